This design comes from an exercise in tuning for small area on the open sky130 flow, not from production work. Only simulation tests tie the RTL to the original design; equivalence was not proved. Runs are listed by start time; runs that overlapped did not see each other's results, and the first one shown may already differ from the original design. Not every run is shown, and edits may drop behaviour that the tests do not exercise.

$ cat config.mk
export PLATFORM = sky130hd
export DESIGN_NAME = jbc_cc
export DESIGN_NICKNAME = jbc_cc
export VERILOG_FILES = /design/flow/design.v
export SDC_FILE = /design/flow/constraint.sdc
export NUM_CORES = 4
export LEC_CHECK = 0
export ABC_AREA = 1
export CAP_MARGIN = 20
export CORE_MARGIN = 2
export CORE_UTILIZATION = 40
export SLEW_MARGIN = 20
$ cat design.v
module jbc_cc (
    input  wire        clk,
    input  wire        rst,
    input  wire        ev_valid,
    input  wire [31:0] ev_word,
    output wire        ev_ready,
    output reg         ev_done,
    output wire        heater,
    output reg         adc_start,
    output reg         enc_wr,
    output wire [15:0] enc_wr_val,
    output wire [15:0] rd_data
);
    localparam [1:0]  M_ACTIVE = 2'd0, M_HOLDER = 2'd1, M_REMOVED = 2'd2, M_DISC = 2'd3;
    localparam [19:0] C_LO  = 20'd523466;
    localparam [19:0] K_FLT = 20'd87937;
    localparam [19:0] K_D10 = 20'd3277;
    function gt16;
        input [15:0] a;
        input [15:0] b;
        integer i;
        reg g;
        begin
            g = 1'b0;
            for (i = 0; i < 16; i = i + 1)
                g = (a[i] & ~b[i]) | (~(a[i] ^ b[i]) & g);
            gt16 = g;
        end
    endfunction
    reg  [3:0]  slot;
    reg  [3:0]  dc;              
    reg  [3:0]  dfc;             
    reg         out_en;
    reg  [1:0]  warmup;
    reg  [6:0]  q;               
    reg  [10:0] err0;            
    reg  [7:0]  integ;           
    reg         tip_removed;
    reg         iron_disc;
    reg         iron_holder;
    reg         runaway;
    reg         blink_phase;
    reg  [1:0]  mode_state;
    reg  [8:0]  backup_sp;
    reg         sp_cap;          
    reg         dsp_cap;         
    reg  [2:0]  hold_periods;
    reg  [6:0]  dq;              
    reg  [3:0]  ddc;             
    reg  [31:0] ms_clock;
    reg  [8:0]  blink_ms;
    reg  [15:0] kp100, ki100, kd100;
    reg  [5:0]  cnt;
    reg         kind_rfr;
    reg         kind_tick;
    reg         enc_hi;
    reg  [19:0] H;
    reg  [12:0] M;
    wire idle   = (cnt == 6'd0);
    assign ev_ready = idle;
    wire accept = ev_valid & idle & ~rst;
    wire [3:0] op = ev_word[31:28];
    wire is_zcm  = (op == 4'd1) && (ev_word[27:15] == 13'd0);
    wire is_zcd  = (ev_word == 32'h2000_0000);
    wire is_tick = (ev_word == 32'h3000_0000);
    wire is_rfr  = (op == 4'd4) && (ev_word[27:18] == 10'd0);
    wire is_wrg  = (op == 4'd5) && (ev_word[27:20] == 8'd0);
    wire is_rds  = (op == 4'd6) && (ev_word[27:20] == 8'd0) && (ev_word[15:0] == 16'd0);
    wire is_rst  = (ev_word == 32'h7000_0000);
    wire [11:0] z_sample = ev_word[11:0];
    wire acq_fail = ~ev_word[12] | gt16({4'd0, z_sample}, 16'd3500);
    wire slot0    = (slot == 4'd0);
    wire z_eval   = is_zcm & slot0 & ~acq_fail;
    wire        r_neg   = ev_word[15];
    wire        r_big   = ~ev_word[15] & gt16({1'b0, ev_word[14:0]}, 16'd4500);
    wire [1:0]  r_mode  = tip_removed ? M_REMOVED :
                          ev_word[17] ? M_DISC    :
                          ev_word[16] ? M_HOLDER  : M_ACTIVE;
    wire        bsp_gt150 = gt16({7'd0, backup_sp}, 16'd150);
    wire [8:0]  setpoint  = (sp_cap  & bsp_gt150) ? 9'd150 : backup_sp;
    wire [8:0]  disp_sp   = (dsp_cap & bsp_gt150) ? 9'd150 : backup_sp;
    assign heater     = out_en & ~slot0 & ~gt16({12'd0, slot}, {12'd0, dc});
    assign enc_wr_val = enc_hi ? 16'd4500 : 16'd0;
    assign rd_data    = H[15:0];
    wire [15:0] status = {3'd0, (hold_periods != 3'd0), mode_state, warmup,
                          blink_phase, 1'b0, runaway, iron_holder, iron_disc,
                          tip_removed, out_en, heater};
    wire [3:0] ridx = ev_word[19:16];
    wire [6:0] rq   = ridx[3] ? dq : q;
    wire [7:0] r5q_hi;
    rca #(.W(8)) u_r5q (.a({1'b0, rq}), .b({3'd0, rq[6:2]}), .ci(1'b0),
                        .s(r5q_hi), .co());
    wire [15:0] r5qf = {6'd0, r5q_hi, rq[1:0]};
    wire [3:0] rdc  = (ridx == 4'd5) ? dc : (ridx == 4'd6) ? dfc : ddc;
    wire [4:0] rx5_hi;
    rca #(.W(5)) u_rx5 (.a({1'b0, rdc}), .b({3'd0, rdc[3:2]}), .ci(1'b0),
                        .s(rx5_hi), .co());
    wire [15:0] rx10f = {8'd0, rx5_hi[4:0], rdc[1:0], 1'b0};
    reg [15:0] rsel;
    always @(*) begin
        case (ridx)
            4'd0:  rsel = kp100;
            4'd1:  rsel = ki100;
            4'd2:  rsel = kd100;
            4'd3:  rsel = {12'd0, slot};
            4'd4:  rsel = status;
            4'd5:  rsel = rx10f;
            4'd6:  rsel = rx10f;
            4'd7:  rsel = r5qf;
            4'd8:  rsel = {7'd0, setpoint};
            4'd9:  rsel = {7'd0, backup_sp};
            4'd10: rsel = {7'd0, disp_sp};
            4'd11: rsel = r5qf;
            4'd12: rsel = rx10f;
            4'd13: rsel = {13'd0, hold_periods};
            4'd14: rsel = ms_clock[15:0];
            default: rsel = ms_clock[31:16];
        endcase
    end
    wire [10:0] pid_dec;
    assign pid_dec[0] = (cnt == 6'd21) | (cnt == 6'd24) | (cnt == 6'd27) | (cnt == 6'd30) | (cnt == 6'd33) | (cnt == 6'd36) | (cnt == 6'd39) | (cnt == 6'd42) | (cnt == 6'd45) | (cnt == 6'd48) | (cnt == 6'd51) | (cnt == 6'd54);
    assign pid_dec[1] = (cnt == 6'd22) | (cnt == 6'd25) | (cnt == 6'd28) | (cnt == 6'd31) | (cnt == 6'd34) | (cnt == 6'd37) | (cnt == 6'd40) | (cnt == 6'd43) | (cnt == 6'd46) | (cnt == 6'd49) | (cnt == 6'd52) | (cnt == 6'd55);
    assign pid_dec[2] = (cnt == 6'd23) | (cnt == 6'd24) | (cnt == 6'd25) | (cnt == 6'd29) | (cnt == 6'd30) | (cnt == 6'd31) | (cnt == 6'd35) | (cnt == 6'd36) | (cnt == 6'd37) | (cnt == 6'd41) | (cnt == 6'd42) | (cnt == 6'd43) | (cnt == 6'd44) | (cnt == 6'd45) | (cnt == 6'd46) | (cnt == 6'd47) | (cnt == 6'd48) | (cnt == 6'd49) | (cnt == 6'd50) | (cnt == 6'd51) | (cnt == 6'd52) | (cnt == 6'd53) | (cnt == 6'd54) | (cnt == 6'd55);
    assign pid_dec[3] = (cnt == 6'd26) | (cnt == 6'd27) | (cnt == 6'd28) | (cnt == 6'd29) | (cnt == 6'd30) | (cnt == 6'd31) | (cnt == 6'd38) | (cnt == 6'd39) | (cnt == 6'd40) | (cnt == 6'd41) | (cnt == 6'd42) | (cnt == 6'd43) | (cnt == 6'd44) | (cnt == 6'd45) | (cnt == 6'd46) | (cnt == 6'd47) | (cnt == 6'd48) | (cnt == 6'd49) | (cnt == 6'd50) | (cnt == 6'd51) | (cnt == 6'd52) | (cnt == 6'd53) | (cnt == 6'd54) | (cnt == 6'd55);
    assign pid_dec[4] = (cnt == 6'd32) | (cnt == 6'd33) | (cnt == 6'd34) | (cnt == 6'd35) | (cnt == 6'd36) | (cnt == 6'd37) | (cnt == 6'd38) | (cnt == 6'd39) | (cnt == 6'd40) | (cnt == 6'd41) | (cnt == 6'd42) | (cnt == 6'd43) | (cnt == 6'd44) | (cnt == 6'd45) | (cnt == 6'd46) | (cnt == 6'd47) | (cnt == 6'd48) | (cnt == 6'd49) | (cnt == 6'd50) | (cnt == 6'd51) | (cnt == 6'd52) | (cnt == 6'd53) | (cnt == 6'd54) | (cnt == 6'd55);
    assign pid_dec[5] = (cnt == 6'd23) | (cnt == 6'd24) | (cnt == 6'd25) | (cnt == 6'd29) | (cnt == 6'd30) | (cnt == 6'd31) | (cnt == 6'd35) | (cnt == 6'd36) | (cnt == 6'd37) | (cnt == 6'd41) | (cnt == 6'd42) | (cnt == 6'd43) | (cnt == 6'd47) | (cnt == 6'd48) | (cnt == 6'd49);
    assign pid_dec[6] = (cnt == 6'd26) | (cnt == 6'd27) | (cnt == 6'd28) | (cnt == 6'd29) | (cnt == 6'd30) | (cnt == 6'd31) | (cnt == 6'd38) | (cnt == 6'd39) | (cnt == 6'd40) | (cnt == 6'd41) | (cnt == 6'd42) | (cnt == 6'd43) | (cnt == 6'd50) | (cnt == 6'd51) | (cnt == 6'd52) | (cnt == 6'd53) | (cnt == 6'd54) | (cnt == 6'd55);
    assign pid_dec[7] = (cnt == 6'd32) | (cnt == 6'd33) | (cnt == 6'd34) | (cnt == 6'd35) | (cnt == 6'd36) | (cnt == 6'd37) | (cnt == 6'd38) | (cnt == 6'd39) | (cnt == 6'd40) | (cnt == 6'd41) | (cnt == 6'd42) | (cnt == 6'd43);
    assign pid_dec[8] = (cnt == 6'd44) | (cnt == 6'd45) | (cnt == 6'd46) | (cnt == 6'd47) | (cnt == 6'd48) | (cnt == 6'd49) | (cnt == 6'd50) | (cnt == 6'd51) | (cnt == 6'd52) | (cnt == 6'd53) | (cnt == 6'd54) | (cnt == 6'd55);
    assign pid_dec[9] = (cnt == 6'd53) | (cnt == 6'd54) | (cnt == 6'd55);
    assign pid_dec[10] = (cnt == 6'd20) | (cnt == 6'd21) | (cnt == 6'd22) | (cnt == 6'd23) | (cnt == 6'd24) | (cnt == 6'd25) | (cnt == 6'd26) | (cnt == 6'd27) | (cnt == 6'd28) | (cnt == 6'd29) | (cnt == 6'd30) | (cnt == 6'd31) | (cnt == 6'd32) | (cnt == 6'd33) | (cnt == 6'd34) | (cnt == 6'd35) | (cnt == 6'd36) | (cnt == 6'd37) | (cnt == 6'd38) | (cnt == 6'd39) | (cnt == 6'd40) | (cnt == 6'd41) | (cnt == 6'd42) | (cnt == 6'd43) | (cnt == 6'd44) | (cnt == 6'd45) | (cnt == 6'd46) | (cnt == 6'd47) | (cnt == 6'd48) | (cnt == 6'd49) | (cnt == 6'd50) | (cnt == 6'd51) | (cnt == 6'd52) | (cnt == 6'd53) | (cnt == 6'd54) | (cnt == 6'd55);
    wire       p_neg = pid_dec[9];
    wire [3:0] p_ei  = pid_dec[8:5];
    wire [2:0] p_ii  = pid_dec[4:2];
    wire [1:0] p_ts  = pid_dec[1:0];
    wire busy_z = ~idle & ~kind_rfr & ~kind_tick;
    wire c_mac  = (cnt[5:4] == 2'd0) & (cnt[3:2] != 2'b11);    
    wire s_12   = (cnt == 6'd12), s_13 = (cnt == 6'd13), s_14 = (cnt == 6'd14);
    wire s_15   = (cnt == 6'd15), s_16 = (cnt == 6'd16), s_17 = (cnt == 6'd17);
    wire s_18   = (cnt == 6'd18), s_19 = (cnt == 6'd19), s_20 = (cnt == 6'd20);
    wire s_56   = (cnt == 6'd56), s_57 = (cnt == 6'd57), s_58 = (cnt == 6'd58);
    wire s_59   = (cnt == 6'd59);
    wire z_mac  = busy_z & (c_mac | s_12);
    wire z_pid  = busy_z & pid_dec[10];
    wire p_kp = z_pid & (p_ts == 2'd0);
    wire p_ki = z_pid & (p_ts == 2'd1);
    wire p_kd = z_pid & (p_ts == 2'd2);
    wire [19:0] err0_x = {{9{err0[10]}}, err0};
    wire e_bit = err0[p_ei];
    wire i_bit = integ[p_ii];
    wire k_clo  = idle & ~is_rds & ~is_tick & ~is_rfr;
    wire k_rsel = idle & is_rds;
    wire k_mslo = idle & is_tick;
    wire k_mshi = ~idle & kind_tick;
    wire k_d10  = ~idle & kind_rfr & M[0];
    wire k_flt  = z_mac & M[0];
    wire k_q9   = busy_z & s_13;
    wire k_sp   = busy_z & (s_14 | s_56);
    wire k_q2   = busy_z & s_15;
    wire k_q    = busy_z & s_16;
    wire k_e    = busy_z & (s_17 | s_19);
    wire k_i    = busy_z & s_18;
    wire k_e8   = busy_z & s_57;
    wire k_e2   = busy_z & s_58;
    wire k_kp   = p_kp & e_bit;
    wire k_ki   = p_ki & i_bit;
    wire k_kd   = p_kd & M[0];
    wire [19:0] d_k =
          ({20{k_clo}}  & C_LO)
        | ({20{k_rsel}} & {4'd0, rsel})
        | ({20{k_mslo}} & {4'd0, ms_clock[15:0]})
        | ({20{k_mshi}} & {4'd0, ms_clock[31:16]})
        | ({20{k_d10}}  & K_D10)
        | ({20{k_flt}}  & K_FLT)
        | ({20{k_q9}}   & {4'd0, q, 9'd0})
        | ({20{k_sp}}   & {11'd0, setpoint})
        | ({20{k_q2}}   & {11'd0, q, 2'd0})
        | ({20{k_q}}    & {13'd0, q})
        | ({20{k_e}}    & err0_x)
        | ({20{k_i}}    & {{12{integ[7]}}, integ})
        | ({20{k_e8}}   & {err0_x[16:0], 3'd0})
        | ({20{k_e2}}   & {err0_x[18:0], 1'd0})
        | ({20{k_kp}}   & {4'd0, kp100})
        | ({20{k_ki}}   & {4'd0, ki100})
        | ({20{k_kd}}   & {4'd0, kd100});
    wire d_neg   = (busy_z & (s_15 | s_16 | s_17)) | ((k_kp | k_ki | k_kd) & p_neg);
    wire d_load  = idle | k_mshi | (busy_z & (s_14 | s_18 | s_20 | s_56));
    wire d_shift = (~idle & kind_rfr) | z_mac | p_kd;
    wire d_cin   = d_neg | k_mslo | (k_mshi & H[16]);
    wire [19:0] k_x  = d_neg ? ~d_k : d_k;
    wire [19:0] h_in = d_load ? 20'd0 : H;
    wire [20:0] sum;
    rca #(.W(21)) u_add (.a({h_in[19], h_in}), .b({k_x[19], k_x}), .ci(d_cin),
                         .s(sum), .co());
    wire [9:0] w = H[17:8];
    wire [6:0] q_new;
    reg  [2:0] rem;
    reg  [3:0] t;
    reg  [10:0] wq;
    integer b;
    always @(*) begin
        rem = 3'd0;
        wq  = 11'd0;
        for (b = 9; b >= 0; b = b - 1) begin
            t = {rem, w[b]};
            wq[b] = t[3] | (t[2] & (t[1] | t[0]));           
            case (t)
                4'd5: rem = 3'd0;
                4'd6: rem = 3'd1;
                4'd7: rem = 3'd2;
                4'd8: rem = 3'd3;
                4'd9: rem = 3'd4;
                default: rem = t[2:0];
            endcase
        end
    end
    rca #(.W(7)) u_qn (.a(wq[6:0]), .b(7'd2), .ci(rem != 3'd0), .s(q_new), .co());
    wire i_hi = ~H[11] & gt16({5'd0, H[10:0]}, 16'd100);
    wire i_lo =  H[11] & ~gt16({5'd0, H[10:0]}, 16'd1947);
    wire [7:0] integ_new = i_hi ? 8'd100 : i_lo ? 8'h9c : H[7:0];
    wire        u_neg  = H[19];
    wire        u_zero = (H == 20'd0) && (M[12:1] == 12'd0);
    wire        u_big  = (H[18:2] != 17'd0) || (H[1] & H[0]);
    wire [15:0] u_lo   = {2'd0, H[1:0], M[12:1]};
    wire [3:0]  u_div  = gt16(u_lo,  16'd9999) ? 4'd10 :
                         gt16(u_lo,  16'd8999) ? 4'd9  :
                         gt16(u_lo,  16'd7999) ? 4'd8  :
                         gt16(u_lo,  16'd6999) ? 4'd7  :
                         gt16(u_lo,  16'd5999) ? 4'd6  :
                         gt16(u_lo,  16'd4999) ? 4'd5  :
                         gt16(u_lo,  16'd3999) ? 4'd4  :
                         gt16(u_lo,  16'd2999) ? 4'd3  :
                         gt16(u_lo,  16'd1999) ? 4'd2  :
                         gt16(u_lo,  16'd999)  ? 4'd1  : 4'd0;
    wire [3:0]  dc_new = (u_neg | u_zero) ? 4'd0 : u_big ? 4'd10 : u_div;
    wire [4:0]  dsum;
    rca #(.W(4)) u_dsum (.a(dc_new), .b(dfc), .ci(1'b0), .s(dsum[3:0]), .co(dsum[4]));
    wire [8:0]  r_raw    = H[10:2];
    wire        r_change = (r_raw != backup_sp);
    wire [5:0] cnt_inc;
    rca #(.W(6)) u_cnt (.a(cnt), .b(6'd0), .ci(1'b1), .s(cnt_inc), .co());
    wire [3:0] slot_inc;
    rca #(.W(4)) u_slot (.a(slot), .b(4'd0), .ci(1'b1), .s(slot_inc), .co());
    wire [8:0] blink_inc;
    rca #(.W(9)) u_blk (.a(blink_ms), .b(9'd0), .ci(1'b1), .s(blink_inc), .co());
    wire last = kind_tick ? (cnt == 6'd2) : kind_rfr ? (cnt == 6'd14) : s_59;
    always @(posedge clk) begin
        H <= d_shift ? sum[20:1] : sum[19:0];
        if (idle)
            M <= is_rfr ? (r_neg ? 13'd0 : r_big ? 13'd4500 : ev_word[12:0]) :
                 {1'b0, z_sample};
        else if (d_shift)
            M <= {sum[0], M[12:1]};
        else if (busy_z & (s_17 | s_18))
            M <= H[12:0];
        if (idle) begin
            enc_wr    <= is_rfr & (r_neg | r_big);
            enc_hi    <= r_big;
            adc_start <= is_zcm & slot0;
            kind_rfr  <= is_rfr;
            kind_tick <= is_tick;
        end
    end
    always @(posedge clk) begin
        if (rst || (accept && is_rst)) begin
            ev_done      <= accept & ~rst;
            cnt          <= 6'd0;
            slot         <= 4'd0;
            dc           <= 4'd0;
            dfc          <= 4'd0;
            out_en       <= 1'b0;
            warmup       <= 2'd0;
            q            <= 7'd0;
            err0         <= 11'd0;
            integ        <= 8'd0;
            tip_removed  <= 1'b0;
            iron_disc    <= 1'b0;
            iron_holder  <= 1'b0;
            runaway      <= 1'b0;
            blink_phase  <= 1'b0;
            mode_state   <= M_ACTIVE;
            backup_sp    <= 9'd0;
            sp_cap       <= 1'b0;
            dsp_cap      <= 1'b0;
            hold_periods <= 3'd0;
            dq           <= 7'd0;
            ddc          <= 4'd0;
            ms_clock     <= 32'd0;
            blink_ms     <= 9'd0;
            kp100        <= 16'd170;
            ki100        <= 16'd15;
            kd100        <= 16'd50;
        end else if (idle) begin
            ev_done <= accept & ~z_eval & ~is_rfr & ~is_tick;
            if (accept) begin
                if (is_zcm && slot0) begin
                    iron_disc   <= ev_word[13];
                    iron_holder <= ev_word[14];
                    tip_removed <= acq_fail;
                    if (acq_fail) begin
                        runaway <= 1'b0;
                        out_en  <= 1'b0;
                        dc      <= 4'd0;
                        dfc     <= 4'd0;
                    end else begin
                        cnt <= 6'd1;
                    end
                end
                if (is_zcd)
                    slot <= (slot == 4'd10) ? 4'd0 : slot_inc;
                if (is_tick) begin
                    cnt <= 6'd1;
                    if (blink_ms == 9'd499) begin
                        blink_ms    <= 9'd0;
                        blink_phase <= ~blink_phase;
                        if (hold_periods != 3'd0)
                            hold_periods <= hold_periods - 3'd1;
                    end else begin
                        blink_ms <= blink_inc;
                    end
                end
                if (is_rfr) begin
                    cnt        <= 6'd1;
                    sp_cap     <= ev_word[16];
                    mode_state <= r_mode;
                    dq         <= q;
                    ddc        <= r_mode[1] ? 4'd0 : dfc;
                end
                if (is_wrg) begin
                    case (ev_word[19:16])
                        4'd0:  kp100 <= ev_word[15:0];
                        4'd1:  ki100 <= ev_word[15:0];
                        4'd2:  kd100 <= ev_word[15:0];
                        4'd14: ms_clock[15:0]  <= ev_word[15:0];
                        4'd15: ms_clock[31:16] <= ev_word[15:0];
                        default: ;
                    endcase
                end
            end
        end else begin
            cnt     <= last ? 6'd0 : cnt_inc;
            ev_done <= last;
            if (kind_tick) begin
                if (cnt == 6'd1)
                    ms_clock[15:0] <= H[15:0];
                else
                    ms_clock[31:16] <= H[15:0];
            end else if (kind_rfr) begin
                if (last) begin
                    backup_sp <= r_raw;
                    if (r_change)
                        hold_periods <= 3'd4;
                    dsp_cap <= (mode_state == M_HOLDER) && !r_change && (hold_periods == 3'd0);
                end
            end else begin
                if (s_14)
                    q <= q_new;
                if (s_18)
                    err0 <= M[10:0];
                if (s_20)
                    integ <= integ_new;
                if (s_56) begin
                    if (iron_disc) begin
                        dc  <= 4'd0;
                        dfc <= 4'd0;
                    end else begin
                        dc  <= dc_new;
                        dfc <= dsum[4:1];
                    end
                end
                if (s_59) begin
                    runaway <= H[19];
                    if (warmup != 2'd3)
                        warmup <= warmup + 2'd1;
                    out_en <= ~iron_disc & (warmup == 2'd3) & ~H[19];
                end
            end
        end
    end
endmodule
module rca #(parameter W = 8) (
    input  wire [W-1:0] a,
    input  wire [W-1:0] b,
    input  wire         ci,
    output wire [W-1:0] s,
    output wire         co
);
    wire [W:0] c;
    assign c[0] = ci;
    genvar i;
    generate
        for (i = 0; i < W; i = i + 1) begin : g_fa
            assign s[i]   = a[i] ^ b[i] ^ c[i];
            assign c[i+1] = (a[i] & b[i]) | (c[i] & (a[i] ^ b[i]));
        end
    endgenerate
    assign co = c[W];
endmodule
$ cat run.sh
#!/bin/bash
# synth_recipe.tcl (not shown) runs the flow's synth.tcl, then flattens the netlist and writes it again
# the make line also repeats each setting of config.mk as NAME=value (left out here)
make -C /OpenROAD-flow-scripts/flow DESIGN_CONFIG=/design/flow/config.mk WORK_HOME=/design/flow/orfs CLKGATE_MAP_FILE= SYNTH_SCRIPT=/design/flow/synth_recipe.tcl finish
$ cat constraint.sdc
create_clock -name core_clock -period 48.0 [get_ports {clk}]
set_input_delay 9.6000 -clock core_clock [delete_from_list [all_inputs] [get_ports {clk}]]
set_output_delay 9.6000 -clock core_clock [all_outputs]
set_load 0.01 [all_outputs]
==> impl_metrics.env, run 1 <==
export IMPL_worst_slack_ps=28050
export IMPL_path_common_cell="fa_1"
export IMPL_fillers=3777
export IMPL_netlist_instances=2206
export IMPL_cts_made_buffers=24
export IMPL_synth_flop_cell="dfxtp_1"
export IMPL_syn2layout_area_growth_pct=11.7
export IMPL_drtIter0Drc=1868
export IMPL_cts_root_buf="clkbuf_16"
export IMPL_place_congestion=1.04
export IMPL_yosysUniqueCellTypes=60
export IMPL_critical_path_class="in -> reg"
export IMPL_fin_skew_ps=15.2
export IMPL_setup_viol=0
export IMPL_synth_area_per_cell_um2=6.49
export IMPL_hold_viol=0
export IMPL_die_y_um=193
export IMPL_wl_per_cell_um=23.3
export IMPL_vias=15800
export IMPL_utilization_pct=45.2
export IMPL_drive_gt1_share_pct=4.96
export IMPL_fmax_mhz=50.1
export IMPL_finalMaxSlewViolations=0
export IMPL_critPathCaptureType="flop"
export IMPL_period_share_pct=41.6
export IMPL_wl_um=63000
export IMPL_grt_pass1_vias=14700
export IMPL_ys_ff_latch=207
export IMPL_outcome="no timing/DRC/antenna violations"
export IMPL_clock_sinks=207
export IMPL_worstPathMaxFanout=12
export IMPL_post_cts_setup_buffer_count=0
export IMPL_die_x_um=193
export IMPL_vias_per_cell=5.84
export IMPL_clkTransAtPathRegs_ps=60
export IMPL_synth_common_cells="nand2_1, inv_1, nor2_1, o21ai_0, dfxtp_1"
export IMPL_seq_area_frac_synth_pct=30.2
export IMPL_yosys_warnings=1
export IMPL_synth_edf_count=18
export IMPL_cts_max_path_buffers=3
export IMPL_ios=72
export IMPL_post_synth_top_area_fraction_pct=26.4
export IMPL_worst_slew_pin_transition_ps=1000
export IMPL_cts_hold_buf=0
export IMPL_synth_most_common_cell="nand2_1"
export IMPL_grt_overflow=0
export IMPL_finalSetupTns_ps=0
export IMPL_pre_cts_ws_ps=27590
export IMPL_critPathLaunchType="input pin"
export IMPL_drv_cap=0
export IMPL_final_seq_area_um2=4320
export IMPL_grt_use_total_pct=33.8
export IMPL_multi_input_area_um2=8250
export IMPL_dpl_cell_count=2655
export IMPL_final_cells=2700
export IMPL_critPathMaxStageDelay_ps=720
export IMPL_required_ps=48410
export IMPL_synth_area_um2=14300
export IMPL_crit_buf_inv=8
export IMPL_crit_slowest_cell="clkdlybuf4s50_1"
export IMPL_arrival_ps=20360
export IMPL_io_buffers=60
export IMPL_min_period_ps=19950
export IMPL_start_util_pct=40.4
export IMPL_num_rows=69
export IMPL_ant_nets=0
export IMPL_tritoncts="built"
export IMPL_grt_max_degree=91
export IMPL_insertion_delay_ps=550
export IMPL_die_area_um2=37300
export IMPL_drt_pass1_iter_count=6
export IMPL_critical_path_top_delay_family="adder cells"
export IMPL_dpl_hpwl_um=49400
export IMPL_cts_max_level=1
export IMPL_antenna_found_initial=0
export IMPL_ctsResizeCount=0
export IMPL_finalNetCount=2317
export IMPL_slew_headroom_pct=33.2
export IMPL_coreArea_um2=35400
export IMPL_min_path_type="reg -> reg"
export IMPL_grt_setup_unrepaired="false"
export IMPL_yosys_area_top_type="dfxtp_1"
export IMPL_synthTopCellsByArea="dfxtp_1, nand2_1, inv_1"
export IMPL_grt_first_pass_wirelength_um=93700
export IMPL_async_flop_share_pct=0
export IMPL_drc=0
registers in the layout, summed over array words and instances, names as in the netlist, 11 cells and up:
register / count
kd100: 16
ms_clock: 32
ki100: 16
kp100: 16
err0: 11
M: 13
H: 20
cell usage in the layout, fill, tap and decap left out, types with 5 or more instances in the layout:
cell type          n
nand2_1          478
inv_1            310
nor2_1           223
o21ai_0          223
dfxtp_1          189
a21oi_1          188
nand3_1           94
clkdlybuf4s50_1   60
o22ai_1           38
ha_1              33
nand4_1           31
o211ai_1          31
fa_1              29
nor3_1            26
clkbuf_16         25
buf_4             22
edfxtp_1          18
a211oi_1          17
nor4_1            16
clkinv_1          14
inv_2             13
o21ai_1           13
a221oi_1          11
conb_1            11
nand2_2           10
nand3b_1           9
a22oi_1            9
o2111ai_1          7
or2_2              6
a31oi_1            5
nor2_2             5
final timing paths:
| path | to | slack (ps) | cells past startpoint | start |
|---|---|---|---|---|
| hold / removal | hold_periods[0] | 460 | 1 | hold_periods[0] |
| setup reg to reg | H[19] | 36150 | 46 | cnt[1] |
| hold reg to reg | hold_periods[0] | 460 | 1 | hold_periods[0] |
| setup / recovery | H[19] | 28050 | 41 | ev_word[19] |
stage by stage:
stage	hold WS (ps)	area, um2
5_1_grt	493	16000
2_1_floorplan	422	14400
6_report	460	16000
4_1_cts	456	16000
3_5_place_dp	445	15200
3_3_place_gp	442	15200
cells by family after synthesis:
kind of cell / Yosys count / share of synthesized area (%)
xor+xnor: 6 / 0.367
flops: 207 / 30.2
simple gates: 916 / 27.1
mux: 3 / 0.210
buf+inv: 440 / 12.6
fa+ha+maj: 62 / 6.94
compound gates: 571 / 22.6
other cells: 1 / 0.0262
area by class of cell:
type                       count  share of cell area [%]
clock buffer                  29                    4.01
antenna                        1                  0.0157
clock inverter                15                    1.04
sequential                   207                    27.0
multi-input combinational   1569                    51.6
timing repair buffer          82                    4.79
inverter                     336                    7.89
tap                          461                    3.61
layer usage:
layer	global-route usage, %	vias up	share of wire, %
met2	51.6	829	42
met5	0	-	0
met3	5.18	190	9.3
li1	-	7299	-
met4	16.4	0	5.8
met1	46.7	7445	43
Power of run 1 is not shown: the default activity estimate is doubtful for this run.
==> inputs of run 2 (changes only) <==
--- a/design.v
+++ b/design.v
@@ -13,4 +13,5 @@
 );
     localparam [1:0]  M_ACTIVE = 2'd0, M_HOLDER = 2'd1, M_REMOVED = 2'd2, M_DISC = 2'd3;
+    localparam [1:0]  K_ZCM = 2'd0, K_RFR = 2'd1, K_TICK = 2'd2, K_ACC = 2'd3;
     localparam [19:0] C_LO  = 20'd523466;
     localparam [19:0] K_FLT = 20'd87937;
@@ -48,10 +49,11 @@
     reg  [6:0]  dq;              
     reg  [3:0]  ddc;             
-    reg  [31:0] ms_clock;
+    reg  [15:0] msring [0:1];
+    reg         msph;            
     reg  [8:0]  blink_ms;
-    reg  [15:0] kp100, ki100, kd100;
+    reg  [15:0] kring [0:2];
+    reg  [1:0]  kph;             
     reg  [5:0]  cnt;
-    reg         kind_rfr;
-    reg         kind_tick;
+    reg  [1:0]  kind;
     reg         enc_hi;
     reg  [19:0] H;
@@ -60,4 +62,8 @@
     assign ev_ready = idle;
     wire accept = ev_valid & idle & ~rst;
+    wire b_zcm  = ~idle & (kind == K_ZCM);
+    wire b_rfr  = ~idle & (kind == K_RFR);
+    wire b_tick = ~idle & (kind == K_TICK);
+    wire b_acc  = ~idle & (kind == K_ACC);
     wire [3:0] op = ev_word[31:28];
     wire is_zcm  = (op == 4'd1) && (ev_word[27:15] == 13'd0);
@@ -68,4 +74,8 @@
     wire is_rds  = (op == 4'd6) && (ev_word[27:20] == 8'd0) && (ev_word[15:0] == 16'd0);
     wire is_rst  = (ev_word == 32'h7000_0000);
+    wire [3:0] ridx = ev_word[19:16];
+    wire r_ring  = (ridx[3:2] == 2'b00 & ridx[1:0] != 2'b11) | (ridx[3:1] == 3'b111);
+    wire w_multi = is_wrg & r_ring;
+    wire a_multi = (is_rds | is_wrg) & r_ring;
     wire [11:0] z_sample = ev_word[11:0];
     wire acq_fail = ~ev_word[12] | gt16({4'd0, z_sample}, 16'd3500);
@@ -78,6 +88,6 @@
                           ev_word[16] ? M_HOLDER  : M_ACTIVE;
     wire        bsp_gt150 = gt16({7'd0, backup_sp}, 16'd150);
-    wire [8:0]  setpoint  = (sp_cap  & bsp_gt150) ? 9'd150 : backup_sp;
-    wire [8:0]  disp_sp   = (dsp_cap & bsp_gt150) ? 9'd150 : backup_sp;
+    wire        sp_sel    = idle ? ((ridx == 4'd8) & sp_cap) | ((ridx == 4'd10) & dsp_cap) : sp_cap;
+    wire [8:0]  sp_val    = (sp_sel & bsp_gt150) ? 9'd150 : backup_sp;
     assign heater     = out_en & ~slot0 & ~gt16({12'd0, slot}, {12'd0, dc});
     assign enc_wr_val = enc_hi ? 16'd4500 : 16'd0;
@@ -86,34 +96,26 @@
                           blink_phase, 1'b0, runaway, iron_holder, iron_disc,
                           tip_removed, out_en, heater};
-    wire [3:0] ridx = ev_word[19:16];
-    wire [6:0] rq   = ridx[3] ? dq : q;
+    wire [6:0] rq   = (idle & ridx[3]) ? dq : q;
     wire [7:0] r5q_hi;
     rca #(.W(8)) u_r5q (.a({1'b0, rq}), .b({3'd0, rq[6:2]}), .ci(1'b0),
                         .s(r5q_hi), .co());
-    wire [15:0] r5qf = {6'd0, r5q_hi, rq[1:0]};
+    wire [9:0] r5q = {r5q_hi, rq[1:0]};
     wire [3:0] rdc  = (ridx == 4'd5) ? dc : (ridx == 4'd6) ? dfc : ddc;
     wire [4:0] rx5_hi;
     rca #(.W(5)) u_rx5 (.a({1'b0, rdc}), .b({3'd0, rdc[3:2]}), .ci(1'b0),
                         .s(rx5_hi), .co());
-    wire [15:0] rx10f = {8'd0, rx5_hi[4:0], rdc[1:0], 1'b0};
-    reg [15:0] rsel;
+    wire [7:0] rx10 = {rx5_hi[4:0], rdc[1:0], 1'b0};
+    reg [12:0] rsel;
     always @(*) begin
         case (ridx)
-            4'd0:  rsel = kp100;
-            4'd1:  rsel = ki100;
-            4'd2:  rsel = kd100;
-            4'd3:  rsel = {12'd0, slot};
-            4'd4:  rsel = status;
-            4'd5:  rsel = rx10f;
-            4'd6:  rsel = rx10f;
-            4'd7:  rsel = r5qf;
-            4'd8:  rsel = {7'd0, setpoint};
-            4'd9:  rsel = {7'd0, backup_sp};
-            4'd10: rsel = {7'd0, disp_sp};
-            4'd11: rsel = r5qf;
-            4'd12: rsel = rx10f;
-            4'd13: rsel = {13'd0, hold_periods};
-            4'd14: rsel = ms_clock[15:0];
-            default: rsel = ms_clock[31:16];
+            4'd3:  rsel = {9'd0, slot};
+            4'd4:  rsel = status[12:0];
+            4'd5:  rsel = {5'd0, rx10};
+            4'd6:  rsel = {5'd0, rx10};
+            4'd7:  rsel = {3'd0, r5q};
+            4'd11: rsel = {3'd0, r5q};
+            4'd12: rsel = {5'd0, rx10};
+            4'd13: rsel = {10'd0, hold_periods};
+            default: rsel = 13'd0;
         endcase
     end
@@ -134,6 +136,4 @@
     wire [2:0] p_ii  = pid_dec[4:2];
     wire [1:0] p_ts  = pid_dec[1:0];
-    wire busy_z = ~idle & ~kind_rfr & ~kind_tick;
-    wire c_mac  = (cnt[5:4] == 2'd0) & (cnt[3:2] != 2'b11);    
     wire s_12   = (cnt == 6'd12), s_13 = (cnt == 6'd13), s_14 = (cnt == 6'd14);
     wire s_15   = (cnt == 6'd15), s_16 = (cnt == 6'd16), s_17 = (cnt == 6'd17);
@@ -141,51 +141,58 @@
     wire s_56   = (cnt == 6'd56), s_57 = (cnt == 6'd57), s_58 = (cnt == 6'd58);
     wire s_59   = (cnt == 6'd59);
-    wire z_mac  = busy_z & (c_mac | s_12);
-    wire z_pid  = busy_z & pid_dec[10];
-    wire p_kp = z_pid & (p_ts == 2'd0);
-    wire p_ki = z_pid & (p_ts == 2'd1);
-    wire p_kd = z_pid & (p_ts == 2'd2);
+    wire c_mac  = ((cnt[5:4] == 2'd0) & (cnt[3:2] != 2'b11)) | s_12;    
+    wire z_mac  = b_zcm & c_mac;
+    wire z_pid  = b_zcm & pid_dec[10];
+    wire p_kp = z_pid & (kph == 2'd0);
+    wire p_ki = z_pid & (kph == 2'd1);
+    wire p_kd = z_pid & (kph == 2'd2);
+    wire p_end = z_pid & (p_ts == 2'd2);
     wire [19:0] err0_x = {{9{err0[10]}}, err0};
     wire e_bit = err0[p_ei];
     wire i_bit = integ[p_ii];
-    wire k_clo  = idle & ~is_rds & ~is_tick & ~is_rfr;
-    wire k_rsel = idle & is_rds;
-    wire k_mslo = idle & is_tick;
-    wire k_mshi = ~idle & kind_tick;
-    wire k_d10  = ~idle & kind_rfr & M[0];
+    wire m_kp  = p_kp & e_bit;
+    wire m_ki  = p_ki & i_bit;
+    wire m_kd  = p_kd & M[0];
+    wire rd_any = idle & is_rds;
+    wire k_clo  = idle & ~is_rds & ~is_rfr & ~is_wrg;
+    wire k_word = idle & (is_wrg | (is_rds & r_ring));
+    wire k_rsel = rd_any & ~r_ring;
+    wire a_isms  = H[19];
+    wire a_at0   = a_isms ? (msph == H[16]) : (kph == H[17:16]);
+    wire a_at1   = a_isms ? (msph != H[16]) : (kph == (H[17:16] == 2'd0 ? 2'd2 : H[17:16] - 2'd1));
+    wire a_rd    = b_acc & (cnt == 6'd1) & a_at0;
+    wire a_wr    = b_acc & (cnt == 6'd2) & a_at1;
+    wire t_go    = b_tick & (cnt == 6'd1) & ~msph;
+    wire k_ms    = t_go | (b_tick & (cnt == 6'd2)) | (a_rd & a_isms);
+    wire k_d10  = b_rfr & M[0];
     wire k_flt  = z_mac & M[0];
-    wire k_q9   = busy_z & s_13;
-    wire k_sp   = busy_z & (s_14 | s_56);
-    wire k_q2   = busy_z & s_15;
-    wire k_q    = busy_z & s_16;
-    wire k_e    = busy_z & (s_17 | s_19);
-    wire k_i    = busy_z & s_18;
-    wire k_e8   = busy_z & s_57;
-    wire k_e2   = busy_z & s_58;
-    wire k_kp   = p_kp & e_bit;
-    wire k_ki   = p_ki & i_bit;
-    wire k_kd   = p_kd & M[0];
+    wire k_q9   = b_zcm & s_13;
+    wire k_sp   = (b_zcm & (s_14 | s_56)) |
+                  (rd_any & (ridx[3:2] == 2'b10) & (ridx[1:0] != 2'b11));
+    wire k_q5   = b_zcm & s_15;
+    wire k_e    = b_zcm & (s_16 | s_18);
+    wire k_i    = b_zcm & s_17;
+    wire k_e8   = b_zcm & s_57;
+    wire k_e2   = b_zcm & s_58;
+    wire k_ring = m_kp | m_ki | m_kd | (a_rd & ~a_isms);
     wire [19:0] d_k =
           ({20{k_clo}}  & C_LO)
-        | ({20{k_rsel}} & {4'd0, rsel})
-        | ({20{k_mslo}} & {4'd0, ms_clock[15:0]})
-        | ({20{k_mshi}} & {4'd0, ms_clock[31:16]})
+        | ({20{k_word}} & ev_word[19:0])
+        | ({20{k_rsel}} & {7'd0, rsel})
+        | ({20{k_ms}}   & {4'd0, msring[0]})
         | ({20{k_d10}}  & K_D10)
         | ({20{k_flt}}  & K_FLT)
         | ({20{k_q9}}   & {4'd0, q, 9'd0})
-        | ({20{k_sp}}   & {11'd0, setpoint})
-        | ({20{k_q2}}   & {11'd0, q, 2'd0})
-        | ({20{k_q}}    & {13'd0, q})
+        | ({20{k_sp}}   & {11'd0, sp_val})
+        | ({20{k_q5}}   & {10'd0, r5q})
         | ({20{k_e}}    & err0_x)
         | ({20{k_i}}    & {{12{integ[7]}}, integ})
         | ({20{k_e8}}   & {err0_x[16:0], 3'd0})
         | ({20{k_e2}}   & {err0_x[18:0], 1'd0})
-        | ({20{k_kp}}   & {4'd0, kp100})
-        | ({20{k_ki}}   & {4'd0, ki100})
-        | ({20{k_kd}}   & {4'd0, kd100});
-    wire d_neg   = (busy_z & (s_15 | s_16 | s_17)) | ((k_kp | k_ki | k_kd) & p_neg);
-    wire d_load  = idle | k_mshi | (busy_z & (s_14 | s_18 | s_20 | s_56));
-    wire d_shift = (~idle & kind_rfr) | z_mac | p_kd;
-    wire d_cin   = d_neg | k_mslo | (k_mshi & H[16]);
+        | ({20{k_ring}} & {4'd0, kring[0]});
+    wire d_neg   = (b_zcm & (s_15 | s_16)) | (p_neg & (m_kp | m_ki | m_kd));
+    wire d_load  = idle | t_go | (b_tick & (cnt == 6'd2)) | a_rd | (b_zcm & (s_14 | s_17 | s_20 | s_56));
+    wire d_shift = b_rfr | z_mac | p_end;
+    wire d_cin   = d_neg | t_go | (b_tick & (cnt == 6'd2) & H[16]);
     wire [19:0] k_x  = d_neg ? ~d_k : d_k;
     wire [19:0] h_in = d_load ? 20'd0 : H;
@@ -194,12 +201,11 @@
                          .s(sum), .co());
     wire [9:0] w = H[17:8];
-    wire [6:0] q_new;
     reg  [2:0] rem;
     reg  [3:0] t;
-    reg  [10:0] wq;
+    reg  [9:0] wq;
     integer b;
     always @(*) begin
         rem = 3'd0;
-        wq  = 11'd0;
+        wq  = 10'd0;
         for (b = 9; b >= 0; b = b - 1) begin
             t = {rem, w[b]};
@@ -215,4 +221,5 @@
         end
     end
+    wire [6:0] q_new;
     rca #(.W(7)) u_qn (.a(wq[6:0]), .b(7'd2), .ci(rem != 3'd0), .s(q_new), .co());
     wire i_hi = ~H[11] & gt16({5'd0, H[10:0]}, 16'd100);
@@ -244,5 +251,6 @@
     wire [8:0] blink_inc;
     rca #(.W(9)) u_blk (.a(blink_ms), .b(9'd0), .ci(1'b1), .s(blink_inc), .co());
-    wire last = kind_tick ? (cnt == 6'd2) : kind_rfr ? (cnt == 6'd14) : s_59;
+    wire last = a_rd | a_wr | (b_tick & (cnt == 6'd3)) | (b_rfr & (cnt == 6'd14)) | (b_zcm & s_59);
+    wire stall = (b_acc & ~a_rd & ~a_wr) | (b_tick & (cnt == 6'd1) & msph);
     always @(posedge clk) begin
         H <= d_shift ? sum[20:1] : sum[19:0];
@@ -252,5 +260,5 @@
         else if (d_shift)
             M <= {sum[0], M[12:1]};
-        else if (busy_z & (s_17 | s_18))
+        else if (b_zcm & (s_16 | s_17))
             M <= H[12:0];
         if (idle) begin
@@ -258,6 +266,29 @@
             enc_hi    <= r_big;
             adc_start <= is_zcm & slot0;
-            kind_rfr  <= is_rfr;
-            kind_tick <= is_tick;
+            kind      <= is_rfr  ? K_RFR :
+                         is_tick ? K_TICK :
+                         a_multi ? K_ACC : K_ZCM;
+        end
+    end
+    wire k_wr  = a_wr & ~a_isms;
+    wire ms_wr = (a_wr & a_isms) | (b_tick & ((cnt == 6'd2) | (cnt == 6'd3)));
+    wire ring_rst = rst | (accept & is_rst);
+    always @(posedge clk) begin
+        if (ring_rst) begin
+            kring[0] <= 16'd170;
+            kring[1] <= 16'd15;
+            kring[2] <= 16'd50;
+            kph      <= 2'd0;
+            msring[0] <= 16'd0;
+            msring[1] <= 16'd0;
+            msph     <= 1'b0;
+        end else begin
+            kring[0] <= k_wr ? H[15:0] : kring[1];
+            kring[1] <= kring[2];
+            kring[2] <= kring[0];
+            kph      <= (kph == 2'd2) ? 2'd0 : kph + 2'd1;
+            msring[0] <= ms_wr ? H[15:0] : msring[1];
+            msring[1] <= msring[0];
+            msph     <= ~msph;
         end
     end
@@ -286,11 +317,7 @@
             dq           <= 7'd0;
             ddc          <= 4'd0;
-            ms_clock     <= 32'd0;
             blink_ms     <= 9'd0;
-            kp100        <= 16'd170;
-            ki100        <= 16'd15;
-            kd100        <= 16'd50;
         end else if (idle) begin
-            ev_done <= accept & ~z_eval & ~is_rfr & ~is_tick;
+            ev_done <= accept & ~z_eval & ~is_rfr & ~is_tick & ~a_multi;
             if (accept) begin
                 if (is_zcm && slot0) begin
@@ -327,36 +354,22 @@
                     ddc        <= r_mode[1] ? 4'd0 : dfc;
                 end
-                if (is_wrg) begin
-                    case (ev_word[19:16])
-                        4'd0:  kp100 <= ev_word[15:0];
-                        4'd1:  ki100 <= ev_word[15:0];
-                        4'd2:  kd100 <= ev_word[15:0];
-                        4'd14: ms_clock[15:0]  <= ev_word[15:0];
-                        4'd15: ms_clock[31:16] <= ev_word[15:0];
-                        default: ;
-                    endcase
-                end
+                if (a_multi)
+                    cnt <= is_wrg ? 6'd2 : 6'd1;
             end
         end else begin
-            cnt     <= last ? 6'd0 : cnt_inc;
+            cnt     <= last ? 6'd0 : stall ? cnt : cnt_inc;
             ev_done <= last;
-            if (kind_tick) begin
-                if (cnt == 6'd1)
-                    ms_clock[15:0] <= H[15:0];
-                else
-                    ms_clock[31:16] <= H[15:0];
-            end else if (kind_rfr) begin
-                if (last) begin
-                    backup_sp <= r_raw;
-                    if (r_change)
-                        hold_periods <= 3'd4;
-                    dsp_cap <= (mode_state == M_HOLDER) && !r_change && (hold_periods == 3'd0);
-                end
-            end else begin
+            if (b_rfr & last) begin
+                backup_sp <= r_raw;
+                if (r_change)
+                    hold_periods <= 3'd4;
+                dsp_cap <= (mode_state == M_HOLDER) && !r_change && (hold_periods == 3'd0);
+            end
+            if (b_zcm) begin
                 if (s_14)
                     q <= q_new;
-                if (s_18)
+                if (s_17)
                     err0 <= M[10:0];
-                if (s_20)
+                if (s_19)
                     integ <= integ_new;
                 if (s_56) begin
==> impl_metrics.env, run 2 <==
export IMPL_fin_skew_ps=20.5
export IMPL_vias_per_cell=5.40
export IMPL_grt_overflow=0
export IMPL_outcome="no timing/DRC/antenna violations"
export IMPL_grt_setup_unrepaired="false"
export IMPL_met2_usage_pct=43.7
export IMPL_fmax_mhz=49.2
export IMPL_wl_per_cell_um=19.7
export IMPL_yosys_warnings=3
export IMPL_yosysUniqueCellTypes=61
export IMPL_synth_most_common_cell="nand2_1"
export IMPL_pre_cts_ws_ps=27260
export IMPL_clkTransAtPathRegs_ps=60
export IMPL_path_common_cell="fa_1"
export IMPL_critical_path_class="in -> reg"
export IMPL_place_congestion=1.03
export IMPL_drtIter0Drc=1289
export IMPL_num_rows=67
export IMPL_drt_pass1_iter_count=6
export IMPL_arrival_ps=20760
export IMPL_yosys_area_top_type="dfxtp_1"
export IMPL_synthTopCellsByArea="dfxtp_1, nand2_1, inv_1"
export IMPL_synth_area_um2=13500
export IMPL_antenna_found_initial=0
export IMPL_largest_register_ffs=48
export IMPL_critPathMaxStageDelay_ps=740
export IMPL_drc=0
export IMPL_coreArea_um2=33400
export IMPL_regMostFlops="kring"
export IMPL_drive_gt1_share_pct=6.54
export IMPL_ios=72
export IMPL_async_flop_share_pct=0
export IMPL_tritoncts="built"
export IMPL_crit_slowest_cell="o32ai_1"
export IMPL_slew_headroom_pct=22.5
export IMPL_grt_util_met1_pct=35.9
export IMPL_worstPathMaxFanout=7
export IMPL_insertion_delay_ps=550
export IMPL_worst_slack_ps=27660
export IMPL_setup_viol=0
export IMPL_die_area_um2=35200
export IMPL_final_cells=2466
export IMPL_grt_use_total_pct=27.1
export IMPL_vias=13300
export IMPL_start_util_pct=40.4
export IMPL_syn2layout_area_growth_pct=12.8
export IMPL_wl_um=48500
export IMPL_final_common_cell="nand2_1"
export IMPL_min_period_ps=20340
export IMPL_netlist_instances=1976
export IMPL_required_ps=48420
export IMPL_diodes=0
export IMPL_seq_area_frac_synth_pct=32.5
export IMPL_synth_edf_count=18
export IMPL_min_path_type="reg -> reg"
export IMPL_critPathCaptureType="flop"
export IMPL_worst_slew_pin_transition_ps=1130
export IMPL_finalSetupTns_ps=0
export IMPL_top_usage_layer="met2"
export IMPL_grt_max_degree=82
export IMPL_post_synth_top_area_fraction_pct=28.5
export IMPL_clock_sinks=210
export IMPL_ys_ff_latch=210
export IMPL_finalNetCount=2105
export IMPL_period_share_pct=42.4
export IMPL_finalMaxSlewViolations=0
export IMPL_drv_cap=0
export IMPL_dpl_cell_count=2423
export IMPL_synth_area_per_cell_um2=6.82
export IMPL_cts_max_path_buffers=3
export IMPL_die_x_um=188
export IMPL_critPathLaunchType="input pin"
export IMPL_grt_pass1_vias=12500
export IMPL_reg_top3="kring: 48 flops, msring: 32 flops, H: 20 flops"
export IMPL_die_y_um=188
export IMPL_synth_common_cells="nand2_1, inv_1, nor2_1, dfxtp_1, o21ai_0"
export IMPL_worst_r2r_setup_slack_ps=35610
export IMPL_hold_viol=0
export IMPL_cts_root_buf="clkbuf_16"
export IMPL_cts_hold_buf=0
export IMPL_final_cell_mix="nand2_1, inv_1, nor2_1"
export IMPL_post_cts_setup_buffer_count=0
export IMPL_use_met3_pct=4.64
export IMPL_cts_max_level=1
export IMPL_io_buffers=60
export IMPL_cts_made_buffers=25
export IMPL_synth_flop_cell="dfxtp_1"
export IMPL_dpl_hpwl_um=37900
export IMPL_ctsResizeCount=0
export IMPL_ant_nets=0
export IMPL_grt_first_pass_wirelength_um=73400
run 2: path summary, 6_finish.rpt:
check,startpoint,to,cells past startpoint
hold / removal,kring[2][10],kring[1][10],2
setup / recovery,ev_word[8],H[19],34
setup reg to reg,cnt[0],H[19],43
hold reg to reg,kring[2][10],kring[1][10],2
run 2: worst max-delay path: cells and delay by family:
family | cells | cell delay (ps)
buffers and inverters | 4 | 830
and+or+nand+nor | 7 | 1590
adders and majority gates | 20 | 7830
AOI/OAI and AO/OA | 3 | 930
run 2: stage by stage:
stage	area, um2	hold slack, ps	util (%)
2_1_floorplan	13500	393	-
3_3_place_gp	14400	395	43.1
3_5_place_dp	14400	398	43.1
4_1_cts	15200	409	45.6
5_1_grt	15200	423	45.6
6_report	15200	407	45.6
run 2: kinds of logic after synthesis:
group | count (synthesis) | synth area share, %
AOI/OAI and AO/OA | 421 | 18.6
xor gates and xnor gates | 7 | 0.455
adders and majority gates | 68 | 7.93
buffers and inverters | 408 | 12.3
DFF | 210 | 32.5
muxes | 1 | 0.0742
other | 1 | 0.0278
and+or+nand+nor | 860 | 28.1
run 2: final cells by class:
type / instances / area (um2)
inverters: 322 / 1210
repair buffers: 75 / 713
fillers: 3511 / 18200
multi-input cells: 1368 / 7510
well taps: 448 / 561
flip-flops and latches: 210 / 4380
clock inverters: 7 / 104
clock buffers: 36 / 727
run 2: routing by layer:
metal	share of wire (%)	vias to the layer above
li1	-	6503
met1	44	6258
met2	45	450
met3	6.7	96
met4	4.3	0
met5	0	-
Power of run 2 is not shown: the default activity estimate is doubtful for this run.
==> inputs of run 3 (changes only) <==
--- a/design.v
+++ b/design.v
@@ -120,16 +120,19 @@
         endcase
     end
+    wire i_hi = ~H[11] & gt16({5'd0, H[10:0]}, 16'd100);
+    wire i_lo =  H[11] & ~gt16({5'd0, H[10:0]}, 16'd1947);
+    wire [7:0] integ_new = i_hi ? 8'd100 : i_lo ? 8'h9c : H[7:0];
     wire [10:0] pid_dec;
-    assign pid_dec[0] = (cnt == 6'd21) | (cnt == 6'd24) | (cnt == 6'd27) | (cnt == 6'd30) | (cnt == 6'd33) | (cnt == 6'd36) | (cnt == 6'd39) | (cnt == 6'd42) | (cnt == 6'd45) | (cnt == 6'd48) | (cnt == 6'd51) | (cnt == 6'd54);
-    assign pid_dec[1] = (cnt == 6'd22) | (cnt == 6'd25) | (cnt == 6'd28) | (cnt == 6'd31) | (cnt == 6'd34) | (cnt == 6'd37) | (cnt == 6'd40) | (cnt == 6'd43) | (cnt == 6'd46) | (cnt == 6'd49) | (cnt == 6'd52) | (cnt == 6'd55);
-    assign pid_dec[2] = (cnt == 6'd23) | (cnt == 6'd24) | (cnt == 6'd25) | (cnt == 6'd29) | (cnt == 6'd30) | (cnt == 6'd31) | (cnt == 6'd35) | (cnt == 6'd36) | (cnt == 6'd37) | (cnt == 6'd41) | (cnt == 6'd42) | (cnt == 6'd43) | (cnt == 6'd44) | (cnt == 6'd45) | (cnt == 6'd46) | (cnt == 6'd47) | (cnt == 6'd48) | (cnt == 6'd49) | (cnt == 6'd50) | (cnt == 6'd51) | (cnt == 6'd52) | (cnt == 6'd53) | (cnt == 6'd54) | (cnt == 6'd55);
-    assign pid_dec[3] = (cnt == 6'd26) | (cnt == 6'd27) | (cnt == 6'd28) | (cnt == 6'd29) | (cnt == 6'd30) | (cnt == 6'd31) | (cnt == 6'd38) | (cnt == 6'd39) | (cnt == 6'd40) | (cnt == 6'd41) | (cnt == 6'd42) | (cnt == 6'd43) | (cnt == 6'd44) | (cnt == 6'd45) | (cnt == 6'd46) | (cnt == 6'd47) | (cnt == 6'd48) | (cnt == 6'd49) | (cnt == 6'd50) | (cnt == 6'd51) | (cnt == 6'd52) | (cnt == 6'd53) | (cnt == 6'd54) | (cnt == 6'd55);
-    assign pid_dec[4] = (cnt == 6'd32) | (cnt == 6'd33) | (cnt == 6'd34) | (cnt == 6'd35) | (cnt == 6'd36) | (cnt == 6'd37) | (cnt == 6'd38) | (cnt == 6'd39) | (cnt == 6'd40) | (cnt == 6'd41) | (cnt == 6'd42) | (cnt == 6'd43) | (cnt == 6'd44) | (cnt == 6'd45) | (cnt == 6'd46) | (cnt == 6'd47) | (cnt == 6'd48) | (cnt == 6'd49) | (cnt == 6'd50) | (cnt == 6'd51) | (cnt == 6'd52) | (cnt == 6'd53) | (cnt == 6'd54) | (cnt == 6'd55);
-    assign pid_dec[5] = (cnt == 6'd23) | (cnt == 6'd24) | (cnt == 6'd25) | (cnt == 6'd29) | (cnt == 6'd30) | (cnt == 6'd31) | (cnt == 6'd35) | (cnt == 6'd36) | (cnt == 6'd37) | (cnt == 6'd41) | (cnt == 6'd42) | (cnt == 6'd43) | (cnt == 6'd47) | (cnt == 6'd48) | (cnt == 6'd49);
-    assign pid_dec[6] = (cnt == 6'd26) | (cnt == 6'd27) | (cnt == 6'd28) | (cnt == 6'd29) | (cnt == 6'd30) | (cnt == 6'd31) | (cnt == 6'd38) | (cnt == 6'd39) | (cnt == 6'd40) | (cnt == 6'd41) | (cnt == 6'd42) | (cnt == 6'd43) | (cnt == 6'd50) | (cnt == 6'd51) | (cnt == 6'd52) | (cnt == 6'd53) | (cnt == 6'd54) | (cnt == 6'd55);
-    assign pid_dec[7] = (cnt == 6'd32) | (cnt == 6'd33) | (cnt == 6'd34) | (cnt == 6'd35) | (cnt == 6'd36) | (cnt == 6'd37) | (cnt == 6'd38) | (cnt == 6'd39) | (cnt == 6'd40) | (cnt == 6'd41) | (cnt == 6'd42) | (cnt == 6'd43);
-    assign pid_dec[8] = (cnt == 6'd44) | (cnt == 6'd45) | (cnt == 6'd46) | (cnt == 6'd47) | (cnt == 6'd48) | (cnt == 6'd49) | (cnt == 6'd50) | (cnt == 6'd51) | (cnt == 6'd52) | (cnt == 6'd53) | (cnt == 6'd54) | (cnt == 6'd55);
-    assign pid_dec[9] = (cnt == 6'd53) | (cnt == 6'd54) | (cnt == 6'd55);
-    assign pid_dec[10] = (cnt == 6'd20) | (cnt == 6'd21) | (cnt == 6'd22) | (cnt == 6'd23) | (cnt == 6'd24) | (cnt == 6'd25) | (cnt == 6'd26) | (cnt == 6'd27) | (cnt == 6'd28) | (cnt == 6'd29) | (cnt == 6'd30) | (cnt == 6'd31) | (cnt == 6'd32) | (cnt == 6'd33) | (cnt == 6'd34) | (cnt == 6'd35) | (cnt == 6'd36) | (cnt == 6'd37) | (cnt == 6'd38) | (cnt == 6'd39) | (cnt == 6'd40) | (cnt == 6'd41) | (cnt == 6'd42) | (cnt == 6'd43) | (cnt == 6'd44) | (cnt == 6'd45) | (cnt == 6'd46) | (cnt == 6'd47) | (cnt == 6'd48) | (cnt == 6'd49) | (cnt == 6'd50) | (cnt == 6'd51) | (cnt == 6'd52) | (cnt == 6'd53) | (cnt == 6'd54) | (cnt == 6'd55);
+    assign pid_dec[0] = (cnt == 6'd27) | (cnt == 6'd30) | (cnt == 6'd33) | (cnt == 6'd36) | (cnt == 6'd39) | (cnt == 6'd42) | (cnt == 6'd45) | (cnt == 6'd48) | (cnt == 6'd51) | (cnt == 6'd54) | (cnt == 6'd57) | (cnt == 6'd60);
+    assign pid_dec[1] = (cnt == 6'd28) | (cnt == 6'd31) | (cnt == 6'd34) | (cnt == 6'd37) | (cnt == 6'd40) | (cnt == 6'd43) | (cnt == 6'd46) | (cnt == 6'd49) | (cnt == 6'd52) | (cnt == 6'd55) | (cnt == 6'd58) | (cnt == 6'd61);
+    assign pid_dec[2] = (cnt == 6'd29) | (cnt == 6'd30) | (cnt == 6'd31) | (cnt == 6'd35) | (cnt == 6'd36) | (cnt == 6'd37) | (cnt == 6'd41) | (cnt == 6'd42) | (cnt == 6'd43) | (cnt == 6'd47) | (cnt == 6'd48) | (cnt == 6'd49) | (cnt == 6'd50) | (cnt == 6'd51) | (cnt == 6'd52) | (cnt == 6'd53) | (cnt == 6'd54) | (cnt == 6'd55) | (cnt == 6'd56) | (cnt == 6'd57) | (cnt == 6'd58) | (cnt == 6'd59) | (cnt == 6'd60) | (cnt == 6'd61);
+    assign pid_dec[3] = (cnt == 6'd32) | (cnt == 6'd33) | (cnt == 6'd34) | (cnt == 6'd35) | (cnt == 6'd36) | (cnt == 6'd37) | (cnt == 6'd44) | (cnt == 6'd45) | (cnt == 6'd46) | (cnt == 6'd47) | (cnt == 6'd48) | (cnt == 6'd49) | (cnt == 6'd50) | (cnt == 6'd51) | (cnt == 6'd52) | (cnt == 6'd53) | (cnt == 6'd54) | (cnt == 6'd55) | (cnt == 6'd56) | (cnt == 6'd57) | (cnt == 6'd58) | (cnt == 6'd59) | (cnt == 6'd60) | (cnt == 6'd61);
+    assign pid_dec[4] = (cnt == 6'd38) | (cnt == 6'd39) | (cnt == 6'd40) | (cnt == 6'd41) | (cnt == 6'd42) | (cnt == 6'd43) | (cnt == 6'd44) | (cnt == 6'd45) | (cnt == 6'd46) | (cnt == 6'd47) | (cnt == 6'd48) | (cnt == 6'd49) | (cnt == 6'd50) | (cnt == 6'd51) | (cnt == 6'd52) | (cnt == 6'd53) | (cnt == 6'd54) | (cnt == 6'd55) | (cnt == 6'd56) | (cnt == 6'd57) | (cnt == 6'd58) | (cnt == 6'd59) | (cnt == 6'd60) | (cnt == 6'd61);
+    assign pid_dec[5] = (cnt == 6'd29) | (cnt == 6'd30) | (cnt == 6'd31) | (cnt == 6'd35) | (cnt == 6'd36) | (cnt == 6'd37) | (cnt == 6'd41) | (cnt == 6'd42) | (cnt == 6'd43) | (cnt == 6'd47) | (cnt == 6'd48) | (cnt == 6'd49) | (cnt == 6'd53) | (cnt == 6'd54) | (cnt == 6'd55);
+    assign pid_dec[6] = (cnt == 6'd32) | (cnt == 6'd33) | (cnt == 6'd34) | (cnt == 6'd35) | (cnt == 6'd36) | (cnt == 6'd37) | (cnt == 6'd44) | (cnt == 6'd45) | (cnt == 6'd46) | (cnt == 6'd47) | (cnt == 6'd48) | (cnt == 6'd49) | (cnt == 6'd56) | (cnt == 6'd57) | (cnt == 6'd58) | (cnt == 6'd59) | (cnt == 6'd60) | (cnt == 6'd61);
+    assign pid_dec[7] = (cnt == 6'd38) | (cnt == 6'd39) | (cnt == 6'd40) | (cnt == 6'd41) | (cnt == 6'd42) | (cnt == 6'd43) | (cnt == 6'd44) | (cnt == 6'd45) | (cnt == 6'd46) | (cnt == 6'd47) | (cnt == 6'd48) | (cnt == 6'd49);
+    assign pid_dec[8] = (cnt == 6'd50) | (cnt == 6'd51) | (cnt == 6'd52) | (cnt == 6'd53) | (cnt == 6'd54) | (cnt == 6'd55) | (cnt == 6'd56) | (cnt == 6'd57) | (cnt == 6'd58) | (cnt == 6'd59) | (cnt == 6'd60) | (cnt == 6'd61);
+    assign pid_dec[9] = (cnt == 6'd59) | (cnt == 6'd60) | (cnt == 6'd61);
+    assign pid_dec[10] = (cnt == 6'd26) | (cnt == 6'd27) | (cnt == 6'd28) | (cnt == 6'd29) | (cnt == 6'd30) | (cnt == 6'd31) | (cnt == 6'd32) | (cnt == 6'd33) | (cnt == 6'd34) | (cnt == 6'd35) | (cnt == 6'd36) | (cnt == 6'd37) | (cnt == 6'd38) | (cnt == 6'd39) | (cnt == 6'd40) | (cnt == 6'd41) | (cnt == 6'd42) | (cnt == 6'd43) | (cnt == 6'd44) | (cnt == 6'd45) | (cnt == 6'd46) | (cnt == 6'd47) | (cnt == 6'd48) | (cnt == 6'd49) | (cnt == 6'd50) | (cnt == 6'd51) | (cnt == 6'd52) | (cnt == 6'd53) | (cnt == 6'd54) | (cnt == 6'd55) | (cnt == 6'd56) | (cnt == 6'd57) | (cnt == 6'd58) | (cnt == 6'd59) | (cnt == 6'd60) | (cnt == 6'd61);
     wire       p_neg = pid_dec[9];
     wire [3:0] p_ei  = pid_dec[8:5];
@@ -137,8 +140,9 @@
     wire [1:0] p_ts  = pid_dec[1:0];
     wire s_12   = (cnt == 6'd12), s_13 = (cnt == 6'd13), s_14 = (cnt == 6'd14);
-    wire s_15   = (cnt == 6'd15), s_16 = (cnt == 6'd16), s_17 = (cnt == 6'd17);
-    wire s_18   = (cnt == 6'd18), s_19 = (cnt == 6'd19), s_20 = (cnt == 6'd20);
-    wire s_56   = (cnt == 6'd56), s_57 = (cnt == 6'd57), s_58 = (cnt == 6'd58);
-    wire s_59   = (cnt == 6'd59);
+    wire s_21   = (cnt == 6'd21), s_22 = (cnt == 6'd22), s_23 = (cnt == 6'd23);
+    wire s_24   = (cnt == 6'd24), s_25 = (cnt == 6'd25), s_26 = (cnt == 6'd26);
+    wire s_62   = (cnt == 6'd62);
+    wire c_div  = (cnt[5:1] == 5'b00111) | ((cnt[5:3] == 3'b010) & ~(cnt[2] & (cnt[1] | cnt[0])));   
+    wire z_div  = b_zcm & c_div;
     wire c_mac  = ((cnt[5:4] == 2'd0) & (cnt[3:2] != 2'b11)) | s_12;    
     wire z_mac  = b_zcm & c_mac;
@@ -150,5 +154,5 @@
     wire [19:0] err0_x = {{9{err0[10]}}, err0};
     wire e_bit = err0[p_ei];
-    wire i_bit = integ[p_ii];
+    wire i_bit = s_26 ? integ_new[0] : integ[p_ii];
     wire m_kp  = p_kp & e_bit;
     wire m_ki  = p_ki & i_bit;
@@ -168,11 +172,16 @@
     wire k_flt  = z_mac & M[0];
     wire k_q9   = b_zcm & s_13;
-    wire k_sp   = (b_zcm & (s_14 | s_56)) |
+    wire k_sp   = (b_zcm & s_21) |
                   (rd_any & (ridx[3:2] == 2'b10) & (ridx[1:0] != 2'b11));
-    wire k_q5   = b_zcm & s_15;
-    wire k_e    = b_zcm & (s_16 | s_18);
-    wire k_i    = b_zcm & s_17;
-    wire k_e8   = b_zcm & s_57;
-    wire k_e2   = b_zcm & s_58;
+    wire k_q5   = b_zcm & s_22;
+    wire k_e    = b_zcm & (s_23 | s_25);
+    wire k_i    = b_zcm & s_24;
+    wire [19:0] div_k = ({20{s_14}}          & 20'd78336)
+                      | ({20{cnt == 6'd15}}  & 20'd40960)
+                      | ({20{cnt == 6'd16}}  & 20'd20480)
+                      | ({20{cnt == 6'd17}}  & 20'd10240)
+                      | ({20{cnt == 6'd18}}  & 20'd5120)
+                      | ({20{cnt == 6'd19}}  & 20'd2560)
+                      | ({20{cnt == 6'd20}}  & 20'd1280);
     wire k_ring = m_kp | m_ki | m_kd | (a_rd & ~a_isms);
     wire [19:0] d_k =
@@ -188,9 +197,8 @@
         | ({20{k_e}}    & err0_x)
         | ({20{k_i}}    & {{12{integ[7]}}, integ})
-        | ({20{k_e8}}   & {err0_x[16:0], 3'd0})
-        | ({20{k_e2}}   & {err0_x[18:0], 1'd0})
+        | ({20{z_div}}  & div_k)
         | ({20{k_ring}} & {4'd0, kring[0]});
-    wire d_neg   = (b_zcm & (s_15 | s_16)) | (p_neg & (m_kp | m_ki | m_kd));
-    wire d_load  = idle | t_go | (b_tick & (cnt == 6'd2)) | a_rd | (b_zcm & (s_14 | s_17 | s_20 | s_56));
+    wire d_neg   = (b_zcm & (s_14 | s_22 | s_23)) | (z_div & ~H[19]) | (p_neg & (m_kp | m_ki | m_kd));
+    wire d_load  = idle | t_go | (b_tick & (cnt == 6'd2)) | a_rd | (b_zcm & (s_21 | s_24 | s_26));
     wire d_shift = b_rfr | z_mac | p_end;
     wire d_cin   = d_neg | t_go | (b_tick & (cnt == 6'd2) & H[16]);
@@ -200,48 +208,30 @@
     rca #(.W(21)) u_add (.a({h_in[19], h_in}), .b({k_x[19], k_x}), .ci(d_cin),
                          .s(sum), .co());
-    wire [9:0] w = H[17:8];
-    reg  [2:0] rem;
-    reg  [3:0] t;
-    reg  [9:0] wq;
-    integer b;
-    always @(*) begin
-        rem = 3'd0;
-        wq  = 10'd0;
-        for (b = 9; b >= 0; b = b - 1) begin
-            t = {rem, w[b]};
-            wq[b] = t[3] | (t[2] & (t[1] | t[0]));           
-            case (t)
-                4'd5: rem = 3'd0;
-                4'd6: rem = 3'd1;
-                4'd7: rem = 3'd2;
-                4'd8: rem = 3'd3;
-                4'd9: rem = 3'd4;
-                default: rem = t[2:0];
-            endcase
-        end
-    end
-    wire [6:0] q_new;
-    rca #(.W(7)) u_qn (.a(wq[6:0]), .b(7'd2), .ci(rem != 3'd0), .s(q_new), .co());
-    wire i_hi = ~H[11] & gt16({5'd0, H[10:0]}, 16'd100);
-    wire i_lo =  H[11] & ~gt16({5'd0, H[10:0]}, 16'd1947);
-    wire [7:0] integ_new = i_hi ? 8'd100 : i_lo ? 8'h9c : H[7:0];
+    wire [5:0] r_t;                                   
+    rca #(.W(6)) u_rt (.a(~H[5:0]), .b(6'd0), .ci(1'b1), .s(r_t), .co());
+    wire [8:0] r_t5;                                 
+    rca #(.W(7)) u_rt10 (.a({1'b0, r_t}), .b({3'd0, r_t[5:2]}), .ci(1'b0),
+                         .s(r_t5[8:2]), .co());
+    assign r_t5[1:0] = {r_t[1:0]};
+    wire run_far  = ~gt16({5'd0, H[10:0]}, 16'd2002);    
+    wire runaway_new = H[10] & (run_far | gt16({6'd0, r_t5, 1'b0}, {7'd0, sp_val}));
     wire        u_neg  = H[19];
     wire        u_zero = (H == 20'd0) && (M[12:1] == 12'd0);
     wire        u_big  = (H[18:2] != 17'd0) || (H[1] & H[0]);
-    wire [15:0] u_lo   = {2'd0, H[1:0], M[12:1]};
-    wire [3:0]  u_div  = gt16(u_lo,  16'd9999) ? 4'd10 :
-                         gt16(u_lo,  16'd8999) ? 4'd9  :
-                         gt16(u_lo,  16'd7999) ? 4'd8  :
-                         gt16(u_lo,  16'd6999) ? 4'd7  :
-                         gt16(u_lo,  16'd5999) ? 4'd6  :
-                         gt16(u_lo,  16'd4999) ? 4'd5  :
-                         gt16(u_lo,  16'd3999) ? 4'd4  :
-                         gt16(u_lo,  16'd2999) ? 4'd3  :
-                         gt16(u_lo,  16'd1999) ? 4'd2  :
-                         gt16(u_lo,  16'd999)  ? 4'd1  : 4'd0;
+    wire [15:0] u_8    = {5'd0, H[1:0], M[12:4]};
+    wire [3:0]  u_div  = gt16(u_8, 16'd1249) ? 4'd10 :
+                         gt16(u_8, 16'd1124) ? 4'd9  :
+                         gt16(u_8, 16'd999)  ? 4'd8  :
+                         gt16(u_8, 16'd874)  ? 4'd7  :
+                         gt16(u_8, 16'd749)  ? 4'd6  :
+                         gt16(u_8, 16'd624)  ? 4'd5  :
+                         gt16(u_8, 16'd499)  ? 4'd4  :
+                         gt16(u_8, 16'd374)  ? 4'd3  :
+                         gt16(u_8, 16'd249)  ? 4'd2  :
+                         gt16(u_8, 16'd124)  ? 4'd1  : 4'd0;
     wire [3:0]  dc_new = (u_neg | u_zero) ? 4'd0 : u_big ? 4'd10 : u_div;
     wire [4:0]  dsum;
     rca #(.W(4)) u_dsum (.a(dc_new), .b(dfc), .ci(1'b0), .s(dsum[3:0]), .co(dsum[4]));
-    wire [8:0]  r_raw    = H[10:2];
+    wire [8:0]  r_raw    = enc_wr ? (enc_hi ? 9'd450 : 9'd0) : H[10:2];
     wire        r_change = (r_raw != backup_sp);
     wire [5:0] cnt_inc;
@@ -251,14 +241,13 @@
     wire [8:0] blink_inc;
     rca #(.W(9)) u_blk (.a(blink_ms), .b(9'd0), .ci(1'b1), .s(blink_inc), .co());
-    wire last = a_rd | a_wr | (b_tick & (cnt == 6'd3)) | (b_rfr & (cnt == 6'd14)) | (b_zcm & s_59);
+    wire last = a_rd | a_wr | (b_tick & (cnt == 6'd3)) | (b_rfr & (cnt == 6'd14)) | (b_zcm & s_62);
     wire stall = (b_acc & ~a_rd & ~a_wr) | (b_tick & (cnt == 6'd1) & msph);
     always @(posedge clk) begin
         H <= d_shift ? sum[20:1] : sum[19:0];
         if (idle)
-            M <= is_rfr ? (r_neg ? 13'd0 : r_big ? 13'd4500 : ev_word[12:0]) :
-                 {1'b0, z_sample};
+            M <= ev_word[12:0];
         else if (d_shift)
             M <= {sum[0], M[12:1]};
-        else if (b_zcm & (s_16 | s_17))
+        else if (b_zcm & s_24)
             M <= H[12:0];
         if (idle) begin
@@ -367,11 +356,13 @@
             end
             if (b_zcm) begin
-                if (s_14)
-                    q <= q_new;
-                if (s_17)
-                    err0 <= M[10:0];
-                if (s_19)
+                if (z_div)
+                    q <= {q[5:0], ~sum[20]};
+                if (s_23) begin
+                    runaway <= runaway_new;
+                    err0    <= H[10:0];
+                end
+                if (s_26)
                     integ <= integ_new;
-                if (s_56) begin
+                if (s_62) begin
                     if (iron_disc) begin
                         dc  <= 4'd0;
@@ -381,10 +372,7 @@
                         dfc <= dsum[4:1];
                     end
-                end
-                if (s_59) begin
-                    runaway <= H[19];
                     if (warmup != 2'd3)
                         warmup <= warmup + 2'd1;
-                    out_en <= ~iron_disc & (warmup == 2'd3) & ~H[19];
+                    out_en <= ~iron_disc & (warmup == 2'd3) & ~runaway;
                 end
             end
==> impl_metrics.env, run 3 <==
export IMPL_crit_slowest_cell="clkdlybuf4s50_1"
export IMPL_critical_path_top_delay_family="adder cells"
export IMPL_place_congestion=0.961
export IMPL_min_period_ps=19940
export IMPL_drc=0
export IMPL_cts_root_buf="clkbuf_16"
export IMPL_async_flop_share_pct=0
export IMPL_min_path_type="reg -> reg"
export IMPL_coreArea_um2=31600
export IMPL_yosysUniqueCellTypes=62
export IMPL_grt_overflow=0
export IMPL_critical_path_class="in -> reg"
export IMPL_outcome="no timing/DRC/antenna violations"
export IMPL_final_cell_mix="nand2_1, inv_1, nor2_1"
export IMPL_regMostFlops="kring"
export IMPL_stdcell_area_um2=14400
export IMPL_dpl_hpwl_um=34600
export IMPL_ant_nets=0
export IMPL_largest_register_ffs=48
export IMPL_seq_area_frac_synth_pct=34.1
export IMPL_synth_most_common_cell="nand2_1"
export IMPL_synth_edf_count=18
export IMPL_cts_max_level=1
export IMPL_antenna_found_initial=0
export IMPL_fin_skew_ps=21.7
export IMPL_tritoncts="built"
export IMPL_ctsResizeCount=0
export IMPL_cts_max_path_buffers=3
export IMPL_utilization_pct=45.7
export IMPL_vias=12400
export IMPL_critPathCaptureType="flop"
export IMPL_yosys_warnings=3
export IMPL_synthTopCellsByArea="dfxtp_1, nand2_1, inv_1"
export IMPL_start_util_pct=40.7
export IMPL_synth_area_per_cell_um2=6.99
export IMPL_hold_viol=0
export IMPL_drive_gt1_share_pct=4.79
export IMPL_diodes=0
export IMPL_setup_viol=0
export IMPL_io_buffers=60
export IMPL_final_seq_area_um2=4380
export IMPL_vias_per_cell=5.44
export IMPL_synth_common_cells="nand2_1, inv_1, nor2_1, dfxtp_1, o21ai_0"
export IMPL_wl_per_cell_um=19.7
export IMPL_insertion_delay_ps=530
export IMPL_critPathLaunchType="input pin"
export IMPL_path_common_cell="fa_1"
export IMPL_period_share_pct=41.5
export IMPL_die_area_um2=33600
export IMPL_drv_cap=0
export IMPL_worstPathMaxFanout=6
export IMPL_die_y_um=183
export IMPL_synth_area_um2=12800
export IMPL_die_x_um=183
export IMPL_fillers=3286
export IMPL_reg_top3="kring: 48 flops, msring: 32 flops, H: 20 flops"
export IMPL_post_synth_top_area_fraction_pct=29.9
export IMPL_arrival_ps=20330
export IMPL_ios=72
export IMPL_slew_headroom_pct=31.3
export IMPL_required_ps=48390
export IMPL_fmax_mhz=50.1
export IMPL_clock_sinks=210
export IMPL_drtIter0Drc=1152
export IMPL_yosys_area_top_type="dfxtp_1"
export IMPL_worst_slew_pin_transition_ps=1000
export IMPL_final_common_cell="nand2_1"
export IMPL_finalSetupTns_ps=0
export IMPL_final_cells=2279
export IMPL_grt_setup_unrepaired="false"
export IMPL_grt_pass1_vias=11800
export IMPL_netlist_instances=1838
export IMPL_cts_hold_buf=0
export IMPL_syn2layout_area_growth_pct=12.4
export IMPL_crit_buf_inv=6
export IMPL_finalMaxSlewViolations=0
export IMPL_finalNetCount=1972
export IMPL_grt_max_degree=78
export IMPL_critPathMaxStageDelay_ps=500
export IMPL_clkTransAtPathRegs_ps=60
export IMPL_ys_ff_latch=210
export IMPL_multi_input_area_um2=6920
export IMPL_post_cts_setup_buffer_count=0
export IMPL_wl_um=44800
export IMPL_grt_first_pass_wirelength_um=68400
export IMPL_num_rows=65
export IMPL_cts_made_buffers=25
export IMPL_synth_flop_cell="dfxtp_1"
export IMPL_dpl_cell_area_um2=13600
export IMPL_dpl_cell_count=2234
export IMPL_grt_use_total_pct=26.7
export IMPL_drt_pass1_iter_count=6
[run 3: per-stage QoR]
| step | hold slack, ps | worst slack (ps) |
|---|---|---|
| global placement | 395 | 27880 |
| floorplan | 393 | 29030 |
| detailed placement | 400 | 27660 |
| finish | 404 | 28060 |
| global route | 424 | 27530 |
| CTS | 409 | 28190 |
[run 3: cell families (layout without fill, tap and decap cells)]
| logic type | after synthesis | in the layout | synth area share, % |
|---|---|---|---|
| flip-flops | 210 | 210 | 34.1 |
| XOR/XNOR | 16 | 16 | 1.09 |
| AO/OA/AOI/OAI | 398 | 398 | 18.1 |
| adder cells (fa/ha/maj) | 78 | 78 | 9.41 |
| other | 1 | 11 | 0.0292 |
| AND/OR/NAND/NOR | 749 | 749 | 24.7 |
| buffers and inverters | 384 | 413 | 12.4 |
| multiplexers | 2 | 2 | 0.156 |
[run 3: routing by layer]
metal	GRT usage, %	part of all wire [%]	vias to the layer above
li1	-	-	6014
met1	35.4	44	5799
met2	43.4	45	491
met3	5.46	8.1	93
met4	8.77	3.5	0
met5	0	0	-
[run 3: final cells by class]
class / instances / area share [%]
multi-input combinational: 1254 / 47.9
clock buffer: 41 / 5.45
inverter: 299 / 7.77
tap: 402 / 3.48
sequential: 210 / 30.4
clock inverter: 4 / 0.364
timing repair buffer: 69 / 4.63
[run 3: final timing paths]
| kind | startpoint | endpoint | slack, ps | depth (start not counted) |
|---|---|---|---|---|
| max | ev_word[0] | H[19] | 28060 | 38 |
| min reg2reg | kring[2][1] | kring[1][1] | 400 | 1 |
| max reg2reg | H[0] | H[19] | 35870 | 44 |
| min | kring[2][1] | kring[1][1] | 400 | 1 |
Power of run 3 is not shown: the default activity estimate is doubtful for this run.
==> inputs of run 4 (changes only) <==
--- a/design.v
+++ b/design.v
@@ -113,6 +113,4 @@
             4'd5:  rsel = {5'd0, rx10};
             4'd6:  rsel = {5'd0, rx10};
-            4'd7:  rsel = {3'd0, r5q};
-            4'd11: rsel = {3'd0, r5q};
             4'd12: rsel = {5'd0, rx10};
             4'd13: rsel = {10'd0, hold_periods};
@@ -174,5 +172,5 @@
     wire k_sp   = (b_zcm & s_21) |
                   (rd_any & (ridx[3:2] == 2'b10) & (ridx[1:0] != 2'b11));
-    wire k_q5   = b_zcm & s_22;
+    wire k_q5   = (b_zcm & s_22) | (rd_any & (ridx[1:0] == 2'b11) & (ridx[3] ^ ridx[2]));    
     wire k_e    = b_zcm & (s_23 | s_25);
     wire k_i    = b_zcm & s_24;
@@ -263,22 +261,24 @@
     wire ms_wr = (a_wr & a_isms) | (b_tick & ((cnt == 6'd2) | (cnt == 6'd3)));
     wire ring_rst = rst | (accept & is_rst);
+    reg  rpend;
     always @(posedge clk) begin
         if (ring_rst) begin
-            kring[0] <= 16'd170;
-            kring[1] <= 16'd15;
-            kring[2] <= 16'd50;
-            kph      <= 2'd0;
+            kring[0]  <= 16'd170;
+            kph       <= 2'd0;
             msring[0] <= 16'd0;
-            msring[1] <= 16'd0;
-            msph     <= 1'b0;
+            msph      <= 1'b0;
+            rpend     <= 1'b1;
         end else begin
-            kring[0] <= k_wr ? H[15:0] : kring[1];
-            kring[1] <= kring[2];
-            kring[2] <= kring[0];
-            kph      <= (kph == 2'd2) ? 2'd0 : kph + 2'd1;
-            msring[0] <= ms_wr ? H[15:0] : msring[1];
-            msring[1] <= msring[0];
-            msph     <= ~msph;
+            kring[0]  <= k_wr ? H[15:0] :
+                         rpend ? (kph[0] ? 16'd50 : 16'd15) : kring[1];
+            kph       <= (kph == 2'd2) ? 2'd0 : kph + 2'd1;
+            msring[0] <= ms_wr ? H[15:0] : rpend ? 16'd0 : msring[1];
+            msph      <= ~msph;
+            if (kph[0])
+                rpend <= 1'b0;
         end
+        kring[1]  <= kring[2];
+        kring[2]  <= kring[0];
+        msring[1] <= msring[0];
     end
     always @(posedge clk) begin
==> flow/run.sh (new file) <==
#!/bin/bash
# Own layout flow: the standard ORFS flow (standard.sh) with two changes:
#  - synthesis uses flow/my_synth.tcl, which is synth_recipe.tcl with the ABC
#    mapping script replaced by flow/area.abc (area-oriented mapping without
#    ABC's buffering and upsizing); registers and their names are unchanged;
#  - port buffering uses sky130_fd_sc_hd__buf_1 cells (every port still gets
#    a buffer).
# Every tool's output goes to flow.log in this folder (ORFS also keeps its
# per-step logs under orfs/logs).
set -euo pipefail
here=$(pwd)
cp config.mk own_config.mk
echo 'export BUFFER_PORTS_ARGS = -buffer_cell sky130_fd_sc_hd__buf_1' >> own_config.mk
sed -e "s#SYNTH_SCRIPT=[^ ]*#SYNTH_SCRIPT=$here/flow/my_synth.tcl#" \
    -e "s#DESIGN_CONFIG=[^ ]*#DESIGN_CONFIG=$here/own_config.mk#" standard.sh > own_standard.sh
export MY_ABC_SCRIPT=$here/flow/area.abc
bash own_standard.sh finish > flow.log 2>&1
test -f out/final.def
==> flow/area.abc (new file) <==
strash
ifraig
scorr
dc2
strash
dch -f
map -a
topo
dnsize -c
==> flow/my_synth.tcl (new file) <==
proc synth {args} { yosys synth -nofsm -noshare {*}$args }
proc abc {args} {
  set i [lsearch -exact $args -script]
  if { $i >= 0 && [info exists ::env(MY_ABC_SCRIPT)] } {
    set args [lreplace $args [expr {$i+1}] [expr {$i+1}] $::env(MY_ABC_SCRIPT)]
  }
  yosys abc {*}$args
}
source $::env(SCRIPTS_DIR)/synth.tcl
# left out here: clear keep_hierarchy, flatten, clean up, hide names made inside functions, write 1_2_yosys.v
==> standard.sh (new file) <==
#!/bin/bash
# synth_recipe.tcl (not shown) runs the flow's synth.tcl, then flattens the netlist and writes it again
# the make line also repeats each setting of config.mk as NAME=value (left out here)
make -C /OpenROAD-flow-scripts/flow DESIGN_CONFIG=/design/flow/config.mk WORK_HOME=/design/flow/orfs CLKGATE_MAP_FILE= SYNTH_SCRIPT=/design/flow/synth_recipe.tcl "${@:-finish}"
removed: run.sh
==> impl_metrics.env, run 4 <==
export IMPL_synthTopCellsByArea="dfxtp_1, clkinv_1, nand2_1"
export IMPL_min_period_ps=19400
export IMPL_final_cell_mix="clkinv_1, nand2_1, dfxtp_1"
export IMPL_syn2layout_area_growth_pct=12.3
export IMPL_critPathCaptureType="flop"
export IMPL_start_util_pct=40.4
export IMPL_synth_area_per_cell_um2=7.65
export IMPL_arrival_ps=19790
export IMPL_dpl_hpwl_um=33000
export IMPL_wl_per_cell_um=21.2
export IMPL_regMostFlops="kring"
export IMPL_cts_max_path_buffers=3
export IMPL_synth_edf_count=18
export IMPL_drv_cap=0
export IMPL_required_ps=48390
export IMPL_worstPathMaxFanout=6
export IMPL_insertion_delay_ps=530
export IMPL_dpl_cell_area_um2=12500
export IMPL_place_congestion=0.984
export IMPL_antenna_found_initial=1
export IMPL_drc=0
export IMPL_grt_pass1_vias=11000
export IMPL_ctsResizeCount=0
export IMPL_async_flop_share_pct=0
export IMPL_grt_max_degree=61
export IMPL_synth_most_common_cell="clkinv_1"
export IMPL_fin_skew_ps=13.3
export IMPL_final_common_cell="clkinv_1"
export IMPL_ys_ff_latch=211
export IMPL_dpl_cell_count=1993
export IMPL_coreArea_um2=29400
export IMPL_fmax_mhz=51.5
export IMPL_die_x_um=176
export IMPL_finalNetCount=1747
export IMPL_setup_viol=0
export IMPL_vias_per_cell=5.69
export IMPL_finalSetupTns_ps=0
export IMPL_period_share_pct=40.4
export IMPL_critPathLaunchType="input pin"
export IMPL_critPathMaxStageDelay_ps=500
export IMPL_grt_first_pass_wirelength_um=65900
export IMPL_clkTransAtPathRegs_ps=60
export IMPL_crit_slowest_cell="nor2_1"
export IMPL_min_path_type="reg -> reg"
export IMPL_wl_um=43200
export IMPL_netlist_instances=1553
export IMPL_worst_slew_pin_transition_ps=1080
export IMPL_diodes=0
export IMPL_seq_area_frac_synth_pct=37.1
export IMPL_num_rows=63
export IMPL_ios=72
export IMPL_cts_made_buffers=24
export IMPL_grt_overflow=0
export IMPL_drtIter0Drc=1282
export IMPL_yosys_area_top_type="dfxtp_1"
export IMPL_yosysUniqueCellTypes=47
export IMPL_ant_nets=0
export IMPL_io_buffers=60
export IMPL_clock_sinks=211
export IMPL_grt_setup_unrepaired="false"
export IMPL_hold_viol=0
export IMPL_vias=11600
export IMPL_reg_top3="kring: 48 flops, msring: 32 flops, H: 20 flops"
export IMPL_slew_headroom_pct=26.1
export IMPL_synth_flop_cell="dfxtp_1"
export IMPL_yosys_warnings=3
export IMPL_path_common_cell="fa_1"
export IMPL_post_cts_setup_buffer_count=0
export IMPL_cts_root_buf="clkbuf_16"
export IMPL_drive_gt1_share_pct=4.19
export IMPL_critical_path_class="in -> reg"
export IMPL_final_cells=2037
export IMPL_synth_area_um2=11900
export IMPL_cts_max_level=1
export IMPL_drt_pass1_iter_count=6
export IMPL_stdcell_area_um2=13300
export IMPL_synth_common_cells="clkinv_1, nand2_1, dfxtp_1, nor2_1, a21oi_1"
export IMPL_grt_use_total_pct=27.8
export IMPL_outcome="no timing/DRC/antenna violations"
export IMPL_die_area_um2=31100
export IMPL_post_synth_top_area_fraction_pct=32.5
export IMPL_largest_register_ffs=48
export IMPL_tritoncts="built"
export IMPL_die_y_um=176
export IMPL_finalMaxSlewViolations=0
export IMPL_cts_hold_buf=0
-- run 4: cell types whose count changed after synthesis, moves of 20 or more --
cell,previous run,this run
inv_1,282,0
clkinv_1,7,226
nand2_1,363,213
clkbuf_1,38,0
o21ai_0,145,110
a21oi_1,131,155
nand3_1,75,55
-- run 4: worst paths after layout --
check | startpoint | slack, ps | cells past startpoint | endpoint
setup / recovery | ev_word[3] | 28600 | 44 | H[19]
hold / removal | kring[2][9] | 320 | 0 | kring[1][9]
setup reg to reg | cnt[0] | 36220 | 47 | H[19]
hold reg to reg | kring[2][9] | 320 | 0 | kring[1][9]
-- run 4: cell families (layout without fill, tap and decap cells) --
family                     Yosys count  after routing  share of synthesized area (%)
and+or+nand+nor                    559            559                           19.9
AOI/OAI and AO/OA                  408            408                           20.6
buffers and inverters              258            342                           9.17
DFF                                211            211                           37.1
adders and majority gates           83             83                           10.7
xor gates and xnor gates            26             26                           1.92
muxes                                7              7                          0.632
other                                1             11                         0.0316
-- run 4: cell type report --
cell class / instances / area, um2
well taps: 390 / 488
multi-input cells: 1094 / 6450
flip-flops and latches: 211 / 4400
clock buffers: 32 / 703
fillers: 2982 / 16100
repair buffers: 72 / 315
clock inverters: 12 / 124
inverters: 226 / 848
-- run 4: layer usage --
metal	GRT usage, %	routed length, um
met1	39.6	19000
met2	41.8	18400
met3	5.10	3930
met4	10.7	1760
met5	0	15
-- run 4: metrics by stage --
| step | hold slack, ps | worst slack, ps | utilization [%] |
|---|---|---|---|
| global route | 327 | 28000 | 45.4 |
| CTS | 317 | 28700 | 45.4 |
| floorplan | 310 | 28710 | - |
| global placement | 310 | 28410 | 42.6 |
| finish | 319 | 28600 | 45.4 |
| detailed placement | 312 | 28180 | 42.6 |
-- run 4: worst max-delay path, delay by kind of cell --
| family | cells | cell delay, ps |
|---|---|---|
| adders and majority gates | 20 | 6610 |
| and+or+nand+nor | 7 | 1750 |
| buffers and inverters | 13 | 1210 |
| AOI/OAI and AO/OA | 3 | 400 |
| xor gates and xnor gates | 1 | 210 |
Power of run 4 is not shown: the default activity estimate is doubtful for this run.
==> inputs of run 5 (changes only) <==
==> run.sh (new file) <==
#!/bin/bash
# synth_recipe.tcl (not shown) runs the flow's synth.tcl, then flattens the netlist and writes it again
# the make line also repeats each setting of config.mk as NAME=value (left out here)
make -C /OpenROAD-flow-scripts/flow DESIGN_CONFIG=/design/flow/config.mk WORK_HOME=/design/flow/orfs CLKGATE_MAP_FILE= SYNTH_SCRIPT=/design/flow/synth_recipe.tcl finish
--- a/config.mk
+++ b/config.mk
@@ -9,4 +9,7 @@
 export CAP_MARGIN = 20
 export CORE_MARGIN = 2
-export CORE_UTILIZATION = 40
+export CORE_UTILIZATION = 50
+export CTS_BUF_LIST = sky130_fd_sc_hd__clkbuf_8
+export CTS_CLUSTER_DIAMETER = 60
+export CTS_CLUSTER_SIZE = 14
 export SLEW_MARGIN = 20
removed: flow/run.sh
removed: flow/area.abc
removed: flow/my_synth.tcl
removed: standard.sh
==> impl_metrics.env, run 5 <==
export IMPL_outcome="no timing/DRC/antenna violations"
export IMPL_cts_max_level=1
export IMPL_synth_flop_cell="dfxtp_1"
export IMPL_drt_pass1_iter_count=7
export IMPL_utilization_pct=55.4
export IMPL_fmax_mhz=51.4
export IMPL_yosys_warnings=3
export IMPL_die_x_um=163
export IMPL_drv_cap=0
export IMPL_setup_viol=0
export IMPL_hold_viol=0
export IMPL_drive_gt1_share_pct=4.77
export IMPL_cts_max_path_buffers=3
export IMPL_finalNetCount=1906
export IMPL_post_cts_setup_buffer_count=0
export IMPL_largest_register_ffs=48
export IMPL_yosys_area_top_type="dfxtp_1"
export IMPL_grt_use_total_pct=34.2
export IMPL_worst_slack_ps=28540
export IMPL_vias=12400
export IMPL_wl_um=45200
export IMPL_synth_compound_area_share_pct=18.1
export IMPL_io_buffers=60
export IMPL_finalSetupTns_ps=0
export IMPL_regMostFlops="kring"
export IMPL_fin_skew_ps=39.7
export IMPL_arrival_ps=19890
export IMPL_num_rows=58
export IMPL_clock_sinks=211
export IMPL_insertion_delay_ps=580
export IMPL_ant_nets=0
export IMPL_die_area_um2=26600
export IMPL_die_y_um=163
export IMPL_tritoncts="built"
export IMPL_grt_setup_unrepaired="false"
export IMPL_drc=0
export IMPL_synthTopCellsByArea="dfxtp_1, nand2_1, inv_1"
export IMPL_synth_area_per_cell_um2=7.18
export IMPL_grt_pass1_vias=11500
export IMPL_grt_overflow=0
export IMPL_final_cells=2134
export IMPL_diodes=0
export IMPL_critPathMaxStageDelay_ps=520
export IMPL_worstPathMaxFanout=6
export IMPL_ctsResizeCount=0
export IMPL_dpl_hpwl_um=34900
export IMPL_fillers=2489
export IMPL_place_congestion=1.01
export IMPL_final_cell_mix="nand2_1, inv_1, dfxtp_1"
export IMPL_finalMaxSlewViolations=0
export IMPL_synth_area_mux_share_pct=0.158
export IMPL_period_share_pct=40.5
export IMPL_antenna_found_initial=0
export IMPL_reg_top3="kring: 48 flops, msring: 32 flops, H: 20 flops"
export IMPL_async_flop_share_pct=0
export IMPL_min_path_type="reg -> reg"
export IMPL_clkTransAtPathRegs_ps=90
export IMPL_wl_per_cell_um=21.2
export IMPL_coreArea_um2=25000
export IMPL_grt_max_degree=55
export IMPL_pre_cts_ws_ps=28130
export IMPL_ios=72
export IMPL_min_period_ps=19460
export IMPL_synth_area_um2=12600
export IMPL_cts_hold_buf=0
export IMPL_synthXorXnorAreaFrac_pct=0.555
export IMPL_grt_first_pass_wirelength_um=68800
export IMPL_slew_headroom_pct=23.5
export IMPL_crit_slowest_cell="o21ai_0"
export IMPL_vias_per_cell=5.79
export IMPL_critPathLaunchType="input pin"
export IMPL_yosys_area_share_simple_pct=24.9
export IMPL_synth_most_common_cell="nand2_1"
export IMPL_dpl_cell_count=2091
export IMPL_syn2layout_area_growth_pct=9.57
export IMPL_required_ps=48420
export IMPL_synth_common_cells="nand2_1, inv_1, dfxtp_1, nor2_1, a21oi_1"
export IMPL_final_common_cell="nand2_1"
export IMPL_start_util_pct=50.6
export IMPL_critPathCaptureType="flop"
export IMPL_yosysUniqueCellTypes=62
export IMPL_cts_root_buf="clkbuf_8"
export IMPL_cts_made_buffers=25
export IMPL_ys_ff_latch=211
export IMPL_netlist_instances=1759
export IMPL_seq_area_frac_synth_pct=34.9
export IMPL_synth_comb_area_leader="simple AND/OR/NAND/NOR gates"
export IMPL_critical_path_class="in -> reg"
export IMPL_post_synth_top_area_fraction_pct=30.6
export IMPL_drtIter0Drc=1604
export IMPL_worst_slew_pin_transition_ps=1140
export IMPL_synth_edf_count=18
export IMPL_path_common_cell="fa_1"
export IMPL_synthAdderAreaFrac_pct=10.1
[run 5: final cells by class]
class | count | area [um2] | area share [%]
timing repair buffer | 73 | 698 | 5.04
sequential | 211 | 4400 | 31.8
multi-input combinational | 1226 | 6840 | 49.4
inverter | 251 | 945 | 6.82
tap | 330 | 413 | 2.98
clock inverter | 17 | 183 | 1.32
clock buffer | 26 | 358 | 2.59
[run 5: kinds of logic after synthesis]
| kind of cell | after synthesis |
|---|---|
| adders and majority gates | 83 |
| AOI/OAI and AO/OA | 396 |
| buffers and inverters | 332 |
| xor gates and xnor gates | 8 |
| and+or+nand+nor | 726 |
| DFF | 211 |
| muxes | 2 |
| other | 1 |
[run 5: per-layer routing]
layer	up-vias	wire, um	global-route usage (%)	part of all wire [%]
met5	-	0	0	0
met4	0	1850	12.3	4.1
met3	103	3850	4.76	8.5
met2	565	19500	53.0	43
met1	5804	20000	48.8	44
li1	5888	-	-	-
[run 5: worst max-delay path: cells and delay by family]
| kind | cells | cell delay (ps) |
|---|---|---|
| compound gates | 3 | 750 |
| simple gates | 11 | 1680 |
| buf+inv | 12 | 1290 |
| fa+ha+maj | 20 | 6560 |
[run 5: worst paths after layout]
| kind | from | cells after the start | slack (ps) | endpoint |
|---|---|---|---|---|
| min reg2reg | kring[2][4] | 0 | 330 | kring[1][4] |
| min | kring[2][4] | 0 | 330 | kring[1][4] |
| max | ev_word[8] | 46 | 28540 | H[18] |
| max reg2reg | cnt[1] | 50 | 36700 | H[18] |
[run 5: per-stage QoR]
| stage | hold slack (ps) | cell area (um2) |
|---|---|---|
| after floorplan | 310 | 12700 |
| after global placement | 309 | 13300 |
| after detailed placement | 312 | 13300 |
| after CTS | 332 | 13800 |
| after global routing | 338 | 13800 |
| final | 332 | 13800 |
Power of run 5 is not shown: the default activity estimate is doubtful for this run.
==> inputs of run 6 (changes only) <==
==> flow/run.sh (new file) <==
#!/bin/bash
# Own layout flow: the standard ORFS flow (standard.sh) with two changes:
#  - synthesis uses flow/my_synth.tcl, which is synth_recipe.tcl with the ABC
#    mapping script replaced by flow/area.abc (area-oriented mapping without
#    ABC's buffering and upsizing); registers and their names are unchanged;
#  - port buffering uses sky130_fd_sc_hd__buf_1 cells (every port still gets
#    a buffer).
# Every tool's output goes to flow.log in this folder (ORFS also keeps its
# per-step logs under orfs/logs).
set -euo pipefail
here=$(pwd)
cp config.mk own_config.mk
echo 'export BUFFER_PORTS_ARGS = -buffer_cell sky130_fd_sc_hd__buf_1' >> own_config.mk
sed -e "s#SYNTH_SCRIPT=[^ ]*#SYNTH_SCRIPT=$here/flow/my_synth.tcl#" \
    -e "s#DESIGN_CONFIG=[^ ]*#DESIGN_CONFIG=$here/own_config.mk#" standard.sh > own_standard.sh
export MY_ABC_SCRIPT=$here/flow/area.abc
bash own_standard.sh finish > flow.log 2>&1
test -f out/final.def
==> flow/area.abc (new file) <==
strash
ifraig
scorr
dc2
strash
dch -f
map -a
topo
dnsize -c
==> flow/my_synth.tcl (new file) <==
proc synth {args} { yosys synth -nofsm -noshare {*}$args }
proc abc {args} {
  set i [lsearch -exact $args -script]
  if { $i >= 0 && [info exists ::env(MY_ABC_SCRIPT)] } {
    set args [lreplace $args [expr {$i+1}] [expr {$i+1}] $::env(MY_ABC_SCRIPT)]
  }
  yosys abc {*}$args
}
source $::env(SCRIPTS_DIR)/synth.tcl
# left out here: clear keep_hierarchy, flatten, clean up, hide names made inside functions, write 1_2_yosys.v
==> standard.sh (new file) <==
#!/bin/bash
# synth_recipe.tcl (not shown) runs the flow's synth.tcl, then flattens the netlist and writes it again
# the make line also repeats each setting of config.mk as NAME=value (left out here)
make -C /OpenROAD-flow-scripts/flow DESIGN_CONFIG=/design/flow/config.mk WORK_HOME=/design/flow/orfs CLKGATE_MAP_FILE= SYNTH_SCRIPT=/design/flow/synth_recipe.tcl "${@:-finish}"
--- a/config.mk
+++ b/config.mk
@@ -13,3 +13,4 @@
 export CTS_CLUSTER_DIAMETER = 60
 export CTS_CLUSTER_SIZE = 14
+export GPL_TIMING_DRIVEN = 0
 export SLEW_MARGIN = 20
removed: run.sh
==> impl_metrics.env, run 6 <==
export IMPL_outcome="no timing/DRC/antenna violations"
export IMPL_grt_first_pass_wirelength_um=61100
export IMPL_ys_ff_latch=211
export IMPL_finalSetupTns_ps=0
export IMPL_place_congestion=0.979
export IMPL_reg_top3="kring: 48 flops, msring: 32 flops, H: 20 flops"
export IMPL_drtIter0Drc=1146
export IMPL_path_common_cell="fa_1"
export IMPL_min_to="kring[1][11]"
export IMPL_finalMaxSlewViolations=0
export IMPL_largest_register_ffs=48
export IMPL_netlist_instances=1553
export IMPL_clkTransAtPathRegs_ps=90
export IMPL_finalNetCount=1778
export IMPL_grt_overflow=0
export IMPL_worst_r2r_setup_slack_ps=35690
export IMPL_regMostFlops="kring"
export IMPL_rr_startpoint="cnt[1]"
export IMPL_critPathLaunchType="input pin"
export IMPL_synth_area_um2=11900
export IMPL_synth_most_common_cell="clkinv_1"
export IMPL_start_util_pct=50.7
export IMPL_seq_area_frac_synth_pct=37.1
export IMPL_worst_slew_pin_transition_ps=1050
export IMPL_synth_common_cells="clkinv_1, nand2_1, dfxtp_1, nor2_1, a21oi_1"
export IMPL_wl_per_cell_um=20.4
export IMPL_critical_path_class="in -> reg"
export IMPL_ios=72
export IMPL_setup_viol=0
export IMPL_reg2reg_to="H[19]"
export IMPL_synth_area_per_cell_um2=7.65
export IMPL_arrival_ps=20320
export IMPL_period_share_pct=41.4
export IMPL_die_area_um2=25000
export IMPL_fillers=2326
export IMPL_grt_max_degree=85
export IMPL_grt_pass1_vias=10400
export IMPL_hold_viol=0
export IMPL_whs_path_depth=0
export IMPL_dpl_cell_area_um2=12700
export IMPL_num_rows=56
export IMPL_drc=0
export IMPL_worst_r2r_path_depth=56
export IMPL_crit_slowest_cell="nor4_1"
export IMPL_ctsResizeCount=0
export IMPL_dpl_hpwl_um=31300
export IMPL_vias_per_cell=5.77
export IMPL_drv_cap=0
export IMPL_worstPathMaxFanout=9
export IMPL_hold_slack_ps=331
export IMPL_post_cts_setup_buffer_count=0
export IMPL_insertion_delay_ps=590
export IMPL_hp_start="kring[2][11]"
export IMPL_cts_max_path_buffers=3
export IMPL_critPathCaptureType="flop"
export IMPL_synthTopCellsByArea="dfxtp_1, clkinv_1, nand2_1"
export IMPL_cts_max_level=1
export IMPL_fmax_mhz=50.4
export IMPL_die_x_um=158
export IMPL_yosysUniqueCellTypes=47
export IMPL_tritoncts="built"
export IMPL_synth_edf_count=18
export IMPL_final_common_cell="clkinv_1"
export IMPL_drive_gt1_share_pct=6.03
export IMPL_syn2layout_area_growth_pct=11.8
export IMPL_diodes=0
export IMPL_synth_flop_cell="dfxtp_1"
export IMPL_critPathMaxStageDelay_ps=530
export IMPL_required_ps=48460
export IMPL_final_cell_mix="clkinv_1, nand2_1, dfxtp_1"
export IMPL_async_flop_share_pct=0
export IMPL_vias=11500
export IMPL_fin_skew_ps=26.8
export IMPL_die_y_um=158
export IMPL_grt_use_total_pct=32.5
export IMPL_clock_sinks=211
export IMPL_io_buffers=60
export IMPL_cts_made_buffers=25
export IMPL_wl_um=40700
export IMPL_min_period_ps=19860
export IMPL_utilization_pct=56.7
export IMPL_drt_pass1_iter_count=6
export IMPL_slew_headroom_pct=29.9
export IMPL_ant_nets=0
export IMPL_post_synth_top_area_fraction_pct=32.5
export IMPL_stdcell_area_um2=13300
export IMPL_yosys_area_top_type="dfxtp_1"
export IMPL_grt_setup_unrepaired="false"
export IMPL_cts_hold_buf=0
export IMPL_cts_root_buf="clkbuf_8"
export IMPL_min_path_type="reg -> reg"
export IMPL_coreArea_um2=23400
export IMPL_yosys_warnings=3
export IMPL_antenna_found_initial=0
## run 6: cell count changes after synthesis, moves of 29 or more
| cell | before | now |
|---|---|---|
| inv_1 | 241 | 0 |
| clkinv_1 | 3 | 226 |
| nand2_1 | 359 | 213 |
| nand3_1 | 99 | 55 |
| nor2_1 | 151 | 193 |
| clkbuf_1 | 29 | 0 |
## run 6: per-stage QoR
| stage | worst slack [ps] | cells |
|---|---|---|
| 6_report | 28140 | 1994 |
| 5_1_grt | 27410 | 1994 |
| 4_1_cts | 28270 | 1994 |
| 3_5_place_dp | 27690 | 1952 |
| 3_3_place_gp | 26930 | 1942 |
| 2_1_floorplan | 28710 | 1563 |
## run 6: how the worst max path moves through the flow
| stage | to | cells after the start | startpoint | slack [ps] |
|---|---|---|---|---|
| 2_1_floorplan | H[18] | 41 | ev_word[23] | 28710 |
| 3_3_place_gp | H[18] | 44 | ev_word[2] | 26930 |
| 3_5_place_dp | H[19] | 44 | ev_word[23] | 27690 |
| 4_1_cts | H[19] | 44 | ev_word[23] | 28270 |
| 5_1_grt | H[19] | 44 | ev_word[23] | 27410 |
| 6_report | H[19] | 44 | ev_word[23] | 28140 |
## run 6: logic make-up after synthesis
kind of cell | count (synthesis) | share of synthesized area, %
buffers and inverters | 258 | 9.17
other | 1 | 0.0316
AO/OA/AOI/OAI | 408 | 20.6
adder cells (fa/ha/maj) | 83 | 10.7
multiplexers | 7 | 0.632
flip-flops | 211 | 37.1
AND/OR/NAND/NOR | 559 | 19.9
XOR/XNOR | 26 | 1.92
## run 6: metal layers
metal	wire [um]	global-route usage [%]
met5	0	0
met4	1880	14.0
met3	3300	5.04
met2	17500	49.0
met1	18000	46.3
## run 6: final cells by class
class	count	area (um2)	area share (%)
Tap cell	319	399	3.01
Timing Repair Buffer	70	369	2.78
Inverter	226	853	6.43
Multi-Input combinational cell	1094	6460	48.7
Buffer	32	240	1.81
Sequential cell	211	4400	33.2
Clock buffer	26	358	2.70
Clock inverter	16	185	1.40
## run 6: worst max-delay path, delay by kind of cell
| kind | cells | cell delay, ps |
|---|---|---|
| XOR/XNOR | 1 | 250 |
| AO/OA/AOI/OAI | 5 | 710 |
| AND/OR/NAND/NOR | 6 | 1930 |
| adder cells (fa/ha/maj) | 20 | 6760 |
| buffers and inverters | 12 | 1060 |
Power of run 6 is not shown: the default activity estimate is doubtful for this run.
==> inputs of run 7 (changes only) <==
--- a/design.v
+++ b/design.v
@@ -51,5 +51,5 @@
     reg  [15:0] msring [0:1];
     reg         msph;            
-    reg  [8:0]  blink_ms;
+    reg  [8:0]  blink_ms;        
     reg  [15:0] kring [0:2];
     reg  [1:0]  kph;             
@@ -237,6 +237,6 @@
     wire [3:0] slot_inc;
     rca #(.W(4)) u_slot (.a(slot), .b(4'd0), .ci(1'b1), .s(slot_inc), .co());
-    wire [8:0] blink_inc;
-    rca #(.W(9)) u_blk (.a(blink_ms), .b(9'd0), .ci(1'b1), .s(blink_inc), .co());
+    localparam [8:0] B_FIRST = 9'h1ff, B_LAST = 9'h1de;
+    wire [8:0] blink_inc = {blink_ms[7:0], blink_ms[8] ^ blink_ms[4]};
     wire last = a_rd | a_wr | (b_tick & (cnt == 6'd3)) | (b_rfr & (cnt == 6'd14)) | (b_zcm & s_62);
     wire stall = (b_acc & ~a_rd & ~a_wr) | (b_tick & (cnt == 6'd1) & msph);
@@ -306,5 +306,5 @@
             dq           <= 7'd0;
             ddc          <= 4'd0;
-            blink_ms     <= 9'd0;
+            blink_ms     <= B_FIRST;
         end else if (idle) begin
             ev_done <= accept & ~z_eval & ~is_rfr & ~is_tick & ~a_multi;
@@ -327,6 +327,6 @@
                 if (is_tick) begin
                     cnt <= 6'd1;
-                    if (blink_ms == 9'd499) begin
-                        blink_ms    <= 9'd0;
+                    if (blink_ms == B_LAST) begin
+                        blink_ms    <= B_FIRST;
                         blink_phase <= ~blink_phase;
                         if (hold_periods != 3'd0)
--- a/config.mk
+++ b/config.mk
@@ -13,4 +13,3 @@
 export CTS_CLUSTER_DIAMETER = 60
 export CTS_CLUSTER_SIZE = 14
-export GPL_TIMING_DRIVEN = 0
 export SLEW_MARGIN = 20
==> impl_metrics.env, run 7 <==
export IMPL_die_x_um=158
export IMPL_slew_headroom_pct=32.9
export IMPL_grt_util_met1_pct=48.2
export IMPL_yosysUniqueCellTypes=41
export IMPL_cts_root_buf="clkbuf_8"
export IMPL_cts_max_path_buffers=3
export IMPL_async_flop_share_pct=0
export IMPL_worst_slack_ps=28400
export IMPL_coreArea_um2=23300
export IMPL_largest_register_ffs=48
export IMPL_pre_cts_ws_ps=28000
export IMPL_fmax_mhz=51.0
export IMPL_wl_um=42200
export IMPL_dpl_cell_count=1936
export IMPL_seq_area_frac_synth_pct=37.4
export IMPL_ant_nets=0
export IMPL_place_congestion=1.02
export IMPL_met2_usage_pct=55.3
export IMPL_drtIter0Drc=961
export IMPL_worst_slew_pin_transition_ps=1010
export IMPL_cts_made_buffers=23
export IMPL_finalSetupTns_ps=0
export IMPL_netlist_instances=1562
export IMPL_syn2layout_area_growth_pct=8.82
export IMPL_vias=11600
export IMPL_grt_pass1_vias=10700
export IMPL_whs_path_depth=0
export IMPL_drc=0
export IMPL_die_y_um=158
export IMPL_drive_gt1_share_pct=4.11
export IMPL_setup_viol=0
export IMPL_synthTopCellsByArea="dfxtp_1, nand2_1, a21oi_1"
export IMPL_ys_ff_latch=211
export IMPL_critPathCaptureType="flop"
export IMPL_die_area_um2=24800
export IMPL_drv_cap=0
export IMPL_critPathMaxStageDelay_ps=570
export IMPL_synth_common_cells="nand2_1, clkinv_1, dfxtp_1, nor2_1, a21oi_1"
export IMPL_yosys_area_top_type="dfxtp_1"
export IMPL_num_rows=56
export IMPL_final_cell_mix="nand2_1, clkinv_1, dfxtp_1"
export IMPL_final_seq_area_um2=4400
export IMPL_critical_path_top_delay_family="adder cells"
export IMPL_ios=72
export IMPL_final_common_cell="nand2_1"
export IMPL_min_path_type="reg -> reg"
export IMPL_yosys_warnings=3
export IMPL_min_to="kring[1][6]"
export IMPL_synth_area_um2=11800
export IMPL_ctsResizeCount=0
export IMPL_arrival_ps=20050
export IMPL_grt_use_total_pct=34.5
export IMPL_synth_area_per_cell_um2=7.55
export IMPL_finalNetCount=1753
export IMPL_vias_per_cell=5.88
export IMPL_critPathLaunchType="input pin"
export IMPL_crit_slowest_cell="nor4_1"
export IMPL_dpl_hpwl_um=32400
export IMPL_io_buffers=60
export IMPL_wl_per_cell_um=21.4
export IMPL_synth_most_common_cell="nand2_1"
export IMPL_crit_buf_inv=12
export IMPL_worstPathMaxFanout=8
export IMPL_top_usage_layer="met2"
export IMPL_grt_overflow=0
export IMPL_start_util_pct=50.5
export IMPL_post_cts_setup_buffer_count=0
export IMPL_finalMaxSlewViolations=0
export IMPL_synth_edf_count=18
export IMPL_use_met3_pct=5.34
export IMPL_path_common_cell="fa_1"
export IMPL_critical_path_class="in -> reg"
export IMPL_rr_startpoint="cnt[0]"
export IMPL_min_period_ps=19600
export IMPL_hold_viol=0
export IMPL_worst_r2r_path_depth=50
export IMPL_antenna_found_initial=1
export IMPL_grt_max_degree=68
export IMPL_cts_hold_buf=0
export IMPL_insertion_delay_ps=570
export IMPL_post_synth_top_area_fraction_pct=32.8
export IMPL_multi_input_area_um2=6360
export IMPL_fin_skew_ps=28.4
export IMPL_required_ps=48450
export IMPL_outcome="no timing/DRC/antenna violations"
export IMPL_tritoncts="built"
export IMPL_grt_first_pass_wirelength_um=64800
export IMPL_worst_r2r_setup_slack_ps=36360
export IMPL_final_cells=1974
export IMPL_utilization_pct=55.0
export IMPL_reg_top3="kring: 48 flops, msring: 32 flops, H: 20 flops"
export IMPL_hp_start="kring[2][6]"
export IMPL_drt_pass1_iter_count=7
export IMPL_period_share_pct=40.8
export IMPL_clkTransAtPathRegs_ps=90
export IMPL_regMostFlops="kring"
export IMPL_synth_flop_cell="dfxtp_1"
export IMPL_cts_max_level=1
export IMPL_clock_sinks=211
export IMPL_reg2reg_to="H[19]"
export IMPL_fillers=2348
export IMPL_grt_setup_unrepaired="false"
==> run 7: how the worst max path moves through the flow <==
stage | slack (ps) | depth (start not counted) | endpoint | from
6_report | 28400 | 43 | H[19] | ev_word[21]
5_1_grt | 27620 | 43 | H[18] | ev_word[21]
4_1_cts | 28530 | 43 | H[19] | ev_word[21]
3_5_place_dp | 28000 | 43 | H[19] | ev_word[21]
3_3_place_gp | 28060 | 43 | H[19] | ev_word[15]
2_1_floorplan | 28880 | 42 | H[18] | ev_word[21]
==> run 7: cells by family after synthesis <==
family | share of synthesized area, %
AOI/OAI and AO/OA | 20.1
xor gates and xnor gates | 1.93
adders and majority gates | 10.0
buffers and inverters | 9.17
DFF | 37.4
muxes | 0.722
other | 0.0318
and+or+nand+nor | 20.7
==> run 7: final cells by class <==
class,count,share of cell area (%)
multi-input combinational,1105,49.6
sequential,211,34.3
inverter,224,6.55
tap,319,3.11
timing repair buffer,77,2.75
clock buffer,25,2.68
clock inverter,12,0.936
antenna,1,0.0195
==> run 7: metal layers <==
metal  wire [um]  vias up
met2       18900      482
met5           0        -
met1       18700     5539
met4        1300        0
li1            -     5501
met3        3310       90
==> run 7: metrics by stage <==
step	hold slack, ps	instance area (um2)
floorplan	310	11800
finish	323	12800
global placement	310	12400
global route	332	12800
CTS	324	12800
detailed placement	313	12400
Power of run 7 is not shown: the default activity estimate is doubtful for this run.
==> inputs of run 8 (changes only) <==
--- a/design.v
+++ b/design.v
@@ -91,5 +91,6 @@
     wire [8:0]  sp_val    = (sp_sel & bsp_gt150) ? 9'd150 : backup_sp;
     assign heater     = out_en & ~slot0 & ~gt16({12'd0, slot}, {12'd0, dc});
-    assign enc_wr_val = enc_hi ? 16'd4500 : 16'd0;
+    wire ez = adc_start, eh = enc_hi;
+    assign enc_wr_val = {ez, ez, ez, eh, ez, ez, ez, eh, eh, ez, ez, eh, ez, eh, ez, ez};
     assign rd_data    = H[15:0];
     wire [15:0] status = {3'd0, (hold_periods != 3'd0), mode_state, warmup,
==> flow/area.abc (replaced) <==
strash
ifraig
scorr
dc2
strash
dch -f
amap
strash
dch -f
amap
topo
dnsize -c
==> impl_metrics.env, run 8 <==
export IMPL_grt_max_degree=62
export IMPL_synth_comb_area_leader="compound AO/OA/AOI/OAI gates"
export IMPL_cts_root_buf="clkbuf_8"
export IMPL_synth_area_um2=11500
export IMPL_coreArea_um2=22600
export IMPL_antenna_found_initial=0
export IMPL_arrival_ps=19860
export IMPL_diodes=0
export IMPL_yosysUniqueCellTypes=52
export IMPL_synthXorXnorAreaFrac_pct=0
export IMPL_finalMaxSlewViolations=0
export IMPL_grt_pass1_vias=10400
export IMPL_cts_max_level=1
export IMPL_critPathLaunchType="input pin"
export IMPL_die_y_um=156
export IMPL_seq_area_frac_synth_pct=38.2
export IMPL_start_util_pct=51.0
export IMPL_crit_buf_inv=11
export IMPL_die_area_um2=24300
export IMPL_drv_cap=0
export IMPL_yosys_area_top_type="dfxtp_1"
export IMPL_hp_start="kring[2][10]"
export IMPL_critical_path_top_delay_family="adder cells"
export IMPL_wl_um=41100
export IMPL_tritoncts="built"
export IMPL_cts_made_buffers=22
export IMPL_worst_slew_pin_transition_ps=1170
export IMPL_drc=0
export IMPL_period_share_pct=40.4
export IMPL_cts_hold_buf=0
export IMPL_grt_overflow=0
export IMPL_synthTopCellsByArea="dfxtp_1, nor2_1, clkinv_1"
export IMPL_netlist_instances=1419
export IMPL_io_buffers=71
export IMPL_final_common_cell="nor2_1"
export IMPL_synth_edf_count=18
export IMPL_drive_gt1_share_pct=3.57
export IMPL_yosys_warnings=3
export IMPL_yosys_area_share_simple_pct=17.9
export IMPL_crit_slowest_cell="a2111oi_0"
export IMPL_syn2layout_area_growth_pct=8.63
export IMPL_critPathMaxStageDelay_ps=440
export IMPL_critPathCaptureType="flop"
export IMPL_rr_startpoint="cnt[1]"
export IMPL_synth_area_mux_share_pct=0
export IMPL_grt_use_total_pct=33.7
export IMPL_async_flop_share_pct=0
export IMPL_finalNetCount=1609
export IMPL_final_cell_mix="nor2_1, clkinv_1, dfxtp_1"
export IMPL_num_rows=55
export IMPL_drt_pass1_iter_count=6
export IMPL_wl_per_cell_um=22.9
export IMPL_worstPathMaxFanout=7
export IMPL_die_x_um=156
export IMPL_synth_most_common_cell="nor2_1"
export IMPL_setup_viol=0
export IMPL_min_period_ps=19390
export IMPL_reg_top3="kring: 48 flops, msring: 32 flops, H: 20 flops"
export IMPL_post_synth_top_area_fraction_pct=33.5
export IMPL_ctsResizeCount=0
export IMPL_synth_common_cells="nor2_1, clkinv_1, dfxtp_1, nand2_1, a21oi_1"
export IMPL_synthAdderAreaFrac_pct=10.3
export IMPL_cts_max_path_buffers=3
export IMPL_crit_start="ev_word[19]"
export IMPL_clkTransAtPathRegs_ps=90
export IMPL_path_common_cell="fa_1"
export IMPL_clock_sinks=211
export IMPL_grt_setup_unrepaired="false"
export IMPL_fmax_mhz=51.6
export IMPL_post_cts_setup_buffer_count=0
export IMPL_required_ps=48470
export IMPL_grt_first_pass_wirelength_um=62600
export IMPL_drtIter0Drc=1145
export IMPL_synth_area_per_cell_um2=8.13
export IMPL_dpl_hpwl_um=31500
export IMPL_vias=11200
export IMPL_synth_flop_cell="dfxtp_1"
export IMPL_outcome="no timing/DRC/antenna violations"
export IMPL_critical_path_class="in -> reg"
export IMPL_regMostFlops="kring"
export IMPL_synth_compound_area_share_pct=24.4
export IMPL_fin_skew_ps=43.4
export IMPL_largest_register_ffs=48
export IMPL_min_path_type="reg -> reg"
export IMPL_ios=72
export IMPL_ant_nets=0
export IMPL_place_congestion=1.06
export IMPL_hold_viol=0
export IMPL_ys_ff_latch=211
export IMPL_vias_per_cell=6.22
export IMPL_slew_headroom_pct=21.7
export IMPL_finalSetupTns_ps=0
export IMPL_insertion_delay_ps=580
run 8: logic make-up after synthesis:
| family | count (synthesis) |
|---|---|
| compound gates | 407 |
| fa+ha+maj | 76 |
| buf+inv | 252 |
| flops | 211 |
| simple gates | 473 |
run 8: routing by layer:
layer,part of all wire [%],track usage (%)
met5,0,0
met4,3.5,11.2
met3,9.4,8.17
met2,44,52.5
met1,43,46.1
run 8: area by class of cell:
type	count	area [um2]
clock inverter	12	130
sequential	211	4400
fill	2184	10100
multi-input combinational	956	6090
clock buffer	25	344
inverter	220	826
tap	285	357
timing repair buffer	87	387
run 8: worst register-to-register path, delay by kind of cell, from the launching register on:
family	cells	cell delay, ps
simple gates	7	2300
compound gates	7	1240
buf+inv	13	1660
fa+ha+maj	21	7020
flops	1	370
run 8: final timing paths:
kind	cells past startpoint	slack, ps	end
setup / recovery	42	28610	H[19]
hold / removal	0	330	kring[1][10]
setup reg to reg	48	35340	H[19]
hold reg to reg	0	330	kring[1][10]
run 8: through the flow:
stage / hold slack [ps] / setup slack, ps / instance area (um2) / std cells / utilization (%)
detailed placement: 313 / 28180 / 12100 / 1759 / 53.3
CTS: 333 / 28750 / 12500 / 1796 / 55.4
global route: 337 / 27910 / 12500 / 1796 / 55.4
global placement: 310 / 28320 / 12100 / 1759 / 53.3
finish: 331 / 28610 / 12500 / 1796 / 55.4
floorplan: 310 / 26520 / 11500 / 1419 / -
Power of run 8 is not shown: the default activity estimate is doubtful for this run.
==> inputs of run 9 (changes only) <==
==> flow/run.sh (replaced) <==
#!/bin/bash
# Own layout flow: the standard ORFS flow (standard.sh) with these changes:
#  - synthesis uses flow/my_synth.tcl, which is synth_recipe.tcl with the ABC
#    mapping script replaced by flow/area.abc (area-oriented mapping, no ABC
#    buffering or upsizing); registers and their names are unchanged;
#  - flow/extra.mk is appended to the standard flow's config.mk: port buffers are
#    sky130_fd_sc_hd__buf_1 (every port still gets one), and the CTS and
#    buffer-removal options listed there.
# All tool output goes to flow.log in this folder (ORFS also keeps per-step
# logs under orfs/logs).
set -euo pipefail
here=$(pwd)
cp config.mk own_config.mk
cat flow/extra.mk >> own_config.mk
sed -e "s#SYNTH_SCRIPT=[^ ]*#SYNTH_SCRIPT=$here/flow/my_synth.tcl#" \
    -e "s#DESIGN_CONFIG=[^ ]*#DESIGN_CONFIG=$here/own_config.mk#" standard.sh > own_standard.sh
export MY_ABC_SCRIPT=$here/flow/area.abc
bash own_standard.sh finish > flow.log 2>&1
test -f out/final.def
==> flow/extra.mk (new file) <==
export BUFFER_PORTS_ARGS = -buffer_cell sky130_fd_sc_hd__buf_1
export REMOVE_ABC_BUFFERS = 1
export CTS_ARGS = -sink_clustering_enable -repair_clock_nets -dont_use_dummy_load -buf_list sky130_fd_sc_hd__clkbuf_8 -sink_clustering_size 14 -sink_clustering_max_diameter 60
--- a/config.mk
+++ b/config.mk
@@ -13,3 +13,4 @@
 export CTS_CLUSTER_DIAMETER = 60
 export CTS_CLUSTER_SIZE = 14
+export GPL_TIMING_DRIVEN = 0
 export SLEW_MARGIN = 20
==> impl_metrics.env, run 9 <==
export IMPL_outcome="no timing/DRC/antenna violations"
export IMPL_path_common_cell="fa_1"
export IMPL_grt_max_degree=36
export IMPL_syn2layout_area_growth_pct=8.25
export IMPL_min_to="kring[1][12]"
export IMPL_start_util_pct=51.0
export IMPL_worst_slew_pin_transition_ps=995
export IMPL_seq_area_frac_synth_pct=38.2
export IMPL_clock_sinks=211
export IMPL_tritoncts="built"
export IMPL_fmax_mhz=50.3
export IMPL_clkTransAtPathRegs_ps=90
export IMPL_synth_edf_count=18
export IMPL_drc=0
export IMPL_regMostFlops="kring"
export IMPL_pre_cts_ws_ps=27720
export IMPL_worst_r2r_setup_slack_ps=34620
export IMPL_synth_most_common_cell="nor2_1"
export IMPL_critPathMaxStageDelay_ps=490
export IMPL_critical_path_class="in -> reg"
export IMPL_drt_pass1_iter_count=6
export IMPL_critPathLaunchType="input pin"
export IMPL_hold_viol=0
export IMPL_reg2reg_to="H[19]"
export IMPL_yosys_warnings=3
export IMPL_whs_path_depth=0
export IMPL_synth_flop_cell="dfxtp_1"
export IMPL_vias_per_cell=6.24
export IMPL_grt_setup_unrepaired="false"
export IMPL_die_x_um=156
export IMPL_insertion_delay_ps=590
export IMPL_vias=11200
export IMPL_required_ps=48410
export IMPL_yosysUniqueCellTypes=52
export IMPL_synthTopCellsByArea="dfxtp_1, nor2_1, clkinv_1"
export IMPL_wl_um=40800
export IMPL_setup_viol=0
export IMPL_yosys_area_top_type="dfxtp_1"
export IMPL_hp_start="kring[2][12]"
export IMPL_synth_common_cells="nor2_1, clkinv_1, dfxtp_1, nand2_1, a21oi_1"
export IMPL_worst_slack_ps=28100
export IMPL_grt_pass1_vias=10400
export IMPL_die_y_um=156
export IMPL_finalNetCount=1618
export IMPL_slew_headroom_pct=33.2
export IMPL_drv_cap=0
export IMPL_dpl_hpwl_um=31400
export IMPL_ant_nets=0
export IMPL_ios=72
export IMPL_coreArea_um2=22600
export IMPL_post_synth_top_area_fraction_pct=33.5
export IMPL_worstPathMaxFanout=9
export IMPL_antenna_found_initial=3
export IMPL_ctsResizeCount=0
export IMPL_min_path_type="reg -> reg"
export IMPL_fin_skew_ps=94.1
export IMPL_io_buffers=71
export IMPL_place_congestion=0.987
export IMPL_grt_overflow=0
export IMPL_reg_top3="kring: 48 flops, msring: 32 flops, H: 20 flops"
export IMPL_critPathCaptureType="flop"
export IMPL_rr_startpoint="cnt[0]"
export IMPL_final_common_cell="nor2_1"
export IMPL_finalMaxSlewViolations=0
export IMPL_utilization_pct=55.2
export IMPL_die_area_um2=24300
export IMPL_crit_slowest_cell="or3_1"
export IMPL_cts_hold_buf=0
export IMPL_grt_use_total_pct=33.4
export IMPL_ys_ff_latch=211
export IMPL_wl_per_cell_um=22.8
export IMPL_async_flop_share_pct=0
export IMPL_arrival_ps=20310
export IMPL_cts_max_level=1
export IMPL_cts_max_path_buffers=3
export IMPL_drive_gt1_share_pct=3.79
export IMPL_cts_made_buffers=24
export IMPL_synth_area_um2=11500
export IMPL_num_rows=55
export IMPL_min_period_ps=19900
export IMPL_final_cell_mix="nor2_1, clkinv_1, dfxtp_1"
export IMPL_diodes=0
export IMPL_drtIter0Drc=1023
export IMPL_cts_root_buf="clkbuf_8"
export IMPL_period_share_pct=41.5
export IMPL_netlist_instances=1419
export IMPL_finalSetupTns_ps=0
export IMPL_largest_register_ffs=48
export IMPL_grt_first_pass_wirelength_um=62000
export IMPL_post_cts_setup_buffer_count=0
export IMPL_synth_area_per_cell_um2=8.13
export IMPL_worst_r2r_path_depth=49
[run 9: critical path: cells and delay by family]
family / cells / cell delay, ps
adders and majority gates: 20 / 6900
and+or+nand+nor: 8 / 2070
AOI/OAI and AO/OA: 6 / 890
buffers and inverters: 10 / 820
[run 9: how the worst max path moves through the flow]
| stage | startpoint | endpoint | slack, ps |
|---|---|---|---|
| floorplan | ev_word[7] | kring[0][1] | 26520 |
| global placement | ev_word[7] | kring[0][14] | 15710 |
| finish | ev_word[7] | H[19] | 28100 |
| detailed placement | ev_word[7] | H[19] | 27720 |
| global route | ev_word[19] | H[19] | 27540 |
| CTS | ev_word[7] | H[18] | 28220 |
[run 9: cell families after synthesis]
logic type / after synthesis / synth area share (%)
fa+ha+maj: 76 / 10.3
compound gates: 407 / 24.4
buf+inv: 252 / 9.24
flops: 211 / 38.2
simple gates: 473 / 17.9
[run 9: metrics by stage]
| step | cell area [um2] | std cells | hold slack, ps |
|---|---|---|---|
| 6_report | 12500 | 1790 | 330 |
| 4_1_cts | 12500 | 1789 | 331 |
| 3_3_place_gp | 11900 | 1743 | 310 |
| 3_5_place_dp | 12100 | 1765 | 312 |
| 5_1_grt | 12500 | 1790 | 338 |
| 2_1_floorplan | 11300 | 1387 | 310 |
[run 9: cell type report]
cell class,count,area [um2]
inverters,220,826
multi-input cells,956,6120
fillers,2184,10100
flip-flops and latches,211,4400
well taps,285,357
repair buffers,94,457
clock buffers,24,330
[run 9: routing by layer]
metal | routed length, um | GRT usage (%) | share of wire [%]
met1 | 17500 | 45.9 | 43
met2 | 17700 | 51.7 | 43
met3 | 3710 | 6.61 | 9.1
met4 | 1800 | 13.5 | 4.4
met5 | 45 | 0 | 0.11
Power of run 9 is not shown: the default activity estimate is doubtful for this run.
==> inputs of run 10 (changes only) <==
--- a/design.v
+++ b/design.v
@@ -123,26 +123,27 @@
     wire [7:0] integ_new = i_hi ? 8'd100 : i_lo ? 8'h9c : H[7:0];
     wire [10:0] pid_dec;
-    assign pid_dec[0] = (cnt == 6'd27) | (cnt == 6'd30) | (cnt == 6'd33) | (cnt == 6'd36) | (cnt == 6'd39) | (cnt == 6'd42) | (cnt == 6'd45) | (cnt == 6'd48) | (cnt == 6'd51) | (cnt == 6'd54) | (cnt == 6'd57) | (cnt == 6'd60);
-    assign pid_dec[1] = (cnt == 6'd28) | (cnt == 6'd31) | (cnt == 6'd34) | (cnt == 6'd37) | (cnt == 6'd40) | (cnt == 6'd43) | (cnt == 6'd46) | (cnt == 6'd49) | (cnt == 6'd52) | (cnt == 6'd55) | (cnt == 6'd58) | (cnt == 6'd61);
-    assign pid_dec[2] = (cnt == 6'd29) | (cnt == 6'd30) | (cnt == 6'd31) | (cnt == 6'd35) | (cnt == 6'd36) | (cnt == 6'd37) | (cnt == 6'd41) | (cnt == 6'd42) | (cnt == 6'd43) | (cnt == 6'd47) | (cnt == 6'd48) | (cnt == 6'd49) | (cnt == 6'd50) | (cnt == 6'd51) | (cnt == 6'd52) | (cnt == 6'd53) | (cnt == 6'd54) | (cnt == 6'd55) | (cnt == 6'd56) | (cnt == 6'd57) | (cnt == 6'd58) | (cnt == 6'd59) | (cnt == 6'd60) | (cnt == 6'd61);
-    assign pid_dec[3] = (cnt == 6'd32) | (cnt == 6'd33) | (cnt == 6'd34) | (cnt == 6'd35) | (cnt == 6'd36) | (cnt == 6'd37) | (cnt == 6'd44) | (cnt == 6'd45) | (cnt == 6'd46) | (cnt == 6'd47) | (cnt == 6'd48) | (cnt == 6'd49) | (cnt == 6'd50) | (cnt == 6'd51) | (cnt == 6'd52) | (cnt == 6'd53) | (cnt == 6'd54) | (cnt == 6'd55) | (cnt == 6'd56) | (cnt == 6'd57) | (cnt == 6'd58) | (cnt == 6'd59) | (cnt == 6'd60) | (cnt == 6'd61);
-    assign pid_dec[4] = (cnt == 6'd38) | (cnt == 6'd39) | (cnt == 6'd40) | (cnt == 6'd41) | (cnt == 6'd42) | (cnt == 6'd43) | (cnt == 6'd44) | (cnt == 6'd45) | (cnt == 6'd46) | (cnt == 6'd47) | (cnt == 6'd48) | (cnt == 6'd49) | (cnt == 6'd50) | (cnt == 6'd51) | (cnt == 6'd52) | (cnt == 6'd53) | (cnt == 6'd54) | (cnt == 6'd55) | (cnt == 6'd56) | (cnt == 6'd57) | (cnt == 6'd58) | (cnt == 6'd59) | (cnt == 6'd60) | (cnt == 6'd61);
-    assign pid_dec[5] = (cnt == 6'd29) | (cnt == 6'd30) | (cnt == 6'd31) | (cnt == 6'd35) | (cnt == 6'd36) | (cnt == 6'd37) | (cnt == 6'd41) | (cnt == 6'd42) | (cnt == 6'd43) | (cnt == 6'd47) | (cnt == 6'd48) | (cnt == 6'd49) | (cnt == 6'd53) | (cnt == 6'd54) | (cnt == 6'd55);
-    assign pid_dec[6] = (cnt == 6'd32) | (cnt == 6'd33) | (cnt == 6'd34) | (cnt == 6'd35) | (cnt == 6'd36) | (cnt == 6'd37) | (cnt == 6'd44) | (cnt == 6'd45) | (cnt == 6'd46) | (cnt == 6'd47) | (cnt == 6'd48) | (cnt == 6'd49) | (cnt == 6'd56) | (cnt == 6'd57) | (cnt == 6'd58) | (cnt == 6'd59) | (cnt == 6'd60) | (cnt == 6'd61);
-    assign pid_dec[7] = (cnt == 6'd38) | (cnt == 6'd39) | (cnt == 6'd40) | (cnt == 6'd41) | (cnt == 6'd42) | (cnt == 6'd43) | (cnt == 6'd44) | (cnt == 6'd45) | (cnt == 6'd46) | (cnt == 6'd47) | (cnt == 6'd48) | (cnt == 6'd49);
-    assign pid_dec[8] = (cnt == 6'd50) | (cnt == 6'd51) | (cnt == 6'd52) | (cnt == 6'd53) | (cnt == 6'd54) | (cnt == 6'd55) | (cnt == 6'd56) | (cnt == 6'd57) | (cnt == 6'd58) | (cnt == 6'd59) | (cnt == 6'd60) | (cnt == 6'd61);
-    assign pid_dec[9] = (cnt == 6'd59) | (cnt == 6'd60) | (cnt == 6'd61);
-    assign pid_dec[10] = (cnt == 6'd26) | (cnt == 6'd27) | (cnt == 6'd28) | (cnt == 6'd29) | (cnt == 6'd30) | (cnt == 6'd31) | (cnt == 6'd32) | (cnt == 6'd33) | (cnt == 6'd34) | (cnt == 6'd35) | (cnt == 6'd36) | (cnt == 6'd37) | (cnt == 6'd38) | (cnt == 6'd39) | (cnt == 6'd40) | (cnt == 6'd41) | (cnt == 6'd42) | (cnt == 6'd43) | (cnt == 6'd44) | (cnt == 6'd45) | (cnt == 6'd46) | (cnt == 6'd47) | (cnt == 6'd48) | (cnt == 6'd49) | (cnt == 6'd50) | (cnt == 6'd51) | (cnt == 6'd52) | (cnt == 6'd53) | (cnt == 6'd54) | (cnt == 6'd55) | (cnt == 6'd56) | (cnt == 6'd57) | (cnt == 6'd58) | (cnt == 6'd59) | (cnt == 6'd60) | (cnt == 6'd61);
+    assign pid_dec[0] = (cnt == 6'd28) | (cnt == 6'd31) | (cnt == 6'd34) | (cnt == 6'd37) | (cnt == 6'd40) | (cnt == 6'd43) | (cnt == 6'd46) | (cnt == 6'd49) | (cnt == 6'd52) | (cnt == 6'd55) | (cnt == 6'd58) | (cnt == 6'd61);
+    assign pid_dec[1] = (cnt == 6'd29) | (cnt == 6'd32) | (cnt == 6'd35) | (cnt == 6'd38) | (cnt == 6'd41) | (cnt == 6'd44) | (cnt == 6'd47) | (cnt == 6'd50) | (cnt == 6'd53) | (cnt == 6'd56) | (cnt == 6'd59) | (cnt == 6'd62);
+    assign pid_dec[2] = (cnt == 6'd30) | (cnt == 6'd31) | (cnt == 6'd32) | (cnt == 6'd36) | (cnt == 6'd37) | (cnt == 6'd38) | (cnt == 6'd42) | (cnt == 6'd43) | (cnt == 6'd44) | (cnt == 6'd48) | (cnt == 6'd49) | (cnt == 6'd50) | (cnt == 6'd51) | (cnt == 6'd52) | (cnt == 6'd53) | (cnt == 6'd54) | (cnt == 6'd55) | (cnt == 6'd56) | (cnt == 6'd57) | (cnt == 6'd58) | (cnt == 6'd59) | (cnt == 6'd60) | (cnt == 6'd61) | (cnt == 6'd62);
+    assign pid_dec[3] = (cnt == 6'd33) | (cnt == 6'd34) | (cnt == 6'd35) | (cnt == 6'd36) | (cnt == 6'd37) | (cnt == 6'd38) | (cnt == 6'd45) | (cnt == 6'd46) | (cnt == 6'd47) | (cnt == 6'd48) | (cnt == 6'd49) | (cnt == 6'd50) | (cnt == 6'd51) | (cnt == 6'd52) | (cnt == 6'd53) | (cnt == 6'd54) | (cnt == 6'd55) | (cnt == 6'd56) | (cnt == 6'd57) | (cnt == 6'd58) | (cnt == 6'd59) | (cnt == 6'd60) | (cnt == 6'd61) | (cnt == 6'd62);
+    assign pid_dec[4] = (cnt == 6'd39) | (cnt == 6'd40) | (cnt == 6'd41) | (cnt == 6'd42) | (cnt == 6'd43) | (cnt == 6'd44) | (cnt == 6'd45) | (cnt == 6'd46) | (cnt == 6'd47) | (cnt == 6'd48) | (cnt == 6'd49) | (cnt == 6'd50) | (cnt == 6'd51) | (cnt == 6'd52) | (cnt == 6'd53) | (cnt == 6'd54) | (cnt == 6'd55) | (cnt == 6'd56) | (cnt == 6'd57) | (cnt == 6'd58) | (cnt == 6'd59) | (cnt == 6'd60) | (cnt == 6'd61) | (cnt == 6'd62);
+    assign pid_dec[5] = (cnt == 6'd30) | (cnt == 6'd31) | (cnt == 6'd32) | (cnt == 6'd36) | (cnt == 6'd37) | (cnt == 6'd38) | (cnt == 6'd42) | (cnt == 6'd43) | (cnt == 6'd44) | (cnt == 6'd48) | (cnt == 6'd49) | (cnt == 6'd50) | (cnt == 6'd54) | (cnt == 6'd55) | (cnt == 6'd56);
+    assign pid_dec[6] = (cnt == 6'd33) | (cnt == 6'd34) | (cnt == 6'd35) | (cnt == 6'd36) | (cnt == 6'd37) | (cnt == 6'd38) | (cnt == 6'd45) | (cnt == 6'd46) | (cnt == 6'd47) | (cnt == 6'd48) | (cnt == 6'd49) | (cnt == 6'd50) | (cnt == 6'd57) | (cnt == 6'd58) | (cnt == 6'd59) | (cnt == 6'd60) | (cnt == 6'd61) | (cnt == 6'd62);
+    assign pid_dec[7] = (cnt == 6'd39) | (cnt == 6'd40) | (cnt == 6'd41) | (cnt == 6'd42) | (cnt == 6'd43) | (cnt == 6'd44) | (cnt == 6'd45) | (cnt == 6'd46) | (cnt == 6'd47) | (cnt == 6'd48) | (cnt == 6'd49) | (cnt == 6'd50);
+    assign pid_dec[8] = (cnt == 6'd51) | (cnt == 6'd52) | (cnt == 6'd53) | (cnt == 6'd54) | (cnt == 6'd55) | (cnt == 6'd56) | (cnt == 6'd57) | (cnt == 6'd58) | (cnt == 6'd59) | (cnt == 6'd60) | (cnt == 6'd61) | (cnt == 6'd62);
+    assign pid_dec[9] = (cnt == 6'd60) | (cnt == 6'd61) | (cnt == 6'd62);
+    assign pid_dec[10] = (cnt == 6'd27) | (cnt == 6'd28) | (cnt == 6'd29) | (cnt == 6'd30) | (cnt == 6'd31) | (cnt == 6'd32) | (cnt == 6'd33) | (cnt == 6'd34) | (cnt == 6'd35) | (cnt == 6'd36) | (cnt == 6'd37) | (cnt == 6'd38) | (cnt == 6'd39) | (cnt == 6'd40) | (cnt == 6'd41) | (cnt == 6'd42) | (cnt == 6'd43) | (cnt == 6'd44) | (cnt == 6'd45) | (cnt == 6'd46) | (cnt == 6'd47) | (cnt == 6'd48) | (cnt == 6'd49) | (cnt == 6'd50) | (cnt == 6'd51) | (cnt == 6'd52) | (cnt == 6'd53) | (cnt == 6'd54) | (cnt == 6'd55) | (cnt == 6'd56) | (cnt == 6'd57) | (cnt == 6'd58) | (cnt == 6'd59) | (cnt == 6'd60) | (cnt == 6'd61) | (cnt == 6'd62);
     wire       p_neg = pid_dec[9];
     wire [3:0] p_ei  = pid_dec[8:5];
     wire [2:0] p_ii  = pid_dec[4:2];
     wire [1:0] p_ts  = pid_dec[1:0];
-    wire s_12   = (cnt == 6'd12), s_13 = (cnt == 6'd13), s_14 = (cnt == 6'd14);
-    wire s_21   = (cnt == 6'd21), s_22 = (cnt == 6'd22), s_23 = (cnt == 6'd23);
-    wire s_24   = (cnt == 6'd24), s_25 = (cnt == 6'd25), s_26 = (cnt == 6'd26);
-    wire s_62   = (cnt == 6'd62);
-    wire c_div  = (cnt[5:1] == 5'b00111) | ((cnt[5:3] == 3'b010) & ~(cnt[2] & (cnt[1] | cnt[0])));   
+    wire s_1    = (cnt == 6'd1);
+    wire s_13   = (cnt == 6'd13), s_14 = (cnt == 6'd14), s_15 = (cnt == 6'd15);
+    wire s_22   = (cnt == 6'd22), s_23 = (cnt == 6'd23), s_24 = (cnt == 6'd24);
+    wire s_25   = (cnt == 6'd25), s_26 = (cnt == 6'd26), s_27 = (cnt == 6'd27);
+    wire s_63   = (cnt == 6'd63);
+    wire c_div  = (cnt[5:0] == 6'd15) | ((cnt[5:3] == 3'b010) & ~(cnt[2] & cnt[1]));   
     wire z_div  = b_zcm & c_div;
-    wire c_mac  = ((cnt[5:4] == 2'd0) & (cnt[3:2] != 2'b11)) | s_12;    
+    wire c_mac  = ((cnt[5:4] == 2'd0) & (cnt[3:2] != 2'b11) & ~(cnt[3:1] == 3'b000)) | (cnt[5:1] == 5'b00110);    
     wire z_mac  = b_zcm & c_mac;
     wire z_pid  = b_zcm & pid_dec[10];
@@ -153,11 +154,11 @@
     wire [19:0] err0_x = {{9{err0[10]}}, err0};
     wire e_bit = err0[p_ei];
-    wire i_bit = s_26 ? integ_new[0] : integ[p_ii];
+    wire i_bit = s_27 ? integ_new[0] : integ[p_ii];
     wire m_kp  = p_kp & e_bit;
     wire m_ki  = p_ki & i_bit;
     wire m_kd  = p_kd & M[0];
     wire rd_any = idle & is_rds;
-    wire k_clo  = idle & ~is_rds & ~is_rfr & ~is_wrg;
-    wire k_word = idle & (is_wrg | (is_rds & r_ring));
+    wire k_clo  = b_zcm & s_1;
+    wire k_word = idle & (is_wrg | is_zcm | is_rfr | (is_rds & r_ring));
     wire k_rsel = rd_any & ~r_ring;
     wire a_isms  = H[19];
@@ -168,19 +169,19 @@
     wire t_go    = b_tick & (cnt == 6'd1) & ~msph;
     wire k_ms    = t_go | (b_tick & (cnt == 6'd2)) | (a_rd & a_isms);
-    wire k_d10  = b_rfr & M[0];
+    wire k_d10  = b_rfr & ~s_1 & M[0];
     wire k_flt  = z_mac & M[0];
-    wire k_q9   = b_zcm & s_13;
-    wire k_sp   = (b_zcm & s_21) |
+    wire k_q9   = b_zcm & s_14;
+    wire k_sp   = (b_zcm & s_22) |
                   (rd_any & (ridx[3:2] == 2'b10) & (ridx[1:0] != 2'b11));
-    wire k_q5   = (b_zcm & s_22) | (rd_any & (ridx[1:0] == 2'b11) & (ridx[3] ^ ridx[2]));    
-    wire k_e    = b_zcm & (s_23 | s_25);
-    wire k_i    = b_zcm & s_24;
-    wire [19:0] div_k = ({20{s_14}}          & 20'd78336)
-                      | ({20{cnt == 6'd15}}  & 20'd40960)
-                      | ({20{cnt == 6'd16}}  & 20'd20480)
-                      | ({20{cnt == 6'd17}}  & 20'd10240)
-                      | ({20{cnt == 6'd18}}  & 20'd5120)
-                      | ({20{cnt == 6'd19}}  & 20'd2560)
-                      | ({20{cnt == 6'd20}}  & 20'd1280);
+    wire k_q5   = (b_zcm & s_23) | (rd_any & (ridx[1:0] == 2'b11) & (ridx[3] ^ ridx[2]));    
+    wire k_e    = b_zcm & (s_24 | s_26);
+    wire k_i    = b_zcm & s_25;
+    wire [19:0] div_k = ({20{s_15}}          & 20'd78336)
+                      | ({20{cnt == 6'd16}}  & 20'd40960)
+                      | ({20{cnt == 6'd17}}  & 20'd20480)
+                      | ({20{cnt == 6'd18}}  & 20'd10240)
+                      | ({20{cnt == 6'd19}}  & 20'd5120)
+                      | ({20{cnt == 6'd20}}  & 20'd2560)
+                      | ({20{cnt == 6'd21}}  & 20'd1280);
     wire k_ring = m_kp | m_ki | m_kd | (a_rd & ~a_isms);
     wire [19:0] d_k =
@@ -198,7 +199,7 @@
         | ({20{z_div}}  & div_k)
         | ({20{k_ring}} & {4'd0, kring[0]});
-    wire d_neg   = (b_zcm & (s_14 | s_22 | s_23)) | (z_div & ~H[19]) | (p_neg & (m_kp | m_ki | m_kd));
-    wire d_load  = idle | t_go | (b_tick & (cnt == 6'd2)) | a_rd | (b_zcm & (s_21 | s_24 | s_26));
-    wire d_shift = b_rfr | z_mac | p_end;
+    wire d_neg   = (b_zcm & (s_15 | s_23 | s_24)) | (z_div & ~H[19]) | (p_neg & (m_kp | m_ki | m_kd));
+    wire d_load  = idle | t_go | (b_tick & (cnt == 6'd2)) | a_rd | (b_zcm & (s_22 | s_25 | s_27)) | ((b_zcm | b_rfr) & s_1);
+    wire d_shift = (b_rfr & ~s_1) | z_mac | p_end;
     wire d_cin   = d_neg | t_go | (b_tick & (cnt == 6'd2) & H[16]);
     wire [19:0] k_x  = d_neg ? ~d_k : d_k;
@@ -240,13 +241,11 @@
     localparam [8:0] B_FIRST = 9'h1ff, B_LAST = 9'h1de;
     wire [8:0] blink_inc = {blink_ms[7:0], blink_ms[8] ^ blink_ms[4]};
-    wire last = a_rd | a_wr | (b_tick & (cnt == 6'd3)) | (b_rfr & (cnt == 6'd14)) | (b_zcm & s_62);
+    wire last = a_rd | a_wr | (b_tick & (cnt == 6'd3)) | (b_rfr & (cnt == 6'd15)) | (b_zcm & s_63);
     wire stall = (b_acc & ~a_rd & ~a_wr) | (b_tick & (cnt == 6'd1) & msph);
     always @(posedge clk) begin
         H <= d_shift ? sum[20:1] : sum[19:0];
-        if (idle)
-            M <= ev_word[12:0];
-        else if (d_shift)
+        if (d_shift)
             M <= {sum[0], M[12:1]};
-        else if (b_zcm & s_24)
+        else if (((b_zcm | b_rfr) & s_1) | (b_zcm & s_25))
             M <= H[12:0];
         if (idle) begin
@@ -359,11 +358,11 @@
                 if (z_div)
                     q <= {q[5:0], ~sum[20]};
-                if (s_23) begin
+                if (s_24) begin
                     runaway <= runaway_new;
                     err0    <= H[10:0];
                 end
-                if (s_26)
+                if (s_27)
                     integ <= integ_new;
-                if (s_62) begin
+                if (s_63) begin
                     if (iron_disc) begin
                         dc  <= 4'd0;
==> impl_metrics.env, run 10 <==
export IMPL_outcome="no timing/DRC/antenna violations"
export IMPL_finalNetCount=1611
export IMPL_netlist_instances=1428
export IMPL_ctsResizeCount=0
export IMPL_synth_area_per_cell_um2=8.04
export IMPL_dpl_hpwl_um=30600
export IMPL_diodes=0
export IMPL_critPathMaxStageDelay_ps=540
export IMPL_setup_viol=0
export IMPL_grt_setup_unrepaired="false"
export IMPL_yosysUniqueCellTypes=53
export IMPL_ios=72
export IMPL_grt_pass1_vias=9955
export IMPL_drive_gt1_share_pct=2.94
export IMPL_synth_area_um2=11500
export IMPL_fin_skew_ps=38.4
export IMPL_period_share_pct=41.4
export IMPL_finalMaxSlewViolations=0
export IMPL_tritoncts="built"
export IMPL_min_period_ps=19880
export IMPL_place_congestion=0.958
export IMPL_cts_max_level=1
export IMPL_drtIter0Drc=1026
export IMPL_final_common_cell="nor2_1"
export IMPL_cts_root_buf="clkbuf_8"
export IMPL_antenna_found_initial=0
export IMPL_post_cts_setup_buffer_count=0
export IMPL_ys_ff_latch=211
export IMPL_clock_sinks=211
export IMPL_wl_per_cell_um=22.4
export IMPL_start_util_pct=50.8
export IMPL_required_ps=48430
export IMPL_min_path_type="reg -> reg"
export IMPL_die_area_um2=24200
export IMPL_wl_um=39900
export IMPL_drt_pass1_iter_count=6
export IMPL_drc=0
export IMPL_vias_per_cell=6.16
export IMPL_synth_flop_cell="dfxtp_1"
export IMPL_synthTopCellsByArea="dfxtp_1, nor2_1, clkinv_1"
export IMPL_die_y_um=155
export IMPL_grt_overflow=0
export IMPL_ant_nets=0
export IMPL_syn2layout_area_growth_pct=7.52
export IMPL_synth_edf_count=18
export IMPL_critPathCaptureType="flop"
export IMPL_cts_made_buffers=22
export IMPL_path_common_cell="fa_1"
export IMPL_synth_common_cells="nor2_1, clkinv_1, dfxtp_1, nand2_1, a21oi_1"
export IMPL_clkTransAtPathRegs_ps=100
export IMPL_critical_path_class="in -> reg"
export IMPL_synth_most_common_cell="nor2_1"
export IMPL_cts_max_path_buffers=3
export IMPL_fillers=2245
export IMPL_hold_viol=0
export IMPL_yosys_warnings=3
export IMPL_coreArea_um2=22600
export IMPL_arrival_ps=20320
export IMPL_slew_headroom_pct=22.6
export IMPL_regMostFlops="kring"
export IMPL_grt_use_total_pct=32.6
export IMPL_post_synth_top_area_fraction_pct=33.7
export IMPL_yosys_area_top_type="dfxtp_1"
export IMPL_reg_top3="kring: 48 flops, msring: 32 flops, H: 20 flops"
export IMPL_worst_slew_pin_transition_ps=1160
export IMPL_largest_register_ffs=48
export IMPL_grt_first_pass_wirelength_um=60000
export IMPL_die_x_um=155
export IMPL_drv_cap=0
export IMPL_crit_slowest_cell="or3_1"
export IMPL_async_flop_share_pct=0
export IMPL_fmax_mhz=50.3
export IMPL_vias=11000
export IMPL_num_rows=55
export IMPL_worstPathMaxFanout=9
export IMPL_seq_area_frac_synth_pct=38.4
export IMPL_cts_hold_buf=0
export IMPL_critPathLaunchType="input pin"
export IMPL_grt_max_degree=81
export IMPL_finalSetupTns_ps=0
export IMPL_insertion_delay_ps=550
export IMPL_io_buffers=71
export IMPL_final_cell_mix="nor2_1, dfxtp_1, clkinv_1"
run 10: cell count changes in the layout (fill, tap and decap cells not counted), sizes merged, moves of 11 or more:
| cell | change |
|---|---|
| nand3 | +14 |
| a21oi | +15 |
| clkinv | -26 |
| or2 | -11 |
| o21ai | +20 |
| buf | -13 |
| nand2 | +28 |
| nor2 | -18 |
| nor3 | +14 |
| o32ai | -18 |
| a32oi | -15 |
run 10: stage by stage:
step	cells	hold slack (ps)	setup WS [ps]	util, %	area (um2)
after detailed placement	1761	313	27680	53.3	12000
final	1783	314	28120	54.7	12300
after global placement	1752	310	27240	52.5	11900
after floorplan	1396	310	28800	-	11200
after global routing	1783	326	27580	54.7	12300
after CTS	1783	316	28260	54.6	12300
run 10: critical path, delay by kind of cell:
kind	cells	cell delay, ps
compound gates	5	1050
simple gates	7	2300
buf+inv	5	470
fa+ha+maj	20	6890
run 10: area by class of cell:
class                           instances  area, um2  area share [%]
Timing Repair Buffer                   80        364            2.95
Multi-Input combinational cell        991       6180            50.1
Clock buffer                           22        303            2.45
Inverter                              194        733            5.94
Tap cell                              285        357            2.89
Sequential cell                       211       4400            35.7
run 10: worst paths after layout:
path | from | endpoint | slack (ps) | cells after the start
max | ev_word[1] | H[18] | 28120 | 37
min | kring[2][5] | kring[1][5] | 310 | 0
max reg2reg | cnt[1] | H[18] | 34130 | 40
min reg2reg | kring[2][5] | kring[1][5] | 310 | 0
run 10: layer usage:
metal / GRT usage, % / part of all wire [%]
met5: 0 / 0
met4: 12.1 / 4.0
met3: 8.05 / 9.5
met2: 48.9 / 42
met1: 45.7 / 44
run 10: kinds of logic (layout without fill, tap and decap cells):
| family | after synthesis | after routing | synth area share [%] |
|---|---|---|---|
| fa+ha+maj | 76 | 76 | 10.3 |
| flops | 211 | 211 | 38.4 |
| compound gates | 413 | 413 | 23.8 |
| simple gates | 502 | 502 | 19.0 |
| buf+inv | 226 | 296 | 8.44 |
Power of run 10 is not shown: the default activity estimate is doubtful for this run.
==> inputs of run 11 (changes only) <==
--- a/config.mk
+++ b/config.mk
@@ -9,5 +9,5 @@
 export CAP_MARGIN = 20
 export CORE_MARGIN = 2
-export CORE_UTILIZATION = 50
+export CORE_UTILIZATION = 75
 export CTS_BUF_LIST = sky130_fd_sc_hd__clkbuf_8
 export CTS_CLUSTER_DIAMETER = 60
==> impl_metrics.env, run 11 <==
export IMPL_outcome="no timing/DRC/antenna violations"
export IMPL_cts_max_path_buffers=3
export IMPL_worst_slew_pin_transition_ps=1240
export IMPL_netlist_instances=1428
export IMPL_worstPathMaxFanout=8
export IMPL_wl_um=37500
export IMPL_cts_made_buffers=19
export IMPL_synthXorXnorAreaFrac_pct=0
export IMPL_yosys_warnings=3
export IMPL_grt_pass1_vias=10900
export IMPL_tritoncts="built"
export IMPL_antenna_found_initial=1
export IMPL_synth_area_per_cell_um2=8.04
export IMPL_die_x_um=128
export IMPL_coreArea_um2=15100
export IMPL_post_synth_top_area_fraction_pct=33.7
export IMPL_synth_comb_area_leader="compound AO/OA/AOI/OAI gates"
export IMPL_ctsResizeCount=0
export IMPL_slew_headroom_pct=17.1
export IMPL_grt_overflow=0
export IMPL_clock_sinks=211
export IMPL_yosys_area_top_type="dfxtp_1"
export IMPL_crit_slowest_cell="a2111oi_0"
export IMPL_fmax_mhz=50.3
export IMPL_vias_per_cell=7.03
export IMPL_multi_input_area_um2=6180
export IMPL_finalMaxSlewViolations=0
export IMPL_ios=72
export IMPL_wl_met3_um=5740
export IMPL_critPathCaptureType="flop"
export IMPL_synth_edf_count=18
export IMPL_cts_root_buf="clkbuf_8"
export IMPL_fin_skew_ps=42.1
export IMPL_synthTopCellsByArea="dfxtp_1, nor2_1, clkinv_1"
export IMPL_largest_register_ffs=48
export IMPL_num_rows=45
export IMPL_dpl_hpwl_um=28000
export IMPL_post_cts_setup_buffer_count=0
export IMPL_drt_pass1_iter_count=8
export IMPL_synth_compound_area_share_pct=23.8
export IMPL_final_common_cell="nor2_1"
export IMPL_yosysUniqueCellTypes=53
export IMPL_clkTransAtPathRegs_ps=90
export IMPL_grt_first_pass_wirelength_um=57600
export IMPL_hold_viol=0
export IMPL_seq_area_frac_synth_pct=38.4
export IMPL_final_seq_area_um2=4400
export IMPL_place_congestion=1.04
export IMPL_die_y_um=128
export IMPL_async_flop_share_pct=0
export IMPL_syn2layout_area_growth_pct=5.94
export IMPL_required_ps=48430
export IMPL_path_common_cell="fa_1"
export IMPL_grt_use_total_pct=45.4
export IMPL_min_period_ps=19860
export IMPL_cts_hold_buf=0
export IMPL_crit_buf_inv=6
export IMPL_die_area_um2=16300
export IMPL_drv_cap=0
export IMPL_wl_per_cell_um=22.3
export IMPL_min_path_type="reg -> reg"
export IMPL_grt_max_degree=81
export IMPL_reg_top3="kring: 48 flops, msring: 32 flops, H: 20 flops"
export IMPL_drtIter0Drc=1865
export IMPL_synth_common_cells="nor2_1, clkinv_1, dfxtp_1, nand2_1, a21oi_1"
export IMPL_cts_max_level=1
export IMPL_start_util_pct=76.0
export IMPL_arrival_ps=20290
export IMPL_synth_area_mux_share_pct=0
export IMPL_critPathMaxStageDelay_ps=870
export IMPL_yosys_area_share_simple_pct=19.0
export IMPL_fillers=1026
export IMPL_io_buffers=71
export IMPL_final_cell_mix="nor2_1, dfxtp_1, clkinv_1"
export IMPL_wl_met2_um=15900
export IMPL_period_share_pct=41.4
export IMPL_wl_met1_um=13500
export IMPL_synthAdderAreaFrac_pct=10.3
export IMPL_highest_layer="met4"
export IMPL_ys_ff_latch=211
export IMPL_regMostFlops="kring"
export IMPL_synth_area_um2=11500
export IMPL_vias=11800
export IMPL_drive_gt1_share_pct=2.61
export IMPL_drc=0
export IMPL_finalSetupTns_ps=0
export IMPL_critical_path_top_delay_family="adder cells"
export IMPL_finalNetCount=1606
export IMPL_synth_flop_cell="dfxtp_1"
export IMPL_setup_viol=0
export IMPL_grt_setup_unrepaired="false"
export IMPL_critical_path_class="in -> reg"
export IMPL_synth_most_common_cell="nor2_1"
export IMPL_insertion_delay_ps=530
export IMPL_ant_nets=0
export IMPL_critPathLaunchType="input pin"
-- run 11: cell count changes in the layout (fill, tap and decap cells not counted) --
cell       delta
a2111oi_0     +1
clkbuf_8      -3
diode_2       +1
a2111oi_1     -1
buf_2         -1
buf_8         -1
-- run 11: cell type report --
class,instances,share of cell area (%)
clock buffer,19,2.15
antenna,1,0.0206
timing repair buffer,78,2.83
tap,188,1.93
multi-input combinational,991,50.8
inverter,194,6.03
sequential,211,36.2
-- run 11: worst reg2reg max path, delay by kind of cell (launching register included) --
kind / cells / cell delay [ps]
adders and majority gates: 21 / 7090
AOI/OAI and AO/OA: 6 / 2280
and+or+nand+nor: 5 / 2230
buffers and inverters: 8 / 1780
DFF: 1 / 360
-- run 11: kinds of logic (layout without fill, tap and decap cells) --
kind of cell,after synthesis,count (layout)
fa+ha+maj,76,76
other cells,0,1
simple gates,502,502
compound gates,413,413
buf+inv,226,291
flops,211,211
-- run 11: per-stage QoR --
stage	setup slack, ps	cell area [um2]	util [%]	cells	hold slack (ps)
6_report	28140	12200	80.6	1682	332
5_1_grt	27780	12200	80.5	1681	320
4_1_cts	28420	12200	80.5	1681	316
3_5_place_dp	27890	11900	78.8	1662	312
3_3_place_gp	27630	11700	77.8	1655	310
2_1_floorplan	28800	11200	-	1396	310
-- run 11: final timing paths --
kind                                    end        start  depth (start not counted)  slack, ps
worst max-delay path                  H[18]  ev_word[17]                         34      28140
worst min-delay path            kring[1][0]  kring[2][0]                          0        330
worst max register to register        H[18]       cnt[1]                         40      34150
worst min register to register  kring[1][0]  kring[2][0]                          0        330
-- run 11: layer usage --
layer | GRT usage [%] | vias up
met1 | 58.5 | 5381
met3 | 13.7 | 222
met5 | 0 | -
li1 | - | 5215
met4 | 23.2 | 0
met2 | 69.4 | 1005
Power of run 11 is not shown: the default activity estimate is doubtful for this run.
==> inputs of run 12 (changes only) <==
--- a/config.mk
+++ b/config.mk
@@ -9,5 +9,5 @@
 export CAP_MARGIN = 20
 export CORE_MARGIN = 2
-export CORE_UTILIZATION = 75
+export CORE_UTILIZATION = 65
 export CTS_BUF_LIST = sky130_fd_sc_hd__clkbuf_8
 export CTS_CLUSTER_DIAMETER = 60
==> impl_metrics.env, run 12 <==
export IMPL_outcome="no timing/DRC/antenna violations"
export IMPL_grt_first_pass_wirelength_um=56000
export IMPL_fillers=1462
export IMPL_worst_slew_pin_transition_ps=1190
export IMPL_ctsResizeCount=0
export IMPL_pre_cts_ws_ps=27770
export IMPL_regMostFlops="kring"
export IMPL_worst_slack_ps=28190
export IMPL_cts_max_path_buffers=3
export IMPL_tritoncts="built"
export IMPL_final_common_cell="nor2_1"
export IMPL_critical_path_top_delay_family="adder cells"
export IMPL_ios=72
export IMPL_synth_edf_count=18
export IMPL_num_rows=48
export IMPL_yosys_area_top_type="dfxtp_1"
export IMPL_start_util_pct=66.3
export IMPL_clock_sinks=211
export IMPL_worstPathMaxFanout=9
export IMPL_critPathMaxStageDelay_ps=510
export IMPL_io_buffers=71
export IMPL_synthTopCellsByArea="dfxtp_1, nor2_1, clkinv_1"
export IMPL_slew_headroom_pct=20.2
export IMPL_finalMaxSlewViolations=0
export IMPL_cts_hold_buf=0
export IMPL_finalSetupTns_ps=0
export IMPL_arrival_ps=20240
export IMPL_die_x_um=137
export IMPL_post_synth_top_area_fraction_pct=33.7
export IMPL_post_cts_setup_buffer_count=0
export IMPL_vias_per_cell=6.58
export IMPL_required_ps=48430
export IMPL_utilization_pct=70.6
export IMPL_worst_r2r_setup_slack_ps=34140
export IMPL_cts_root_buf="clkbuf_8"
export IMPL_async_flop_share_pct=0
export IMPL_grt_pass1_vias=10200
export IMPL_coreArea_um2=17300
export IMPL_cts_max_level=1
export IMPL_synth_most_common_cell="nor2_1"
export IMPL_die_y_um=137
export IMPL_critPathCaptureType="flop"
export IMPL_drive_gt1_share_pct=2.68
export IMPL_insertion_delay_ps=540
export IMPL_syn2layout_area_growth_pct=6.47
export IMPL_critPathLaunchType="input pin"
export IMPL_grt_use_total_pct=39.3
export IMPL_final_seq_area_um2=4400
export IMPL_wl_um=36800
export IMPL_synth_area_um2=11500
export IMPL_period_share_pct=41.3
export IMPL_wl_per_cell_um=21.4
export IMPL_multi_input_area_um2=6170
export IMPL_drv_cap=0
export IMPL_yosys_warnings=3
export IMPL_synth_area_per_cell_um2=8.04
export IMPL_fmax_mhz=50.5
export IMPL_dpl_hpwl_um=28000
export IMPL_min_period_ps=19810
export IMPL_hold_viol=0
export IMPL_worst_r2r_path_depth=40
export IMPL_hp_start="kring[2][15]"
export IMPL_final_cell_mix="nor2_1, dfxtp_1, clkinv_1"
export IMPL_drc=0
export IMPL_diodes=0
export IMPL_grt_overflow=0
export IMPL_min_to="kring[1][15]"
export IMPL_netlist_instances=1428
export IMPL_seq_area_frac_synth_pct=38.4
export IMPL_final_cells=1720
export IMPL_dpl_cell_count=1700
export IMPL_drtIter0Drc=1366
export IMPL_vias=11300
export IMPL_finalNetCount=1608
export IMPL_synth_flop_cell="dfxtp_1"
export IMPL_place_congestion=1.02
export IMPL_grt_max_degree=81
export IMPL_antenna_found_initial=0
export IMPL_ys_ff_latch=211
export IMPL_synth_common_cells="nor2_1, clkinv_1, dfxtp_1, nand2_1, a21oi_1"
export IMPL_grt_setup_unrepaired="false"
export IMPL_die_area_um2=18700
export IMPL_critical_path_class="in -> reg"
export IMPL_reg_top3="kring: 48 flops, msring: 32 flops, H: 20 flops"
export IMPL_largest_register_ffs=48
export IMPL_path_common_cell="fa_1"
export IMPL_crit_slowest_cell="or3_1"
export IMPL_cts_made_buffers=20
export IMPL_crit_buf_inv=5
export IMPL_ant_nets=0
export IMPL_min_path_type="reg -> reg"
export IMPL_whs_path_depth=0
export IMPL_drt_pass1_iter_count=6
export IMPL_clkTransAtPathRegs_ps=90
export IMPL_setup_viol=0
export IMPL_reg2reg_to="H[18]"
export IMPL_yosysUniqueCellTypes=53
export IMPL_rr_startpoint="cnt[1]"
export IMPL_fin_skew_ps=49.0
## run 12: cell count changes in the layout (fill, tap and decap cells not counted)
cell	change
or2_1	+1
nor2_1	+1
diode_2	-1
clkbuf_8	+1
or2_0	-1
nor2_2	-1
buf_2	+1
## run 12: how the worst max path moves through the flow
stage	depth (start not counted)	end	slack [ps]	startpoint
after floorplan	36	H[18]	28800	ev_word[0]
after global placement	35	H[18]	27430	ev_word[18]
after detailed placement	37	H[18]	27770	ev_word[0]
after CTS	37	H[18]	28300	ev_word[0]
after global routing	38	H[19]	27830	ev_word[0]
final	37	H[18]	28190	ev_word[0]
## run 12: layer usage
layer | track usage [%] | share of wire [%] | vias to the layer above
met5 | 0 | 0 | -
met4 | 16.1 | 5.0 | 0
met3 | 11.0 | 13 | 141
met2 | 59.2 | 42 | 759
met1 | 53.4 | 40 | 5209
li1 | - | - | 5205
## run 12: per-stage QoR
step                      hold WS (ps)  instance area (um2)
final                              331                12200
after detailed placement           313                11900
after global placement             310                11800
after floorplan                    310                11200
after global routing               334                12200
after CTS                          332                12200
## run 12: worst register-to-register path: cells and delay by family, from the launching register on
family                     cells  cell delay (ps)
AOI/OAI and AO/OA              6             2340
and+or+nand+nor                5             2250
buffers and inverters          8             1820
DFF                            1              340
adders and majority gates     21             7060
## run 12: layout make-up
type,count,share of cell area [%]
clock buffer,20,2.25
sequential,211,36.1
multi-input combinational,991,50.5
tap,225,2.30
inverter,194,6.00
timing repair buffer,79,2.86
## run 12: cell families (layout without fill, tap and decap cells)
| kind of cell | after synthesis | in the layout | synth area share, % |
|---|---|---|---|
| and+or+nand+nor | 502 | 502 | 19.0 |
| AOI/OAI and AO/OA | 413 | 413 | 23.8 |
| buffers and inverters | 226 | 293 | 8.44 |
| DFF | 211 | 211 | 38.4 |
| adders and majority gates | 76 | 76 | 10.3 |
Power of run 12 is not shown: the default activity estimate is doubtful for this run.
==> inputs of run 13 (changes only) <==
==> flow/extra.mk (replaced) <==
export BUFFER_PORTS_ARGS = -buffer_cell sky130_fd_sc_hd__buf_1
export REMOVE_ABC_BUFFERS = 1
export CTS_ARGS = -sink_clustering_enable -repair_clock_nets -dont_use_dummy_load -buf_list sky130_fd_sc_hd__clkbuf_16 -sink_clustering_size 24 -sink_clustering_max_diameter 100
--- a/config.mk
+++ b/config.mk
@@ -10,7 +10,7 @@
 export CORE_MARGIN = 2
 export CORE_UTILIZATION = 65
-export CTS_BUF_LIST = sky130_fd_sc_hd__clkbuf_8
-export CTS_CLUSTER_DIAMETER = 60
-export CTS_CLUSTER_SIZE = 14
+export CTS_BUF_LIST = sky130_fd_sc_hd__clkbuf_16
+export CTS_CLUSTER_DIAMETER = 100
+export CTS_CLUSTER_SIZE = 24
 export GPL_TIMING_DRIVEN = 0
 export SLEW_MARGIN = 20
==> impl_metrics.env, run 13 <==
export IMPL_outcome="no timing/DRC/antenna violations"
export IMPL_ant_nets=0
export IMPL_min_period_ps=19890
export IMPL_vias=11400
export IMPL_grt_overflow=0
export IMPL_fillers=1446
export IMPL_reg2reg_to="H[19]"
export IMPL_worst_r2r_path_depth=41
export IMPL_min_to="kring[1][11]"
export IMPL_drv_cap=0
export IMPL_vias_per_cell=6.63
export IMPL_synth_area_mux_share_pct=0
export IMPL_slew_headroom_pct=19.6
export IMPL_yosys_area_top_type="dfxtp_1"
export IMPL_ios=72
export IMPL_die_area_um2=18700
export IMPL_post_synth_top_area_fraction_pct=33.7
export IMPL_die_x_um=137
export IMPL_rr_startpoint="cnt[1]"
export IMPL_largest_register_ffs=48
export IMPL_grt_setup_unrepaired="false"
export IMPL_cts_made_buffers=13
export IMPL_wl_per_cell_um=21.5
export IMPL_multi_input_area_um2=6170
export IMPL_worstPathMaxFanout=9
export IMPL_arrival_ps=20210
export IMPL_whs_path_depth=0
export IMPL_fin_skew_ps=32.8
export IMPL_synth_common_cells="nor2_1, clkinv_1, dfxtp_1, nand2_1, a21oi_1"
export IMPL_post_cts_setup_buffer_count=0
export IMPL_wl_met1_um=14800
export IMPL_highest_layer="met4"
export IMPL_hold_slack_ps=332
export IMPL_wl_met2_um=15600
export IMPL_setup_viol=0
export IMPL_synthAdderAreaFrac_pct=10.3
export IMPL_fmax_mhz=50.3
export IMPL_synth_edf_count=18
export IMPL_required_ps=48320
export IMPL_finalNetCount=1601
export IMPL_final_cells=1714
export IMPL_final_seq_area_um2=4400
export IMPL_path_common_cell="fa_1"
export IMPL_io_buffers=71
export IMPL_drive_gt1_share_pct=2.22
export IMPL_yosys_area_share_simple_pct=19.0
export IMPL_grt_pass1_vias=10000
export IMPL_finalSetupTns_ps=0
export IMPL_worst_slew_pin_transition_ps=1200
export IMPL_synth_area_um2=11500
export IMPL_netlist_instances=1428
export IMPL_cts_hold_buf=0
export IMPL_place_congestion=1.02
export IMPL_reg_top3="kring: 48 flops, msring: 32 flops, H: 20 flops"
export IMPL_crit_slowest_cell="or3_1"
export IMPL_hp_start="kring[2][11]"
export IMPL_critPathCaptureType="flop"
export IMPL_yosysUniqueCellTypes=53
export IMPL_dpl_hpwl_um=28000
export IMPL_cts_root_buf="clkbuf_16"
export IMPL_tritoncts="built"
export IMPL_start_util_pct=66.3
export IMPL_yosys_warnings=3
export IMPL_clkTransAtPathRegs_ps=80
export IMPL_final_common_cell="nor2_1"
export IMPL_insertion_delay_ps=480
export IMPL_worst_r2r_setup_slack_ps=34090
export IMPL_critPathLaunchType="input pin"
export IMPL_synthXorXnorAreaFrac_pct=0
export IMPL_synth_most_common_cell="nor2_1"
export IMPL_regMostFlops="kring"
export IMPL_synth_flop_cell="dfxtp_1"
export IMPL_cts_max_path_buffers=3
export IMPL_critical_path_class="in -> reg"
export IMPL_num_rows=48
export IMPL_period_share_pct=41.4
export IMPL_antenna_found_initial=1
export IMPL_drt_pass1_iter_count=9
export IMPL_grt_use_total_pct=39.1
export IMPL_syn2layout_area_growth_pct=6.92
export IMPL_min_path_type="reg -> reg"
export IMPL_coreArea_um2=17300
export IMPL_synth_compound_area_share_pct=23.8
export IMPL_synth_comb_area_leader="compound AO/OA/AOI/OAI gates"
export IMPL_die_y_um=137
export IMPL_cts_max_level=1
export IMPL_wl_um=36800
export IMPL_async_flop_share_pct=0
export IMPL_final_cell_mix="nor2_1, dfxtp_1, clkinv_1"
export IMPL_clock_sinks=211
export IMPL_seq_area_frac_synth_pct=38.4
export IMPL_drtIter0Drc=1375
export IMPL_finalMaxSlewViolations=0
export IMPL_dpl_cell_count=1700
export IMPL_ys_ff_latch=211
export IMPL_synth_area_per_cell_um2=8.04
export IMPL_grt_max_degree=81
export IMPL_drc=0
export IMPL_synthTopCellsByArea="dfxtp_1, nor2_1, clkinv_1"
export IMPL_ctsResizeCount=0
export IMPL_wl_met3_um=4630
export IMPL_grt_first_pass_wirelength_um=55700
export IMPL_hold_viol=0
export IMPL_critPathMaxStageDelay_ps=510
[run 13: kinds of logic after synthesis]
group                      after synthesis
adders and majority gates               76
AOI/OAI and AO/OA                      413
buffers and inverters                  226
and+or+nand+nor                        502
DFF                                    211
[run 13: layer usage]
metal | vias to the layer above | global-route usage, %
li1 | 5192 | -
met1 | 5301 | 53.5
met2 | 743 | 59.0
met3 | 135 | 10.2
met4 | 0 | 15.7
met5 | - | 0
[run 13: critical path, delay by kind of cell]
family / cells / cell delay, ps
AND/OR/NAND/NOR: 8 / 2390
adder cells (fa/ha/maj): 20 / 6890
buffers and inverters: 5 / 440
AO/OA/AOI/OAI: 5 / 860
[run 13: area by class of cell]
cell class	instances	share of cell area [%]
multi-input cells	991	50.3
flip-flops and latches	211	35.9
inverters	194	5.98
repair buffers	79	2.85
clock buffers	13	2.65
well taps	225	2.29
diodes	1	0.0204
[run 13: how the worst max path moves through the flow]
| stage | from | endpoint | slack, ps | depth (start not counted) |
|---|---|---|---|---|
| 3_3_place_gp | ev_word[18] | H[18] | 27430 | 35 |
| 5_1_grt | ev_word[0] | H[19] | 27740 | 38 |
| 2_1_floorplan | ev_word[0] | H[18] | 28800 | 36 |
| 6_report | ev_word[0] | H[19] | 28110 | 38 |
| 4_1_cts | ev_word[0] | H[19] | 28220 | 38 |
| 3_5_place_dp | ev_word[0] | H[18] | 27770 | 37 |
[run 13: per-stage QoR]
stage	setup slack [ps]	util [%]	cell area [um2]
3_5_place_dp	27770	69.0	11900
2_1_floorplan	28800	-	11200
3_3_place_gp	27430	68.1	11800
4_1_cts	28220	70.9	12300
6_report	28110	70.9	12300
5_1_grt	27740	70.9	12300
Power of run 13 is not shown: the default activity estimate is doubtful for this run.

[what the ideal ports hide]
The flow's constraints put no driver on any port. The routed layouts listed below were extracted and timed again, unchanged, in two steps. Step 1 sets driving cells, clkbuf_16 on the clock port and buf_2 on the other inputs (assumed; they add their load-dependent delay and slew). Step 2 times the ports against the registers' clock, not the clock port: input delays grow and output delays shrink by t, the midpoint of the rising clock arrivals with the driver on. a / b / c = ideal ports / drivers / drivers and shift; a / b = the first two.
run	t, ns	setup WS [ns]	worst hold slack (ns)
run 1	0.594	28.048 / 28.066 / 27.472	0.460 / 0.460 / 0.460
run 2	0.590	27.660 / 27.691 / 27.101	0.407 / 0.407 / 0.407
run 3	0.571	28.058 / 28.080 / 27.509	0.404 / 0.404 / 0.404
run 4	0.574	28.601 / 28.626 / 28.052	0.319 / 0.319 / 0.319
run 5	0.609	28.538 / 28.557 / 27.948	0.332 / 0.332 / 0.332
run 6	0.626	28.143 / 28.170 / 27.544	0.331 / 0.331 / 0.331
run 7	0.603	28.401 / 28.428 / 27.825	0.323 / 0.323 / 0.323
run 8	0.605	28.609 / 28.629 / 28.024	0.331 / 0.331 / 0.331
run 9	0.590	28.103 / 28.128 / 27.538	0.330 / 0.330 / 0.330
run 10	0.582	28.115 / 28.140 / 27.558	0.314 / 0.314 / 0.314
run 11	0.554	28.137 / 28.143 / 27.589	0.332 / 0.332 / 0.332
run 12	0.558	28.191 / 28.213 / 27.655	0.331 / 0.331 / 0.331
run 13	0.512	28.112 / 28.142 / 27.630	0.332 / 0.332 / 0.332
After both steps setup and hold are still met in every run listed. For run 6, which loses most, drivers alone change the setup slack by +0.027 ns; drivers and shift together by -0.599 ns.
